Context: an optimization exercise on an open-source flow, tuned for small area, a short achievable clock period and few clock cycles per item. The choices shown serve that exercise and are no tape-out recipe. At most, simulation tests tie the RTL to the original design; equivalence was not proved. The runs stand in the order in which they began. Some may have run side by side, so a run need not build on the results above it, and the first need not be the original design. Some runs may be left out. An edit can pass the tests and still lose a function that they never use. For runs 3 to 9, only the layout was checked, not whether the RTL still works. Power and IR drop assume default switching activity.

### flow/run.sh
#!/bin/bash
# synth_recipe.tcl (not shown) runs the flow's synth.tcl, then flattens the netlist and writes it again
# the make line also repeats each setting of config.mk as NAME=value (left out here)
make -C /OpenROAD-flow-scripts/flow DESIGN_CONFIG=/design/flow/config.mk WORK_HOME=/design/flow/orfs CLKGATE_MAP_FILE= SYNTH_SCRIPT=/design/flow/synth_recipe.tcl finish
### flow/config.mk
export PLATFORM = sky130hd
export DESIGN_NAME = vospi_engine
export DESIGN_NICKNAME = vospi_engine
export VERILOG_FILES = /design/flow/design.v
export SDC_FILE = /design/flow/constraint.sdc
export NUM_CORES = 4
export LEC_CHECK = 0
export CAP_MARGIN = 20
export CORE_MARGIN = 2
export CORE_UTILIZATION = 40
export SLEW_MARGIN = 20
### flow/constraint.sdc
create_clock -name core_clock -period 10.0 [get_ports {clk}]
set_input_delay 2.0000 -clock core_clock [delete_from_list [all_inputs] [get_ports {clk}]]
set_output_delay 2.0000 -clock core_clock [all_outputs]
set_load 0.01 [all_outputs]
### flow/design.v
module vospi_crc16 (
    input  wire [15:0] crc_in,
    input  wire [15:0] data,
    output reg  [15:0] crc_out
);
    integer i;
    reg fb;
    always @* begin
        crc_out = crc_in;
        for (i = 15; i >= 0; i = i - 1) begin
            fb      = crc_out[15] ^ data[i];
            crc_out = {crc_out[14:0], 1'b0} ^ (fb ? 16'h1021 : 16'h0000);
        end
    end
endmodule
module vospi_engine #(
    parameter LINE_WIDTH   = 80,
    parameter PPS          = 60,       
    parameter SEGS_MULTI   = 4,        
    parameter MARKER_ID    = 20,
    parameter QUIET_MS     = 200
) (
    input  wire        clk,
    input  wire        rst,
    input  wire        cmd_valid,
    output wire        cmd_ready,
    input  wire [2:0]  cmd_op,
    input  wire [7:0]  cmd_hint,
    input  wire        cfg_ok,
    output reg         cfg_req,
    output reg         rsp_valid,
    output reg  [1:0]  rsp_code,
    output wire        rsp_active,
    input  wire [31:0] now,
    output reg         xfer_start,
    output reg         xfer_abort,
    input  wire        rx_valid,
    output wire        rx_ready,
    input  wire [15:0] rx_data,
    input  wire        pool_avail,
    input  wire [3:0]  pool_slot,
    output wire        acq_take,
    output wire        rel_valid,
    output wire        rel_used,
    output wire [3:0]  rel_slot,
    output wire        mem_we,
    output wire [3:0]  mem_slot,
    output wire [15:0] mem_addr,
    output wire [15:0] mem_wdata
);
    localparam PACKET_WORDS = 2 + LINE_WIDTH + 1;
    localparam SEG_SIZE     = PPS * LINE_WIDTH;
    localparam [2:0] OP_INIT = 3'd0, OP_DEINIT = 3'd1, OP_ABORT = 3'd2,
                     OP_RESTART = 3'd3, OP_IS_ACTIVE = 3'd4;
    localparam [1:0] RES_OK = 2'd0, RES_ERR_TRANSPORT = 2'd1, RES_ERR_STATE = 2'd2;
    localparam [1:0] S_RX = 2'd0, S_EVAL = 2'd1, S_COPY = 2'd2, S_DONE = 2'd3;
    reg        initialised;
    reg        multi_segment;
    reg        streaming;
    reg        capturing;
    reg [11:0] exp_pid;
    reg [2:0]  exp_seg;
    reg        slot_valid;
    reg [3:0]  slot;
    reg [31:0] last_resync;
    reg [1:0]  state;
    reg [6:0]  widx;                       
    reg [15:0] hdr;                        
    reg [15:0] crc;
    reg        crc_ok;
    reg [15:0] linebuf [0:LINE_WIDTH-1];
    reg [6:0]  cidx;                       
    reg [15:0] base_off;                   
    wire [15:0] crc_next;
    vospi_crc16 u_crc (
        .crc_in ((widx == 7'd0) ? 16'h0000 : crc),
        .data   (rx_data),
        .crc_out(crc_next)
    );
    wire cmd_fire   = cmd_valid && cmd_ready;
    wire rx_fire    = rx_valid && rx_ready;
    wire do_abort   = cmd_fire && initialised &&
                      (cmd_op == OP_ABORT || cmd_op == OP_DEINIT);
    wire [31:0] elapsed = now - last_resync;
    assign cmd_ready  = (state == S_RX);
    assign rx_ready   = (state == S_RX);
    assign rsp_active = initialised && streaming && capturing;
    wire        gate_open  = initialised && streaming && capturing;
    wire        is_dontcare = (hdr[11:8] == 4'hF);
    wire [11:0] pkt_id     = hdr[11:0];
    wire [2:0]  seg_raw    = hdr[14:12];
    wire        seg_is_zero = (seg_raw == 3'd1);
    wire        seg_matches = (seg_raw != 3'd0) && ((seg_raw - 3'd1) == exp_seg);
    wire        is_marker  = multi_segment && (pkt_id == MARKER_ID);
    wire rule1      = (exp_pid == 12'd0) && (pkt_id != 12'd0);
    wire rule2      = is_marker && (exp_seg == 3'd0) && !seg_is_zero;
    wire desync     = (pkt_id != exp_pid) || !crc_ok || (is_marker && !seg_matches);
    wire ev_accept  = (state == S_EVAL) && gate_open && !is_dontcare && !rule1 && !rule2 && !desync;
    wire need_acq   = ev_accept && !slot_valid;
    wire [11:0] pid_inc    = exp_pid + 12'd1;
    wire        pid_wrap   = (pid_inc == PPS);
    wire [2:0]  seg_inc    = exp_seg + 3'd1;
    wire        seg_wrap   = (seg_inc == SEGS_MULTI);
    wire        frame_done = pid_wrap && (!multi_segment || seg_wrap);
    assign acq_take  = (need_acq && pool_avail) ||
                       ((state == S_DONE) && frame_done && pool_avail);
    wire   deinit_rel = cmd_fire && initialised && (cmd_op == OP_DEINIT) && slot_valid;
    assign rel_valid = ((state == S_DONE) && frame_done) || deinit_rel;
    assign rel_used  = !deinit_rel;
    assign rel_slot  = slot;
    assign mem_we    = (state == S_COPY);
    assign mem_slot  = slot;
    assign mem_addr  = base_off + {8'd0, cidx, 1'b0};
    assign mem_wdata = linebuf[cidx];
    always @(posedge clk) begin
        cfg_req    <= 1'b0;
        rsp_valid  <= 1'b0;
        xfer_start <= 1'b0;
        xfer_abort <= 1'b0;
        if (rst) begin
            initialised   <= 1'b0;
            multi_segment <= 1'b0;
            streaming     <= 1'b0;
            capturing     <= 1'b0;
            exp_pid       <= 12'd0;
            exp_seg       <= 3'd0;
            slot_valid    <= 1'b0;
            slot          <= 4'd0;
            last_resync   <= 32'd0;
            state         <= S_RX;
            widx          <= 7'd0;
            rsp_code      <= RES_OK;
        end else begin
            case (state)
            S_RX: begin
                if (cmd_fire) begin
                    rsp_valid <= 1'b1;
                    rsp_code  <= RES_OK;
                    case (cmd_op)
                    OP_INIT: begin
                        if (initialised) begin
                            rsp_code <= RES_ERR_STATE;
                        end else begin
                            cfg_req <= 1'b1;
                            if (!cfg_ok) begin
                                rsp_code <= RES_ERR_TRANSPORT;
                            end else begin
                                multi_segment <= (cmd_hint > 8'd1);
                                exp_pid       <= 12'd0;
                                exp_seg       <= 3'd0;
                                streaming     <= 1'b0;
                                capturing     <= 1'b0;
                                slot_valid    <= 1'b0;
                                last_resync   <= now;
                                initialised   <= 1'b1;
                            end
                        end
                    end
                    OP_DEINIT, OP_ABORT: begin
                        if (!initialised) begin
                            rsp_code <= RES_ERR_STATE;
                        end else begin
                            xfer_abort  <= streaming;
                            streaming   <= 1'b0;
                            capturing   <= 1'b0;
                            exp_pid     <= 12'd0;
                            exp_seg     <= 3'd0;
                            last_resync <= now;
                            widx        <= 7'd0;
                            if (cmd_op == OP_DEINIT) begin
                                slot_valid  <= 1'b0;
                                initialised <= 1'b0;
                            end
                        end
                    end
                    OP_RESTART: begin
                        if (initialised) begin
                            capturing <= 1'b1;
                            if (!streaming && elapsed >= QUIET_MS) begin
                                streaming  <= 1'b1;
                                xfer_start <= 1'b1;
                                widx       <= 7'd0;
                            end
                        end
                    end
                    default: ;
                    endcase
                end
                if (rx_fire && streaming && !do_abort) begin
                    if (widx == 7'd0)
                        hdr <= rx_data;
                    if (widx >= 7'd2 && widx < 7'd2 + LINE_WIDTH)
                        linebuf[widx - 7'd2] <= rx_data;
                    if (widx == PACKET_WORDS - 1) begin
                        crc_ok <= (crc == rx_data);
                        widx   <= 7'd0;
                        state  <= S_EVAL;
                    end else begin
                        crc  <= crc_next;
                        widx <= widx + 7'd1;
                    end
                end
            end
            S_EVAL: begin
                state    <= S_RX;
                base_off <= exp_pid * (LINE_WIDTH * 2) + exp_seg * (SEG_SIZE * 2);
                cidx     <= 7'd0;
                if (gate_open && !is_dontcare && !rule1) begin
                    if (rule2) begin
                        exp_pid <= 12'd0;
                    end else if (desync) begin
                        xfer_abort  <= 1'b1;
                        streaming   <= 1'b0;
                        capturing   <= 1'b0;
                        exp_pid     <= 12'd0;
                        exp_seg     <= 3'd0;
                        last_resync <= now;
                    end else if (!slot_valid && !pool_avail) begin
                        capturing <= 1'b0;
                    end else begin
                        if (!slot_valid) begin
                            slot_valid <= 1'b1;
                            slot       <= pool_slot;
                        end
                        state <= S_COPY;
                    end
                end
            end
            S_COPY: begin
                cidx <= cidx + 7'd1;
                if (cidx == LINE_WIDTH - 1)
                    state <= S_DONE;
            end
            S_DONE: begin
                state <= S_RX;
                if (pid_wrap) begin
                    exp_pid <= 12'd0;
                    if (multi_segment)
                        exp_seg <= seg_wrap ? 3'd0 : seg_inc;
                    if (frame_done) begin
                        if (pool_avail) begin
                            slot <= pool_slot;
                        end else begin
                            slot_valid <= 1'b0;
                            capturing  <= 1'b0;
                        end
                    end
                end else begin
                    exp_pid <= pid_inc;
                end
            end
            endcase
        end
    end
endmodule
==> results of run 1 <==
[logic make-up after synthesis]
kind of cell,count (synthesis)
other,1
flip-flops,1408
adder cells (fa/ha/maj),85
AND/OR/NAND/NOR,502
AO/OA/AOI/OAI,221
XOR/XNOR,143
multiplexers,485
buffers and inverters,242
[area by class of cell]
type | count | area, um2 | area share [%]
sequential | 1408 | 41520 | 61.47
multi-input combinational | 1437 | 16580 | 24.56
clock buffer | 188 | 3905 | 5.782
tap | 1917 | 2399 | 3.551
timing repair buffer | 220 | 1958 | 2.899
clock inverter | 80 | 850.8 | 1.260
inverter | 84 | 315.3 | 0.4668
antenna | 4 | 10.01 | 0.01482
[cells in the mapped netlist (all sizes together), types with 34 or more instances]
| cell type | n |
|---|---|
| buf | 65 |
| edfxtp | 1330 |
| inv | 83 |
| xnor2 | 115 |
| nor3 | 34 |
| dfxtp | 78 |
| mux2i | 45 |
| ha | 80 |
| nand3 | 37 |
| nand2 | 100 |
| a21oi | 64 |
| mux4 | 416 |
| o21ai | 48 |
| nor2 | 206 |
| clkbuf | 93 |
[per-layer routing]
| layer | up-vias | track usage (%) | wire length (um) |
|---|---|---|---|
| li1 | 12933 | - | - |
| met1 | 15551 | 26.47 | 61340 |
| met2 | 862 | 30.75 | 69560 |
| met3 | 154 | 3.291 | 8366 |
| met4 | 2 | 4.645 | 2641 |
| met5 | - | 0 | 16 |
[worst paths after layout]
check	startpoint	endpoint	slack, ns	cells after the start
max	register	mem_wdata[9]	2.92	6
max reg2reg	state[0]	linebuf[35][3]	5.29	8
min reg2reg	capturing	capturing	0.46	2
min	capturing	capturing	0.46	2
[state kept, by name, indices dropped and copies added, names as in the netlist, 2 cells and up, named ones only]
name	flops
base_off	11
cidx	7
crc	16
exp_pid	12
exp_seg	3
hdr	15
last_resync	32
linebuf	1280
rsp_code	2
slot	4
widx	7
[worst max-delay path: cells and delay by family, from the launching register on]
family | cells | cell delay (ns)
buffers and inverters | 3 | 1.72
muxes | 3 | 1.52
DFF | 1 | 0.84
[where the power goes]
group          total [mW]  internal (mW)  switching [mW]
clock                5.41           3.10            2.31
sequential           6.46           6.46         0.00584
combinational       0.382          0.127           0.255
total                12.3           9.69            2.57
==> impl_metrics.env, run 1 <==
export IMPL_max_slew_margin_pct=18.12
export IMPL_avgSynthCellArea_um2=19.05
export IMPL_final_design_area_no_fill_mm2=0.06754
export IMPL_dp_hpwl_mm=84.44
export IMPL_nets=3452
export IMPL_syn_to_final_growth_pct=14.84
export IMPL_initial_utilization_pct=40.35
export IMPL_syn_num_nets=3241
export IMPL_ys_ff_latch=1408
export IMPL_avgViaCountPerCell=5.527
export IMPL_grt_pass1_vias=29759
export IMPL_route_detailed_drc=0
export IMPL_synth_adder_area_share_pct=1.872
export IMPL_synthCells=3087
export IMPL_fin_skew_ns=0.05265
export IMPL_cp_slowest_cell="dfxtp_4"
export IMPL_synth_comb_area_leader="multiplexers"
export IMPL_rows=140
export IMPL_die_h_um=387.4
export IMPL_layout_drive_gt1_share_pct=25.20
export IMPL_synth_yosys_seq_area_share_pct=70.56
export IMPL_cts_max_level=4
export IMPL_max_stage_delay_ns=0.84
export IMPL_dp_cells=5064
export IMPL_final_core_util_pct=46.34
export IMPL_dieArea_mm2=0.1501
export IMPL_path_class="register to primary output"
export IMPL_clkSlewWorstSetupHoldPaths_ns=0.06
export IMPL_hold_slack_ns=0.4649
export IMPL_setup_viol=0
export IMPL_gp_congestion=0.8344
export IMPL_final_max_slew_viol_count=0
export IMPL_stdcell_count=5338
export IMPL_fin_tns_setup_ns=0
export IMPL_yosysTopAreaCell="edfxtp_1"
export IMPL_dpl_cell_area_mm2=0.06273
export IMPL_vdd_drop_max_mv=0.1341
export IMPL_die_w_um=387.4
export IMPL_cts_buffer_depth=3
export IMPL_power_leakage_nw=20.85
export IMPL_antenna_found_initial=8
export IMPL_cts_tree="built"
export IMPL_startpoint_type="register"
export IMPL_cp_max_fo=94
export IMPL_grt_pass1_wl_mm=206.3
export IMPL_drt_initial_drc_count=2987
export IMPL_rsz0062_at_grt="no"
export IMPL_min_path_type="register to register"
export IMPL_period_minus_slack_ns=7.080
export IMPL_synth_top_area_share_pct=67.91
export IMPL_post_cts_buffers=0
export IMPL_vias=29502
export IMPL_synthArstFlopShare_pct=0
export IMPL_finalHoldViolations=0
export IMPL_synth_compound_area_share_pct=2.576
export IMPL_muxShareOfSynthArea_pct=17.16
export IMPL_arrival_ns=5.08
export IMPL_gr_usage_all_layers_pct=18.87
export IMPL_period_share_pct=70.80
export IMPL_power_mw=12.25
export IMPL_clk_insertion_delay_late_ns=0.77
export IMPL_crit_chain="buf_12 -> buf_4 -> mux4_2 -> mux4_2 -> mux2_2 -> clkdlybuf4s50_1"
export IMPL_crit_path_end_kind="primary output"
export IMPL_synth_ff_type="edfxtp_1"
export IMPL_cts_num_sinks=1408
export IMPL_mostFrequentLayoutCell="edfxtp_1"
export IMPL_layout_cells_most_common_list="edfxtp_1, mux4_2, clkbuf_16"
export IMPL_pre_cts_ws_ns=3.545
export IMPL_synth_edf_count=1330
export IMPL_wl_per_cell_um=26.59
export IMPL_ys_top_cells_by_area="edfxtp_1, mux4_2, dfxtp_1"
export IMPL_holdBufCountCts=0
export IMPL_drv_cap=0
export IMPL_ys_types=84
export IMPL_numPortBuffers=119
export IMPL_synth_xor_area_share_pct=2.130
export IMPL_cts_buffers=147
export IMPL_grt_max_degree=146
export IMPL_grt_remaining_overflow=0
export IMPL_synthesis_area_mm2=0.05881
export IMPL_setup_slack_ns=2.920
export IMPL_max_freq_ghz=0.1412
export IMPL_worst_ep_required_time_ns=8.00
export IMPL_p_per_area_mw_per_mm2=181.4
export IMPL_drtPass1Iterations=7
export IMPL_io_pins=122
export IMPL_yosys_warnings=2
export IMPL_status="no timing/DRC/antenna violations"
export IMPL_routed_wl_mm=141.9
export IMPL_yosys_area_share_simple_pct=4.059
export IMPL_crit_top_cell="mux4_2"
export IMPL_core_mm2=0.1457
export IMPL_cts_root_buf="clkbuf_16"
export IMPL_ctsResizeCount=0
export IMPL_final_fill_count=12282
export IMPL_ant_nets=0
export IMPL_worst_slew_pin_slew_ns=1.228
Testbench counts, summed over its fixed seeds: cycles 784,812, items 5,100.
==> inputs of run 2 (changes only) <==
==> flow/design.v (replaced) <==
module vospi_crc16 (
    input  wire [15:0] crc_in,
    input  wire [15:0] data,
    output reg  [15:0] crc_out
);
    integer i;
    reg fb;
    always @* begin
        crc_out = crc_in;
        for (i = 15; i >= 0; i = i - 1) begin
            fb      = crc_out[15] ^ data[i];
            crc_out = {crc_out[14:0], 1'b0} ^ (fb ? 16'h1021 : 16'h0000);
        end
    end
endmodule
module vospi_engine #(
    parameter LINE_WIDTH   = 80,
    parameter PPS          = 60,       
    parameter SEGS_MULTI   = 4,        
    parameter MARKER_ID    = 20,
    parameter QUIET_MS     = 200
) (
    input  wire        clk,
    input  wire        rst,
    input  wire        cmd_valid,
    output wire        cmd_ready,
    input  wire [2:0]  cmd_op,
    input  wire [7:0]  cmd_hint,
    input  wire        cfg_ok,
    output reg         cfg_req,
    output reg         rsp_valid,
    output reg  [1:0]  rsp_code,
    output reg         rsp_active,
    input  wire [31:0] now,
    output reg         xfer_start,
    output reg         xfer_abort,
    input  wire        rx_valid,
    output wire        rx_ready,
    input  wire [15:0] rx_data,
    input  wire        pool_avail,
    input  wire [3:0]  pool_slot,
    output reg         acq_take,
    output reg         rel_valid,
    output reg         rel_used,
    output wire [3:0]  rel_slot,
    output wire        mem_we,
    output wire [3:0]  mem_slot,
    output wire [15:0] mem_addr,
    output wire [15:0] mem_wdata
);
    localparam PACKET_WORDS = 2 + LINE_WIDTH + 1;
    localparam TAP = 8;                    
    localparam [2:0] OP_INIT = 3'd0, OP_DEINIT = 3'd1, OP_ABORT = 3'd2,
                     OP_RESTART = 3'd3;
    localparam [1:0] RES_OK = 2'd0, RES_ERR_TRANSPORT = 2'd1, RES_ERR_STATE = 2'd2;
    reg        initialised;
    reg        multi_segment;
    reg        streaming;
    reg        capturing;
    reg [5:0]  exp_pid;                    
    reg [1:0]  exp_seg;                    
    reg        slot_valid;
    reg [3:0]  slot;
    reg [31:0] last_resync;
    reg [15:0] rx_q;
    reg        rxv_q;                      
    reg        pool_avail_q;
    reg        rx_rdy;
    reg [6:0]  widx;                       
    reg [6:0]  d;                          
    reg        hdr_q;                      
    reg        pay_q;                      
    reg        last_q;                     
    reg [15:0] crc;
    reg        f_skip;                     
    reg        f_r2;                       
    reg        f_bad;                      
    reg [15:0] rb [0:LINE_WIDTH-1];        
    reg        wst;                        
    reg        wact;                       
    reg [6:0]  wk;                         
    reg [6:0]  wc;                         
    reg [10:0] base_hi;                    
    reg [10:0] addr_hi;                    
    reg        zbase;                      
    reg        fc_flag;                    
    reg        fc_take;                    
    reg        fcd;                        
    reg        cmd_rdy;
    reg        c1;                         
    reg        c2;                         
    reg        rs1;                        
    reg        q_lo;                       
    reg        q_b;                        
    reg        q_k;                        
    reg        q_x;                        
    assign cmd_ready = cmd_rdy;
    assign rx_ready  = rx_rdy;
    assign rel_slot  = slot;
    assign mem_we    = wact;
    assign mem_slot  = slot;
    assign mem_addr  = {addr_hi, wc[3:0], 1'b0};
    assign mem_wdata = rb[LINE_WIDTH-1];
    wire [15:0] crc_next;
    vospi_crc16 u_crc (
        .crc_in (crc),
        .data   (rx_q),
        .crc_out(crc_next)
    );
    wire cmd_fire   = cmd_valid && cmd_rdy;
    wire op_init    = (cmd_op == OP_INIT);
    wire op_abort   = (cmd_op == OP_ABORT) || (cmd_op == OP_DEINIT);
    wire op_deinit  = (cmd_op == OP_DEINIT);
    wire op_restart = (cmd_op == OP_RESTART);
    wire init_ok    = cmd_fire && !initialised && op_init && cfg_ok;
    wire abort_fire = cmd_fire && initialised && op_abort;
    wire acc        = rx_valid && rx_rdy && streaming && !abort_fire;
    wire w_pay      = (widx >= 7'd2) && (widx < 7'd2 + LINE_WIDTH);
    wire acc_pay    = acc && w_pay;
    wire acc_first  = acc && (widx == 7'd2);
    wire [6:0] widx_d = abort_fire ? 7'd0 :
                        !acc ? widx :
                        (widx == PACKET_WORDS - 1) ? 7'd0 : widx + 7'd1;
    wire [6:0] d_inc = (d == LINE_WIDTH - 1) ? 7'd0 : d + 7'd1;
    wire [6:0] d_d   = acc_first ? 7'd0 : acc_pay ? d : d_inc;
    wire rdy_d       = !((widx_d >= 7'd3) && (widx_d < 7'd2 + LINE_WIDTH)) ||
                       (d_d[2:0] == 3'd0);
    wire [11:0] h_pid    = rx_q[11:0];
    wire [2:0]  h_seg    = rx_q[14:12];
    wire        h_dc     = (rx_q[11:8] == 4'hF);
    wire        h_marker = multi_segment && (h_pid == MARKER_ID);
    wire        e_zero   = (exp_pid == 6'd0);
    wire        h_r1     = e_zero && (h_pid != 12'd0);
    wire        h_r2     = h_marker && (exp_seg == 2'd0) && (h_seg != 3'd1);
    wire        h_bad    = (h_pid != {6'd0, exp_pid}) ||
                           (h_marker && (h_seg != {1'b0, exp_seg} + 3'd1));
    wire ev      = last_q && initialised && capturing && !f_skip;
    wire ev_r2   = ev && f_r2;
    wire ev_try  = ev && !f_r2;
    wire crc_ok  = (crc == rx_q);
    wire ev_bad  = ev_try && (f_bad || !crc_ok);
    wire ev_ok   = ev_try && !f_bad && crc_ok;
    wire ev_nosl = ev_ok && !slot_valid && !pool_avail_q;
    wire ev_acc  = ev_ok && (slot_valid || pool_avail_q);
    wire pid_wrap   = (exp_pid == PPS - 1);
    wire seg_wrap   = (exp_seg == SEGS_MULTI - 1);
    wire frame_done = pid_wrap && (!multi_segment || seg_wrap);
    wire        wlast   = (wk == LINE_WIDTH - 1);
    wire [6:0]  wc_d    = wst ? d : (wc == LINE_WIDTH - 1) ? 7'd0 : wc + 7'd1;
    wire [10:0] base_d  = !wst ? base_hi : zbase ? 11'd0 : base_hi + 11'd5;
    wire [23:0] hs_a = now[31:8] ~^ last_resync[31:8];    
    wire [23:0] hs_o = now[31:8] | ~last_resync[31:8];    
    wire [7:0]  d_lo = now[7:0] - last_resync[7:0];
    wire        quiet_ok = !(q_lo && q_k && (q_x == !q_b));
    wire busy = rx_valid || rxv_q || wst || wact || fcd || acq_take ||
                rel_valid || c1 || c2 || cmd_fire;
    integer i, j;
    always @(posedge clk) begin
        rx_q         <= rx_data;
        pool_avail_q <= pool_avail;
        q_lo         <= d_lo < QUIET_MS;
        q_b          <= now[7:0] < last_resync[7:0];
        q_k          <= &(hs_a[23:1] ~^ hs_o[22:0]);
        q_x          <= hs_a[0];
        for (j = 0; j < LINE_WIDTH / TAP; j = j + 1) begin
            for (i = 1; i < TAP; i = i + 1)
                rb[j*TAP + i] <= rb[j*TAP + i - 1];
            rb[j*TAP] <= (pay_q && d[6:3] == j) ? rx_q :
                         rb[(j*TAP + LINE_WIDTH - 1) % LINE_WIDTH];
        end
        wc        <= wc_d;
        base_hi   <= base_d;
        addr_hi   <= base_d + {8'd0, wc_d[6:4]};
    end
    always @(posedge clk) begin
        cfg_req    <= 1'b0;
        xfer_start <= 1'b0;
        xfer_abort <= 1'b0;
        acq_take   <= 1'b0;
        rel_valid  <= 1'b0;
        rsp_valid  <= 1'b0;
        if (rst) begin
            initialised   <= 1'b0;
            streaming     <= 1'b0;
            rxv_q         <= 1'b0;
            widx          <= 7'd0;
            hdr_q         <= 1'b0;
            pay_q         <= 1'b0;
            last_q        <= 1'b0;
            rx_rdy        <= 1'b0;
            wst           <= 1'b0;
            wact          <= 1'b0;
            fc_flag       <= 1'b0;
            fcd           <= 1'b0;
            cmd_rdy       <= 1'b0;
            c1            <= 1'b0;
            c2            <= 1'b0;
            rs1           <= 1'b0;
        end else begin
            cmd_rdy <= !busy;
            rxv_q  <= acc;
            hdr_q  <= acc && (widx == 7'd0);
            pay_q  <= acc_pay;
            last_q <= acc && (widx == PACKET_WORDS - 1);
            widx   <= widx_d;
            d      <= d_d;
            rx_rdy <= rdy_d;
            if (rxv_q)
                crc <= last_q ? 16'd0 : crc_next;
            if (hdr_q) begin
                f_skip <= h_dc || h_r1;
                f_r2   <= h_r2;
                f_bad  <= h_bad;
            end
            if (ev_r2)
                exp_pid <= 6'd0;
            if (ev_bad) begin
                xfer_abort  <= 1'b1;
                streaming   <= 1'b0;
                capturing   <= 1'b0;
                exp_pid     <= 6'd0;
                exp_seg     <= 2'd0;
                last_resync <= now;
            end
            if (ev_nosl)
                capturing <= 1'b0;
            if (ev_acc) begin
                if (!slot_valid) begin
                    acq_take   <= 1'b1;
                    slot_valid <= 1'b1;
                end
                wst     <= 1'b1;
                zbase   <= e_zero && (exp_seg == 2'd0);
                fc_flag <= frame_done;
                fc_take <= pool_avail_q;
                if (pid_wrap) begin
                    exp_pid <= 6'd0;
                    if (multi_segment)
                        exp_seg <= exp_seg + 2'd1;
                end else begin
                    exp_pid <= exp_pid + 6'd1;
                end
                if (frame_done && !pool_avail_q) begin
                    slot_valid <= 1'b0;
                    capturing  <= 1'b0;
                end
            end
            if (acq_take)
                slot <= pool_slot;
            if (wst) begin
                wst     <= 1'b0;
                wact    <= 1'b1;
                wk      <= 7'd0;
            end
            if (wact) begin
                wk <= wk + 7'd1;
                if (wlast) begin
                    wk      <= 7'd0;
                    wact    <= 1'b0;
                    fcd     <= fc_flag;
                    fc_flag <= 1'b0;
                end
            end
            if (fcd) begin
                fcd       <= 1'b0;
                rel_valid <= 1'b1;
                rel_used  <= 1'b1;
                acq_take  <= fc_take;
            end
            c1  <= cmd_fire;
            c2  <= c1;
            rs1 <= cmd_fire && initialised && op_restart;
            if (cmd_fire) begin
                rsp_code <= RES_OK;
                if (op_init) begin
                    if (initialised) begin
                        rsp_code <= RES_ERR_STATE;
                    end else begin
                        cfg_req <= 1'b1;
                        if (!cfg_ok)
                            rsp_code <= RES_ERR_TRANSPORT;
                    end
                end
                if (op_abort && !initialised)
                    rsp_code <= RES_ERR_STATE;
            end
            if (init_ok) begin
                multi_segment <= (cmd_hint > 8'd1);
                exp_pid       <= 6'd0;
                exp_seg       <= 2'd0;
                streaming     <= 1'b0;
                capturing     <= 1'b0;
                slot_valid    <= 1'b0;
                last_resync   <= now;
                initialised   <= 1'b1;
            end
            if (abort_fire) begin
                xfer_abort  <= streaming;
                streaming   <= 1'b0;
                capturing   <= 1'b0;
                exp_pid     <= 6'd0;
                exp_seg     <= 2'd0;
                last_resync <= now;
                crc         <= 16'd0;
                if (op_deinit) begin
                    if (slot_valid) begin
                        rel_valid <= 1'b1;
                        rel_used  <= 1'b0;
                    end
                    slot_valid  <= 1'b0;
                    initialised <= 1'b0;
                end
            end
            if (cmd_fire && initialised && op_restart)
                capturing <= 1'b1;
            if (rs1 && !streaming && quiet_ok) begin
                streaming  <= 1'b1;
                xfer_start <= 1'b1;
                widx       <= 7'd0;
                crc        <= 16'd0;
            end
            if (c2) begin
                rsp_valid  <= 1'b1;
                rsp_active <= initialised && streaming && capturing;
            end
        end
    end
endmodule
==> flow/flow/run.sh (new file) <==
#!/bin/bash
# The standard ORFS layout (standard.sh), asking timing repair for
# more setup slack than the clock period needs and buffering the ports with
# buf_2 instead of the default delay buffer.
set -euo pipefail
bash standard.sh 'SETUP_SLACK_MARGIN=6.9' 'BUFFER_PORTS_ARGS=-buffer_cell sky130_fd_sc_hd__buf_2' finish > orfs_make.log 2>&1
==> flow/standard.sh (new file) <==
#!/bin/bash
# synth_recipe.tcl (not shown) runs the flow's synth.tcl, then flattens the netlist and writes it again
# the make line also repeats each setting of config.mk as NAME=value (left out here)
make -C /OpenROAD-flow-scripts/flow DESIGN_CONFIG=/design/flow/config.mk WORK_HOME=/design/flow/orfs CLKGATE_MAP_FILE= SYNTH_SCRIPT=/design/flow/synth_recipe.tcl "${@:-finish}"
--- a/flow/config.mk
+++ b/flow/config.mk
@@ -7,5 +7,7 @@
 export LEC_CHECK = 0
 export CAP_MARGIN = 20
 export CORE_MARGIN = 2
-export CORE_UTILIZATION = 40
+export CORE_UTILIZATION = 70
+export CTS_CLUSTER_DIAMETER = 55
+export CTS_CLUSTER_SIZE = 25
 export SLEW_MARGIN = 20
removed: flow/run.sh
==> run 2 against run 1 <==
- largest power group unchanged
- maximum frequency grew 120%
- routed wire length shrank 61%
- die area shrank 65%
- synthesized cell count shrank 27%
- cell count shrank 41%
- sequential power shrank 8.8%
- critical path type unchanged
- largest cell class unchanged
==> impl_metrics.env, run 2 <==
export IMPL_status="no timing/DRC/antenna violations"
export IMPL_worst_slew_pin_slew_ns=0.9864
export IMPL_finalHoldViolations=0
export IMPL_grt_pass1_wl_mm=89.47
export IMPL_muxShareOfSynthArea_pct=5.087
export IMPL_setup_viol=0
export IMPL_numPortBuffers=119
export IMPL_synth_ff_type="dfxtp_1"
export IMPL_yosys_area_share_simple_pct=3.941
export IMPL_path_class="register to primary output"
export IMPL_crit_family="flip-flops"
export IMPL_avgViaCountPerCell=5.010
export IMPL_initial_utilization_pct=70.99
export IMPL_final_max_slew_viol_count=0
export IMPL_grt_remaining_overflow=0
export IMPL_cts_tree="built"
export IMPL_syn_num_nets=2369
export IMPL_clk_insertion_delay_late_ns=0.63
export IMPL_synth_adder_area_share_pct=1.599
export IMPL_die_w_um=229.8
export IMPL_cts_root_buf="clkbuf_16"
export IMPL_largest_register_ffs=1280
export IMPL_layout_cells_most_common_list="dfxtp_1, mux2_2, buf_2"
export IMPL_layout_drive_gt1_share_pct=19.32
export IMPL_power_leakage_nw=16.06
export IMPL_rsz0062_at_grt="yes"
export IMPL_gp_congestion=0.8171
export IMPL_syn_to_final_growth_pct=11.14
export IMPL_critPathBufInv=1
export IMPL_core_mm2=0.05027
export IMPL_clkSlewWorstSetupHoldPaths_ns=0.09
export IMPL_period_minus_slack_ns=3.238
export IMPL_routed_wl_mm=55.57
export IMPL_synth_edf_count=86
export IMPL_synthesis_area_mm2=0.03569
export IMPL_netlist_top_cells_count="dfxtp_1, mux2_2, edfxtp_1"
export IMPL_route_detailed_drc=0
export IMPL_period_share_pct=32.38
export IMPL_vdd_drop_max_mv=0.1799
export IMPL_max_stage_delay_ns=0.44
export IMPL_cts_buffer_depth=3
export IMPL_drt_initial_drc_count=834
export IMPL_synthArstFlopShare_pct=0
export IMPL_ys_ff_latch=1444
export IMPL_dp_hpwl_mm=31.26
export IMPL_ant_nets=0
export IMPL_io_pins=122
export IMPL_cp_slowest_cell="edfxtp_1"
export IMPL_cp_max_fo=2
export IMPL_reg2reg_setup_slack_ns=7.04
export IMPL_n_antenna_cell=0
export IMPL_max_freq_ghz=0.3088
export IMPL_grt_max_degree=30
export IMPL_max_slew_margin_pct=34.08
export IMPL_fin_tns_setup_ns=0
export IMPL_gr_usage_all_layers_pct=21.73
export IMPL_arrival_ns=1.24
export IMPL_startpoint_type="register"
export IMPL_yosysTopAreaCell="dfxtp_1"
export IMPL_synth_comb_area_leader="multiplexers"
export IMPL_wl_per_cell_um=17.78
export IMPL_mostFrequentLayoutCell="dfxtp_1"
export IMPL_yosys_warnings=3
export IMPL_synth_top_area_share_pct=76.18
export IMPL_rows=82
export IMPL_cts_max_level=3
export IMPL_die_h_um=229.8
export IMPL_ys_top_cells_by_area="dfxtp_1, edfxtp_1, mux2_2"
export IMPL_avgSynthCellArea_um2=15.83
export IMPL_ys_types=63
export IMPL_largest_register="rb"
export IMPL_worst_ep_required_time_ns=8.00
export IMPL_largest_registers="rb (1280), last_resync (32)"
export IMPL_nets=2543
export IMPL_setup_slack_ns=6.762
export IMPL_drtPass1Iterations=4
export IMPL_crit_path_end_kind="primary output"
export IMPL_drv_cap=0
export IMPL_grt_pass1_vias=16426
export IMPL_final_fill_count=2819
export IMPL_holdBufCountCts=0
export IMPL_yosysMostFrequentCell="dfxtp_1"
export IMPL_cts_buffers=72
export IMPL_vias=15662
export IMPL_antenna_found_initial=0
export IMPL_cts_num_sinks=1444
export IMPL_fin_skew_ns=0.02764
export IMPL_synthCells=2255
export IMPL_synth_yosys_seq_area_share_pct=83.42
export IMPL_dieArea_mm2=0.05280
export IMPL_synth_compound_area_share_pct=1.823
export IMPL_min_path_type="register to register"
export IMPL_synth_xor_area_share_pct=2.773
export IMPL_crit_chain="buf_2"
export IMPL_p_per_area_mw_per_mm2=233.4
export IMPL_pre_cts_ws_ns=5.515
-- run 2: power breakdown --
part	switching (mW)	internal, mW	leakage [nW]
registers	0.0423	5.85	11.7
clock network	1.70	1.40	1.01
logic	0.133	0.128	3.30
total	1.88	7.38	16.1
-- run 2: what timing repair did --
action	in CTS	in global routing
endpoints found under the setup margin	92	85
endpoints found under the hold margin	0	0
gates resized for setup	63	17
pin swaps	7	8
setup buffers	21	5
gates cloned	1	0
-- run 2: area by class of cell --
type	instances	area [um2]	area share, %
Sequential cell	1444	29820	75.18
Multi-Input combinational cell	699	5632	14.20
Clock buffer	82	1849	4.662
Timing Repair Buffer	157	1096	2.763
Tap cell	672	840.8	2.120
Clock inverter	17	219.0	0.5521
Inverter	55	207.7	0.5237
-- run 2: layer usage --
layer	vias to the layer above	track usage, %	share of wire (%)
met5	-	0	0
met4	0	6.048	2.6
met3	99	3.534	3.6
met2	269	35.28	46
met1	7609	30.70	47
li1	7685	-	-
-- run 2: cell families after synthesis --
| group | Yosys count |
|---|---|
| other | 1 |
| buffers and inverters | 113 |
| AOI/OAI and AO/OA | 98 |
| muxes | 162 |
| and+or+nand+nor | 279 |
| adders and majority gates | 45 |
| xor gates and xnor gates | 113 |
| DFF | 1444 |
-- run 2: path summary, 6_finish.rpt --
| path | from | end | cells after the start |
|---|---|---|---|
| worst max register to register | rx_q[2] | last_resync[3] | 7 |
| worst min register to register | rb[37][8] | rb[38][8] | 0 |
| worst max-delay path | rel_used | rel_used | 1 |
| worst min-delay path | rb[37][8] | rb[38][8] | 0 |
-- run 2: stage by stage --
stage | area [um2] | cells | power, mW | hold WS (ns) | utilization (%)
2_1_floorplan | 35830 | 2255 | 6.178 | 0.3096 | -
3_3_place_gp | 37080 | 3000 | 6.243 | 0.3102 | 73.75
3_5_place_dp | 37080 | 3000 | 6.253 | 0.3121 | 73.75
4_1_cts | 39570 | 3121 | 9.323 | 0.3093 | 78.72
5_1_grt | 39660 | 3126 | 9.563 | 0.3155 | 78.90
6_report | 39660 | 3126 | 9.258 | 0.3165 | 78.90
Testbench counts for the RTL of run 2, summed over its fixed seeds: cycles 423,834, items 5,100.
==> inputs of run 3 (changes only) <==
--- a/flow/design.v
+++ b/flow/design.v
@@ -29,7 +29,7 @@
     input  wire        cfg_ok,
     output reg         cfg_req,
     output reg         rsp_valid,
-    output reg  [1:0]  rsp_code,
+    output wire [1:0]  rsp_code,
     output reg         rsp_active,
     input  wire [31:0] now,
     output reg         xfer_start,
@@ -61,6 +61,7 @@
     reg [1:0]  exp_seg;                    
     reg        slot_valid;
     reg [3:0]  slot;
+    reg [3:0]  slot_o;                     
     reg [31:0] last_resync;
     reg [15:0] rx_q;
     reg        rxv_q;                      
@@ -77,6 +78,7 @@
     reg        f_bad;                      
     reg [15:0] rb [0:LINE_WIDTH-1];        
     reg        wst;                        
+    reg        wst2;                       
     reg        wact;                       
     reg [6:0]  wk;                         
     reg [6:0]  wc;                         
@@ -90,15 +92,17 @@
     reg        c1;                         
     reg        c2;                         
     reg        rs1;                        
+    reg [1:0]  code1, code2, code3;        
     reg        q_lo;                       
     reg        q_b;                        
     reg        q_k;                        
     reg        q_x;                        
     assign cmd_ready = cmd_rdy;
     assign rx_ready  = rx_rdy;
-    assign rel_slot  = slot;
+    assign rel_slot  = slot_o;
     assign mem_we    = wact;
-    assign mem_slot  = slot;
+    assign mem_slot  = slot_o;
+    assign rsp_code  = code3;
     assign mem_addr  = {addr_hi, wc[3:0], 1'b0};
     assign mem_wdata = rb[LINE_WIDTH-1];
     wire [15:0] crc_next;
@@ -146,13 +150,16 @@
     wire seg_wrap   = (exp_seg == SEGS_MULTI - 1);
     wire frame_done = pid_wrap && (!multi_segment || seg_wrap);
     wire        wlast   = (wk == LINE_WIDTH - 1);
-    wire [6:0]  wc_d    = wst ? d : (wc == LINE_WIDTH - 1) ? 7'd0 : wc + 7'd1;
-    wire [10:0] base_d  = !wst ? base_hi : zbase ? 11'd0 : base_hi + 11'd5;
+    wire [6:0]  wc_d    = wst2 ? d : (wc == LINE_WIDTH - 1) ? 7'd0 : wc + 7'd1;
+    wire [10:0] base_d  = !wst2 ? base_hi : zbase ? 11'd0 : base_hi + 11'd5;
+    wire [1:0]  code_now = (op_init && initialised) ? RES_ERR_STATE :
+                           (op_init && !cfg_ok) ? RES_ERR_TRANSPORT :
+                           (op_abort && !initialised) ? RES_ERR_STATE : RES_OK;
     wire [23:0] hs_a = now[31:8] ~^ last_resync[31:8];    
     wire [23:0] hs_o = now[31:8] | ~last_resync[31:8];    
     wire [7:0]  d_lo = now[7:0] - last_resync[7:0];
     wire        quiet_ok = !(q_lo && q_k && (q_x == !q_b));
-    wire busy = rx_valid || rxv_q || wst || wact || fcd || acq_take ||
+    wire busy = rx_valid || rxv_q || wst || wst2 || wact || fcd || acq_take ||
                 rel_valid || c1 || c2 || cmd_fire;
     integer i, j;
     always @(posedge clk) begin
@@ -169,6 +176,12 @@
                          rb[(j*TAP + LINE_WIDTH - 1) % LINE_WIDTH];
         end
         wc        <= wc_d;
+        slot_o    <= slot;
+        code1     <= code_now;
+        code2     <= code1;
+        code3     <= code2;
+        rsp_active <= initialised && streaming && capturing;
+        rel_used  <= !(cmd_valid && cmd_rdy && op_deinit);
         base_hi   <= base_d;
         addr_hi   <= base_d + {8'd0, wc_d[6:4]};
     end
@@ -189,6 +202,7 @@
             last_q        <= 1'b0;
             rx_rdy        <= 1'b0;
             wst           <= 1'b0;
+            wst2          <= 1'b0;
             wact          <= 1'b0;
             fc_flag       <= 1'b0;
             fcd           <= 1'b0;
@@ -247,8 +261,10 @@
             end
             if (acq_take)
                 slot <= pool_slot;
-            if (wst) begin
-                wst     <= 1'b0;
+            wst2 <= wst;
+            if (wst)
+                wst <= 1'b0;
+            if (wst2) begin
                 wact    <= 1'b1;
                 wk      <= 7'd0;
             end
@@ -264,26 +280,13 @@
             if (fcd) begin
                 fcd       <= 1'b0;
                 rel_valid <= 1'b1;
-                rel_used  <= 1'b1;
                 acq_take  <= fc_take;
             end
             c1  <= cmd_fire;
             c2  <= c1;
             rs1 <= cmd_fire && initialised && op_restart;
-            if (cmd_fire) begin
-                rsp_code <= RES_OK;
-                if (op_init) begin
-                    if (initialised) begin
-                        rsp_code <= RES_ERR_STATE;
-                    end else begin
-                        cfg_req <= 1'b1;
-                        if (!cfg_ok)
-                            rsp_code <= RES_ERR_TRANSPORT;
-                    end
-                end
-                if (op_abort && !initialised)
-                    rsp_code <= RES_ERR_STATE;
-            end
+            if (cmd_fire && op_init && !initialised)
+                cfg_req <= 1'b1;
             if (init_ok) begin
                 multi_segment <= (cmd_hint > 8'd1);
                 exp_pid       <= 6'd0;
@@ -303,10 +306,8 @@
                 last_resync <= now;
                 crc         <= 16'd0;
                 if (op_deinit) begin
-                    if (slot_valid) begin
+                    if (slot_valid)
                         rel_valid <= 1'b1;
-                        rel_used  <= 1'b0;
-                    end
                     slot_valid  <= 1'b0;
                     initialised <= 1'b0;
                 end
@@ -319,10 +320,8 @@
                 widx       <= 7'd0;
                 crc        <= 16'd0;
             end
-            if (c2) begin
+            if (c2)
                 rsp_valid  <= 1'b1;
-                rsp_active <= initialised && streaming && capturing;
-            end
         end
     end
 endmodule
==> run 3 against run 2 <==
- maximum frequency rose by 3.2%
- combinational power fell by 12%
- sequential share of layout area rose by 0.13 points
- critical path depth rose by 7
- worst hold slack improved by 0.0044 ns
- synthesized cell count fell by 0.44%
- largest power group unchanged
- power rose by 0.39%
- clock skew fell by 0.0086 ns
- routed wire length rose by 4.0%
- first-iteration DRC count fell by 4.6%
- still clean
==> impl_metrics.env, run 3 <==
export IMPL_rsz0062_at_grt="yes"
export IMPL_fin_tns_setup_ns=0
export IMPL_nets=2530
export IMPL_final_fill_count=2706
export IMPL_gp_congestion=0.7842
export IMPL_yosysMostFrequentCell="dfxtp_1"
export IMPL_power_mw=9.294
export IMPL_core_mm2=0.05027
export IMPL_largest_registers="rb (1280), last_resync (32)"
export IMPL_ant_nets=0
export IMPL_max_freq_ghz=0.3188
export IMPL_final_max_slew_viol_count=0
export IMPL_avgSynthCellArea_um2=15.94
export IMPL_cts_num_sinks=1453
export IMPL_die_w_um=230.1
export IMPL_drtPass1Iterations=5
export IMPL_grt_pass1_wl_mm=91.81
export IMPL_period_share_pct=31.37
export IMPL_syn_to_final_growth_pct=11.19
export IMPL_grt_max_degree=32
export IMPL_min_path_type="register to register"
export IMPL_area_sequential_mm2=0.02997
export IMPL_cts_buffer_depth=3
export IMPL_finalHoldViolations=0
export IMPL_grt_remaining_overflow=0
export IMPL_dp_cells=2991
export IMPL_startpoint_type="primary input"
export IMPL_yosys_warnings=3
export IMPL_routed_wl_mm=57.80
export IMPL_worst_slew_pin_slew_ns=0.9623
export IMPL_arrival_ns=3.69
export IMPL_clkSlewWorstSetupHoldPaths_ns=0.11
export IMPL_route_detailed_drc=0
export IMPL_power_leakage_nw=16.15
export IMPL_ys_top_cells_by_area="dfxtp_1, edfxtp_1, mux2_2"
export IMPL_worst_ep_required_time_ns=10.56
export IMPL_drt_initial_drc_count=796
export IMPL_layout_cells_most_common_list="dfxtp_1, mux2_2, buf_2"
export IMPL_synth_edf_count=82
export IMPL_dp_hpwl_mm=30.74
export IMPL_synth_yosys_seq_area_share_pct=83.57
export IMPL_rows=82
export IMPL_avgViaCountPerCell=5.033
export IMPL_cp_max_fo=6
export IMPL_largest_register="rb"
export IMPL_swShare_pct=20.45
export IMPL_status="no timing/DRC/antenna violations"
export IMPL_p_sw_mw=1.901
export IMPL_ys_ff_latch=1453
export IMPL_vdd_drop_max_mv=0.2020
export IMPL_max_slew_margin_pct=35.69
export IMPL_mostFrequentLayoutCell="dfxtp_1"
export IMPL_synthCells=2245
export IMPL_yosysTopAreaCell="dfxtp_1"
export IMPL_dieArea_mm2=0.05295
export IMPL_numPortBuffers=119
export IMPL_period_minus_slack_ns=3.137
export IMPL_pwr_share_clk_pct=34.0
export IMPL_seqPwrFrac_pct=63.6
export IMPL_largest_register_ffs=1280
export IMPL_pre_cts_ws_ns=5.460
export IMPL_antenna_found_initial=1
export IMPL_syn_num_nets=2359
export IMPL_die_h_um=230.1
export IMPL_crit_path_end_kind="register"
export IMPL_combPwrFrac_pct=2.5
export IMPL_vias=15642
export IMPL_synth_top_area_share_pct=76.69
export IMPL_cts_buffers=72
export IMPL_cts_root_buf="clkbuf_16"
export IMPL_fin_skew_ns=0.01901
export IMPL_layout_drive_gt1_share_pct=19.30
export IMPL_cts_max_level=3
export IMPL_setup_slack_ns=6.863
export IMPL_initial_utilization_pct=71.19
export IMPL_internal_power_mw=7.393
export IMPL_p_per_area_mw_per_mm2=233.6
export IMPL_setup_viol=0
export IMPL_synth_ff_type="dfxtp_1"
export IMPL_stdcell_count=3108
export IMPL_ys_types=58
export IMPL_drv_cap=0
export IMPL_gr_usage_all_layers_pct=22.39
export IMPL_wl_per_cell_um=18.60
export IMPL_clk_insertion_delay_late_ns=0.62
export IMPL_netlist_top_cells_count="dfxtp_1, mux2_2, edfxtp_1"
export IMPL_synthArstFlopShare_pct=0
export IMPL_grt_pass1_vias=16339
export IMPL_cts_tree="built"
export IMPL_path_class="primary input to register"
export IMPL_io_pins=122
export IMPL_synthesis_area_mm2=0.03579
export IMPL_multi_input_comb_area_mm2=0.005595
## run 3: repair_timing
action,CTS,global route
resized for setup,88,13
cloned,1,0
pin swaps,3,4
endpoints found under the setup margin,100,115
hold buffers,0,0
setup buffers,18,4
## run 3: critical path: stages
cell	delay, ns
buf_2	0.14
nand4b_1	0.17
buf_4	0.19
o21ai_4	0.26
o31ai_2	0.13
mux2i_1	0.14
or4_1	0.56
nand3_1	0.10
## run 3: stage by stage
stage	util [%]	area, um2	hold slack [ns]
6_report	79.16	39790	0.3209
5_1_grt	79.15	39790	0.3298
4_1_cts	79.00	39720	0.3257
3_5_place_dp	73.84	37120	0.3121
3_3_place_gp	73.84	37120	0.3111
2_1_floorplan	-	35860	0.3096
## run 3: layout make-up
| cell class | instances | area share [%] |
|---|---|---|
| Timing Repair Buffer | 151 | 2.751 |
| Clock buffer | 80 | 4.842 |
| Tap cell | 672 | 2.113 |
| Clock inverter | 13 | 0.4307 |
| Sequential cell | 1453 | 75.31 |
| Antenna cell | 1 | 0.006288 |
| Multi-Input combinational cell | 686 | 14.06 |
| Inverter | 52 | 0.4905 |
## run 3: final timing paths
| check | from | to | slack, ns | cells after the start |
|---|---|---|---|---|
| worst max-delay path | cmd_op[2] | rx_rdy | 6.86 | 8 |
| worst min-delay path | rb[11][7] | rb[12][7] | 0.32 | 0 |
| worst min register to register | rb[11][7] | rb[12][7] | 0.32 | 0 |
| worst max register to register | wc[0] | addr_hi[8] | 7.06 | 9 |
## run 3: kinds of logic after synthesis
| family | share of synthesized area [%] |
|---|---|
| flip-flops | 83.57 |
| multiplexers | 5.045 |
| adder cells (fa/ha/maj) | 1.594 |
| AND/OR/NAND/NOR | 3.961 |
| other | 0.01048 |
| XOR/XNOR | 2.888 |
| buffers and inverters | 1.238 |
| AO/OA/AOI/OAI | 1.692 |
## run 3: power groups by stage
stage	Clock, mW	Sequential, mW	Combinational, mW
floorplan	0	6.03	0.145
global placement	0	6.04	0.188
detailed placement	0	6.04	0.198
CTS	3.20	5.91	0.230
global route	3.41	5.91	0.252
finish	3.16	5.91	0.230
## run 3: per-layer routing
metal / wire length [um] / GRT usage (%) / vias up
li1: - / - / 7673
met1: 27770 / 32.11 / 7623
met2: 26960 / 35.91 / 254
met3: 1860 / 3.733 / 92
met4: 1213 / 5.786 / 0
met5: 0 / 0 / -
==> inputs of run 4 (changes only) <==
--- a/flow/design.v
+++ b/flow/design.v
@@ -172,8 +172,8 @@
         for (j = 0; j < LINE_WIDTH / TAP; j = j + 1) begin
             for (i = 1; i < TAP; i = i + 1)
                 rb[j*TAP + i] <= rb[j*TAP + i - 1];
-            rb[j*TAP] <= (pay_q && d[6:3] == j) ? rx_q :
-                         rb[(j*TAP + LINE_WIDTH - 1) % LINE_WIDTH];
+            rb[j*TAP] <= ~((pay_q && d[6:3] == j) ? ((j % 2 == 0) ? rx_q : ~rx_q) :
+                           rb[(j*TAP + LINE_WIDTH - 1) % LINE_WIDTH]);
         end
         wc        <= wc_d;
         slot_o    <= slot;
==> run 4 against run 3 <==
- non-clock buffer count grew 8
- synthesized area shrank 0.70%
- synthesized cell count is 4.2% higher
- largest cell class unchanged
- critical path type unchanged
- critical path depth fell by 1
- register-to-register slack got worse by 0.06 ns
- largest power group unchanged
- clock skew is 0.0077 ns higher
- maximum frequency up 1.3%
- utilization fell by 0.37 points
==> impl_metrics.env, run 4 <==
export IMPL_status="no timing/DRC/antenna violations"
export IMPL_largest_register_ffs=1280
export IMPL_clk_insertion_delay_late_ns=0.61
export IMPL_period_minus_slack_ns=3.096
export IMPL_io_pins=122
export IMPL_grt_pass1_wl_mm=87.22
export IMPL_cts_tree="built"
export IMPL_dieArea_mm2=0.05259
export IMPL_reg2reg_setup_slack_ns=7.00
export IMPL_period_share_pct=30.96
export IMPL_nets=2621
export IMPL_synth_yosys_seq_area_share_pct=84.16
export IMPL_rsz0062_at_grt="yes"
export IMPL_yosysTopAreaCell="dfxtp_1"
export IMPL_holdBufCountCts=0
export IMPL_synthesis_area_mm2=0.03554
export IMPL_syn_num_nets=2453
export IMPL_ys_ff_latch=1453
export IMPL_drv_cap=0
export IMPL_final_max_slew_viol_count=0
export IMPL_numPortBuffers=119
export IMPL_core_mm2=0.05017
export IMPL_routed_wl_mm=54.88
export IMPL_setup_viol=0
export IMPL_worst_ep_required_time_ns=10.50
export IMPL_fin_tns_setup_ns=0
export IMPL_grt_remaining_overflow=0
export IMPL_ys_top_cells_by_area="dfxtp_1, edfxtp_1, mux2i_1"
export IMPL_drt_initial_drc_count=951
export IMPL_worst_slew_pin_slew_ns=0.8865
export IMPL_startpoint_type="primary input"
export IMPL_largest_register="rb"
export IMPL_grt_pass1_vias=16196
export IMPL_synth_edf_count=82
export IMPL_area_sequential_mm2=0.02996
export IMPL_r2r_start="rx_q[3]"
export IMPL_initial_utilization_pct=70.83
export IMPL_n_antenna_cell=0
export IMPL_pre_cts_ws_ns=5.788
export IMPL_ant_nets=0
export IMPL_final_design_area_no_fill_mm2=0.03953
export IMPL_use_met2_pct=34.14
export IMPL_yosys_warnings=3
export IMPL_final_core_util_pct=78.78
export IMPL_synth_top_area_share_pct=77.23
export IMPL_synthArstFlopShare_pct=0
export IMPL_arrival_ns=3.60
export IMPL_p_per_area_mw_per_mm2=234.0
export IMPL_drtPass1Iterations=6
export IMPL_worstHoldStart="rb[1][5]"
export IMPL_whs_endpoint="rb[2][5]"
export IMPL_avgViaCountPerCell=4.984
export IMPL_die_w_um=229.3
export IMPL_fin_skew_ns=0.02676
export IMPL_layout_cells_most_common_list="dfxtp_1, nor2_1, a21oi_1"
export IMPL_hold_slack_ns=0.3072
export IMPL_ys_types=65
export IMPL_layout_drive_gt1_share_pct=13.15
export IMPL_avgSynthCellArea_um2=15.19
export IMPL_cts_buffer_depth=3
export IMPL_path_class="primary input to register"
export IMPL_cts_num_sinks=1453
export IMPL_setup_slack_ns=6.904
export IMPL_rr_endpoint="exp_pid[3]"
export IMPL_wl_per_cell_um=17.17
export IMPL_netlist_top_cells_count="dfxtp_1, nor2_1, a21oi_1"
export IMPL_finalHoldViolations=0
export IMPL_route_detailed_drc=0
export IMPL_multi_input_comb_area_mm2=0.005383
export IMPL_power_leakage_nw=16.08
export IMPL_cp_max_fo=3
export IMPL_dp_hpwl_mm=32.02
export IMPL_final_fill_count=2846
export IMPL_hold_depth=0
export IMPL_gr_usage_all_layers_pct=21.36
export IMPL_cts_max_level=3
export IMPL_worstRegToRegCells=6
export IMPL_largest_registers="rb (1280), last_resync (32)"
export IMPL_grt_use_met1_pct=31.09
export IMPL_crit_path_end_kind="register"
export IMPL_top_usage_layer="met2"
export IMPL_yosysMostFrequentCell="dfxtp_1"
export IMPL_max_slew_margin_pct=40.82
export IMPL_vias=15935
export IMPL_vdd_drop_max_mv=0.2171
export IMPL_dpl_cell_area_mm2=0.03700
export IMPL_clkSlewWorstSetupHoldPaths_ns=0.09
export IMPL_use_met3_pct=3.586
export IMPL_synth_ff_type="dfxtp_1"
export IMPL_mostFrequentLayoutCell="dfxtp_1"
export IMPL_min_path_type="register to register"
export IMPL_cts_root_buf="clkbuf_16"
export IMPL_rows=82
export IMPL_syn_to_final_growth_pct=11.23
export IMPL_cts_buffers=72
export IMPL_antenna_found_initial=0
export IMPL_grt_max_degree=33
export IMPL_gp_congestion=0.8429
export IMPL_max_freq_ghz=0.3230
export IMPL_die_h_um=229.3
export IMPL_synthCells=2339
## run 4: changes by cell type after synthesis, sizes merged, moves of 4 or more
cell / delta
a21oi: +79
and3: -5
clkbuf: +8
mux2: -154
mux2i: +75
nand2: +4
nand2b: -8
nand4: +7
nor2: +90
nor3: -5
o21ai: -11
or3: +6
or4: -4
xor2: +8
## run 4: how the worst max path moves through the flow
stage	slack [ns]	end	cells after the start	startpoint
global route	6.84	addr_hi[10]	13	wc[1]
CTS	6.88	mem_wdata[15]	1	rb[79][15]
detailed placement	5.79	last_resync[15]	6	cmd_op[2]
floorplan	6.42	q_lo	6	now[1]
global placement	5.84	last_resync[23]	6	cmd_op[2]
finish	6.90	q_lo	7	now[1]
## run 4: per-stage QoR
| stage | total power [mW] | instances |
|---|---|---|
| 6_report | 9.251 | 3197 |
| 5_1_grt | 9.561 | 3197 |
| 4_1_cts | 9.311 | 3190 |
| 3_5_place_dp | 6.264 | 3079 |
| 3_3_place_gp | 6.252 | 3079 |
| 2_1_floorplan | 6.193 | 2339 |
## run 4: report_power, final
group,internal [mW],switching [mW]
registers,5.87,0.0375
clock network,1.40,1.69
logic,0.116,0.126
total,7.39,1.86
## run 4: final cells by class
class                      instances  share of cell area (%)
tap                              672                   2.127
clock buffer                      78                   4.774
multi-input combinational        770                   13.62
clock inverter                    14                  0.4527
inverter                          51                  0.4843
sequential                      1453                   75.79
timing repair buffer             159                   2.754
## run 4: timing repair
action | in CTS | in global routing
endpoints found under the setup margin | 64 | 79
setup buffers | 18 | 7
gates cloned | 1 | 0
pin swaps | 3 | 7
resized for setup | 50 | 24
## run 4: cell families after synthesis
family | synth area share [%]
buffers and inverters | 1.363
adders and majority gates | 1.606
AOI/OAI and AO/OA | 2.817
DFF | 84.16
muxes | 2.313
xor gates and xnor gates | 2.926
other | 0.01055
and+or+nand+nor | 4.803
## run 4: routing by layer
layer	vias to the layer above	routed length (um)
li1	7909	-
met1	7687	26940
met2	256	25030
met3	83	1866
met4	0	1047
met5	-	0
## run 4: worst max-delay path, cell delays in order
cell	delay (ns)
buf_6	0.10
ha_4	0.25
a21o_1	0.10
a21o_1	0.16
a2111oi_4	0.09
or4_1	0.50
a2111o_1	0.40
==> inputs of run 5 (changes only) <==
--- a/flow/config.mk
+++ b/flow/config.mk
@@ -8,6 +8,6 @@
 export CAP_MARGIN = 20
 export CORE_MARGIN = 2
 export CORE_UTILIZATION = 70
-export CTS_CLUSTER_DIAMETER = 55
-export CTS_CLUSTER_SIZE = 25
+export CTS_CLUSTER_DIAMETER = 45
+export CTS_CLUSTER_SIZE = 30
 export SLEW_MARGIN = 20
==> run 5 against run 4 <==
- clock-buffer cell count rose by 32
- first-iteration DRC count is 12% higher
- register-to-register slack improved by 0.07 ns
- sequential cell count unchanged
- highest routed layer unchanged
- clock power grew 49%
- largest cell class unchanged
- still clean on timing, DRC and antenna
- worst setup slack got worse by 0.043 ns
- critical endpoint is now mem_wdata[1]
- power grew 17%
==> impl_metrics.env, run 5 <==
export IMPL_status="no timing/DRC/antenna violations"
export IMPL_io_pins=122
export IMPL_synthesis_area_mm2=0.03554
export IMPL_final_max_slew_viol_count=0
export IMPL_cp_slowest_cell="dfxtp_2"
export IMPL_ys_top_cells_by_area="dfxtp_1, edfxtp_1, mux2i_1"
export IMPL_avgViaCountPerCell=5.034
export IMPL_path_class="register to primary output"
export IMPL_drv_cap=0
export IMPL_drtPass1Iterations=5
export IMPL_drt_initial_drc_count=1063
export IMPL_critPathBufInv=1
export IMPL_final_core_util_pct=82.67
export IMPL_startpoint_type="register"
export IMPL_syn_num_nets=2453
export IMPL_avgSynthCellArea_um2=15.19
export IMPL_setup_viol=0
export IMPL_rows=82
export IMPL_r2r_start="wc[0]"
export IMPL_crit_family="flip-flops"
export IMPL_max_slew_margin_pct=41.29
export IMPL_setup_slack_ns=6.860
export IMPL_vias=16617
export IMPL_final_fill_count=2426
export IMPL_pwr_share_clk_pct=42.8
export IMPL_cts_num_sinks=1453
export IMPL_wl_per_cell_um=19.18
export IMPL_holdBufCountCts=0
export IMPL_seqPwrFrac_pct=54.9
export IMPL_min_path_type="register to register"
export IMPL_synth_ff_type="dfxtp_1"
export IMPL_initial_utilization_pct=70.83
export IMPL_dieArea_mm2=0.05259
export IMPL_crit_path_end_kind="primary output"
export IMPL_cts_buffers=105
export IMPL_power_leakage_nw=16.97
export IMPL_rsz0062_at_grt="yes"
export IMPL_worstHoldStart="rb[73][3]"
export IMPL_synth_yosys_seq_area_share_pct=84.16
export IMPL_die_w_um=229.3
export IMPL_finalHoldViolations=0
export IMPL_largest_register_ffs=1280
export IMPL_ant_nets=0
export IMPL_internal_power_mw=8.233
export IMPL_grt_pass1_vias=17888
export IMPL_n_antenna_cell=0
export IMPL_nets=2651
export IMPL_gr_usage_all_layers_pct=24.62
export IMPL_synth_edf_count=82
export IMPL_largest_register="rb"
export IMPL_vdd_drop_max_mv=0.1954
export IMPL_worst_slew_pin_slew_ns=0.8795
export IMPL_ys_types=65
export IMPL_clk_insertion_delay_late_ns=0.69
export IMPL_combPwrFrac_pct=2.3
export IMPL_crit_chain="buf_6"
export IMPL_arrival_ns=1.14
export IMPL_crit_start="rb[79][1]"
export IMPL_mostFrequentLayoutCell="dfxtp_1"
export IMPL_p_sw_mw=2.547
export IMPL_yosysTopAreaCell="dfxtp_1"
export IMPL_cts_root_buf="clkbuf_16"
export IMPL_swShare_pct=23.63
export IMPL_core_mm2=0.05017
export IMPL_synthCells=2339
export IMPL_numPortBuffers=119
export IMPL_yosys_warnings=3
export IMPL_yosysMostFrequentCell="dfxtp_1"
export IMPL_layout_drive_gt1_share_pct=16.96
export IMPL_clkSlewWorstSetupHoldPaths_ns=0.10
export IMPL_cts_buffer_depth=3
export IMPL_max_stage_delay_ns=0.37
export IMPL_grt_pass1_wl_mm=99.42
export IMPL_cts_tree="built"
export IMPL_die_h_um=229.3
export IMPL_fin_skew_ns=0.05615
export IMPL_pre_cts_ws_ns=5.788
export IMPL_reg2reg_setup_slack_ns=7.07
export IMPL_cts_max_level=3
export IMPL_period_minus_slack_ns=3.140
export IMPL_largest_registers="rb (1280), last_resync (32)"
export IMPL_synthArstFlopShare_pct=0
export IMPL_routed_wl_mm=63.32
export IMPL_worst_ep_required_time_ns=8.00
export IMPL_period_share_pct=31.40
export IMPL_ys_ff_latch=1453
export IMPL_dp_hpwl_mm=32.02
export IMPL_route_detailed_drc=0
export IMPL_netlist_top_cells_count="dfxtp_1, nor2_1, a21oi_1"
export IMPL_antenna_found_initial=2
export IMPL_synth_top_area_share_pct=77.23
export IMPL_grt_remaining_overflow=0
export IMPL_p_per_area_mw_per_mm2=259.9
export IMPL_syn_to_final_growth_pct=16.72
export IMPL_layout_cells_most_common_list="dfxtp_1, nor2_1, clkbuf_16"
export IMPL_gp_congestion=0.8429
export IMPL_fin_tns_setup_ns=0
export IMPL_max_freq_ghz=0.3185
export IMPL_grt_max_degree=33
export IMPL_cp_max_fo=2
==> run 5: cell counts after synthesis <==
Identical to the previous run, type by type.
==> run 5: layer usage <==
layer  up-vias  global-route usage (%)  share of wire, %
li1       8062                       -                 -
met1      8124                   33.23                45
met2       334                   42.13                50
met3        97                   3.648               3.6
met4         0                   6.453               1.8
met5         -                       0                 0
==> run 5: path summary, 6_finish.rpt <==
| check | depth (start not counted) | endpoint |
|---|---|---|
| hold / removal | 0 | rb[74][3] |
| hold reg to reg | 0 | rb[74][3] |
| setup / recovery | 1 | mem_wdata[1] |
| setup reg to reg | 13 | addr_hi[10] |
==> run 5: cell families after synthesis <==
logic type      share of synthesized area [%]
simple gates                            4.803
mux                                     2.313
fa+ha+maj                               1.606
xor+xnor                                2.926
compound gates                          2.817
buf+inv                                 1.363
flops                                   84.16
other cells                           0.01055
==> run 5: through the flow <==
stage	cells	hold slack (ns)	total power, mW	area, um2
6_report	3301	0.2905	10.78	41480
5_1_grt	3301	0.3054	11.09	41480
4_1_cts	3296	0.2933	10.84	41360
3_5_place_dp	3079	0.3121	6.264	37000
3_3_place_gp	3079	0.3098	6.252	37000
2_1_floorplan	2339	0.3096	6.193	35770
==> run 5: timing repair <==
item                                    in CTS  in global routing
cloned                                       1                  0
gates resized for setup                     78                 20
setup buffers                               17                  5
pin swaps                                    2                  1
endpoints found under the setup margin      90                 67
==> run 5: power by group through the flow <==
stage	Sequential [mW]	Combinational, mW	Clock [mW]
after floorplan	6.03	0.159	0
final	5.91	0.247	4.62
after detailed placement	6.05	0.217	0
after CTS	5.91	0.243	4.69
after global routing	5.92	0.271	4.90
after global placement	6.05	0.207	0
==> run 5: layout make-up <==
class,count,area (um2),share of cell area (%)
Inverter,51,191.4,0.4615
Clock buffer,110,2710,6.534
Multi-Input combinational cell,770,5398,13.01
Sequential cell,1453,29970,72.25
Timing Repair Buffer,156,1151,2.775
Tap cell,672,840.8,2.027
Clock inverter,89,1220,2.941
==> inputs of run 6 (changes only) <==
--- a/flow/design.v
+++ b/flow/design.v
@@ -127,8 +127,9 @@
                         (widx == PACKET_WORDS - 1) ? 7'd0 : widx + 7'd1;
     wire [6:0] d_inc = (d == LINE_WIDTH - 1) ? 7'd0 : d + 7'd1;
     wire [6:0] d_d   = acc_first ? 7'd0 : acc_pay ? d : d_inc;
-    wire rdy_d       = !((widx_d >= 7'd3) && (widx_d < 7'd2 + LINE_WIDTH)) ||
-                       (d_d[2:0] == 3'd0);
+    wire rdy_acc     = !((widx >= 7'd3) && (widx < 7'd1 + LINE_WIDTH)) || (d[2:0] == 3'd0);
+    wire rdy_idle    = !((widx >= 7'd3) && (widx < 7'd2 + LINE_WIDTH)) || (d[2:0] == 3'd7);
+    wire rdy_d       = abort_fire || ((rx_valid && rx_rdy && streaming) ? rdy_acc : rdy_idle);
     wire [11:0] h_pid    = rx_q[11:0];
     wire [2:0]  h_seg    = rx_q[14:12];
     wire        h_dc     = (rx_q[11:8] == 4'hF);
--- a/flow/config.mk
+++ b/flow/config.mk
@@ -8,6 +8,6 @@
 export CAP_MARGIN = 20
 export CORE_MARGIN = 2
 export CORE_UTILIZATION = 70
-export CTS_CLUSTER_DIAMETER = 45
-export CTS_CLUSTER_SIZE = 30
+export CTS_CLUSTER_DIAMETER = 55
+export CTS_CLUSTER_SIZE = 25
 export SLEW_MARGIN = 20
==> run 6 against run 5 <==
- design area shrank 4.8%
- worst setup slack improved by 0.0014 ns
- die area fell by 0.34%
- largest power group unchanged
- sequential cell count unchanged
- global-route usage shrank 2.8 points
==> impl_metrics.env, run 6 <==
export IMPL_grt_pass1_vias=16136
export IMPL_drt_initial_drc_count=934
export IMPL_yosysMostFrequentCell="dfxtp_1"
export IMPL_cts_root_buf="clkbuf_16"
export IMPL_period_share_pct=31.38
export IMPL_die_h_um=228.9
export IMPL_max_slew_margin_pct=40.28
export IMPL_cp_max_fo=6
export IMPL_final_design_area_no_fill_mm2=0.03948
export IMPL_power_mw=9.211
export IMPL_avgViaCountPerCell=4.965
export IMPL_highest_layer="met4"
export IMPL_final_fill_count=2849
export IMPL_routed_wl_mm=55.96
export IMPL_gp_congestion=0.8344
export IMPL_largest_register_ffs=1280
export IMPL_cts_num_sinks=1453
export IMPL_wl_met1_mm=27.21
export IMPL_synthesis_area_mm2=0.03542
export IMPL_synth_ff_type="dfxtp_1"
export IMPL_avgSynthCellArea_um2=15.37
export IMPL_yosys_warnings=3
export IMPL_period_minus_slack_ns=3.138
export IMPL_setup_viol=0
export IMPL_grt_pass1_wl_mm=88.60
export IMPL_synth_edf_count=82
export IMPL_drtPass1Iterations=5
export IMPL_rsz0062_at_grt="yes"
export IMPL_vdd_drop_max_mv=0.1744
export IMPL_numPortBuffers=119
export IMPL_core_mm2=0.05007
export IMPL_power_leakage_nw=16.26
export IMPL_cts_max_level=3
export IMPL_finalHoldViolations=0
export IMPL_dpl_cell_area_mm2=0.03678
export IMPL_clk_insertion_delay_late_ns=0.62
export IMPL_hold_slack_ns=0.3188
export IMPL_syn_to_final_growth_pct=11.49
export IMPL_dieArea_mm2=0.05241
export IMPL_layout_cells_most_common_list="dfxtp_1, nor2_1, a21oi_1"
export IMPL_dp_hpwl_mm=31.60
export IMPL_area_sequential_mm2=0.02998
export IMPL_synth_yosys_seq_area_share_pct=84.45
export IMPL_worst_slew_pin_slew_ns=0.8946
export IMPL_p_per_area_mw_per_mm2=233.3
export IMPL_synthArstFlopShare_pct=0
export IMPL_ys_top_cells_by_area="dfxtp_1, edfxtp_1, mux2i_1"
export IMPL_final_max_slew_viol_count=0
export IMPL_crit_start="cmd_op[1]"
export IMPL_crit_top_cell="nor2_4"
export IMPL_grt_max_degree=33
export IMPL_rows=82
export IMPL_fin_tns_setup_ns=0
export IMPL_largest_registers="rb (1280), last_resync (32)"
export IMPL_max_freq_ghz=0.3186
export IMPL_gr_usage_all_layers_pct=21.80
export IMPL_vias=15739
export IMPL_max_stage_delay_ns=0.53
export IMPL_drv_cap=0
export IMPL_wl_per_cell_um=17.65
export IMPL_crit_chain="buf_8 -> or4_4 -> nor3_4 -> or2_4 -> nor2_4 -> nor2_4 -> buf_6 -> buf_12"
export IMPL_worstHoldStart="rb[57][12]"
export IMPL_final_core_util_pct=78.86
export IMPL_yosysTopAreaCell="dfxtp_1"
export IMPL_synthCells=2304
export IMPL_antenna_found_initial=0
export IMPL_ant_nets=0
export IMPL_cts_buffers=71
export IMPL_min_path_type="register to register"
export IMPL_synth_top_area_share_pct=77.50
export IMPL_setup_slack_ns=6.862
export IMPL_path_class="primary input to register"
export IMPL_critPathBufInv=3
export IMPL_die_w_um=228.9
export IMPL_wl_met3_mm=1.792
export IMPL_initial_utilization_pct=70.73
export IMPL_ys_types=59
export IMPL_arrival_ns=3.48
export IMPL_cts_tree="built"
export IMPL_worst_ep_required_time_ns=10.34
export IMPL_crit_family="simple AND/OR/NAND/NOR gates"
export IMPL_nets=2595
export IMPL_mostFrequentLayoutCell="dfxtp_1"
export IMPL_multi_input_comb_area_mm2=0.005155
export IMPL_n_antenna_cell=0
export IMPL_pre_cts_ws_ns=5.588
export IMPL_fin_skew_ns=0.02325
export IMPL_status="no timing/DRC/antenna violations"
export IMPL_holdBufCountCts=0
export IMPL_cp_slowest_cell="or4_4"
export IMPL_largest_register="rb"
export IMPL_stdcell_count=3170
export IMPL_r2r_start="rx_q[11]"
export IMPL_netlist_top_cells_count="dfxtp_1, nor2_1, a21oi_1"
export IMPL_clkSlewWorstSetupHoldPaths_ns=0.10
export IMPL_cts_buffer_depth=3
export IMPL_grt_remaining_overflow=0
export IMPL_crit_path_end_kind="register"
export IMPL_route_met2_wl_mm=25.74
export IMPL_syn_num_nets=2420
export IMPL_ys_ff_latch=1453
export IMPL_route_detailed_drc=0
export IMPL_startpoint_type="primary input"
export IMPL_io_pins=122
export IMPL_dp_cells=3047
export IMPL_layout_drive_gt1_share_pct=13.09
-- run 6: changes by cell type after synthesis, moves of 5 or more --
cell     delta
inv_1      +11
a21oi_1     +9
nor3_1      -8
xor2_1      -8
nand2_1     -7
nand3_1     -7
nor2_2      -6
nand4_1     -5
o21ai_0     -5
-- run 6: what timing repair did --
item                       in CTS  in global routing
gates cloned                    2                  0
resized for setup              79                 34
setup endpoints to repair      88                 83
pin swaps                       7                  1
setup buffers                  24                  5
-- run 6: worst reg2reg max path: cells and delay by family (launching register included) --
family / cells / cell delay [ns]
xor+xnor: 1 / 0.25
simple gates: 4 / 1.05
flops: 1 / 0.83
buf+inv: 2 / 0.29
compound gates: 1 / 0.36
-- run 6: layer usage --
layer / vias up / track usage (%)
met2: 252 / 34.98
met1: 7605 / 31.14
met3: 91 / 3.605
met5: - / 0
li1: 7791 / -
met4: 0 / 5.925
-- run 6: area by class of cell --
cell class,count,share of cell area (%)
clock inverter,12,0.3961
inverter,61,0.5799
clock buffer,80,4.772
tap,672,2.130
timing repair buffer,161,3.134
multi-input combinational,731,13.06
sequential,1453,75.93
-- run 6: path summary, 6_finish.rpt --
| kind | endpoint | slack (ns) | cells past startpoint |
|---|---|---|---|
| setup / recovery | last_resync[23] | 6.86 | 8 |
| setup reg to reg | last_resync[23] | 7.01 | 8 |
| hold reg to reg | rb[58][12] | 0.32 | 0 |
| hold / removal | rb[58][12] | 0.32 | 0 |
-- run 6: logic make-up after synthesis --
| logic type | count (synthesis) | share of synthesized area (%) |
|---|---|---|
| compound gates | 167 | 2.692 |
| xor+xnor | 114 | 2.978 |
| fa+ha+maj | 47 | 1.682 |
| buf+inv | 121 | 1.396 |
| flops | 1453 | 84.45 |
| mux | 84 | 2.378 |
| other cells | 1 | 0.01059 |
| simple gates | 317 | 4.413 |
-- run 6: power breakdown --
group          total, mW  internal [mW]  leakage (nW)  switching (mW)
combinational      0.236          0.117          3.26           0.118
sequential          5.91           5.87          12.0          0.0411
clock               3.06           1.37         0.997            1.69
==> inputs of run 7 (changes only) <==
--- a/flow/config.mk
+++ b/flow/config.mk
@@ -7,7 +7,7 @@
 export LEC_CHECK = 0
 export CAP_MARGIN = 20
 export CORE_MARGIN = 2
-export CORE_UTILIZATION = 70
+export CORE_UTILIZATION = 80
 export CTS_CLUSTER_DIAMETER = 55
 export CTS_CLUSTER_SIZE = 25
 export SLEW_MARGIN = 20
==> run 7 against run 6 <==
- the flow now stops in detailed placement
- synthesized area stayed put
- synthesized cell count unchanged
==> impl_metrics.env, run 7 <==
export IMPL_status="stopped before the end"
export IMPL_flow_stopped_at="detailed placement"
export IMPL_error_line="[ERROR DPL-0033] detailed placement checks failed during check placement."
export IMPL_yosysMostFrequentCell="dfxtp_1"
export IMPL_yosysTopAreaCell="dfxtp_1"
export IMPL_yosys_warnings=3
export IMPL_synth_compound_area_share_pct=2.692
export IMPL_netlist_top_cells_count="dfxtp_1, nor2_1, a21oi_1"
export IMPL_syn_num_nets=2420
export IMPL_rows=77
export IMPL_synthCells=2304
export IMPL_synth_adder_area_share_pct=1.682
export IMPL_ys_top_cells_by_area="dfxtp_1, edfxtp_1, mux2i_1"
export IMPL_gp_congestion=0.8660
export IMPL_die_w_um=214.4
export IMPL_yosys_area_share_simple_pct=4.413
export IMPL_dp_hpwl_mm=37.64
export IMPL_synthesis_area_mm2=0.03542
export IMPL_ys_ff_latch=1453
export IMPL_synth_top_area_share_pct=77.50
export IMPL_die_h_um=214.4
export IMPL_numPortBuffers=119
export IMPL_io_pins=122
export IMPL_muxShareOfSynthArea_pct=2.378
export IMPL_synthArstFlopShare_pct=0
export IMPL_synth_yosys_seq_area_share_pct=84.45
export IMPL_synth_edf_count=82
export IMPL_synth_xor_area_share_pct=2.978
export IMPL_avgSynthCellArea_um2=15.37
export IMPL_synth_comb_area_leader="simple AND/OR/NAND/NOR gates"
export IMPL_initial_utilization_pct=80.61
export IMPL_ys_types=59
export IMPL_synth_ff_type="dfxtp_1"
## run 7: cells by family after synthesis
kind of cell               Yosys count
muxes                               84
DFF                               1453
buffers and inverters              121
adders and majority gates           47
other                                1
xor gates and xnor gates           114
AOI/OAI and AO/OA                  167
and+or+nand+nor                    317
## run 7: worst min path at each step
| stage | to | slack [ns] | cells past startpoint |
|---|---|---|---|
| 2_1_floorplan | code2[0] | 0.31 | 0 |
| 3_3_place_gp | rb[74][10] | 0.31 | 0 |
## run 7: power by group through the flow
stage	Combinational, mW	Clock (mW)	Sequential [mW]
3_3_place_gp	0.190	0	6.05
2_1_floorplan	0.152	0	6.03
## run 7: stage by stage
| stage | worst slack (ns) | instance area, um2 | hold WS, ns |
|---|---|---|---|
| 3_3_place_gp | 5.596 | 36670 | 0.3095 |
| 2_1_floorplan | 6.096 | 35540 | 0.3096 |
==> inputs of run 8 (changes only) <==
--- a/flow/config.mk
+++ b/flow/config.mk
@@ -5,9 +5,10 @@
 export SDC_FILE = /design/flow/constraint.sdc
 export NUM_CORES = 4
 export LEC_CHECK = 0
+export ABC_CLOCK_PERIOD_IN_PS = 3000
 export CAP_MARGIN = 20
 export CORE_MARGIN = 2
-export CORE_UTILIZATION = 80
+export CORE_UTILIZATION = 70
 export CTS_CLUSTER_DIAMETER = 55
 export CTS_CLUSTER_SIZE = 25
 export SLEW_MARGIN = 20
==> run 8 against run 7 <==
- now clean on timing, DRC and antenna
- synthesized area stayed put
- synthesized cell count unchanged
==> impl_metrics.env, run 8 <==
export IMPL_vias=15739
export IMPL_cp_slowest_cell="or4_4"
export IMPL_worst_ep_required_time_ns=10.34
export IMPL_arrival_ns=3.48
export IMPL_route_detailed_drc=0
export IMPL_final_core_util_pct=78.86
export IMPL_synthCells=2304
export IMPL_cts_max_level=3
export IMPL_pre_cts_ws_ns=5.588
export IMPL_core_mm2=0.05007
export IMPL_clkSlewWorstSetupHoldPaths_ns=0.10
export IMPL_power_mw=9.211
export IMPL_r2r_start="rx_q[11]"
export IMPL_cts_num_sinks=1453
export IMPL_setup_slack_ns=6.862
export IMPL_yosysTopAreaCell="dfxtp_1"
export IMPL_yosysMostFrequentCell="dfxtp_1"
export IMPL_drtPass1Iterations=5
export IMPL_synthesis_area_mm2=0.03542
export IMPL_cts_root_buf="clkbuf_16"
export IMPL_layout_drive_gt1_share_pct=13.09
export IMPL_initial_utilization_pct=70.73
export IMPL_period_share_pct=31.38
export IMPL_largest_register_ffs=1280
export IMPL_min_path_type="register to register"
export IMPL_gp_congestion=0.8344
export IMPL_nets=2595
export IMPL_ant_nets=0
export IMPL_clk_insertion_delay_late_ns=0.62
export IMPL_drt_initial_drc_count=934
export IMPL_mostFrequentLayoutCell="dfxtp_1"
export IMPL_synth_top_area_share_pct=77.50
export IMPL_fin_skew_ns=0.02325
export IMPL_ys_types=59
export IMPL_crit_path_end_kind="register"
export IMPL_synthArstFlopShare_pct=0
export IMPL_syn_to_final_growth_pct=11.49
export IMPL_n_antenna_cell=0
export IMPL_startpoint_type="primary input"
export IMPL_endpoint="last_resync[23]"
export IMPL_grt_max_degree=33
export IMPL_synth_ff_type="dfxtp_1"
export IMPL_p_per_area_mw_per_mm2=233.3
export IMPL_die_h_um=228.9
export IMPL_rows=82
export IMPL_synth_edf_count=82
export IMPL_reg2reg_setup_slack_ns=7.01
export IMPL_grt_remaining_overflow=0
export IMPL_final_max_slew_viol_count=0
export IMPL_dpl_cell_area_mm2=0.03678
export IMPL_synth_yosys_seq_area_share_pct=84.45
export IMPL_crit_top_cell="nor2_4"
export IMPL_setup_viol=0
export IMPL_finalHoldViolations=0
export IMPL_worstRegToRegCells=8
export IMPL_avgSynthCellArea_um2=15.37
export IMPL_netlist_top_cells_count="dfxtp_1, nor2_1, a21oi_1"
export IMPL_layout_cells_most_common_list="dfxtp_1, nor2_1, a21oi_1"
export IMPL_rsz0062_at_grt="yes"
export IMPL_largest_register="rb"
export IMPL_crit_chain="buf_8 -> or4_4 -> nor3_4 -> or2_4 -> nor2_4 -> nor2_4 -> buf_6 -> buf_12"
export IMPL_avgViaCountPerCell=4.965
export IMPL_ys_ff_latch=1453
export IMPL_cts_buffers=71
export IMPL_max_slew_margin_pct=40.28
export IMPL_ys_top_cells_by_area="dfxtp_1, edfxtp_1, mux2i_1"
export IMPL_holdBufCountCts=0
export IMPL_wl_per_cell_um=17.65
export IMPL_numPortBuffers=119
export IMPL_grt_pass1_vias=16136
export IMPL_cts_tree="built"
export IMPL_period_minus_slack_ns=3.138
export IMPL_max_freq_ghz=0.3186
export IMPL_final_design_area_no_fill_mm2=0.03948
export IMPL_worst_slew_pin_slew_ns=0.8946
export IMPL_power_leakage_nw=16.26
export IMPL_crit_start="cmd_op[1]"
export IMPL_max_stage_delay_ns=0.53
export IMPL_dieArea_mm2=0.05241
export IMPL_grt_pass1_wl_mm=88.60
export IMPL_io_pins=122
export IMPL_routed_wl_mm=55.96
export IMPL_die_w_um=228.9
export IMPL_fin_tns_setup_ns=0
export IMPL_path_class="primary input to register"
export IMPL_antenna_found_initial=0
export IMPL_drv_cap=0
export IMPL_vdd_drop_max_mv=0.1744
export IMPL_largest_registers="rb (1280), last_resync (32)"
export IMPL_gr_usage_all_layers_pct=21.80
export IMPL_cts_buffer_depth=3
export IMPL_cp_max_fo=6
export IMPL_dp_hpwl_mm=31.60
export IMPL_hold_depth=0
export IMPL_yosys_warnings=3
export IMPL_syn_num_nets=2420
export IMPL_status="no timing/DRC/antenna violations"
export IMPL_rr_endpoint="last_resync[23]"
-- run 8: cell counts after synthesis --
No cell type changed its count.
-- run 8: how the worst min path moves through the flow --
stage	startpoint	to
floorplan	code1[0]	code2[0]
CTS	rb[57][12]	rb[58][12]
finish	rb[57][12]	rb[58][12]
global route	rb[57][12]	rb[58][12]
global placement	rb[78][10]	rb[79][10]
detailed placement	rb[70][11]	rb[71][11]
-- run 8: cell type report --
cell class,count,area [um2]
sequential,1453,29980
fill,2849,10590
multi-input combinational,731,5155
clock buffer,80,1884
timing repair buffer,161,1237
tap,672,840.8
inverter,61,229.0
clock inverter,12,156.4
-- run 8: cells by family after synthesis --
logic type	after synthesis	share of synthesized area [%]
compound gates	167	2.692
xor+xnor	114	2.978
fa+ha+maj	47	1.682
buf+inv	121	1.396
flops	1453	84.45
mux	84	2.378
other cells	1	0.01059
simple gates	317	4.413
-- run 8: report_power, final --
part           switching, mW  leakage [nW]  internal, mW
Combinational          0.118          3.26         0.117
Clock                   1.69         0.997          1.37
Sequential            0.0411          12.0          5.87
Total                   1.85          16.3          7.36
-- run 8: metal layers --
metal,track usage [%],wire (um)
met3,3.605,1792
met4,5.925,1224
met1,31.14,27210
met5,0,0
met2,34.98,25740
-- run 8: repair_timing --
item	4_1_cts	5_1_grt
hold endpoints to repair	0	0
gates resized for setup	79	34
gates cloned	2	0
setup buffers	24	5
endpoints found under the setup margin	88	83
pin swaps	7	1
-- run 8: worst max-delay path, delay by kind of cell --
family | cells | cell delay, ns
simple gates | 5 | 1.15
buf+inv | 3 | 0.34
-- run 8: through the flow --
stage               std cells  hold WS [ns]
floorplan                2304        0.3096
CTS                      3165        0.3158
detailed placement       3047        0.3121
global route             3170        0.3216
finish                   3170        0.3188
global placement         3047        0.3095
==> inputs of run 9 (changes only) <==
==> flow/config.mk (replaced) <==
export PLATFORM = sky130hd
export DESIGN_NAME = vospi_engine
export DESIGN_NICKNAME = vospi_engine
export VERILOG_FILES = /design/flow/design.v
export SDC_FILE = /design/flow/constraint.sdc
export NUM_CORES = 4
export LEC_CHECK = 0
export CAP_MARGIN = 20
export CORE_MARGIN = 2
export CORE_UTILIZATION = 70
export CTS_BUF_LIST = sky130_fd_sc_hd__clkbuf_8
export CTS_CLUSTER_DIAMETER = 40
export CTS_CLUSTER_SIZE = 18
export SLEW_MARGIN = 20
==> run 9 against run 8 <==
- still clean on timing, DRC and antenna
- maximum frequency shrank 2.4%
- global-route usage shrank 0.42 points
- sequential share of layout area shrank 1.4 points
- non-clock buffer count shrank 1
- worst setup slack lost 0.076 ns
- design area grew 1.8%
- clock-buffer cell count grew 49
- synthesized cell count is the same
- critical path depth shrank 7
- combinational power grew 3%
- die area is the same
- critical path type is now register to primary output
- critical endpoint is now mem_wdata[3]
- largest cell class unchanged
- highest routed layer unchanged
==> impl_metrics.env, run 9 <==
export IMPL_grt_max_degree=33
export IMPL_avgSynthCellArea_um2=15.37
export IMPL_gr_usage_all_layers_pct=21.38
export IMPL_dp_cells=3047
export IMPL_core_mm2=0.05007
export IMPL_layout_cells_most_common_list="dfxtp_1, nor2_1, clkbuf_8"
export IMPL_grt_pass1_vias=16518
export IMPL_reg2reg_setup_slack_ns=7.04
export IMPL_drt_initial_drc_count=872
export IMPL_cts_buffers=117
export IMPL_numPortBuffers=119
export IMPL_period_share_pct=32.14
export IMPL_synth_edf_count=82
export IMPL_synthArstFlopShare_pct=0
export IMPL_gp_congestion=0.8344
export IMPL_largest_registers="rb (1280), last_resync (32)"
export IMPL_netlist_top_cells_count="dfxtp_1, nor2_1, a21oi_1"
export IMPL_cp_slowest_cell="dfxtp_4"
export IMPL_initial_utilization_pct=70.73
export IMPL_cp_max_fo=2
export IMPL_n_antenna_cell=0
export IMPL_dieArea_mm2=0.05241
export IMPL_ys_top_cells_by_area="dfxtp_1, edfxtp_1, mux2i_1"
export IMPL_arrival_ns=1.21
export IMPL_die_w_um=228.9
export IMPL_fin_skew_ns=0.03887
export IMPL_final_max_slew_viol_count=0
export IMPL_setup_viol=0
export IMPL_startpoint_type="register"
export IMPL_routed_wl_mm=54.77
export IMPL_rsz0062_at_grt="yes"
export IMPL_max_slew_margin_pct=38.30
export IMPL_grt_pass1_wl_mm=87.64
export IMPL_synthesis_area_mm2=0.03542
export IMPL_min_path_type="register to register"
export IMPL_vdd_drop_max_mv=0.2284
export IMPL_crit_family="flip-flops"
export IMPL_period_minus_slack_ns=3.214
export IMPL_largest_register="rb"
export IMPL_io_pins=122
export IMPL_status="no timing/DRC/antenna violations"
export IMPL_clk_insertion_delay_late_ns=0.73
export IMPL_layout_drive_gt1_share_pct=16.76
export IMPL_drtPass1Iterations=5
export IMPL_syn_to_final_growth_pct=13.49
export IMPL_worst_ep_required_time_ns=8.00
export IMPL_rows=82
export IMPL_crit_chain="buf_6"
export IMPL_power_leakage_nw=16.70
export IMPL_fin_tns_setup_ns=0
export IMPL_max_stage_delay_ns=0.37
export IMPL_wl_per_cell_um=16.64
export IMPL_ys_types=59
export IMPL_synthCells=2304
export IMPL_path_class="register to primary output"
export IMPL_worst_slew_pin_slew_ns=0.9243
export IMPL_avgViaCountPerCell=4.867
export IMPL_cts_root_buf="clkbuf_8"
export IMPL_cts_buffer_depth=3
export IMPL_critPathBufInv=1
export IMPL_largest_register_ffs=1280
export IMPL_cts_num_sinks=1453
export IMPL_drv_cap=0
export IMPL_yosysMostFrequentCell="dfxtp_1"
export IMPL_max_freq_ghz=0.3111
export IMPL_cts_tree="built"
export IMPL_mostFrequentLayoutCell="dfxtp_1"
export IMPL_clkSlewWorstSetupHoldPaths_ns=0.10
export IMPL_yosysTopAreaCell="dfxtp_1"
export IMPL_syn_num_nets=2420
export IMPL_synth_ff_type="dfxtp_1"
export IMPL_vias=16016
export IMPL_yosys_warnings=3
export IMPL_antenna_found_initial=1
export IMPL_ant_nets=0
export IMPL_ys_ff_latch=1453
export IMPL_die_h_um=228.9
export IMPL_stdcell_count=3291
export IMPL_dp_hpwl_mm=31.60
export IMPL_synth_top_area_share_pct=77.50
export IMPL_crit_path_end_kind="primary output"
export IMPL_nets=2640
export IMPL_p_per_area_mw_per_mm2=242.8
export IMPL_finalHoldViolations=0
export IMPL_cts_max_level=3
export IMPL_route_detailed_drc=0
export IMPL_synth_yosys_seq_area_share_pct=84.45
export IMPL_grt_remaining_overflow=0
==> run 9: cell counts after synthesis <==
No cell type changed its count.
==> run 9: worst paths after layout <==
path                                        to        from  depth (start not counted)
worst min-delay path                rb[45][13]  rb[44][13]                          0
worst max register to register  last_resync[9]    rx_q[14]                          7
worst min register to register      rb[45][13]  rb[44][13]                          0
worst max-delay path              mem_wdata[3]   rb[79][3]                          1
==> run 9: layout make-up <==
class,count,area [um2]
Multi-Input combinational cell,731,5157
Sequential cell,1453,29970
Fill cell,2777,9874
Clock buffer,129,1775
Timing Repair Buffer,160,1192
Inverter,61,229.0
Tap cell,672,840.8
Clock inverter,85,1027
==> run 9: logic make-up (layout without fill, tap and decap cells) <==
family / Yosys count / count (layout) / synth area share (%)
XOR/XNOR: 114 / 114 / 2.978
AND/OR/NAND/NOR: 317 / 318 / 4.413
buffers and inverters: 121 / 435 / 1.396
other: 1 / 1 / 0.01059
flip-flops: 1453 / 1453 / 84.45
adder cells (fa/ha/maj): 47 / 47 / 1.682
multiplexers: 84 / 84 / 2.378
AO/OA/AOI/OAI: 167 / 167 / 2.692
==> run 9: layer usage <==
metal	GRT usage, %	vias to the layer above	part of all wire (%)
met5	0	-	0
met4	7.752	0	2.6
met3	3.530	103	3.7
met2	33.29	292	44
met1	30.68	7689	49
li1	-	7932	-
==> run 9: where the power goes <==
part           internal [mW]  switching (mW)
combinational          0.123           0.121
clock                   1.68            1.92
sequential              5.87          0.0417
==> run 9: metrics by stage <==
| step | hold WS [ns] | utilization, % | setup slack (ns) | instance area [um2] | power [mW] |
|---|---|---|---|---|---|
| 2_1_floorplan | 0.3096 | - | 6.096 | 35540 | 6.181 |
| 3_3_place_gp | 0.3095 | 73.46 | 5.623 | 36780 | 6.241 |
| 3_5_place_dp | 0.3121 | 73.46 | 5.588 | 36780 | 6.252 |
| 4_1_cts | 0.3113 | 79.93 | 6.720 | 40020 | 9.816 |
| 5_1_grt | 0.3175 | 80.28 | 6.726 | 40190 | 10.10 |
| 6_report | 0.3050 | 80.28 | 6.786 | 40190 | 9.758 |
==> run 9: what timing repair did <==
item                       CTS  global route
hold buffers                 0             0
gates resized for setup     79            25
pin swaps                    3             6
gates cloned                 1             0
setup endpoints to repair   84           110
setup buffers               19            10
==> inputs of run 10 (changes only) <==
--- a/flow/design.v
+++ b/flow/design.v
@@ -117,7 +117,8 @@
     wire op_deinit  = (cmd_op == OP_DEINIT);
     wire op_restart = (cmd_op == OP_RESTART);
     wire init_ok    = cmd_fire && !initialised && op_init && cfg_ok;
-    wire abort_fire = cmd_fire && initialised && op_abort;
+    wire abort_fire = cmd_fire && op_abort;
+    wire kill       = cmd_fire && (!initialised || op_abort);
     wire acc        = rx_valid && rx_rdy && streaming && !abort_fire;
     wire w_pay      = (widx >= 7'd2) && (widx < 7'd2 + LINE_WIDTH);
     wire acc_pay    = acc && w_pay;
@@ -288,17 +289,7 @@
             rs1 <= cmd_fire && initialised && op_restart;
             if (cmd_fire && op_init && !initialised)
                 cfg_req <= 1'b1;
-            if (init_ok) begin
-                multi_segment <= (cmd_hint > 8'd1);
-                exp_pid       <= 6'd0;
-                exp_seg       <= 2'd0;
-                streaming     <= 1'b0;
-                capturing     <= 1'b0;
-                slot_valid    <= 1'b0;
-                last_resync   <= now;
-                initialised   <= 1'b1;
-            end
-            if (abort_fire) begin
+            if (kill) begin
                 xfer_abort  <= streaming;
                 streaming   <= 1'b0;
                 capturing   <= 1'b0;
@@ -306,12 +297,18 @@
                 exp_seg     <= 2'd0;
                 last_resync <= now;
                 crc         <= 16'd0;
-                if (op_deinit) begin
-                    if (slot_valid)
-                        rel_valid <= 1'b1;
-                    slot_valid  <= 1'b0;
-                    initialised <= 1'b0;
-                end
+            end
+            if (cmd_fire && !initialised) begin
+                multi_segment <= (cmd_hint > 8'd1);
+                slot_valid    <= 1'b0;
+            end
+            if (init_ok)
+                initialised <= 1'b1;
+            if (cmd_fire && initialised && op_deinit) begin
+                if (slot_valid)
+                    rel_valid <= 1'b1;
+                slot_valid  <= 1'b0;
+                initialised <= 1'b0;
             end
             if (cmd_fire && initialised && op_restart)
                 capturing <= 1'b1;
==> flow/flow/run.sh (replaced) <==
#!/bin/bash
# The standard ORFS layout (standard.sh), asking timing repair for
# more setup slack than the clock period needs and buffering the ports with
# buf_2 instead of the default delay buffer.
set -euo pipefail
bash standard.sh 'SETUP_SLACK_MARGIN=7.1' 'BUFFER_PORTS_ARGS=-buffer_cell sky130_fd_sc_hd__buf_2' finish > orfs_make.log 2>&1
--- a/flow/config.mk
+++ b/flow/config.mk
@@ -8,7 +8,6 @@
 export CAP_MARGIN = 20
 export CORE_MARGIN = 2
 export CORE_UTILIZATION = 70
-export CTS_BUF_LIST = sky130_fd_sc_hd__clkbuf_8
-export CTS_CLUSTER_DIAMETER = 40
-export CTS_CLUSTER_SIZE = 18
+export CTS_CLUSTER_DIAMETER = 55
+export CTS_CLUSTER_SIZE = 25
 export SLEW_MARGIN = 20
==> run 10 against run 9 <==
- register-to-register slack gained 0.22 ns
- critical endpoint is now mem_wdata[13]
- worst hold slack better by 0.011 ns
- clock power is 15% lower
- synthesized cell count grew 0.39%
- clock-buffer cell count down 48
- synthesized area up 0.23%
- first-iteration DRC count decreased by 12%
- highest routed layer unchanged
- utilization fell by 1.2 points
- cell count shrank 3.6%
- design area is 1.5% lower
- sequential share of layout area grew 1.1 points
==> impl_metrics.env, run 10 <==
export IMPL_worstHoldStart="rb[19][0]"
export IMPL_max_stage_delay_ns=0.37
export IMPL_ys_ff_latch=1453
export IMPL_clkSlewWorstSetupHoldPaths_ns=0.10
export IMPL_cts_buffers=70
export IMPL_holdBufCountCts=0
export IMPL_avgSynthCellArea_um2=15.35
export IMPL_route_detailed_drc=0
export IMPL_p_sw_mw=1.909
export IMPL_final_max_slew_viol_count=0
export IMPL_combPwrFrac_pct=3.3
export IMPL_ys_top_cells_by_area="dfxtp_1, edfxtp_1, mux2i_1"
export IMPL_cts_root_buf="clkbuf_16"
export IMPL_crit_start="rb[79][13]"
export IMPL_fin_tns_setup_ns=0
export IMPL_grt_pass1_vias=16382
export IMPL_status="no timing/DRC/antenna violations"
export IMPL_synth_top_area_share_pct=77.32
export IMPL_largest_register="rb"
export IMPL_cts_tree="built"
export IMPL_cts_max_level=3
export IMPL_rows=82
export IMPL_drtPass1Iterations=5
export IMPL_critPathBufInv=1
export IMPL_syn_to_final_growth_pct=11.58
export IMPL_vdd_drop_max_mv=0.1928
export IMPL_crit_path_end_kind="primary output"
export IMPL_whs_endpoint="rb[20][0]"
export IMPL_avgViaCountPerCell=4.934
export IMPL_internal_power_mw=7.374
export IMPL_grt_pass1_wl_mm=89.84
export IMPL_mostFrequentLayoutCell="dfxtp_1"
export IMPL_gp_congestion=0.8042
export IMPL_min_path_type="register to register"
export IMPL_core_mm2=0.05007
export IMPL_seqPwrFrac_pct=63.9
export IMPL_dp_hpwl_mm=31.94
export IMPL_cp_max_fo=2
export IMPL_startpoint_type="register"
export IMPL_layout_cells_most_common_list="dfxtp_1, nor2_1, a21oi_1"
export IMPL_synthArstFlopShare_pct=0
export IMPL_cts_buffer_depth=3
export IMPL_initial_utilization_pct=70.90
export IMPL_cp_slowest_cell="dfxtp_4"
export IMPL_yosysTopAreaCell="dfxtp_1"
export IMPL_synthCells=2313
export IMPL_vias=15661
export IMPL_yosys_warnings=3
export IMPL_ant_nets=0
export IMPL_routed_wl_mm=55.89
export IMPL_finalHoldViolations=0
export IMPL_power_mw=9.283
export IMPL_yosysMostFrequentCell="dfxtp_1"
export IMPL_pwr_share_clk_pct=32.8
export IMPL_dp_cells=3050
export IMPL_numPortBuffers=119
export IMPL_netlist_top_cells_count="dfxtp_1, nor2_1, a21oi_1"
export IMPL_drt_initial_drc_count=767
export IMPL_largest_registers="rb (1280), last_resync (32)"
export IMPL_worst_slew_pin_slew_ns=0.9357
export IMPL_stdcell_count=3174
export IMPL_crit_chain="buf_6"
export IMPL_hold_depth=0
export IMPL_nets=2595
export IMPL_io_pins=122
export IMPL_worstRegToRegCells=8
export IMPL_die_h_um=229.2
export IMPL_die_w_um=229.2
export IMPL_grt_max_degree=33
export IMPL_r2r_start="rx_q[15]"
export IMPL_hold_slack_ns=0.3162
export IMPL_worst_ep_required_time_ns=8.00
export IMPL_rsz0062_at_grt="yes"
export IMPL_drv_cap=0
export IMPL_fin_skew_ns=0.02184
export IMPL_synth_ff_type="dfxtp_1"
export IMPL_grt_remaining_overflow=0
export IMPL_p_per_area_mw_per_mm2=234.4
export IMPL_cts_num_sinks=1453
export IMPL_largest_register_ffs=1280
export IMPL_synthesis_area_mm2=0.03550
export IMPL_gr_usage_all_layers_pct=21.94
export IMPL_period_minus_slack_ns=3.117
export IMPL_path_class="register to primary output"
export IMPL_synth_yosys_seq_area_share_pct=84.26
export IMPL_swShare_pct=20.57
export IMPL_reg2reg_setup_slack_ns=7.26
export IMPL_period_share_pct=31.17
export IMPL_dieArea_mm2=0.05253
export IMPL_synth_edf_count=82
export IMPL_wl_per_cell_um=17.61
export IMPL_clk_insertion_delay_late_ns=0.63
export IMPL_max_slew_margin_pct=37.53
export IMPL_setup_viol=0
export IMPL_ys_types=71
export IMPL_arrival_ns=1.12
export IMPL_final_core_util_pct=79.11
export IMPL_rr_endpoint="last_resync[15]"
export IMPL_power_leakage_nw=16.26
export IMPL_layout_drive_gt1_share_pct=14.31
export IMPL_syn_num_nets=2429
export IMPL_antenna_found_initial=0
export IMPL_max_freq_ghz=0.3208
export IMPL_crit_family="flip-flops"
run 10: changes by cell type after synthesis, moves of 6 or more:
cell | previous run | this run
inv_1 | 61 | 53
xnor2_1 | 70 | 62
nand2_1 | 32 | 39
nand2b_1 | 8 | 2
a21oi_1 | 111 | 104
nand3_1 | 20 | 29
nor2_1 | 152 | 160
nor3_1 | 13 | 19
nor4_1 | 16 | 9
xnor2_2 | 5 | 12
run 10: timing repair:
item / CTS / global route
setup endpoints to repair: 108 / 86
setup buffers: 25 / 3
pin swaps: 10 / 5
cloned: 1 / 0
gates resized for setup: 77 / 29
run 10: logic make-up after synthesis:
logic type      Yosys count  share of synthesized area [%]
flops                  1453                          84.26
simple gates            337                          4.543
compound gates          159                          2.644
xor+xnor                118                          3.218
buf+inv                 118                          1.389
mux                      80                          2.263
fa+ha+maj                47                          1.678
other cells               1                        0.01056
run 10: routing by layer:
metal	vias up	global-route usage [%]	wire length [um]
met3	88	3.274	1477
met2	213	35.52	26020
li1	7792	-	-
met4	0	5.641	1206
met5	-	0	0
met1	7568	31.46	27190
run 10: worst max path at each step:
stage                                  to  slack [ns]  cells past startpoint
after CTS                   mem_wdata[13]        6.85                      1
after floorplan                      q_lo        6.42                      6
after global placement    last_resync[22]        6.00                      6
final                       mem_wdata[13]        6.88                      1
after global routing             rx_ready        6.84                      1
after detailed placement  last_resync[22]        5.95                      6
run 10: power groups by stage:
stage               Combinational [mW]  Clock [mW]  Sequential (mW)
finish                           0.303        3.05             5.93
global route                     0.336        3.31             5.94
CTS                              0.297        3.11             5.93
detailed placement               0.265           0             6.07
global placement                 0.257           0             6.06
floorplan                        0.214           0             6.04
run 10: stage by stage:
step | setup slack [ns] | instance area, um2
6_report | 6.883 | 39610
5_1_grt | 6.844 | 39610
4_1_cts | 6.845 | 39470
3_3_place_gp | 5.996 | 36960
3_5_place_dp | 5.951 | 36960
2_1_floorplan | 6.422 | 35790
run 10: final cells by class:
class                           count  area [um2]
Sequential cell                  1453       29970
Clock buffer                       81        1824
Fill cell                        2884       10460
Tap cell                          672       840.8
Antenna cell                        1       2.502
Multi-Input combinational cell    743        5386
Clock inverter                     13       175.2
Inverter                           54       215.2
Timing Repair Buffer              157        1197
Testbench counts for the RTL of run 10, summed over its fixed seeds: cycles 423,840, items 5,100.
==> inputs of run 11 (changes only) <==
==> flow/flow/run.sh (replaced) <==
#!/bin/bash
# The standard ORFS layout (standard.sh), asking timing repair for
# more setup slack than the clock period needs and buffering the ports with
# buf_2 instead of the default delay buffer.
set -euo pipefail
bash standard.sh 'SETUP_SLACK_MARGIN=6.9' 'BUFFER_PORTS_ARGS=-buffer_cell sky130_fd_sc_hd__buf_2' finish > orfs_make.log 2>&1
==> run 11 against run 10 <==
- synthesized cell count unchanged
- maximum frequency up 0.38%
- critical path depth unchanged
- global-route usage down 0.24 points
- clock skew up 0.00070 ns
- non-clock buffer count down 2
- largest cell class unchanged
==> impl_metrics.env, run 11 <==
export IMPL_status="no timing/DRC/antenna violations"
export IMPL_synthesis_area_mm2=0.03550
export IMPL_startpoint_type="register"
export IMPL_n_antenna_cell=0
export IMPL_avgSynthCellArea_um2=15.35
export IMPL_vias=15731
export IMPL_die_h_um=229.2
export IMPL_rsz0062_at_grt="yes"
export IMPL_path_class="register to primary output"
export IMPL_gr_usage_all_layers_pct=21.70
export IMPL_setup_slack_ns=6.895
export IMPL_final_max_slew_viol_count=0
export IMPL_routed_wl_mm=55.46
export IMPL_gp_congestion=0.8117
export IMPL_clkSlewWorstSetupHoldPaths_ns=0.09
export IMPL_combPwrFrac_pct=3.3
export IMPL_pre_cts_ws_ns=5.990
export IMPL_numPortBuffers=119
export IMPL_fin_skew_ns=0.02253
export IMPL_cts_root_buf="clkbuf_16"
export IMPL_max_freq_ghz=0.3221
export IMPL_layout_drive_gt1_share_pct=13.09
export IMPL_power_mw=9.335
export IMPL_largest_register_ffs=1280
export IMPL_max_stage_delay_ns=0.37
export IMPL_largest_registers="rb (1280), last_resync (32)"
export IMPL_crit_family="flip-flops"
export IMPL_largest_register="rb"
export IMPL_cp_slowest_cell="dfxtp_2"
export IMPL_finalHoldViolations=0
export IMPL_ys_types=71
export IMPL_p_per_area_mw_per_mm2=236.8
export IMPL_cp_max_fo=2
export IMPL_fin_tns_setup_ns=0
export IMPL_p_sw_mw=1.904
export IMPL_internal_power_mw=7.431
export IMPL_synthCells=2313
export IMPL_core_mm2=0.05007
export IMPL_clk_insertion_delay_late_ns=0.62
export IMPL_netlist_top_cells_count="dfxtp_1, nor2_1, a21oi_1"
export IMPL_holdBufCountCts=0
export IMPL_cts_max_level=3
export IMPL_cts_buffers=72
export IMPL_final_design_area_no_fill_mm2=0.03942
export IMPL_pwr_share_clk_pct=33.2
export IMPL_period_share_pct=31.05
export IMPL_swShare_pct=20.39
export IMPL_drtPass1Iterations=5
export IMPL_setup_viol=0
export IMPL_synth_ff_type="dfxtp_1"
export IMPL_layout_cells_most_common_list="dfxtp_1, nor2_1, a21oi_1"
export IMPL_io_pins=122
export IMPL_syn_to_final_growth_pct=11.04
export IMPL_yosysTopAreaCell="dfxtp_1"
export IMPL_route_detailed_drc=0
export IMPL_vdd_drop_max_mv=0.2458
export IMPL_crit_path_end_kind="primary output"
export IMPL_rows=82
export IMPL_dieArea_mm2=0.05253
export IMPL_seqPwrFrac_pct=63.5
export IMPL_cts_buffer_depth=3
export IMPL_min_path_type="register to register"
export IMPL_synth_edf_count=82
export IMPL_initial_utilization_pct=70.90
export IMPL_power_leakage_nw=16.27
export IMPL_critPathBufInv=1
export IMPL_drt_initial_drc_count=847
export IMPL_arrival_ns=1.11
export IMPL_grt_max_degree=33
export IMPL_mostFrequentLayoutCell="dfxtp_1"
export IMPL_period_minus_slack_ns=3.105
export IMPL_cts_num_sinks=1453
export IMPL_synthArstFlopShare_pct=0
export IMPL_grt_remaining_overflow=0
export IMPL_ys_top_cells_by_area="dfxtp_1, edfxtp_1, mux2i_1"
export IMPL_dpl_cell_area_mm2=0.03683
export IMPL_worst_ep_required_time_ns=8.00
export IMPL_ant_nets=0
export IMPL_yosysMostFrequentCell="dfxtp_1"
export IMPL_syn_num_nets=2429
export IMPL_die_w_um=229.2
export IMPL_ys_ff_latch=1453
export IMPL_avgViaCountPerCell=4.962
export IMPL_hold_slack_ns=0.3243
export IMPL_antenna_found_initial=0
export IMPL_yosys_warnings=3
export IMPL_synth_top_area_share_pct=77.32
export IMPL_crit_chain="buf_6"
export IMPL_nets=2595
export IMPL_synth_yosys_seq_area_share_pct=84.26
export IMPL_max_slew_margin_pct=41.14
export IMPL_grt_pass1_vias=16385
export IMPL_wl_per_cell_um=17.50
export IMPL_dp_hpwl_mm=31.53
export IMPL_drv_cap=0
export IMPL_grt_pass1_wl_mm=88.57
export IMPL_worst_slew_pin_slew_ns=0.8817
export IMPL_cts_tree="built"
## run 11: logic make-up after synthesis
kind of cell             after synthesis  synth area share [%]
AO/OA/AOI/OAI                        159                 2.644
XOR/XNOR                             118                 3.218
adder cells (fa/ha/maj)               47                 1.678
buffers and inverters                118                 1.389
flip-flops                          1453                 84.26
multiplexers                          80                 2.263
other                                  1               0.01056
AND/OR/NAND/NOR                      337                 4.543
## run 11: power groups by stage
stage	combinational, mW	sequential (mW)	clock (mW)
final	0.309	5.93	3.10
after global routing	0.336	5.93	3.37
after CTS	0.299	5.93	3.16
after detailed placement	0.271	6.06	0
after global placement	0.260	6.06	0
after floorplan	0.211	6.04	0
## run 11: metal layers
layer / global-route usage (%) / up-vias / routed length (um)
met1: 30.16 / 7578 / 26180
li1: - / 7790 / -
met4: 5.621 / 0 / 1144
met2: 35.72 / 265 / 26160
met5: 0 / - / 0
met3: 3.847 / 98 / 1973
## run 11: through the flow
stage                     cells  util (%)
after floorplan            2313         -
after global placement     3054     73.56
after detailed placement   3054     73.56
after CTS                  3163     78.39
after global routing       3170     78.73
final                      3170     78.73
## run 11: cell type report
type                            count  area [um2]
Tap cell                          672       840.8
Fill cell                        2901       10650
Clock inverter                     12       158.9
Timing Repair Buffer              155        1141
Sequential cell                  1453       29960
Multi-Input combinational cell    743        5200
Inverter                           54       202.7
Clock buffer                       81        1909
## run 11: final timing paths
| path | from | end | slack, ns | depth (start not counted) |
|---|---|---|---|---|
| worst max register to register | rx_q[5] | exp_pid[3] | 7.07 | 6 |
| worst min-delay path | rb[64][9] | rb[65][9] | 0.32 | 0 |
| worst min register to register | rb[64][9] | rb[65][9] | 0.32 | 0 |
| worst max-delay path | rb[79][10] | mem_wdata[10] | 6.89 | 1 |
## run 11: repair_timing
item	in CTS	in global routing
setup endpoints to repair	70	79
gates cloned	1	0
setup buffers	15	7
resized for setup	64	26
pin swaps	7	6
==> inputs of run 12 (changes only) <==
==> flow/flow/run.sh (replaced) <==
#!/bin/bash
# The standard ORFS layout (standard.sh), asking timing repair for
# more setup slack than the clock period needs and buffering the ports with
# buf_1 instead of the default delay buffer.
set -euo pipefail
bash standard.sh 'SETUP_SLACK_MARGIN=6.9' 'BUFFER_PORTS_ARGS=-buffer_cell sky130_fd_sc_hd__buf_1' finish > orfs_make.log 2>&1
==> run 12 against run 11 <==
- still clean
- via count is 0.42% lower
- cell count up 0.19%
- routed wire length fell by 0.86%
- worst hold slack got worse by 0.0053 ns
- sequential cell count unchanged
- largest power group unchanged
==> impl_metrics.env, run 12 <==
export IMPL_status="no timing/DRC/antenna violations"
export IMPL_final_design_area_no_fill_mm2=0.03935
export IMPL_finalHoldViolations=0
export IMPL_period_minus_slack_ns=3.106
export IMPL_core_mm2=0.05007
export IMPL_clkSlewWorstSetupHoldPaths_ns=0.09
export IMPL_max_slew_margin_pct=39.36
export IMPL_ys_ff_latch=1453
export IMPL_synthArstFlopShare_pct=0
export IMPL_synthesis_area_mm2=0.03550
export IMPL_cp_max_fo=3
export IMPL_largest_register_ffs=1280
export IMPL_die_h_um=229.2
export IMPL_synth_ff_type="dfxtp_1"
export IMPL_ant_nets=0
export IMPL_routed_wl_mm=54.99
export IMPL_numPortBuffers=119
export IMPL_cts_buffer_depth=3
export IMPL_fin_skew_ns=0.02567
export IMPL_r2r_start="wc[1]"
export IMPL_hold_depth=0
export IMPL_worst_slew_pin_slew_ns=0.9083
export IMPL_avgViaCountPerCell=4.932
export IMPL_yosysTopAreaCell="dfxtp_1"
export IMPL_setup_viol=0
export IMPL_io_pins=122
export IMPL_gp_congestion=0.8093
export IMPL_final_core_util_pct=78.60
export IMPL_startpoint_type="primary input"
export IMPL_grt_pass1_wl_mm=87.60
export IMPL_whs_endpoint="rb[15][12]"
export IMPL_period_share_pct=31.06
export IMPL_dpl_cell_area_mm2=0.03669
export IMPL_dp_hpwl_mm=30.80
export IMPL_antenna_found_initial=0
export IMPL_cts_num_sinks=1453
export IMPL_fin_tns_setup_ns=0
export IMPL_final_max_slew_viol_count=0
export IMPL_avgSynthCellArea_um2=15.35
export IMPL_drv_cap=0
export IMPL_arrival_ns=3.62
export IMPL_cts_tree="built"
export IMPL_synth_top_area_share_pct=77.32
export IMPL_cts_max_level=3
export IMPL_p_per_area_mw_per_mm2=237.3
export IMPL_cp_slowest_cell="or4_1"
export IMPL_ys_top_cells_by_area="dfxtp_1, edfxtp_1, mux2i_1"
export IMPL_max_stage_delay_ns=0.53
export IMPL_reg2reg_setup_slack_ns=7.11
export IMPL_min_path_type="register to register"
export IMPL_largest_register="rb"
export IMPL_path_class="primary input to register"
export IMPL_rr_endpoint="addr_hi[9]"
export IMPL_rsz0062_at_grt="yes"
export IMPL_vias=15665
export IMPL_max_freq_ghz=0.3220
export IMPL_clk_insertion_delay_late_ns=0.63
export IMPL_synth_yosys_seq_area_share_pct=84.26
export IMPL_route_detailed_drc=0
export IMPL_worst_ep_required_time_ns=10.51
export IMPL_cts_root_buf="clkbuf_16"
export IMPL_synthCells=2313
export IMPL_grt_remaining_overflow=0
export IMPL_drt_initial_drc_count=845
export IMPL_die_w_um=229.2
export IMPL_netlist_top_cells_count="dfxtp_1, nor2_1, a21oi_1"
export IMPL_cts_buffers=72
export IMPL_dieArea_mm2=0.05253
export IMPL_layout_cells_most_common_list="dfxtp_1, nor2_1, a21oi_1"
export IMPL_grt_max_degree=33
export IMPL_yosys_warnings=3
export IMPL_mostFrequentLayoutCell="dfxtp_1"
export IMPL_final_fill_count=2864
export IMPL_n_antenna_cell=0
export IMPL_vdd_drop_max_mv=0.1811
export IMPL_crit_top_cell="a21o_1"
export IMPL_wl_per_cell_um=17.31
export IMPL_grt_pass1_vias=16063
export IMPL_drtPass1Iterations=5
export IMPL_ys_types=71
export IMPL_power_leakage_nw=16.10
export IMPL_worstRegToRegCells=13
export IMPL_worstHoldStart="rb[14][12]"
export IMPL_syn_to_final_growth_pct=10.86
export IMPL_nets=2599
export IMPL_synth_edf_count=82
export IMPL_syn_num_nets=2429
export IMPL_layout_drive_gt1_share_pct=10.54
export IMPL_crit_chain="buf_8 -> ha_4 -> a21o_1 -> a21o_1 -> a2111oi_4 -> or4_1 -> a2111o_1"
export IMPL_crit_path_end_kind="register"
export IMPL_yosysMostFrequentCell="dfxtp_1"
export IMPL_largest_registers="rb (1280), last_resync (32)"
export IMPL_gr_usage_all_layers_pct=21.52
export IMPL_initial_utilization_pct=70.90
export IMPL_power_mw=9.338
export IMPL_rows=82
run 12: cell counts after synthesis:
Identical to the previous run, type by type.
run 12: cell families after synthesis:
logic type	count (synthesis)	share of synthesized area [%]
AO/OA/AOI/OAI	159	2.644
XOR/XNOR	118	3.218
adder cells (fa/ha/maj)	47	1.678
buffers and inverters	118	1.389
flip-flops	1453	84.26
multiplexers	80	2.263
other	1	0.01056
AND/OR/NAND/NOR	337	4.543
run 12: per-layer routing:
layer,global-route usage [%],share of wire (%),vias to the layer above
met4,5.844,2.0,0
met2,34.88,47,240
li1,-,-,7791
met3,3.822,3.3,90
met5,0,0,-
met1,30.29,48,7544
run 12: final cells by class:
cell class / count / area, um2 / share of cell area [%]
Multi-Input combinational cell: 743 / 5210 / 13.24
Clock inverter: 12 / 145.1 / 0.3688
Clock buffer: 83 / 1917 / 4.871
Sequential cell: 1453 / 29960 / 76.13
Timing Repair Buffer: 159 / 1079 / 2.741
Inverter: 54 / 202.7 / 0.5151
Tap cell: 672 / 840.8 / 2.137
run 12: stage by stage:
stage	hold WS, ns	instances	setup slack (ns)
4_1_cts	0.3104	3170	6.870
2_1_floorplan	0.3096	2313	6.421
5_1_grt	0.3192	3176	6.824
3_5_place_dp	0.3121	3055	5.885
3_3_place_gp	0.3097	3055	5.924
6_report	0.3190	3176	6.894
run 12: worst max path at each step:
stage / start / end / slack (ns) / depth (start not counted)
after detailed placement: cmd_op[0] / last_resync[21] / 5.89 / 6
after floorplan: cmd_op[0] / last_resync[0] / 6.42 / 6
after global routing: wc[1] / addr_hi[9] / 6.82 / 13
final: now[1] / q_lo / 6.89 / 7
after global placement: cmd_op[0] / last_resync[21] / 5.92 / 6
after CTS: cmd_rdy / cmd_ready / 6.87 / 1
run 12: timing repair:
action	CTS	global route
resized for setup	111	30
pin swaps	7	7
hold buffers	0	0
cloned	1	0
hold endpoints to repair	0	0
endpoints found under the setup margin	100	90
setup buffers	19	6
run 12: worst max-delay path, delay by kind of cell:
kind	cells	cell delay, ns
compound gates	4	0.74
simple gates	1	0.53
fa+ha+maj	1	0.24
buf+inv	1	0.10
run 12: where the power goes:
group	internal [mW]	leakage (nW)	switching, mW
sequential	5.88	12.0	0.0438
clock	1.41	1.01	1.70
combinational	0.144	3.08	0.153
==> inputs of run 13 (changes only) <==
==> flow/flow/run.sh (replaced) <==
#!/bin/bash
# The standard ORFS layout (standard.sh), asking timing repair for
# more setup slack than the clock period needs and buffering the ports with
# buf_2 instead of the default delay buffer.
set -euo pipefail
bash standard.sh 'SETUP_SLACK_MARGIN=6.9' 'BUFFER_PORTS_ARGS=-buffer_cell sky130_fd_sc_hd__buf_2' finish > orfs_make.log 2>&1
--- a/flow/config.mk
+++ b/flow/config.mk
@@ -8,6 +8,6 @@
 export CAP_MARGIN = 20
 export CORE_MARGIN = 2
 export CORE_UTILIZATION = 70
-export CTS_CLUSTER_DIAMETER = 55
-export CTS_CLUSTER_SIZE = 25
+export CTS_CLUSTER_DIAMETER = 50
+export CTS_CLUSTER_SIZE = 28
 export SLEW_MARGIN = 20
==> run 13 against run 12 <==
- still clean
- die area is the same
- sequential power about the same
- clock skew rose by 0.0065 ns
- largest power group unchanged
- worst hold slack got worse by 0.010 ns
- register-to-register slack got worse by 0.06 ns
==> impl_metrics.env, run 13 <==
export IMPL_status="no timing/DRC/antenna violations"
export IMPL_gr_usage_all_layers_pct=21.78
export IMPL_wl_per_cell_um=17.42
export IMPL_min_path_type="register to register"
export IMPL_nets=2602
export IMPL_ys_top_cells_by_area="dfxtp_1, edfxtp_1, mux2i_1"
export IMPL_period_minus_slack_ns=3.107
export IMPL_clkSlewWorstSetupHoldPaths_ns=0.10
export IMPL_startpoint_type="register"
export IMPL_vias=15830
export IMPL_setup_slack_ns=6.893
export IMPL_largest_register="rb"
export IMPL_antenna_found_initial=0
export IMPL_max_stage_delay_ns=0.37
export IMPL_initial_utilization_pct=70.90
export IMPL_layout_drive_gt1_share_pct=14.34
export IMPL_cts_num_sinks=1453
export IMPL_grt_remaining_overflow=0
export IMPL_highest_layer="met4"
export IMPL_route_detailed_drc=0
export IMPL_gp_congestion=0.8117
export IMPL_core_mm2=0.05007
export IMPL_cp_slowest_cell="dfxtp_2"
export IMPL_drtPass1Iterations=5
export IMPL_dp_hpwl_mm=31.53
export IMPL_synth_edf_count=82
export IMPL_largest_register_ffs=1280
export IMPL_numPortBuffers=119
export IMPL_ys_ff_latch=1453
export IMPL_p_per_area_mw_per_mm2=246.7
export IMPL_cts_buffers=78
export IMPL_cp_max_fo=2
export IMPL_cts_tree="built"
export IMPL_drv_cap=0
export IMPL_synth_top_area_share_pct=77.32
export IMPL_drt_initial_drc_count=881
export IMPL_synthCells=2313
export IMPL_fin_skew_ns=0.03213
export IMPL_rsz0062_at_grt="yes"
export IMPL_finalHoldViolations=0
export IMPL_die_w_um=229.2
export IMPL_avgSynthCellArea_um2=15.35
export IMPL_rows=82
export IMPL_pre_cts_ws_ns=5.990
export IMPL_crit_chain="buf_6"
export IMPL_holdBufCountCts=0
export IMPL_ys_types=71
export IMPL_die_h_um=229.2
export IMPL_crit_family="flip-flops"
export IMPL_power_leakage_nw=16.60
export IMPL_avgViaCountPerCell=4.931
export IMPL_dp_cells=3054
export IMPL_netlist_top_cells_count="dfxtp_1, nor2_1, a21oi_1"
export IMPL_period_share_pct=31.07
export IMPL_wl_met3_mm=1.995
export IMPL_grt_pass1_wl_mm=89.03
export IMPL_yosysMostFrequentCell="dfxtp_1"
export IMPL_cts_root_buf="clkbuf_16"
export IMPL_stdcell_count=3210
export IMPL_max_freq_ghz=0.3218
export IMPL_route_met2_wl_mm=26.05
export IMPL_cts_max_level=3
export IMPL_yosysTopAreaCell="dfxtp_1"
export IMPL_clk_insertion_delay_late_ns=0.64
export IMPL_routed_wl_mm=55.93
export IMPL_setup_viol=0
export IMPL_largest_registers="rb (1280), last_resync (32)"
export IMPL_dieArea_mm2=0.05253
export IMPL_fin_tns_setup_ns=0
export IMPL_syn_num_nets=2429
export IMPL_yosys_warnings=3
export IMPL_arrival_ns=1.11
export IMPL_io_pins=122
export IMPL_wl_met1_mm=26.51
export IMPL_grt_max_degree=33
export IMPL_worst_slew_pin_slew_ns=0.9149
export IMPL_cts_buffer_depth=3
export IMPL_ant_nets=0
export IMPL_worst_ep_required_time_ns=8.00
export IMPL_mostFrequentLayoutCell="dfxtp_1"
export IMPL_synth_ff_type="dfxtp_1"
export IMPL_vdd_drop_max_mv=0.2099
export IMPL_max_slew_margin_pct=38.94
export IMPL_final_max_slew_viol_count=0
export IMPL_n_antenna_cell=0
export IMPL_grt_pass1_vias=16506
export IMPL_crit_path_end_kind="primary output"
export IMPL_layout_cells_most_common_list="dfxtp_1, nor2_1, a21oi_1"
export IMPL_synthArstFlopShare_pct=0
export IMPL_synthesis_area_mm2=0.03550
export IMPL_synth_yosys_seq_area_share_pct=84.26
export IMPL_critPathBufInv=1
export IMPL_path_class="register to primary output"
export IMPL_syn_to_final_growth_pct=12.86
export IMPL_power_mw=9.883
==> run 13: cell counts after synthesis <==
Identical to the previous run, type by type.
==> run 13: report_power, final <==
part	leakage (nW)	total, mW	switching (mW)	internal, mW
Sequential	12.0	5.93	0.0431	5.89
Clock	1.35	3.65	1.92	1.73
Combinational	3.24	0.302	0.155	0.146
Total	16.6	9.88	2.12	7.76
==> run 13: timing repair <==
item / 4_1_cts / 5_1_grt
gates resized for setup: 61 / 15
setup buffers: 18 / 5
hold endpoints to repair: 0 / 0
pin swaps: 7 / 6
cloned: 1 / 0
endpoints found under the setup margin: 69 / 66
==> run 13: path summary, 6_finish.rpt <==
path / slack (ns) / cells past startpoint / start / end
min: 0.31 / 0 / rb[19][12] / rb[20][12]
max reg2reg: 7.05 / 6 / rx_q[5] / exp_pid[2]
max: 6.89 / 1 / rb[79][10] / mem_wdata[10]
min reg2reg: 0.31 / 0 / rb[19][12] / rb[20][12]
==> run 13: layout make-up <==
class                      count  area (um2)
sequential                  1453       29960
fill                        2789       10000
multi-input combinational    743        5200
clock buffer                  95        2213
timing repair buffer         156        1086
tap                          672       840.8
clock inverter                37       561.8
inverter                      54       202.7
==> run 13: worst reg2reg max path, cell delays in order, from the launching register on <==
cell     delay, ns
dfxtp_1       0.89
xnor2_1       0.30
nand4_1       0.17
nor3_2        0.31
nand2_1       0.19
a21oi_4       0.48
a31oi_2       0.28
==> run 13: cell families after synthesis <==
family	count (synthesis)	synth area share [%]
muxes	80	2.263
DFF	1453	84.26
xor gates and xnor gates	118	3.218
and+or+nand+nor	337	4.543
AOI/OAI and AO/OA	159	2.644
buffers and inverters	118	1.389
other	1	0.01056
adders and majority gates	47	1.678
==> run 13: through the flow <==
stage	util (%)	cell area, um2	hold slack [ns]
6_report	80.02	40060	0.3087
5_1_grt	80.02	40060	0.3129
4_1_cts	79.81	39960	0.3051
3_5_place_dp	73.56	36830	0.3121
3_3_place_gp	73.56	36830	0.3096
2_1_floorplan	-	35630	0.3096
==> run 13: metal layers <==
layer | up-vias | GRT usage, %
met2 | 274 | 35.63
met3 | 106 | 3.735
li1 | 7846 | -
met1 | 7604 | 30.19
met5 | - | 0
met4 | 0 | 6.534
==> inputs of run 14 (changes only) <==
--- a/flow/config.mk
+++ b/flow/config.mk
@@ -8,6 +8,7 @@
 export CAP_MARGIN = 20
 export CORE_MARGIN = 2
 export CORE_UTILIZATION = 70
-export CTS_CLUSTER_DIAMETER = 50
-export CTS_CLUSTER_SIZE = 28
+export CTS_BUF_LIST = sky130_fd_sc_hd__clkbuf_8 sky130_fd_sc_hd__clkbuf_16
+export CTS_CLUSTER_DIAMETER = 55
+export CTS_CLUSTER_SIZE = 25
 export SLEW_MARGIN = 20
==> run 14 against run 13 <==
- critical path depth stayed put
- first-iteration DRC count is 3.6% lower
- register-to-register slack hardly changed
- power is 5.6% lower
- non-clock buffer count is 1 lower
- via count is 0.77% lower
- worst setup slack better by 0.0022 ns
- clock power is 15% lower
==> impl_metrics.env, run 14 <==
export IMPL_dp_hpwl_mm=31.53
export IMPL_setup_viol=0
export IMPL_cp_slowest_cell="dfxtp_2"
export IMPL_crit_family="flip-flops"
export IMPL_worst_ep_required_time_ns=8.00
export IMPL_die_w_um=229.2
export IMPL_initial_utilization_pct=70.90
export IMPL_core_mm2=0.05007
export IMPL_yosys_warnings=3
export IMPL_cts_tree="built"
export IMPL_n_antenna_cell=0
export IMPL_min_path_type="register to register"
export IMPL_drtPass1Iterations=5
export IMPL_netlist_top_cells_count="dfxtp_1, nor2_1, a21oi_1"
export IMPL_ys_types=71
export IMPL_worst_slew_pin_slew_ns=0.9074
export IMPL_routed_wl_mm=55.46
export IMPL_status="no timing/DRC/antenna violations"
export IMPL_yosysMostFrequentCell="dfxtp_1"
export IMPL_drv_cap=0
export IMPL_worstHoldStart="rb[5][0]"
export IMPL_nets=2595
export IMPL_rsz0062_at_grt="yes"
export IMPL_fin_skew_ns=0.02280
export IMPL_yosysTopAreaCell="dfxtp_1"
export IMPL_arrival_ns=1.11
export IMPL_layout_drive_gt1_share_pct=13.09
export IMPL_synth_edf_count=82
export IMPL_largest_registers="rb (1280), last_resync (32)"
export IMPL_crit_chain="buf_6"
export IMPL_max_stage_delay_ns=0.37
export IMPL_synthesis_area_mm2=0.03550
export IMPL_startpoint_type="register"
export IMPL_crit_start="rb[79][10]"
export IMPL_clkSlewWorstSetupHoldPaths_ns=0.10
export IMPL_syn_to_final_growth_pct=11.04
export IMPL_power_leakage_nw=16.29
export IMPL_cts_num_sinks=1453
export IMPL_avgSynthCellArea_um2=15.35
export IMPL_ys_top_cells_by_area="dfxtp_1, edfxtp_1, mux2i_1"
export IMPL_gr_usage_all_layers_pct=21.70
export IMPL_path_class="register to primary output"
export IMPL_cts_buffer_depth=3
export IMPL_p_per_area_mw_per_mm2=236.8
export IMPL_synth_ff_type="dfxtp_1"
export IMPL_synthArstFlopShare_pct=0
export IMPL_finalHoldViolations=0
export IMPL_drt_initial_drc_count=849
export IMPL_rows=82
export IMPL_layout_cells_most_common_list="dfxtp_1, nor2_1, a21oi_1"
export IMPL_antenna_found_initial=0
export IMPL_gp_congestion=0.8117
export IMPL_ant_nets=0
export IMPL_cts_buffers=72
export IMPL_r2r_start="rx_q[5]"
export IMPL_numPortBuffers=119
export IMPL_grt_max_degree=33
export IMPL_cp_max_fo=2
export IMPL_critPathBufInv=1
export IMPL_mostFrequentLayoutCell="dfxtp_1"
export IMPL_ys_ff_latch=1453
export IMPL_stdcell_count=3170
export IMPL_grt_remaining_overflow=0
export IMPL_clk_insertion_delay_late_ns=0.62
export IMPL_syn_num_nets=2429
export IMPL_synth_top_area_share_pct=77.32
export IMPL_crit_path_end_kind="primary output"
export IMPL_largest_register="rb"
export IMPL_avgViaCountPerCell=4.955
export IMPL_wl_per_cell_um=17.50
export IMPL_period_minus_slack_ns=3.105
export IMPL_route_detailed_drc=0
export IMPL_dp_cells=3054
export IMPL_grt_pass1_wl_mm=88.57
export IMPL_largest_register_ffs=1280
export IMPL_period_share_pct=31.05
export IMPL_fin_tns_setup_ns=0
export IMPL_io_pins=122
export IMPL_die_h_um=229.2
export IMPL_dieArea_mm2=0.05253
export IMPL_synth_yosys_seq_area_share_pct=84.26
export IMPL_synthCells=2313
export IMPL_max_freq_ghz=0.3220
export IMPL_vdd_drop_max_mv=0.2465
export IMPL_cts_root_buf="clkbuf_16"
export IMPL_grt_pass1_vias=16385
export IMPL_cts_max_level=3
export IMPL_max_slew_margin_pct=39.42
export IMPL_final_core_util_pct=78.73
export IMPL_final_max_slew_viol_count=0
export IMPL_vias=15708
-- run 14: logic make-up (layout without fill, tap and decap cells) --
logic type / count (synthesis) / in the layout / synth area share (%)
buf+inv: 118 / 302 / 1.389
xor+xnor: 118 / 118 / 3.218
flops: 1453 / 1453 / 84.26
compound gates: 159 / 159 / 2.644
simple gates: 337 / 338 / 4.543
fa+ha+maj: 47 / 47 / 1.678
mux: 80 / 80 / 2.263
other cells: 1 / 1 / 0.01056
-- run 14: power by group --
part           internal [mW]  switching, mW  total, mW
logic                  0.153          0.155      0.309
clock network           1.39           1.71       3.10
registers               5.89         0.0435       5.93
total                   7.43           1.91       9.33
-- run 14: cell type report --
class | instances | area (um2)
Clock buffer | 76 | 1891
Fill cell | 2901 | 10650
Sequential cell | 1453 | 29960
Inverter | 54 | 202.7
Clock inverter | 17 | 177.7
Multi-Input combinational cell | 743 | 5200
Tap cell | 672 | 840.8
Timing Repair Buffer | 155 | 1141
-- run 14: path summary, 6_finish.rpt --
check / endpoint / slack [ns] / cells past startpoint
setup / recovery: mem_wdata[10] / 6.89 / 1
hold / removal: rb[6][0] / 0.32 / 0
setup reg to reg: exp_pid[3] / 7.05 / 6
hold reg to reg: rb[6][0] / 0.32 / 0
-- run 14: per-layer routing --
metal  part of all wire (%)  global-route usage, %  vias up
met5                      0                      0        -
met3                    3.4                  3.847       95
met1                     47                  30.16     7576
met2                     47                  35.72      246
li1                       -                      -     7791
met4                    2.0                  5.621        0
-- run 14: per-stage QoR --
step | hold slack [ns] | setup slack [ns] | area [um2] | total power, mW
5_1_grt | 0.3258 | 6.839 | 39420 | 9.641
6_report | 0.3229 | 6.895 | 39420 | 9.332
3_5_place_dp | 0.3121 | 5.990 | 36830 | 6.332
4_1_cts | 0.3259 | 6.856 | 39250 | 9.383
2_1_floorplan | 0.3096 | 6.421 | 35630 | 6.253
3_3_place_gp | 0.3096 | 6.014 | 36830 | 6.320
-- run 14: what timing repair did --
action                     in CTS  in global routing
pin swaps                       7                  6
hold buffers                    0                  0
setup endpoints to repair      70                 79
resized for setup              64                 26
cloned                          1                  0
setup buffers                  15                  7
==> inputs of run 15 (changes only) <==
==> flow/flow/run.sh (replaced) <==
#!/bin/bash
# The standard ORFS layout (standard.sh), asking timing repair for
# more setup slack than the clock period needs and buffering the ports with
# buf_2 instead of the default delay buffer.
set -euo pipefail
bash standard.sh 'SETUP_SLACK_MARGIN=6.7' 'BUFFER_PORTS_ARGS=-buffer_cell sky130_fd_sc_hd__buf_2' finish > orfs_make.log 2>&1
--- a/flow/config.mk
+++ b/flow/config.mk
@@ -8,7 +8,6 @@
 export CAP_MARGIN = 20
 export CORE_MARGIN = 2
 export CORE_UTILIZATION = 70
-export CTS_BUF_LIST = sky130_fd_sc_hd__clkbuf_8 sky130_fd_sc_hd__clkbuf_16
 export CTS_CLUSTER_DIAMETER = 55
 export CTS_CLUSTER_SIZE = 25
 export SLEW_MARGIN = 20
==> run 15 against run 14 <==
- design area down 1.4%
- maximum frequency down 3.5%
- worst hold slack worse by 0.0031 ns
- power is 0.76% lower
- synthesized area did not move
- clock skew shrank 0.0030 ns
- first-iteration DRC count increased by 0.47%
- synthesized cell count unchanged
- utilization is 1.1 points lower
- register-to-register slack is essentially flat
- combinational power shrank 14%
- critical path type unchanged
- critical endpoint is now mem_wdata[1]
- highest routed layer unchanged
==> impl_metrics.env, run 15 <==
export IMPL_core_mm2=0.05007
export IMPL_io_pins=122
export IMPL_die_h_um=229.2
export IMPL_crit_chain="buf_2"
export IMPL_route_detailed_drc=0
export IMPL_yosysTopAreaCell="dfxtp_1"
export IMPL_rsz0062_at_grt="no"
export IMPL_max_slew_margin_pct=40.21
export IMPL_synthCells=2313
export IMPL_period_minus_slack_ns=3.218
export IMPL_vdd_drop_max_mv=0.1764
export IMPL_cts_buffers=71
export IMPL_layout_cells_most_common_list="dfxtp_1, nor2_1, buf_2"
export IMPL_gp_congestion=0.8302
export IMPL_antenna_found_initial=0
export IMPL_ant_nets=0
export IMPL_fin_skew_ns=0.01977
export IMPL_rr_endpoint="exp_pid[5]"
export IMPL_syn_to_final_growth_pct=9.467
export IMPL_status="no timing/DRC/antenna violations"
export IMPL_dpl_cell_area_mm2=0.03683
export IMPL_grt_max_degree=33
export IMPL_worst_slew_pin_slew_ns=0.8957
export IMPL_grt_remaining_overflow=0
export IMPL_max_freq_ghz=0.3108
export IMPL_cts_num_sinks=1453
export IMPL_vias=15615
export IMPL_gr_usage_all_layers_pct=21.13
export IMPL_worstHoldStart="rb[41][5]"
export IMPL_yosysMostFrequentCell="dfxtp_1"
export IMPL_worst_ep_required_time_ns=8.00
export IMPL_layout_drive_gt1_share_pct=10.63
export IMPL_netlist_top_cells_count="dfxtp_1, nor2_1, a21oi_1"
export IMPL_period_share_pct=32.18
export IMPL_power_leakage_nw=16.07
export IMPL_pre_cts_ws_ns=5.959
export IMPL_r2r_start="rx_q[15]"
export IMPL_path_class="register to primary output"
export IMPL_drt_initial_drc_count=853
export IMPL_area_sequential_mm2=0.02991
export IMPL_cp_slowest_cell="dfxtp_1"
export IMPL_reg2reg_setup_slack_ns=7.05
export IMPL_final_core_util_pct=77.61
export IMPL_ys_top_cells_by_area="dfxtp_1, edfxtp_1, mux2i_1"
export IMPL_p_per_area_mw_per_mm2=238.3
export IMPL_max_stage_delay_ns=0.44
export IMPL_synthesis_area_mm2=0.03550
export IMPL_grt_pass1_wl_mm=86.85
export IMPL_grt_pass1_vias=16081
export IMPL_synth_top_area_share_pct=77.32
export IMPL_dp_hpwl_mm=31.26
export IMPL_avgSynthCellArea_um2=15.35
export IMPL_wl_per_cell_um=17.25
export IMPL_largest_registers="rb (1280), last_resync (32)"
export IMPL_dieArea_mm2=0.05253
export IMPL_holdBufCountCts=0
export IMPL_drtPass1Iterations=5
export IMPL_stdcell_count=3147
export IMPL_crit_path_end_kind="primary output"
export IMPL_setup_slack_ns=6.782
export IMPL_synth_yosys_seq_area_share_pct=84.26
export IMPL_n_antenna_cell=0
export IMPL_final_fill_count=2975
export IMPL_hold_slack_ns=0.3198
export IMPL_multi_input_comb_area_mm2=0.005185
export IMPL_die_w_um=229.2
export IMPL_critPathBufInv=1
export IMPL_arrival_ns=1.22
export IMPL_cts_max_level=3
export IMPL_cts_buffer_depth=3
export IMPL_cts_root_buf="clkbuf_16"
export IMPL_clk_insertion_delay_late_ns=0.62
export IMPL_largest_register="rb"
export IMPL_routed_wl_mm=54.28
export IMPL_largest_register_ffs=1280
export IMPL_synth_edf_count=82
export IMPL_ys_types=71
export IMPL_startpoint_type="register"
export IMPL_initial_utilization_pct=70.90
export IMPL_avgViaCountPerCell=4.962
export IMPL_post_cts_buffers=0
export IMPL_rows=82
export IMPL_fin_tns_setup_ns=0
export IMPL_hold_depth=0
export IMPL_mostFrequentLayoutCell="dfxtp_1"
export IMPL_final_design_area_no_fill_mm2=0.03886
export IMPL_clkSlewWorstSetupHoldPaths_ns=0.09
export IMPL_power_mw=9.261
export IMPL_dp_cells=3054
export IMPL_synth_ff_type="dfxtp_1"
export IMPL_finalHoldViolations=0
export IMPL_ys_ff_latch=1453
export IMPL_cts_tree="built"
export IMPL_min_path_type="register to register"
export IMPL_nets=2572
export IMPL_numPortBuffers=119
export IMPL_final_max_slew_viol_count=0
export IMPL_drv_cap=0
export IMPL_worstRegToRegCells=6
export IMPL_setup_viol=0
export IMPL_crit_family="flip-flops"
export IMPL_synthArstFlopShare_pct=0
export IMPL_cp_max_fo=2
export IMPL_syn_num_nets=2429
export IMPL_yosys_warnings=3
export IMPL_whs_endpoint="rb[42][5]"
==> run 15: changes by cell type in the layout (fill, tap and decap cells not counted), sizes merged <==
cell      before  now
clkinv         4    5
inv           66   62
buf          155  133
clkinvlp       1    0
clkbuf        76   79
==> run 15: final cells by class <==
type / count / share of cell area, %
Timing Repair Buffer: 133 / 1.803
Multi-Input combinational cell: 743 / 13.34
Sequential cell: 1453 / 76.97
Tap cell: 672 / 2.164
Clock buffer: 79 / 4.785
Inverter: 54 / 0.5216
Clock inverter: 13 / 0.4121
==> run 15: power by group <==
group          switching, mW  internal, mW
Combinational          0.143         0.122
Clock                   1.71          1.36
Sequential            0.0427          5.88
Total                   1.90          7.37
==> run 15: per-layer routing <==
layer	global-route usage (%)	routed length, um
met4	5.175	1096
met3	3.523	1714
met5	0	0
met1	30.51	26590
met2	33.83	24880
==> run 15: what timing repair did <==
action	in CTS	in global routing
pin swaps	1	0
resized for setup	0	2
setup endpoints to repair	32	17
endpoints found under the hold margin	0	0
cloned	1	0
==> run 15: worst max-delay path by stage <==
stage | endpoint | cells after the start | start | slack (ns)
finish | mem_wdata[1] | 1 | rb[79][1] | 6.78
CTS | mem_wdata[1] | 1 | rb[79][1] | 6.76
floorplan | last_resync[0] | 6 | cmd_op[0] | 6.42
global route | mem_wdata[1] | 1 | rb[79][1] | 6.74
detailed placement | last_resync[21] | 6 | cmd_op[0] | 5.96
global placement | last_resync[21] | 6 | cmd_op[0] | 6.01
==> run 15: cell families (layout without fill, tap and decap cells) <==
| kind of cell | Yosys count | count (layout) | synth area share [%] |
|---|---|---|---|
| AO/OA/AOI/OAI | 159 | 159 | 2.644 |
| other | 1 | 1 | 0.01056 |
| multiplexers | 80 | 80 | 2.263 |
| AND/OR/NAND/NOR | 337 | 338 | 4.543 |
| adder cells (fa/ha/maj) | 47 | 47 | 1.678 |
| XOR/XNOR | 118 | 118 | 3.218 |
| buffers and inverters | 118 | 279 | 1.389 |
| flip-flops | 1453 | 1453 | 84.26 |
==> inputs of run 16 (changes only) <==
==> flow/flow/run.sh (replaced) <==
#!/bin/bash
# The standard ORFS layout (standard.sh), asking timing repair for
# more setup slack than the clock period needs and buffering the ports with
# buf_2 instead of the default delay buffer.
set -euo pipefail
bash standard.sh 'SETUP_SLACK_MARGIN=6.9' 'BUFFER_PORTS_ARGS=-buffer_cell sky130_fd_sc_hd__buf_2' finish > orfs_make.log 2>&1
--- a/flow/config.mk
+++ b/flow/config.mk
@@ -10,4 +10,5 @@
 export CORE_UTILIZATION = 70
 export CTS_CLUSTER_DIAMETER = 55
 export CTS_CLUSTER_SIZE = 25
+export PLACE_DENSITY = 0.88
 export SLEW_MARGIN = 20
==> run 16 against run 15 <==
- still clean
- clock skew rose by 0.011 ns
- synthesized cell count did not move
- clock-buffer cell count rose by 4
- combinational power rose by 26%
- die area did not move
- utilization rose by 1.2 points
- critical path type is now primary input to register
==> impl_metrics.env, run 16 <==
export IMPL_status="no timing/DRC/antenna violations"
export IMPL_cts_buffers=72
export IMPL_numPortBuffers=119
export IMPL_worst_ep_required_time_ns=10.51
export IMPL_avgSynthCellArea_um2=15.35
export IMPL_avgViaCountPerCell=5.306
export IMPL_seqPwrFrac_pct=62.4
export IMPL_grt_use_met1_pct=33.59
export IMPL_synth_yosys_seq_area_share_pct=84.26
export IMPL_antenna_found_initial=1
export IMPL_syn_to_final_growth_pct=11.15
export IMPL_io_pins=122
export IMPL_routed_wl_mm=71.46
export IMPL_largest_register="rb"
export IMPL_n_antenna_cell=0
export IMPL_internal_power_mw=7.479
export IMPL_grt_pass1_wl_mm=109.5
export IMPL_cp_slowest_cell="or4_4"
export IMPL_mostFrequentLayoutCell="dfxtp_1"
export IMPL_clk_insertion_delay_late_ns=0.63
export IMPL_layout_cells_most_common_list="dfxtp_1, nor2_1, a21oi_1"
export IMPL_crit_family="compound AO/OA/AOI/OAI gates"
export IMPL_ant_nets=0
export IMPL_critPathBufInv=1
export IMPL_max_freq_ghz=0.3135
export IMPL_swShare_pct=21.30
export IMPL_finalHoldViolations=0
export IMPL_p_per_area_mw_per_mm2=240.9
export IMPL_stdcell_count=3174
export IMPL_drtPass1Iterations=7
export IMPL_worstHoldStart="rb[50][0]"
export IMPL_pre_cts_ws_ns=6.058
export IMPL_drt_initial_drc_count=1176
export IMPL_ys_types=71
export IMPL_worst_slew_pin_slew_ns=1.036
export IMPL_hold_slack_ns=0.3112
export IMPL_cts_root_buf="clkbuf_16"
export IMPL_arrival_ns=3.70
export IMPL_setup_viol=0
export IMPL_dieArea_mm2=0.05253
export IMPL_netlist_top_cells_count="dfxtp_1, nor2_1, a21oi_1"
export IMPL_yosys_warnings=3
export IMPL_top_usage_layer="met2"
export IMPL_setup_slack_ns=6.810
export IMPL_synthArstFlopShare_pct=0
export IMPL_gr_usage_all_layers_pct=27.70
export IMPL_grt_pass1_vias=18209
export IMPL_cts_tree="built"
export IMPL_startpoint_type="primary input"
export IMPL_path_class="primary input to register"
export IMPL_p_sw_mw=2.025
export IMPL_layout_drive_gt1_share_pct=13.23
export IMPL_synth_top_area_share_pct=77.32
export IMPL_initial_utilization_pct=70.90
export IMPL_grt_remaining_overflow=0
export IMPL_gp_congestion=0.8816
export IMPL_crit_start="now[1]"
export IMPL_crit_chain="buf_8 -> ha_4 -> a21o_1 -> a21o_1 -> a2111oi_4 -> or4_4 -> a2111o_1"
export IMPL_vias=16842
export IMPL_wl_per_cell_um=22.51
export IMPL_pwr_share_clk_pct=34.1
export IMPL_dp_cells=3053
export IMPL_holdBufCountCts=0
export IMPL_crit_top_cell="a21o_1"
export IMPL_final_max_slew_viol_count=0
export IMPL_clkSlewWorstSetupHoldPaths_ns=0.09
export IMPL_max_slew_margin_pct=30.57
export IMPL_die_w_um=229.2
export IMPL_synth_ff_type="dfxtp_1"
export IMPL_final_fill_count=2383
export IMPL_cts_num_sinks=1453
export IMPL_max_stage_delay_ns=0.55
export IMPL_ys_ff_latch=1453
export IMPL_yosysMostFrequentCell="dfxtp_1"
export IMPL_combPwrFrac_pct=3.5
export IMPL_die_h_um=229.2
export IMPL_use_met2_pct=48.84
export IMPL_cts_buffer_depth=3
export IMPL_ys_top_cells_by_area="dfxtp_1, edfxtp_1, mux2i_1"
export IMPL_power_leakage_nw=16.29
export IMPL_synth_edf_count=82
export IMPL_rsz0062_at_grt="yes"
export IMPL_core_mm2=0.05007
export IMPL_crit_path_end_kind="register"
export IMPL_power_mw=9.503
export IMPL_min_path_type="register to register"
export IMPL_synthesis_area_mm2=0.03550
export IMPL_dp_hpwl_mm=37.10
export IMPL_nets=2596
export IMPL_fin_skew_ns=0.03096
export IMPL_largest_register_ffs=1280
export IMPL_drv_cap=0
export IMPL_cts_max_level=3
export IMPL_cp_max_fo=3
export IMPL_yosysTopAreaCell="dfxtp_1"
export IMPL_period_minus_slack_ns=3.190
export IMPL_fin_tns_setup_ns=0
export IMPL_rows=82
export IMPL_largest_registers="rb (1280), last_resync (32)"
export IMPL_route_detailed_drc=0
export IMPL_vdd_drop_max_mv=0.1432
export IMPL_grt_max_degree=33
export IMPL_syn_num_nets=2429
export IMPL_period_share_pct=31.90
export IMPL_r2r_start="rx_q[10]"
export IMPL_synthCells=2313
export IMPL_use_met3_pct=5.055
-- run 16: cell counts after synthesis --
Identical to the previous run, type by type.
-- run 16: power groups by stage --
stage | clock, mW | combinational (mW) | sequential (mW)
after detailed placement | 0 | 0.271 | 6.06
after global routing | 3.46 | 0.359 | 5.93
after global placement | 0 | 0.255 | 6.06
final | 3.24 | 0.335 | 5.93
after CTS | 3.25 | 0.322 | 5.93
after floorplan | 0 | 0.211 | 6.04
-- run 16: cell type report --
class | count | area (um2) | area share (%)
tap | 672 | 840.8 | 2.131
clock buffer | 83 | 1938 | 4.912
inverter | 54 | 202.7 | 0.5137
clock inverter | 13 | 183.9 | 0.4662
multi-input combinational | 743 | 5220 | 13.23
sequential | 1453 | 29960 | 75.92
timing repair buffer | 156 | 1115 | 2.826
-- run 16: cell families (layout without fill, tap and decap cells) --
logic type | count (synthesis) | after routing | share of synthesized area, %
AO/OA/AOI/OAI | 159 | 159 | 2.644
XOR/XNOR | 118 | 118 | 3.218
adder cells (fa/ha/maj) | 47 | 47 | 1.678
buffers and inverters | 118 | 306 | 1.389
flip-flops | 1453 | 1453 | 84.26
multiplexers | 80 | 80 | 2.263
other | 1 | 1 | 0.01056
AND/OR/NAND/NOR | 337 | 338 | 4.543
-- run 16: repair_timing --
item / 4_1_cts / 5_1_grt
pin swaps: 3 / 7
cloned: 1 / 0
setup endpoints to repair: 76 / 61
resized for setup: 76 / 17
setup buffers: 20 / 4
-- run 16: layer usage --
layer | up-vias | wire, um
met3 | 196 | 3616
met4 | 2 | 2888
met2 | 557 | 36360
met1 | 8306 | 28580
li1 | 7781 | -
met5 | - | 9
-- run 16: path summary, 6_finish.rpt --
check,end,slack (ns),cells past startpoint
worst min-delay path,rb[51][0],0.31,0
worst max register to register,exp_pid[5],7.02,6
worst max-delay path,q_lo,6.81,7
worst min register to register,rb[51][0],0.31,0
-- run 16: stage by stage --
step	cell area, um2	util, %
finish	39460	78.80
global route	39460	78.80
CTS	39360	78.60
detailed placement	36830	73.55
global placement	36830	73.55
floorplan	35630	-
==> inputs of run 17 (changes only) <==
--- a/flow/config.mk
+++ b/flow/config.mk
@@ -10,5 +10,5 @@
 export CORE_UTILIZATION = 70
 export CTS_CLUSTER_DIAMETER = 55
 export CTS_CLUSTER_SIZE = 25
-export PLACE_DENSITY = 0.88
+export PLACE_DENSITY = 0.75
 export SLEW_MARGIN = 20
==> run 17 against run 16 <==
- still clean
- critical path type is now register to primary output
- worst setup slack improved by 0.088 ns
- non-clock buffer count decreased by 6
- maximum frequency grew 2.8%
- utilization down 0.43 points
==> impl_metrics.env, run 17 <==
export IMPL_status="no timing/DRC/antenna violations"
export IMPL_min_path_type="register to register"
export IMPL_syn_num_nets=2429
export IMPL_clk_insertion_delay_late_ns=0.62
export IMPL_cts_buffer_depth=3
export IMPL_arrival_ns=1.10
export IMPL_worst_slew_pin_slew_ns=1.010
export IMPL_drtPass1Iterations=5
export IMPL_ys_top_cells_by_area="dfxtp_1, edfxtp_1, mux2i_1"
export IMPL_setup_viol=0
export IMPL_cp_max_fo=2
export IMPL_drv_cap=0
export IMPL_ant_nets=0
export IMPL_cts_num_sinks=1453
export IMPL_fin_tns_setup_ns=0
export IMPL_nets=2589
export IMPL_grt_pass1_vias=16545
export IMPL_max_freq_ghz=0.3223
export IMPL_area_sequential_mm2=0.02995
export IMPL_die_h_um=229.2
export IMPL_final_max_slew_viol_count=0
export IMPL_synth_yosys_seq_area_share_pct=84.26
export IMPL_cts_tree="built"
export IMPL_drt_initial_drc_count=862
export IMPL_swShare_pct=20.43
export IMPL_layout_drive_gt1_share_pct=12.72
export IMPL_gp_congestion=0.8872
export IMPL_largest_register="rb"
export IMPL_critPathBufInv=1
export IMPL_cts_root_buf="clkbuf_16"
export IMPL_internal_power_mw=7.403
export IMPL_yosysTopAreaCell="dfxtp_1"
export IMPL_pre_cts_ws_ns=6.005
export IMPL_avgViaCountPerCell=4.976
export IMPL_max_stage_delay_ns=0.37
export IMPL_cts_buffers=71
export IMPL_synthArstFlopShare_pct=0
export IMPL_startpoint_type="register"
export IMPL_rows=82
export IMPL_yosysMostFrequentCell="dfxtp_1"
export IMPL_yosys_warnings=3
export IMPL_antenna_found_initial=1
export IMPL_max_slew_margin_pct=32.46
export IMPL_layout_cells_most_common_list="dfxtp_1, nor2_1, a21oi_1"
export IMPL_crit_path_end_kind="primary output"
export IMPL_fin_skew_ns=0.01869
export IMPL_dp_hpwl_mm=31.05
export IMPL_initial_utilization_pct=70.90
export IMPL_io_pins=122
export IMPL_seqPwrFrac_pct=63.7
export IMPL_syn_to_final_growth_pct=10.54
export IMPL_synth_ff_type="dfxtp_1"
export IMPL_r2r_start="wc[0]"
export IMPL_ys_ff_latch=1453
export IMPL_route_detailed_drc=0
export IMPL_worst_ep_required_time_ns=8.00
export IMPL_numPortBuffers=119
export IMPL_whs_endpoint="rb[55][3]"
export IMPL_n_antenna_cell=0
export IMPL_combPwrFrac_pct=3.1
export IMPL_crit_chain="buf_6"
export IMPL_synth_top_area_share_pct=77.32
export IMPL_p_sw_mw=1.900
export IMPL_crit_family="flip-flops"
export IMPL_mostFrequentLayoutCell="dfxtp_1"
export IMPL_avgSynthCellArea_um2=15.35
export IMPL_vdd_drop_max_mv=0.1654
export IMPL_dieArea_mm2=0.05253
export IMPL_hold_depth=0
export IMPL_period_minus_slack_ns=3.102
export IMPL_dpl_cell_area_mm2=0.03682
export IMPL_largest_registers="rb (1280), last_resync (32)"
export IMPL_wl_per_cell_um=17.56
export IMPL_path_class="register to primary output"
export IMPL_grt_remaining_overflow=0
export IMPL_grt_pass1_wl_mm=90.10
export IMPL_final_core_util_pct=78.37
export IMPL_rsz0062_at_grt="yes"
export IMPL_worstRegToRegCells=14
export IMPL_pwr_share_clk_pct=33.2
export IMPL_grt_max_degree=33
export IMPL_reg2reg_setup_slack_ns=7.13
export IMPL_clkSlewWorstSetupHoldPaths_ns=0.09
export IMPL_ys_types=71
export IMPL_power_leakage_nw=16.21
export IMPL_p_per_area_mw_per_mm2=237.1
export IMPL_cp_slowest_cell="dfxtp_4"
export IMPL_synthCells=2313
export IMPL_setup_slack_ns=6.898
export IMPL_final_fill_count=2838
export IMPL_worstHoldStart="rb[54][3]"
export IMPL_die_w_um=229.2
export IMPL_finalHoldViolations=0
export IMPL_multi_input_comb_area_mm2=0.005199
export IMPL_cts_max_level=3
export IMPL_vias=15750
export IMPL_rr_endpoint="addr_hi[9]"
export IMPL_gr_usage_all_layers_pct=21.88
export IMPL_synthesis_area_mm2=0.03550
export IMPL_routed_wl_mm=55.58
export IMPL_core_mm2=0.05007
export IMPL_synth_edf_count=82
export IMPL_period_share_pct=31.02
export IMPL_netlist_top_cells_count="dfxtp_1, nor2_1, a21oi_1"
export IMPL_largest_register_ffs=1280
export IMPL_final_design_area_no_fill_mm2=0.03924
==> run 17: cell counts after synthesis <==
No cell type changed its count.
==> run 17: what timing repair did <==
item                       in CTS  in global routing
setup buffers                  16                  3
cloned                          1                  0
setup endpoints to repair      63                 56
pin swaps                       6                  7
hold buffers                    0                  0
resized for setup              55                 11
==> run 17: cell families after synthesis <==
logic type / Yosys count / share of synthesized area (%)
compound gates: 159 / 2.644
xor+xnor: 118 / 3.218
fa+ha+maj: 47 / 1.678
buf+inv: 118 / 1.389
flops: 1453 / 84.26
mux: 80 / 2.263
other cells: 1 / 0.01056
simple gates: 337 / 4.543
==> run 17: routing by layer <==
| metal | wire length, um | part of all wire [%] | GRT usage [%] | up-vias |
|---|---|---|---|---|
| met5 | 11 | 0.020 | 0 | - |
| met4 | 1159 | 2.1 | 6.778 | 2 |
| met3 | 1948 | 3.5 | 3.200 | 77 |
| met2 | 26050 | 47 | 35.04 | 240 |
| met1 | 26410 | 48 | 31.31 | 7663 |
| li1 | - | - | - | 7768 |
==> run 17: cell type report <==
class,instances,share of cell area [%]
sequential,1453,76.33
multi-input combinational,743,13.25
clock buffer,80,4.802
timing repair buffer,150,2.564
tap,672,2.143
inverter,54,0.5166
clock inverter,13,0.3922
==> run 17: power groups by stage <==
stage               clock [mW]  combinational (mW)  sequential [mW]
floorplan                    0               0.211             6.04
global placement             0               0.255             6.06
detailed placement           0               0.264             6.06
CTS                       3.15               0.290             5.92
global route              3.35               0.321             5.93
finish                    3.09               0.290             5.92
==> run 17: how the worst max path moves through the flow <==
stage                from               to  slack [ns]  depth (start not counted)
3_5_place_dp    cmd_op[0]  last_resync[15]        6.00                          6
5_1_grt             wc[0]       addr_hi[9]        6.80                         14
2_1_floorplan   cmd_op[0]   last_resync[0]        6.42                          6
4_1_cts         cmd_op[0]       exp_pid[1]        6.86                          6
6_report       rb[79][13]    mem_wdata[13]        6.90                          1
3_3_place_gp    cmd_op[0]  last_resync[14]        6.05                          6
==> run 17: per-stage QoR <==
| step | power [mW] | std cells | hold slack [ns] |
|---|---|---|---|
| floorplan | 6.253 | 2313 | 0.3096 |
| global placement | 6.314 | 3052 | 0.3098 |
| detailed placement | 6.326 | 3052 | 0.3121 |
| CTS | 9.363 | 3162 | 0.3274 |
| global route | 9.608 | 3165 | 0.3262 |
| finish | 9.303 | 3165 | 0.3233 |

[static timing again, ports no longer ideal]
How much do the figures lean on ideal ports? The routed layouts below were timed once more, with nothing changed but the port constraints.
Step 1: set_driving_cell puts a clkbuf_16 on clk and a buf_2 on each other input, an assumption about the parent block.
Step 2 moves the port delays by t, midway between the first and last clock arrival at a register: inputs arrive t later, outputs are due t later. That takes back most of the time a late clock gives input paths.
a / b / c = ideal / step 1 / step 2; a / b = the first two.
run | t, ns | setup WS [ns] | hold WS [ns] | worst data-port slew with drivers (ns)
run 1 | 0.826 | 2.920 / 2.843 / 3.669 | 0.465 / 0.465 / 0.465 | 0.16
run 2 | 0.677 | 6.762 / 6.703 / 6.268 | 0.317 / 0.317 / 0.317 | 0.05
run 3 | 0.677 | 6.863 / 6.828 / 6.224 | 0.321 / 0.321 / 0.321 | 0.05
run 4 | 0.657 | 6.904 / 6.856 / 6.270 | 0.307 / 0.307 / 0.307 | 0.04
run 5 | 0.722 | 6.860 / 6.800 / 6.241 | 0.291 / 0.291 / 0.291 | 0.04
run 6 | 0.665 | 6.862 / 6.837 / 6.208 | 0.319 / 0.319 / 0.319 | 0.06
run 8 | 0.665 | 6.862 / 6.837 / 6.208 | 0.319 / 0.319 / 0.319 | 0.06
run 9 | 0.765 | 6.786 / 6.731 / 6.143 | 0.305 / 0.305 / 0.305 | 0.05
run 10 | 0.683 | 6.883 / 6.821 / 6.233 | 0.316 / 0.316 / 0.316 | 0.06
run 11 | 0.675 | 6.895 / 6.835 / 6.245 | 0.324 / 0.324 / 0.324 | 0.06
run 12 | 0.677 | 6.894 / 6.840 / 6.226 | 0.319 / 0.319 / 0.319 | 0.06
run 13 | 0.682 | 6.893 / 6.831 / 6.261 | 0.309 / 0.309 / 0.309 | 0.06
run 14 | 0.675 | 6.895 / 6.835 / 6.248 | 0.323 / 0.323 / 0.323 | 0.06
run 15 | 0.671 | 6.782 / 6.725 / 6.206 | 0.320 / 0.320 / 0.320 | 0.06
run 16 | 0.680 | 6.810 / 6.810 / 6.130 | 0.311 / 0.311 / 0.311 | 0.07
run 17 | 0.668 | 6.898 / 6.840 / 6.268 | 0.323 / 0.323 / 0.323 | 0.06
After both steps setup and hold are still met in every run listed. The setup slack of run 16, which loses most, moves by 0.000 ns with the drivers and by -0.680 ns with both steps.
